Context: an optimization exercise on an open-source flow, tuned for small area. The choices shown serve that exercise and are no tape-out recipe. RTL that was checked went through simulation tests only; none was proved equivalent to the original. Runs are listed by start time; runs that overlapped did not see each other's results, and the first one shown may already differ from the original design. Some runs may be left out. An edit can pass the tests and still lose a function that they never use. Function not checked in runs 4 to 6: the RTL went through the layout flow alone. No activity file was given, so power comes from the tool's default toggle rates. The clock port is modelled as an ideal driver; clocking choices that lean on that would not hold on a real chip.

## run.sh

```bash
#!/bin/bash
# synth_recipe.tcl (not shown) runs the flow's synth.tcl, then flattens the netlist and writes it again
# the make line also repeats each setting of config.mk as NAME=value (left out here)
make -C /OpenROAD-flow-scripts/flow DESIGN_CONFIG=/design/flow/config.mk WORK_HOME=/design/flow/orfs CLKGATE_MAP_FILE= SYNTH_SCRIPT=/design/flow/synth_recipe.tcl finish
```

## config.mk

```make
export PLATFORM = sky130hd
export DESIGN_NAME = lcdm_framer
export DESIGN_NICKNAME = lcdm_framer
export VERILOG_FILES = /design/flow/design.v
export SDC_FILE = /design/flow/constraint.sdc
export NUM_CORES = 4
export LEC_CHECK = 0
export CAP_MARGIN = 20
export CORE_MARGIN = 2
export CORE_UTILIZATION = 40
export SLEW_MARGIN = 20
```

## constraint.sdc

```tcl
create_clock -name core_clock -period 10.0 [get_ports {clk}]
set_input_delay 2.0000 -clock core_clock [delete_from_list [all_inputs] [get_ports {clk}]]
set_output_delay 2.0000 -clock core_clock [all_outputs]
set_load 0.01 [all_outputs]
```

## design.v

```verilog
module lcdm_framer (
    input  wire        clk,
    input  wire        rst,
    input  wire        op_valid,
    output wire        op_ready,
    input  wire [7:0]  op_sel,
    input  wire [15:0] op_arg,
    input  wire [7:0]  op_len,
    input  wire        hin_valid,
    output reg         hin_ready,
    input  wire [7:0]  hin_data,
    output reg         hout_valid,
    input  wire        hout_ready,
    output reg  [7:0]  hout_data,
    output reg         res_valid,
    output reg  [3:0]  res_code,
    output reg  [7:0]  res_byte,
    output reg         t_req_valid,
    input  wire        t_req_ready,
    output reg  [2:0]  t_req_kind,
    output reg  [15:0] t_req_data,
    output reg         t_req_last,
    input  wire        t_rsp_valid,
    output reg         t_rsp_ready,
    input  wire [7:0]  t_rsp_data,
    input  wire        t_rsp_last,
    input  wire        t_rsp_err,
    input  wire        t_rsp_empty
);
    localparam [7:0] REQUEST_START  = 8'h04;
    localparam [7:0] RESPONSE_START = 8'h01;
    localparam [7:0] DEVICE_ID      = 8'h50;
    localparam [7:0] TEXT_START     = 8'h02;
    localparam [7:0] TEXT_END       = 8'h03;
    localparam [7:0] ACK            = 8'h06;
    localparam [7:0] NACK           = 8'h15;
    localparam [7:0] EOT            = 8'h04;
    localparam [7:0]  RX_MAX   = 8'd64;    
    localparam [10:0]  N_RETRY  = 11'd1050;
    localparam [15:0]  SETTLE_MS = 16'd200;
    localparam [7:0] SEL_OPEN      = 8'h01;
    localparam [7:0] SEL_CLOSE     = 8'h02;
    localparam [7:0] SEL_CHECKSUM  = 8'h10;
    localparam [7:0] SEL_ENCODE    = 8'h11;
    localparam [7:0] SEL_SEND      = 8'h12;
    localparam [7:0] SEL_CLASSIFY  = 8'h20;
    localparam [7:0] SEL_READ_CTL  = 8'h21;
    localparam [7:0] SEL_VALIDATE  = 8'h22;
    localparam [7:0] SEL_READ_FRM  = 8'h23;
    localparam [7:0] SEL_READ_RSP  = 8'h30;
    localparam [7:0] SEL_TRANSACT  = 8'h31;
    localparam [3:0] R_OK        = 4'd0;
    localparam [3:0] R_CLOSED    = 4'd1;
    localparam [3:0] R_TRANSPORT = 4'd2;
    localparam [3:0] R_EXHAUSTED = 4'd3;
    localparam [3:0] R_NOT_ACK   = 4'd4;
    localparam [3:0] R_MALFORMED = 4'd5;
    localparam [3:0] R_CHECKSUM  = 4'd6;
    localparam [3:0] R_REF_SEL   = 4'd8;
    localparam [3:0] R_REF_OPEN  = 4'd9;
    localparam [3:0] R_REF_BAUD  = 4'd10;
    localparam [3:0] R_REF_NOPEN = 4'd11;
    localparam [2:0] T_OPEN  = 3'd1;
    localparam [2:0] T_CLOSE = 3'd2;
    localparam [2:0] T_READ  = 3'd3;
    localparam [2:0] T_WRITE = 3'd4;
    localparam [2:0] T_SLEEP = 3'd5;
    localparam [1:0] C_ACK  = 2'd0;
    localparam [1:0] C_NACK = 2'd1;
    localparam [1:0] C_EOT  = 2'd2;
    localparam [1:0] C_UNR  = 2'd3;
    localparam [4:0]
        S_IDLE      = 5'd0,
        S_DRAIN     = 5'd1,    
        S_CHKSUM    = 5'd2,    
        S_ENC_HDR   = 5'd3,    
        S_ENC_PL    = 5'd4,    
        S_ENC_END   = 5'd5,    
        S_ENC_SUM   = 5'd6,    
        S_WR_RSP    = 5'd7,    
        S_VAL_IN    = 5'd8,    
        S_RD_REQ    = 5'd9,    
        S_RD_RSP    = 5'd10,   
        S_CHECK     = 5'd11,   
        S_ACK_REQ   = 5'd12,
        S_ACK_RSP   = 5'd13,
        S_SLP_REQ   = 5'd14,
        S_SLP_RSP   = 5'd15,
        S_OUT       = 5'd16,   
        S_RES       = 5'd17,   
        S_OC_REQ    = 5'd18,   
        S_OC_RSP    = 5'd19;
    reg [4:0]  state;
    reg        open;           
    reg [7:0]  sel;            
    reg [15:0] arg;
    reg [7:0]  len;            
    reg [1:0]  hidx;           
    reg [7:0]  acc;            
    reg        to_trans;       
    reg        ctl_loop;       
    reg [10:0] attempts;
    reg        chunk_first;    
    reg [1:0]  cls;
    reg [3:0]  code;
    reg [7:0]  rbyte;
    reg [7:0]  rxbuf [0:63];
    reg [7:0]  rxlen;          
    reg [7:0]  last1;          
    reg [7:0]  last2;          
    reg [7:0]  oidx;           
    function [1:0] classify(input [7:0] b);
        begin
            if (b == ACK)       classify = C_ACK;
            else if (b == NACK) classify = C_NACK;
            else if (b == EOT)  classify = C_EOT;
            else                classify = C_UNR;
        end
    endfunction
    wire needs_open = (op_sel == SEL_SEND) || (op_sel == SEL_READ_CTL) ||
                      (op_sel == SEL_READ_FRM) || (op_sel == SEL_READ_RSP) ||
                      (op_sel == SEL_TRANSACT);
    wire takes_bytes = (op_sel == SEL_CHECKSUM) || (op_sel == SEL_ENCODE) ||
                       (op_sel == SEL_SEND) || (op_sel == SEL_VALIDATE) ||
                       (op_sel == SEL_TRANSACT);
    wire baud_ok = (op_arg == 16'd9600) || (op_arg == 16'd19200);
    wire frm_stop = (rxlen >= 8'd2) && (last2 == TEXT_END);
    wire val_a = (rxlen >= 8'd2) && (rxbuf[0] == RESPONSE_START) && (rxbuf[1] == DEVICE_ID);
    wire val_b = (acc == 8'h00);
    wire val_c = (rxlen >= 8'd4) && (rxbuf[2] == TEXT_START) && (last2 == TEXT_END);
    wire val_fit = (rxlen <= RX_MAX);
    assign op_ready = (state == S_IDLE);
    reg        enc_valid;
    reg [7:0]  enc_data;
    reg        enc_last;
    wire       enc_ready = to_trans ? t_req_ready : hout_ready;
    always @(*) begin
        enc_valid = 1'b0;
        enc_data  = 8'h00;
        enc_last  = 1'b0;
        case (state)
            S_ENC_HDR: begin
                enc_valid = 1'b1;
                case (hidx)
                    2'd0: enc_data = REQUEST_START;
                    2'd1: enc_data = DEVICE_ID;
                    2'd2: enc_data = TEXT_START;
                    default: enc_data = arg[7:0];
                endcase
            end
            S_ENC_PL: begin
                enc_valid = hin_valid;
                enc_data  = hin_data;
            end
            S_ENC_END: begin
                enc_valid = 1'b1;
                enc_data  = TEXT_END;
            end
            S_ENC_SUM: begin
                enc_valid = 1'b1;
                enc_data  = acc;
                enc_last  = 1'b1;
            end
            default: ;
        endcase
    end
    always @(*) begin
        hin_ready   = 1'b0;
        hout_valid  = 1'b0;
        hout_data   = 8'h00;
        t_req_valid = 1'b0;
        t_req_kind  = 3'd0;
        t_req_data  = 16'h0000;
        t_req_last  = 1'b0;
        t_rsp_ready = 1'b0;
        res_valid   = 1'b0;
        res_code    = 4'd0;
        res_byte    = 8'h00;
        case (state)
            S_DRAIN, S_CHKSUM, S_VAL_IN: hin_ready = 1'b1;
            S_ENC_HDR, S_ENC_END, S_ENC_SUM, S_ENC_PL: begin
                if (state == S_ENC_PL) hin_ready = enc_ready;
                if (to_trans) begin
                    t_req_valid = enc_valid;
                    t_req_kind  = T_WRITE;
                    t_req_data  = {8'h00, enc_data};
                    t_req_last  = enc_last;
                end else begin
                    hout_valid = enc_valid;
                    hout_data  = enc_data;
                end
            end
            S_RD_REQ: begin
                t_req_valid = 1'b1;
                t_req_kind  = T_READ;
                t_req_last  = 1'b1;
            end
            S_ACK_REQ: begin
                t_req_valid = 1'b1;
                t_req_kind  = T_WRITE;
                t_req_data  = {8'h00, ACK};
                t_req_last  = 1'b1;
            end
            S_SLP_REQ: begin
                t_req_valid = 1'b1;
                t_req_kind  = T_SLEEP;
                t_req_data  = SETTLE_MS;
                t_req_last  = 1'b1;
            end
            S_OC_REQ: begin
                t_req_valid = 1'b1;
                t_req_kind  = (sel == SEL_OPEN) ? T_OPEN : T_CLOSE;
                t_req_data  = (sel == SEL_OPEN) ? arg : 16'h0000;
                t_req_last  = 1'b1;
            end
            S_WR_RSP, S_RD_RSP, S_ACK_RSP, S_SLP_RSP, S_OC_RSP: t_rsp_ready = 1'b1;
            S_OUT: begin
                hout_valid = 1'b1;
                hout_data  = rxbuf[oidx[5:0]];
            end
            S_RES: begin
                res_valid = 1'b1;
                res_code  = code;
                res_byte  = rbyte;
            end
            default: ;
        endcase
    end
    task take_byte(input [7:0] b);
        begin
            if (rxlen < RX_MAX) rxbuf[rxlen[5:0]] <= b;
            if (rxlen != 8'hff) rxlen <= rxlen + 8'd1;
            acc   <= acc ^ b;
            last2 <= last1;
            last1 <= b;
        end
    endtask
    task start_loop(input ctl);
        begin
            ctl_loop <= ctl;
            attempts <= 11'd0;
            rxlen    <= 8'd0;
            acc      <= 8'h00;
            last1    <= 8'h00;
            last2    <= 8'h00;
            state    <= S_RD_REQ;
        end
    endtask
    task finish(input [3:0] c);
        begin
            code  <= c;
            state <= S_RES;
        end
    endtask
    always @(posedge clk) begin
        if (rst) begin
            state       <= S_IDLE;
            open        <= 1'b0;
            sel         <= 8'h00;
            arg         <= 16'h0000;
            len         <= 8'd0;
            hidx        <= 2'd0;
            acc         <= 8'h00;
            to_trans    <= 1'b0;
            ctl_loop    <= 1'b0;
            attempts    <= 11'd0;
            chunk_first <= 1'b1;
            cls         <= C_UNR;
            code        <= R_OK;
            rbyte       <= 8'h00;
            rxlen       <= 8'd0;
            last1       <= 8'h00;
            last2       <= 8'h00;
            oidx        <= 8'd0;
        end else begin
            case (state)
                S_IDLE: begin
                    if (op_valid) begin
                        sel   <= op_sel;
                        arg   <= op_arg;
                        len   <= op_len;
                        hidx  <= 2'd0;
                        acc   <= 8'h00;
                        rbyte <= 8'h00;
                        rxlen <= 8'd0;
                        last1 <= 8'h00;
                        last2 <= 8'h00;
                        if (needs_open && !open) begin
                            code  <= R_CLOSED;
                            state <= (takes_bytes && op_len != 8'd0) ? S_DRAIN : S_RES;
                        end else begin
                            case (op_sel)
                                SEL_OPEN: begin
                                    if (open)         finish(R_REF_OPEN);
                                    else if (!baud_ok) finish(R_REF_BAUD);
                                    else              state <= S_OC_REQ;
                                end
                                SEL_CLOSE: begin
                                    if (!open) finish(R_REF_NOPEN);
                                    else       state <= S_OC_REQ;
                                end
                                SEL_CHECKSUM: begin
                                    code  <= R_OK;
                                    state <= (op_len != 8'd0) ? S_CHKSUM : S_RES;
                                end
                                SEL_ENCODE: begin
                                    to_trans <= 1'b0;
                                    state    <= S_ENC_HDR;
                                end
                                SEL_SEND, SEL_TRANSACT: begin
                                    to_trans <= 1'b1;
                                    state    <= S_ENC_HDR;
                                end
                                SEL_CLASSIFY: begin
                                    rbyte <= {6'd0, classify(op_arg[7:0])};
                                    finish(R_OK);
                                end
                                SEL_READ_CTL, SEL_READ_RSP: start_loop(1'b1);
                                SEL_READ_FRM:               start_loop(1'b0);
                                SEL_VALIDATE: begin
                                    state <= (op_len != 8'd0) ? S_VAL_IN : S_CHECK;
                                end
                                default: finish(R_REF_SEL);
                            endcase
                        end
                    end
                end
                S_DRAIN: begin
                    if (hin_valid) begin
                        len <= len - 8'd1;
                        if (len == 8'd1) state <= S_RES;
                    end
                end
                S_CHKSUM: begin
                    if (hin_valid) begin
                        acc   <= acc ^ hin_data;
                        rbyte <= acc ^ hin_data;
                        len   <= len - 8'd1;
                        if (len == 8'd1) state <= S_RES;
                    end
                end
                S_ENC_HDR: begin
                    if (enc_ready) begin
                        acc  <= acc ^ enc_data;
                        hidx <= hidx + 2'd1;
                        if (hidx == 2'd3) state <= (len != 8'd0) ? S_ENC_PL : S_ENC_END;
                    end
                end
                S_ENC_PL: begin
                    if (hin_valid && enc_ready) begin
                        acc <= acc ^ hin_data;
                        len <= len - 8'd1;
                        if (len == 8'd1) state <= S_ENC_END;
                    end
                end
                S_ENC_END: begin
                    if (enc_ready) begin
                        acc   <= acc ^ TEXT_END;
                        state <= S_ENC_SUM;
                    end
                end
                S_ENC_SUM: begin
                    if (enc_ready) begin
                        if (to_trans) state <= S_WR_RSP;
                        else          finish(R_OK);
                    end
                end
                S_WR_RSP: begin
                    if (t_rsp_valid) begin
                        if (t_rsp_err)               finish(R_TRANSPORT);
                        else if (sel == SEL_SEND)    finish(R_OK);
                        else                         start_loop(1'b1);
                    end
                end
                S_VAL_IN: begin
                    if (hin_valid) begin
                        take_byte(hin_data);
                        len <= len - 8'd1;
                        if (len == 8'd1) state <= S_CHECK;
                    end
                end
                S_RD_REQ: begin
                    if (t_req_ready) begin
                        attempts    <= attempts + 11'd1;
                        chunk_first <= 1'b1;
                        state       <= S_RD_RSP;
                    end
                end
                S_RD_RSP: begin
                    if (t_rsp_valid) begin
                        chunk_first <= t_rsp_last;
                        if (t_rsp_err) begin
                            finish(R_TRANSPORT);
                        end else begin
                            if (!t_rsp_empty) begin
                                if (ctl_loop) begin
                                    if (chunk_first && rxlen == 8'd0) begin
                                        cls   <= classify(t_rsp_data);
                                        rxlen <= 8'd1;
                                    end
                                end else begin
                                    take_byte(t_rsp_data);
                                end
                            end
                            if (t_rsp_last) begin
                                if (ctl_loop) begin
                                    if (rxlen != 8'd0 || !t_rsp_empty) begin
                                        if (sel == SEL_READ_CTL) begin
                                            rbyte <= {6'd0, (rxlen != 8'd0) ? cls : classify(t_rsp_data)};
                                            finish(R_OK);
                                        end else if (((rxlen != 8'd0) ? cls : classify(t_rsp_data)) != C_ACK) begin
                                            finish(R_NOT_ACK);
                                        end else begin
                                            start_loop(1'b0);
                                        end
                                    end else if (attempts == N_RETRY) begin
                                        finish(R_EXHAUSTED);
                                    end else begin
                                        state <= S_RD_REQ;
                                    end
                                end else begin
                                    if (!t_rsp_empty && (rxlen != 8'd0) && (last1 == TEXT_END)) begin
                                        state <= S_CHECK;
                                    end else if (t_rsp_empty && frm_stop) begin
                                        state <= S_CHECK;
                                    end else if (attempts == N_RETRY) begin
                                        finish(R_EXHAUSTED);
                                    end else begin
                                        state <= S_RD_REQ;
                                    end
                                end
                            end
                        end
                    end
                end
                S_CHECK: begin
                    oidx <= 8'd3;
                    if (!val_a)        finish(R_MALFORMED);
                    else if (!val_b)   finish(R_CHECKSUM);
                    else if (!val_c)   finish(R_MALFORMED);
                    else if (!val_fit) finish(R_MALFORMED);
                    else if (sel == SEL_VALIDATE) begin
                        code  <= R_OK;
                        state <= (rxlen > 8'd5) ? S_OUT : S_RES;
                    end else begin
                        state <= S_ACK_REQ;
                    end
                end
                S_ACK_REQ: if (t_req_ready) state <= S_ACK_RSP;
                S_ACK_RSP: begin
                    if (t_rsp_valid) begin
                        if (t_rsp_err) finish(R_TRANSPORT);
                        else           state <= S_SLP_REQ;
                    end
                end
                S_SLP_REQ: if (t_req_ready) state <= S_SLP_RSP;
                S_SLP_RSP: begin
                    if (t_rsp_valid) begin
                        code  <= R_OK;
                        state <= (rxlen > 8'd5) ? S_OUT : S_RES;
                    end
                end
                S_OUT: begin
                    if (hout_ready) begin
                        oidx <= oidx + 8'd1;
                        if (oidx == rxlen - 8'd3) state <= S_RES;
                    end
                end
                S_OC_REQ: if (t_req_ready) state <= S_OC_RSP;
                S_OC_RSP: begin
                    if (t_rsp_valid) begin
                        if (sel == SEL_OPEN) begin
                            if (!t_rsp_err) open <= 1'b1;
                        end else begin
                            open <= 1'b0;
                        end
                        finish(t_rsp_err ? R_TRANSPORT : R_OK);
                    end
                end
                S_RES: begin
                    state <= S_IDLE;
                end
                default: state <= S_IDLE;
            endcase
        end
    end
endmodule
```

==> results.toml, run 1 <==
[floorplanning]
dieArea_um2 = 72360
core_area_um2 = 69790
die_x_um = 269.0
start_util = 0.4025
die_y_um = 269.0
fp-row-count = 97
ios = 104

[finish]
fill_cells = 6030
fin_nets = 2106
drive_gt1_frac = 0.1645
area_growth_pct = 14.78
final_util = 0.4620

[routing]
via_per_inst = 5.805
ant_nets = 0
wl_met3_um = 5763
top_layer = "met4"
num_vias = 17570
post-route-drc-count = 0
wl_per_cell_um = 25.24
wl_met1_um = 31670
wl_met2_um = 36650
drt-pass1-iter-count = 7
drt_iter0_drc = 1868
wirelength_um = 76380

[logic_synthesis]
ys_seq_area_frac = 0.6286
synth-edff-count = 512
async_flop_share = 0
yosys_warnings = 1
synth-adder-area-share = 0.006147
synth_comb_area_leader = "multiplexers"
synth.mux.area_fraction = 0.1437
synth.avg_cell_area_um2 = 14.39
syn_inst = 1952
ys_ff_latch = 626
synth-main-ff-cell = "edfxtp_1"
yosys.area_share.xor_xnor = 0.01158
syn-cell-area_um2 = 28090
yosys.area_share.simple = 0.1048
synth-compound-area-share = 0.08281
yosysUniqueCellTypes = 103

[clock_network]
cts_resized = 0
root_buffer = "clkbuf_16"
cts_made_buffers = 69
cts.sink_count = 626
clk-insertion-delay-late_ps = 620
post_cts_buffers = 0
cts.clk_slew.worst_paths_ps = 60
hold_buffers = 0
h-tree-depth = 3
ctsLongestPathBuffers = 3
cts_tree = "done"

[worst_setup_path]
critPathMaxStageDelay_ps = 930
worstPathMaxFanout = 58
crit_chain = "buf_4 > mux4_2 > mux4_2 > mux2i_1 > nor2_1 > a21oi_1 > o21ai_0 > clkdlybuf4s50_1"
critPathCapture = "hout_data[7]"
crit_type = "flop to output port"
crit_buf_inv = 2
reg2reg_from = "state[1]"
worstReg2RegEnd = "rxbuf[56][2]"
endpoint_kind = "output port"
arrival_ps = 4690
reg2reg_slack_ps = 5520
worst_r2r_path_depth = 8
path_delay_family = "buffers and inverters"
crit_slowest_cell = "dfxtp_4"
crit_top_cell = "mux4_2"
cp-start-kind = "flop"
required_ps = 8000
path_depth = 8

[timing]
drv_slew = 0
setup_viol = 0
period_minus_slack_ps = 6688
tightest_slew_ps = 1024
finalHoldViolations = 0
period_share = 0.6688
rsz0062_at_grt = "no"
finClkSkew_ps = 29.63
fmax_ghz = 0.1495
relSlewSlack = 0.3165
finalSetupTns_ps = 0

[run]
drv_cap = 0

[global_routing]
overflow = 0
grt_max_degree = 73
antenna_found_initial = 0
grt_pass1_vias = 17660
grt_use_total = 0.2122
grt_pass1_wl_um = 113600

[run_status]
outcome = "timing/DRC/antenna clean"

[power_and_ir_drop]
ir_drop_mv = 0.1589
power.density_nw_per_um2 = 203.5
p_leak_uw = 0.009965

[placement]
dp_hpwl_um = 49670
gp_congestion = 0.9290
port_buffers = 103

[min_path]
hold_path.startpoint = "arg[9]"
hold_class = "flop to flop"
[how the worst min path moves through the flow]
stage               endpoint  slack, ps  cells after the start
finish                arg[9]        450                      2
global route         arg[11]        470                      2
CTS                  arg[11]        450                      2
detailed placement   arg[11]        440                      2
global placement     arg[13]        440                      2
floorplan            arg[10]        430                      2
[sequential cells by signal, summed over array words and instances, names as in the netlist, 2 cells and up, named ones only]
name	cells
hidx	2
len	8
rbyte	8
arg	16
sel	8
cls	2
last2	8
acc	8
code	4
attempts	11
rxlen	8
state	5
rxbuf	512
oidx	8
last1	8
[logic make-up (layout without fill, tap and decap cells)]
| family | count (synthesis) | after routing |
|---|---|---|
| flops | 626 | 626 |
| buf+inv | 144 | 277 |
| xor+xnor | 35 | 35 |
| mux | 202 | 202 |
| compound gates | 344 | 344 |
| fa+ha+maj | 14 | 14 |
| other cells | 0 | 1 |
| simple gates | 587 | 587 |
[stage by stage]
| stage | instance area, um2 | std cells | hold WS [ps] | power (uW) | setup slack (ps) |
|---|---|---|---|---|---|
| 2_1_floorplan | 28090 | 1952 | 431.7 | 3725 | 5244 |
| 3_3_place_gp | 29990 | 2904 | 438.8 | 4061 | 3462 |
| 3_5_place_dp | 29990 | 2904 | 442.2 | 4077 | 3345 |
| 4_1_cts | 32220 | 3025 | 449.5 | 6605 | 3347 |
| 5_1_grt | 32240 | 3025 | 466.7 | 6803 | 3040 |
| 6_report | 32240 | 3026 | 448.0 | 6561 | 3312 |
[layer usage]
metal  track usage  vias up
li1              -     7808
met1        0.2822     8896
met2        0.3490      727
met3       0.04420      136
met4       0.06892        0
met5             0        -
[layout by cell type (no fill, tap or decap), types with 7 or more instances in the layout]
| cell type | synthesis | routed |
|---|---|---|
| mux4_2 | 160 | 160 |
| and3_1 | 12 | 12 |
| nand3b_1 | 9 | 9 |
| a22oi_1 | 10 | 10 |
| nor4b_1 | 7 | 7 |
| nand4_1 | 11 | 11 |
| clkbuf_1 | 64 | 13 |
| mux2i_1 | 33 | 33 |
| xor2_1 | 10 | 10 |
| ha_1 | 13 | 13 |
| nand2_1 | 144 | 144 |
| edfxtp_1 | 512 | 512 |
| nor4_1 | 15 | 15 |
| and2_1 | 27 | 27 |
| or3_1 | 9 | 9 |
| buf_4 | 6 | 27 |
| mux2_2 | 9 | 9 |
| a22o_1 | 28 | 28 |
| nor2b_1 | 16 | 16 |
| a211oi_1 | 15 | 15 |
| a21oi_1 | 97 | 97 |
| a221oi_1 | 7 | 7 |
| o21ai_0 | 67 | 67 |
| or2_2 | 7 | 7 |
| nand3_1 | 25 | 25 |
| o22ai_1 | 9 | 9 |
| o21a_1 | 7 | 7 |
| clkbuf_16 | 0 | 69 |
| inv_1 | 24 | 24 |
| nor2_1 | 194 | 193 |
| clkinv_1 | 1 | 12 |
| clkinv_2 | 0 | 7 |
| clkdlybuf4s50_1 | 0 | 102 |
| dfxtp_1 | 114 | 111 |
| o31ai_1 | 9 | 9 |
| nor3_1 | 39 | 37 |
| bufinv_16 | 0 | 7 |
| nand2b_1 | 22 | 22 |
| xnor2_1 | 24 | 24 |
| a221o_1 | 11 | 11 |
[tightest hold or removal path, delay by kind of cell (launching register included)]
| family | cells | cell delay (ps) |
|---|---|---|
| AND/OR/NAND/NOR | 1 | 50 |
| flip-flops | 1 | 300 |
| AO/OA/AOI/OAI | 1 | 50 |
[layout make-up]
class / instances / area, um2 / share of cell area
flip-flops and latches: 626 / 17670 / 0.5479
diodes: 1 / 2.502 / 0.00007762
repair buffers: 131 / 1249 / 0.03873
clock inverters: 38 / 447.9 / 0.01389
well taps: 940 / 1176 / 0.03648
clock buffers: 83 / 1789 / 0.05550
multi-input cells: 1182 / 9816 / 0.3045
inverters: 25 / 93.84 / 0.002911
[synth_stat cells (all sizes together), types with 11 or more instances]
cell type	count	area, um2
a211oi	15	112.6
nand2	145	546.8
nand4	11	68.82
nor2	198	758.2
a221o	11	110.1
ha	13	162.7
a22o	30	265.3
edfxtp	512	15370
clkbuf	64	240.2
nor3	43	235.2
and3	12	75.07
dfxtp	114	2282
and2	27	168.9
mux2i	33	330.3
xnor2	25	237.7
nor2b	16	100.1
o21ai	71	355.3
a21oi	98	494.2
inv	24	90.09
nand2b	23	146.4
nand3	27	145.1
buf	55	295.3
nor4	18	140.1
mux4	160	3603
[where the power goes]
part | switching, uW | internal (uW)
registers | 82.5 | 2870
clock network | 1050 | 1470
logic | 659 | 427
total | 1790 | 4770
==> run 2: changes to the inputs <==
==> design.v (replaced) <==
module lcdm_framer (
    input  wire        clk,
    input  wire        rst,
    input  wire        op_valid,
    output wire        op_ready,
    input  wire [7:0]  op_sel,
    input  wire [15:0] op_arg,
    input  wire [7:0]  op_len,
    input  wire        hin_valid,
    output reg         hin_ready,
    input  wire [7:0]  hin_data,
    output reg         hout_valid,
    input  wire        hout_ready,
    output reg  [7:0]  hout_data,
    output reg         res_valid,
    output reg  [3:0]  res_code,
    output reg  [7:0]  res_byte,
    output reg         t_req_valid,
    input  wire        t_req_ready,
    output reg  [2:0]  t_req_kind,
    output reg  [15:0] t_req_data,
    output reg         t_req_last,
    input  wire        t_rsp_valid,
    output reg         t_rsp_ready,
    input  wire [7:0]  t_rsp_data,
    input  wire        t_rsp_last,
    input  wire        t_rsp_err,
    input  wire        t_rsp_empty
);
    localparam [7:0] REQUEST_START  = 8'h04;
    localparam [7:0] RESPONSE_START = 8'h01;
    localparam [7:0] DEVICE_ID      = 8'h50;
    localparam [7:0] TEXT_START     = 8'h02;
    localparam [7:0] TEXT_END       = 8'h03;
    localparam [7:0] ACK            = 8'h06;
    localparam [7:0] NACK           = 8'h15;
    localparam [7:0] EOT            = 8'h04;
    localparam [10:0] N_RETRY = 11'd1050;
    localparam integer RING = 59;
    localparam [5:0]  P_FIRST = 6'd3;
    localparam [5:0]  P_LAST  = 6'd61;
    localparam [7:0] SEL_OPEN      = 8'h01;
    localparam [7:0] SEL_CLOSE     = 8'h02;
    localparam [7:0] SEL_CHECKSUM  = 8'h10;
    localparam [7:0] SEL_ENCODE    = 8'h11;
    localparam [7:0] SEL_SEND      = 8'h12;
    localparam [7:0] SEL_CLASSIFY  = 8'h20;
    localparam [7:0] SEL_READ_CTL  = 8'h21;
    localparam [7:0] SEL_VALIDATE  = 8'h22;
    localparam [7:0] SEL_READ_FRM  = 8'h23;
    localparam [7:0] SEL_READ_RSP  = 8'h30;
    localparam [7:0] SEL_TRANSACT  = 8'h31;
    localparam [3:0] R_OK        = 4'd0;
    localparam [3:0] R_CLOSED    = 4'd1;
    localparam [3:0] R_TRANSPORT = 4'd2;
    localparam [3:0] R_EXHAUSTED = 4'd3;
    localparam [3:0] R_NOT_ACK   = 4'd4;
    localparam [3:0] R_MALFORMED = 4'd5;
    localparam [3:0] R_CHECKSUM  = 4'd6;
    localparam [3:0] R_REF_SEL   = 4'd8;
    localparam [3:0] R_REF_OPEN  = 4'd9;
    localparam [3:0] R_REF_BAUD  = 4'd10;
    localparam [3:0] R_REF_NOPEN = 4'd11;
    localparam [2:0] T_OPEN  = 3'd1;
    localparam [2:0] T_CLOSE = 3'd2;
    localparam [2:0] T_READ  = 3'd3;
    localparam [2:0] T_WRITE = 3'd4;
    localparam [2:0] T_SLEEP = 3'd5;
    localparam [4:0]
        S_IDLE = 5'd0,
        S_IN   = 5'd1,    
        S_HDR  = 5'd2,    
        S_PL   = 5'd3,    
        S_END  = 5'd4,    
        S_SUM  = 5'd5,    
        S_WRSP = 5'd6,    
        S_RREQ = 5'd7,    
        S_RRSP = 5'd8,    
        S_CHK  = 5'd9,    
        S_AREQ = 5'd10,   
        S_ARSP = 5'd11,
        S_SREQ = 5'd12,   
        S_SRSP = 5'd13,
        S_OUT  = 5'd14,   
        S_RES  = 5'd15,   
        S_OREQ = 5'd16,   
        S_ORSP = 5'd17;
    reg [4:0]  state;
    reg        open;        
    reg        xo;          
    reg        yo;          
    reg        ctl;         
    reg [3:0]  code;
    reg [7:0]  acc;         
    reg [6:0]  cnt;         
    reg [10:0] r1;          
    reg        fa;          
    reg        fc;          
    reg        l1;          
    reg        l2;          
    reg [5:0]  ph;          
    reg [7:0]  ring [0:RING-1];
    function [1:0] classify(input [7:0] b);
        begin
            if (b == ACK)       classify = 2'd0;
            else if (b == NACK) classify = 2'd1;
            else if (b == EOT)  classify = 2'd2;
            else                classify = 2'd3;
        end
    endfunction
    wire needs_open = (op_sel == SEL_SEND) || (op_sel == SEL_READ_CTL) ||
                      (op_sel == SEL_READ_FRM) || (op_sel == SEL_READ_RSP) ||
                      (op_sel == SEL_TRANSACT);
    wire takes_bytes = (op_sel == SEL_SEND) || (op_sel == SEL_TRANSACT);
    wire baud_ok = (op_arg == 16'd9600) || (op_arg == 16'd19200);
    wire       match   = (ph == cnt[5:0]);
    wire       storing = (cnt[5:0] >= P_FIRST) && (cnt[5:0] <= P_LAST);
    wire       wr_ok   = match || !storing;
    wire       rmatch  = (ph == r1[5:0]);
    wire [7:0] tap     = ring[RING-1];
    wire       ops_done = (r1[7:0] == 8'hff);
    wire       out_done = (r1[6:0] == cnt - 7'd2);
    wire [7:0] din = (state == S_IN) ? hin_data : t_rsp_data;
    wire       to_trans  = xo;
    wire       enc_ready = to_trans ? t_req_ready : hout_ready;
    reg        enc_valid;
    reg [7:0]  dout;
    assign op_ready = (state == S_IDLE);
    always @(*) begin
        hin_ready   = 1'b0;
        enc_valid   = 1'b0;
        hout_valid  = 1'b0;
        t_req_valid = 1'b0;
        t_req_kind  = T_WRITE;
        t_req_last  = 1'b1;
        t_rsp_ready = 1'b0;
        dout        = 8'h00;
        t_req_data  = 16'h0000;
        case (state)
            S_IN: hin_ready = wr_ok && !ops_done;
            S_HDR: begin
                enc_valid  = 1'b1;
                t_req_last = 1'b0;
                case (cnt[1:0])
                    2'd0: dout = REQUEST_START;
                    2'd1: dout = DEVICE_ID;
                    2'd2: dout = TEXT_START;
                    default: dout = acc;
                endcase
            end
            S_PL: begin
                enc_valid  = hin_valid && !ops_done;
                hin_ready  = enc_ready && !ops_done;
                t_req_last = 1'b0;
                dout       = hin_data;
            end
            S_END: begin
                enc_valid  = 1'b1;
                t_req_last = 1'b0;
                dout       = TEXT_END;
            end
            S_SUM: begin
                enc_valid = 1'b1;
                dout      = acc;
            end
            S_RREQ: begin
                t_req_valid = 1'b1;
                t_req_kind  = T_READ;
            end
            S_AREQ: begin
                t_req_valid = 1'b1;
                dout        = ACK;
            end
            S_SREQ: begin
                t_req_valid = 1'b1;
                t_req_kind  = T_SLEEP;
                dout        = 8'd200;
            end
            S_OREQ: begin
                t_req_valid = 1'b1;
                t_req_kind  = yo ? T_OPEN : T_CLOSE;
                dout        = acc;
                t_req_data[15:8] = !yo ? 8'h00 : acc[7] ? 8'h25 : 8'h4b;
            end
            S_RRSP: t_rsp_ready = wr_ok;
            S_WRSP, S_ARSP, S_SRSP, S_ORSP: t_rsp_ready = 1'b1;
            S_OUT: begin
                hout_valid = rmatch && !out_done;
                dout       = tap;
            end
            default: ;
        endcase
        if (enc_valid) begin
            if (to_trans) t_req_valid = 1'b1;
            else          hout_valid  = 1'b1;
        end
        t_req_data[7:0] = dout;
        hout_data       = dout;
        res_valid       = (state == S_RES);
        res_code        = code;
        res_byte        = acc;
    end
    integer k;
    always @(posedge clk) begin
        ring[0] <= match ? din : tap;
        for (k = 1; k < RING; k = k + 1)
            ring[k] <= ring[k-1];
    end
    always @(posedge clk) begin
        if (rst) ph <= P_FIRST;
        else     ph <= (ph == P_LAST) ? P_FIRST : ph + 6'd1;
    end
    task take_byte;
        begin
            acc <= acc ^ din;
            if (!(cnt[6] && cnt[0])) cnt <= cnt + 7'd1;
            if (cnt == 7'd1) fa <= (acc == RESPONSE_START) && (din == DEVICE_ID);
            if (cnt == 7'd2) fc <= (din == TEXT_START);
            l1 <= (din == TEXT_END);
            l2 <= l1;
        end
    endtask
    task start_loop(input c);
        begin
            ctl   <= c;
            r1    <= 11'd0;
            cnt   <= 7'd0;
            acc   <= 8'h00;
            fa    <= 1'b0;
            fc    <= 1'b0;
            l1    <= 1'b0;
            l2    <= 1'b0;
            state <= S_RREQ;
        end
    endtask
    task finish(input [3:0] c);
        begin
            code  <= c;
            state <= S_RES;
        end
    endtask
    wire [1:0] rsp_cls = fa ? acc[1:0] : classify(t_rsp_data);
    always @(posedge clk) begin
        if (rst) begin
            state <= S_IDLE;
            open  <= 1'b0;
        end else begin
            case (state)
                S_IDLE: begin
                    if (op_valid) begin
                        r1   <= {3'd0, ~op_len};
                        cnt  <= 7'd0;
                        fa   <= 1'b0;
                        fc   <= 1'b0;
                        l1   <= 1'b0;
                        l2   <= 1'b0;
                        acc  <= 8'h00;
                        code <= R_OK;
                        xo   <= 1'b0;
                        yo   <= 1'b0;
                        if (needs_open && !open) begin
                            code  <= R_CLOSED;
                            state <= takes_bytes ? S_IN : S_RES;
                        end else begin
                            case (op_sel)
                                SEL_OPEN: begin
                                    yo  <= 1'b1;
                                    acc <= op_arg[7:0];
                                    if (open)          finish(R_REF_OPEN);
                                    else if (!baud_ok) finish(R_REF_BAUD);
                                    else               state <= S_OREQ;
                                end
                                SEL_CLOSE: begin
                                    if (!open) finish(R_REF_NOPEN);
                                    else       state <= S_OREQ;
                                end
                                SEL_CHECKSUM: state <= S_IN;
                                SEL_VALIDATE: begin
                                    yo    <= 1'b1;
                                    state <= S_IN;
                                end
                                SEL_ENCODE: begin
                                    acc   <= op_arg[7:0];
                                    state <= S_HDR;
                                end
                                SEL_SEND: begin
                                    xo    <= 1'b1;
                                    acc   <= op_arg[7:0];
                                    state <= S_HDR;
                                end
                                SEL_TRANSACT: begin
                                    xo    <= 1'b1;
                                    yo    <= 1'b1;
                                    acc   <= op_arg[7:0];
                                    state <= S_HDR;
                                end
                                SEL_CLASSIFY: begin
                                    acc   <= {6'd0, classify(op_arg[7:0])};
                                    state <= S_RES;
                                end
                                SEL_READ_CTL: start_loop(1'b1);
                                SEL_READ_RSP: begin
                                    xo <= 1'b1;
                                    yo <= 1'b1;
                                    start_loop(1'b1);
                                end
                                SEL_READ_FRM: begin
                                    xo <= 1'b1;
                                    start_loop(1'b0);
                                end
                                default: finish(R_REF_SEL);
                            endcase
                        end
                    end
                end
                S_IN: begin
                    if (ops_done) begin
                        state <= yo ? S_CHK : S_RES;
                    end else if (hin_valid && wr_ok) begin
                        take_byte;
                        r1 <= r1 + 11'd1;
                    end
                end
                S_HDR: begin
                    if (enc_ready) begin
                        cnt <= cnt + 7'd1;
                        if (cnt[1:0] == 2'd3) begin
                            acc   <= acc ^ (REQUEST_START ^ DEVICE_ID ^ TEXT_START ^ TEXT_END);
                            state <= S_PL;
                        end
                    end
                end
                S_PL: begin
                    if (ops_done) begin
                        state <= S_END;
                    end else if (hin_valid && enc_ready) begin
                        acc <= acc ^ hin_data;
                        r1  <= r1 + 11'd1;
                    end
                end
                S_END: if (enc_ready) state <= S_SUM;
                S_SUM: begin
                    if (enc_ready) begin
                        if (to_trans) state <= S_WRSP;
                        else          finish(R_OK);
                    end
                end
                S_WRSP: begin
                    if (t_rsp_valid) begin
                        if (t_rsp_err) finish(R_TRANSPORT);
                        else if (!yo)  finish(R_OK);
                        else           start_loop(1'b1);
                    end
                end
                S_RREQ: begin
                    if (t_req_ready) begin
                        r1    <= r1 + 11'd1;
                        state <= S_RRSP;
                    end
                end
                S_RRSP: begin
                    if (t_rsp_valid && wr_ok) begin
                        if (t_rsp_err) begin
                            finish(R_TRANSPORT);
                        end else if (ctl) begin
                            if (!t_rsp_empty && !fa) begin
                                acc <= {6'd0, classify(t_rsp_data)};
                                fa  <= 1'b1;
                            end
                            if (t_rsp_last) begin
                                if (fa || !t_rsp_empty) begin
                                    if (!yo)                    finish(R_OK);
                                    else if (rsp_cls != 2'd0)   finish(R_NOT_ACK);
                                    else                        start_loop(1'b0);
                                end else if (r1 == N_RETRY) begin
                                    finish(R_EXHAUSTED);
                                end else begin
                                    state <= S_RREQ;
                                end
                            end
                        end else begin
                            if (!t_rsp_empty) take_byte;
                            if (t_rsp_last) begin
                                if (t_rsp_empty ? l2 : l1) state <= S_CHK;
                                else if (r1 == N_RETRY)    finish(R_EXHAUSTED);
                                else                       state <= S_RREQ;
                            end
                        end
                    end
                end
                S_CHK: begin
                    r1 <= {8'd0, P_FIRST};
                    if (!fa)                     finish(R_MALFORMED);
                    else if (acc != 8'h00)       finish(R_CHECKSUM);
                    else if (!(fc && l2))        finish(R_MALFORMED);
                    else if (cnt[6] && cnt[0])   finish(R_MALFORMED);
                    else if (xo)                 state <= S_AREQ;
                    else                         state <= S_OUT;
                end
                S_AREQ: if (t_req_ready) state <= S_ARSP;
                S_ARSP: begin
                    if (t_rsp_valid) begin
                        if (t_rsp_err) finish(R_TRANSPORT);
                        else           state <= S_SREQ;
                    end
                end
                S_SREQ: if (t_req_ready) state <= S_SRSP;
                S_SRSP: if (t_rsp_valid) state <= S_OUT;
                S_OUT: begin
                    if (out_done)                 state <= S_RES;
                    else if (rmatch && hout_ready) r1 <= r1 + 11'd1;
                end
                S_OREQ: if (t_req_ready) state <= S_ORSP;
                S_ORSP: begin
                    if (t_rsp_valid) begin
                        open <= yo && !t_rsp_err;
                        finish(t_rsp_err ? R_TRANSPORT : R_OK);
                    end
                end
                S_RES: state <= S_IDLE;
                default: state <= S_IDLE;
            endcase
        end
    end
endmodule
==> run 2 against run 1 <==
Utilization rose by 2.3 points. Sequential cell count fell by 105. Largest power group unchanged. Final cell count down 38%. Critical path depth shrank 2. Sequential share of layout area rose by 4.6 points. Clock power is 28% lower. Count of clock-buffer cells in the layout decreased by 12.
==> results.toml, run 2 <==
[min_path]
hold_path.startpoint = "ring[46][6]"
hold_class = "flop to flop"

[logic_synthesis]
synth.avg_cell_area_um2 = 12.50
yosys_warnings = 2
ys_ff_latch = 521
synth-main-ff-cell = "dfxtp_1"
async_flop_share = 0
synth_area_leaders = "dfxtp_1 (64%), edfxtp_1 (7.3%), nor2_1 (2.0%)"
synth-edff-count = 37
yosysMostFrequentCell = "dfxtp_1"
synth_top_area_frac = 0.6408
syn_inst = 1210
ys_top_cells_by_count = "dfxtp_1 (484), nor2_1 (80), nand2_1 (68), a21oi_1 (38), o21ai_0 (38)"
syn-cell-area_um2 = 15120
yosysUniqueCellTypes = 86
yosys.area.top_type = "dfxtp_1"
ys_seq_area_frac = 0.7143

[finish]
final_cell_mix = "dfxtp_1 (484), clkdlybuf4s50_1 (101), nor2_1 (80)"
largest_register_ffs = 472
multi_input_area_um2 = 3900
fill_cells = 3359
area_growth_pct = 20.22
drive_gt1_frac = 0.09513
final_common_cell = "dfxtp_1"
final_cells = 1868
seq_area_um2 = 10800
fin_nets = 1385

[worst_setup_path]
endpoint_kind = "output port"
reg2reg_from = "cnt[1]"
worstPathMaxFanout = 5
crit_type = "input pin to output port"
crit_buf_inv = 2
crit_slowest_cell = "clkdlybuf4s50_1"
path_delay_family = "buffers and inverters"
required_ps = 8000
critPathMaxStageDelay_ps = 550
cp-start-kind = "input pin"
arrival_ps = 3730
crit_top_cell = "clkdlybuf4s50_1"
startpoint = "hin_data[2]"
crit_chain = "clkdlybuf4s50_1 > nand3_1 > a211oi_1 > a221oi_1 > nand2_1 > clkdlybuf4s50_1"

[routing]
wl_per_cell_um = 19.11
drt_iter0_drc = 964
drt-pass1-iter-count = 6
ant_nets = 0
via_per_inst = 5.092
wirelength_um = 35700
post-route-drc-count = 0
num_vias = 9511

[timing]
setup_viol = 0
finClkSkew_ps = 18.82
relSlewSlack = 0.3020
tightest_slew_ps = 1043
period_minus_slack_ps = 5733
finalSetupTns_ps = 0
rsz0062_at_grt = "no"
finalHoldViolations = 0
drv_slew = 0
period_share = 0.5733
fmax_ghz = 0.1744

[clock_network]
root_buffer = "clkbuf_16"
post_cts_buffers = 0
cts.clk_slew.worst_paths_ps = 60
h-tree-depth = 2
hold_buffers = 0
cts.sink_count = 521
cts_resized = 0
ctsLongestPathBuffers = 3
clk-insertion-delay-late_ps = 570
cts_tree = "done"
cts_made_buffers = 49

[global_routing]
grt_max_degree = 36
antenna_found_initial = 2
grt_pass1_wl_um = 54550
grt_pass1_vias = 9080
grt_use_total = 0.1823
overflow = 0

[floorplanning]
ios = 104
die_x_um = 198.4
start_util = 0.4033
die_y_um = 198.4
core_area_um2 = 37490
dieArea_um2 = 39370
fp-row-count = 71

[run_status]
outcome = "timing/DRC/antenna clean"

[power_and_ir_drop]
power.density_nw_per_um2 = 293.5
p_leak_uw = 0.007005
ir_drop_mv = 0.1403

[placement]
dp_cells = 1776
dp_hpwl_um = 24320
gp_congestion = 0.9364
port_buffers = 101

[run]
drv_cap = 0
[run 2: cell types whose count changed in the layout (fill, tap and decap cells not counted), moves of 18 or more]
cell,change
nand2_1,-76
nor2_1,-113
edfxtp_1,-475
o21ai_0,-29
mux2i_1,-29
mux4_2,-160
clkbuf_16,-18
nor3_1,-22
and2_1,-22
a22o_1,-22
a21oi_1,-59
dfxtp_1,+373
[run 2: worst paths after layout]
check / end / slack [ps] / depth (start not counted)
max: hout_data[2] / 4270 / 6
max reg2reg: cnt[3] / 6370 / 8
min: ring[47][6] / 320 / 0
min reg2reg: ring[47][6] / 320 / 0
[run 2: logic make-up (layout without fill, tap and decap cells)]
group,count (synthesis),count (layout),synth area share
mux,14,14,0.01010
fa+ha+maj,11,11,0.009102
xor+xnor,36,36,0.02085
other cells,1,3,0.0002480
simple gates,319,319,0.1114
compound gates,224,224,0.1057
flops,521,521,0.7143
buf+inv,84,229,0.02838
[run 2: through the flow]
| step | hold WS (ps) | setup slack [ps] | total power (uW) | instance area, um2 | utilization |
|---|---|---|---|---|---|
| 2_1_floorplan | 309.6 | 5348 | 3145 | 15120 | - |
| 3_3_place_gp | 310.4 | 4287 | 3536 | 16540 | 0.4413 |
| 3_5_place_dp | 312.1 | 4266 | 3531 | 16540 | 0.4413 |
| 4_1_cts | 323.7 | 4263 | 5368 | 18170 | 0.4847 |
| 5_1_grt | 327.9 | 4191 | 5575 | 18180 | 0.4848 |
| 6_report | 316.9 | 4267 | 5336 | 18180 | 0.4849 |
[run 2: power breakdown]
group | internal (uW) | switching [uW]
registers | 2350 | 154
logic | 403 | 606
clock network | 1050 | 770
[run 2: metal layers]
layer / GRT usage / up-vias / wire [um]
li1: - / 4452 / -
met1: 0.2697 / 4540 / 16910
met2: 0.2548 / 438 / 14640
met3: 0.04476 / 81 / 3096
met4: 0.07020 / 0 / 1054
met5: 0 / - / 0
[run 2: cell type report]
type	instances	share of cell area
Clock inverter	20	0.01129
Clock buffer	71	0.07819
Multi-Input combinational cell	606	0.2145
Antenna cell	1	0.0001377
Inverter	21	0.004336
Sequential cell	521	0.5941
Timing Repair Buffer	117	0.06222
Tap cell	511	0.03517
==> run 3: changes to the inputs <==
--- a/config.mk
+++ b/config.mk
@@ -7,2 +7,3 @@
 export LEC_CHECK = 0
+export ABC_AREA = 1
 export CAP_MARGIN = 20
==> run 3 against run 2 <==
Design area increased by 0.96%. Critical path depth did not move. Sequential power shrank 4%. Final cell count grew 9.3%. Critical path type unchanged. Largest cell class unchanged. Routed wire length decreased by 6.0%. Clock skew up 6.4 ps. Setup slack worse by 130 ps. Critical endpoint is now hout_data[6].
==> results.toml, run 3 <==
[clock_network]
cts.sink_count = 521
root_buffer = "clkbuf_16"
cts_made_buffers = 49
h-tree-depth = 2
cts_tree = "done"
cts_resized = 0
ctsLongestPathBuffers = 3
cts.clk_slew.worst_paths_ps = 60
post_cts_buffers = 0
hold_buffers = 0
clk-insertion-delay-late_ps = 570

[global_routing]
overflow = 0
antenna_found_initial = 1
grt_pass1_vias = 9449
grt_max_degree = 20
grt_pass1_wl_um = 52140
grt_use_total = 0.1742

[logic_synthesis]
yosys.area_share.xor_xnor = 0.01506
synth_top_area_frac = 0.6406
yosys.area_share.simple = 0.1477
ys_seq_area_frac = 0.7141
yosysUniqueCellTypes = 56
yosysMostFrequentCell = "dfxtp_1"
synth_comb_area_leader = "simple AND/OR/NAND/NOR gates"
synth.mux.area_fraction = 0
ys_ff_latch = 521
syn-cell-area_um2 = 15120
yosys.area.top_type = "dfxtp_1"
synth.avg_cell_area_um2 = 11.09
synth-adder-area-share = 0.009100
synth-compound-area-share = 0.06511
yosys_warnings = 2
syn_inst = 1364
synth_area_leaders = "dfxtp_1 (64%), edfxtp_1 (7.3%), nand2_1 (4.9%)"
async_flop_share = 0
synth-edff-count = 37
synth-main-ff-cell = "dfxtp_1"
ys_top_cells_by_count = "dfxtp_1 (484), nand2_1 (199), nor2_1 (131), inv_1 (129), nand3_1 (52)"

[power_and_ir_drop]
power.density_nw_per_um2 = 284.4
p_sw_frac = 0.2850
ir_drop_mv = 0.1356
internal_power_uw = 3732
p_leak_uw = 0.007602
combPwrFrac = 0.175
sequentialPowerShare = 0.460
p_sw_uw = 1487
clockPowerShare = 0.365

[finish]
multi_input_area_um2 = 3591
fin_nets = 1560
largest_register_ffs = 472
drive_gt1_frac = 0.1071
fill_cells = 3414
seq_area_um2 = 10800
final_common_cell = "dfxtp_1"
final_cells = 2042
insertedDiodeCount = 0
area_growth_pct = 21.34
final_cell_mix = "dfxtp_1 (484), nand2_1 (199), nor2_1 (131)"

[worst_setup_path]
arrival_ps = 3860
reg2reg_from = "cnt[1]"
reg2reg_slack_ps = 6650
worstReg2RegEnd = "r1[4]"
required_ps = 8000
worst_r2r_path_depth = 10
endpoint_kind = "output port"
cp-start-kind = "input pin"
crit_type = "input pin to output port"
worstPathMaxFanout = 3

[floorplanning]
start_util = 0.4034
die_x_um = 198.5
ios = 104
core_area_um2 = 37490
fp-row-count = 71
dieArea_um2 = 39380
die_y_um = 198.5

[routing]
wl_per_cell_um = 16.43
num_vias = 9402
drt_iter0_drc = 617
post-route-drc-count = 0
via_per_inst = 4.604
drt-pass1-iter-count = 5
ant_nets = 0
wirelength_um = 33550

[placement]
dp_hpwl_um = 23950
port_buffers = 101
dp_cells = 1951
gp_congestion = 0.9605

[run_status]
outcome = "timing/DRC/antenna clean"

[timing]
finalHoldViolations = 0
period_minus_slack_ps = 5861
relSlewSlack = 0.3993
setup_viol = 0
drv_slew = 0
finClkSkew_ps = 25.21
period_share = 0.5861
rsz0062_at_grt = "no"
fmax_ghz = 0.1706
finalSetupTns_ps = 0
tightest_slew_ps = 897.8

[min_path]
min_path_cells = 0
hold_end = "ring[57][1]"
hold_class = "flop to flop"
hold_path.startpoint = "ring[56][1]"

[run]
drv_cap = 0
run 3: layout make-up:
class / count / share of cell area
clock buffer: 68 / 0.07963
inverter: 149 / 0.03075
multi-input combinational: 668 / 0.1957
tap: 511 / 0.03484
timing repair buffer: 102 / 0.05550
sequential: 521 / 0.5885
clock inverter: 23 / 0.01513
run 3: worst max-delay path by stage:
stage                           start       endpoint  slack, ps  depth (start not counted)
after global routing      hin_data[6]   hout_data[6]       4030                          6
after floorplan           hin_data[6]  t_req_data[6]       5140                          5
final                     hin_data[6]   hout_data[6]       4140                          6
after CTS                 hin_data[6]   hout_data[6]       4120                          6
after detailed placement  hin_data[6]   hout_data[6]       4110                          6
after global placement    hin_data[6]  t_req_data[6]       4190                          6
run 3: kinds of logic after synthesis:
family          Yosys count
other cells               1
simple gates            479
xor+xnor                 26
flops                   521
buf+inv                 176
compound gates          150
fa+ha+maj                11
run 3: critical path, stage by stage:
cell,delay [ps]
clkdlybuf4s50_1,480
inv_1,140
nor2_1,70
a2111oi_0,350
o21ai_0,270
clkdlybuf4s50_1,540
run 3: layer usage:
layer | part of all wire | track usage | routed length (um)
met5 | 0.00036 | 0 | 12
met4 | 0.041 | 0.08430 | 1383
met3 | 0.057 | 0.03425 | 1920
met2 | 0.42 | 0.2648 | 14250
met1 | 0.48 | 0.2388 | 15990
run 3: through the flow:
step	hold WS [ps]	setup WS (ps)	utilization	cell area, um2	power (uW)
4_1_cts	301.3	4117	0.4896	18350	5260
6_report	310.5	4139	0.4896	18350	5220
3_3_place_gp	310.9	4194	0.4432	16610	3350
3_5_place_dp	312.1	4113	0.4432	16610	3351
2_1_floorplan	309.6	5139	-	15130	3012
5_1_grt	309.5	4027	0.4896	18350	5456
run 3: power by group through the flow:
stage	Clock, uW	Combinational, uW	Sequential [uW]
6_report	1900	915	2400
5_1_grt	2030	1010	2420
4_1_cts	1950	913	2400
3_5_place_dp	0	908	2440
3_3_place_gp	0	908	2440
2_1_floorplan	0	608	2400
==> run 4: changes to the inputs <==
--- a/design.v
+++ b/design.v
@@ -122,3 +122,3 @@
     wire       out_done = (r1[6:0] == cnt - 7'd2);
-    wire [7:0] din = (state == S_IN) ? hin_data : t_rsp_data;
+    wire [7:0] din = (state == S_RRSP) ? t_rsp_data : hin_data;
     wire       to_trans  = xo;
@@ -200,3 +200,3 @@
         res_code        = code;
-        res_byte        = acc;
+        res_byte        = ctl ? {6'd0, classify(acc)} : acc;
     end
@@ -241,3 +241,2 @@
     endtask
-    wire [1:0] rsp_cls = fa ? acc[1:0] : classify(t_rsp_data);
     always @(posedge clk) begin
@@ -256,3 +255,6 @@
                         l2   <= 1'b0;
-                        acc  <= 8'h00;
+                        acc  <= ((op_sel == SEL_OPEN) || (op_sel == SEL_ENCODE) ||
+                                 (op_sel == SEL_SEND) || (op_sel == SEL_TRANSACT) ||
+                                 (op_sel == SEL_CLASSIFY)) ? op_arg[7:0] : 8'h00;
+                        ctl  <= (op_sel == SEL_CLASSIFY);
                         code <= R_OK;
@@ -267,3 +269,2 @@
                                     yo  <= 1'b1;
-                                    acc <= op_arg[7:0];
                                     if (open)          finish(R_REF_OPEN);
@@ -282,3 +283,2 @@
                                 SEL_ENCODE: begin
-                                    acc   <= op_arg[7:0];
                                     state <= S_HDR;
@@ -287,3 +287,2 @@
                                     xo    <= 1'b1;
-                                    acc   <= op_arg[7:0];
                                     state <= S_HDR;
@@ -293,9 +292,5 @@
                                     yo    <= 1'b1;
-                                    acc   <= op_arg[7:0];
                                     state <= S_HDR;
                                 end
-                                SEL_CLASSIFY: begin
-                                    acc   <= {6'd0, classify(op_arg[7:0])};
-                                    state <= S_RES;
-                                end
+                                SEL_CLASSIFY: state <= S_RES;
                                 SEL_READ_CTL: start_loop(1'b1);
@@ -336,3 +331,3 @@
                     end else if (hin_valid && enc_ready) begin
-                        acc <= acc ^ hin_data;
+                        acc <= acc ^ din;
                         r1  <= r1 + 11'd1;
@@ -366,3 +361,3 @@
                             if (!t_rsp_empty && !fa) begin
-                                acc <= {6'd0, classify(t_rsp_data)};
+                                acc <= acc ^ din;
                                 fa  <= 1'b1;
@@ -371,5 +366,3 @@
                                 if (fa || !t_rsp_empty) begin
-                                    if (!yo)                    finish(R_OK);
-                                    else if (rsp_cls != 2'd0)   finish(R_NOT_ACK);
-                                    else                        start_loop(1'b0);
+                                    state <= S_CHK;
                                 end else if (r1 == N_RETRY) begin
@@ -392,3 +385,8 @@
                     r1 <= {8'd0, P_FIRST};
-                    if (!fa)                     finish(R_MALFORMED);
+                    if (ctl) begin
+                        if (!yo)             finish(R_OK);
+                        else if (acc != ACK) finish(R_NOT_ACK);
+                        else                 start_loop(1'b0);
+                    end
+                    else if (!fa)                finish(R_MALFORMED);
                     else if (acc != 8'h00)       finish(R_CHECKSUM);
--- a/config.mk
+++ b/config.mk
@@ -7,3 +7,2 @@
 export LEC_CHECK = 0
-export ABC_AREA = 1
 export CAP_MARGIN = 20
@@ -11,2 +10,3 @@
 export CORE_UTILIZATION = 40
+export CTS_BUF_LIST = sky130_fd_sc_hd__clkbuf_4
 export SLEW_MARGIN = 20
==> run 4 against run 3 <==
Critical endpoint is now hout_data[5]. Sequential share of layout area up 1.9 points. Final cell count down 6.6%. Register-to-register slack got worse by 150 ps. Clock power is 12% lower. Largest cell class unchanged. Synthesized cell count down 14%. Utilization down 0.48 points. Die area down 1.1%. Sequential power rose by 5%. Fmax shrank 1.3%.
==> results.toml, run 4 <==
[run]
drv_cap = 0

[timing]
finalHoldViolations = 0
fmax_ghz = 0.1685
period_minus_slack_ps = 5936
finClkSkew_ps = 63.49
rsz0062_at_grt = "no"
period_share = 0.5936
tightest_slew_ps = 1065
relSlewSlack = 0.2843
finalSetupTns_ps = 0
setup_viol = 0
drv_slew = 0

[worst_setup_path]
arrival_ps = 3940
cp-start-kind = "flop"
worstReg2RegEnd = "acc[4]"
reg2reg_slack_ps = 6500
endpoint_kind = "output port"
reg2reg_from = "cnt[1]"
worstPathMaxFanout = 36
worst_r2r_path_depth = 7
crit_type = "flop to output port"
required_ps = 8000

[finish]
drive_gt1_frac = 0.1550
final_common_cell = "dfxtp_1"
fin_nets = 1408
final_util = 0.4847
largest_register_ffs = 472
area_growth_pct = 18.92
final_cell_mix = "dfxtp_1 (484), clkbuf_4 (177), clkdlybuf4s50_1 (101)"

[floorplanning]
fp-row-count = 70
die_x_um = 197.4
start_util = 0.4076
die_y_um = 197.4
dieArea_um2 = 38960
core_area_um2 = 36700
ios = 104

[clock_network]
cts_made_buffers = 119
cts_tree = "done"
cts.sink_count = 521
h-tree-depth = 3
hold_buffers = 0
root_buffer = "clkbuf_4"
cts.clk_slew.worst_paths_ps = 70
ctsLongestPathBuffers = 3
cts_resized = 0
post_cts_buffers = 0
clk-insertion-delay-late_ps = 790

[placement]
dp_hpwl_um = 20650
port_buffers = 101
gp_congestion = 0.9053

[logic_synthesis]
synth-edff-count = 37
synth.avg_cell_area_um2 = 12.70
synth_area_leaders = "dfxtp_1 (65%), edfxtp_1 (7.4%), nor2_1 (2.0%)"
synth-main-ff-cell = "dfxtp_1"
synth_top_area_frac = 0.6478
ys_top_cells_by_count = "dfxtp_1 (484), nor2_1 (79), nand2_1 (75), a21oi_1 (40), o21ai_0 (39)"
syn-cell-area_um2 = 14960
ys_seq_area_frac = 0.7220
yosys_warnings = 2
async_flop_share = 0
yosysUniqueCellTypes = 87
syn_inst = 1178
yosysMostFrequentCell = "dfxtp_1"
ys_ff_latch = 521
yosys.area.top_type = "dfxtp_1"

[routing]
post-route-drc-count = 0
via_per_inst = 4.892
num_vias = 9334
wirelength_um = 31560
ant_nets = 0
wl_per_cell_um = 16.54
drt-pass1-iter-count = 6
drt_iter0_drc = 603

[global_routing]
grt_busiest_layer = "met2"
grtUsageMet1 = 0.2199
use_met3 = 0.05156
grt_use_met2 = 0.2441
overflow = 0
grt_use_total = 0.1653
grt_pass1_wl_um = 50190
grt_max_degree = 40
grt_pass1_vias = 9291
antenna_found_initial = 1

[min_path]
hold_class = "flop to flop"
hold_end = "ring[21][3]"
hold_path.startpoint = "ring[20][3]"
min_path_cells = 0

[power_and_ir_drop]
ir_drop_mv = 0.1318
p_leak_uw = 0.006951
power.density_nw_per_um2 = 288.5

[run_status]
outcome = "timing/DRC/antenna clean"
-- run 4: cell count changes in the layout (fill, tap and decap cells not counted), moves of 11 or more --
cell / delta
a21oi_1: +13
clkbuf_16: -52
clkbuf_4: +177
clkinv_1: +31
inv_1: -112
inv_2: -19
nand2_1: -124
nand3_1: -28
nand4_1: -11
nor2_1: -52
nor2b_1: +24
xnor2_1: +13
-- run 4: cell families after synthesis --
family	after synthesis	share of synthesized area
compound gates	200	0.09293
xor+xnor	41	0.02401
fa+ha+maj	10	0.008365
buf+inv	87	0.03572
flops	521	0.7220
mux	13	0.009117
other cells	1	0.0002507
simple gates	305	0.1076
-- run 4: worst max-delay path, cell delays in order, from the launching register on --
cell and delay (ps):
dfxtp_1 310, buf_4 360, nor2b_1 530, nand2_1 320, nor2_1 630, a222oi_1 300
inv_1 140, clkdlybuf4s50_1 540
-- run 4: worst max path at each step --
stage	slack, ps	depth (start not counted)	startpoint	endpoint
global route	3880	7	state[3]	hout_data[5]
floorplan	5400	3	hin_data[4]	t_req_data[4]
detailed placement	4200	4	hin_data[5]	hout_data[5]
finish	4060	7	state[3]	hout_data[5]
CTS	4060	7	state[3]	hout_data[5]
global placement	4200	4	hin_data[5]	t_req_data[5]
-- run 4: stage by stage --
stage | setup slack [ps] | cell area, um2 | hold WS [ps] | cells | total power [uW]
after floorplan | 5404 | 14960 | 309.6 | 1179 | 3156
after global placement | 4201 | 16160 | 310.4 | 1687 | 3476
after detailed placement | 4204 | 16160 | 312.1 | 1687 | 3483
after CTS | 4056 | 17780 | 263.6 | 1907 | 5196
after global routing | 3883 | 17790 | 278.6 | 1908 | 5419
final | 4064 | 17790 | 268.4 | 1908 | 5131
-- run 4: layout make-up --
class / instances / area (um2)
inverters: 17 / 63.81
clock buffers: 177 / 1329
repair buffers: 110 / 1079
diodes: 1 / 2.502
clock inverters: 43 / 292.8
well taps: 468 / 585.6
multi-input cells: 571 / 3636
fillers: 3305 / 18910
flip-flops and latches: 521 / 10800
-- run 4: power breakdown --
group | total, uW | internal (uW) | switching (uW)
clock network | 1680 | 901 | 776
registers | 2510 | 2360 | 145
logic | 949 | 379 | 570
total | 5130 | 3640 | 1490
-- run 4: metal layers --
metal,wire [um],share of wire
met1,14510,0.46
met2,13730,0.44
met3,2362,0.075
met4,955,0.030
met5,0,0
==> run 5: changes to the inputs <==
--- a/config.mk
+++ b/config.mk
@@ -9,4 +9,4 @@
 export CORE_MARGIN = 2
-export CORE_UTILIZATION = 40
-export CTS_BUF_LIST = sky130_fd_sc_hd__clkbuf_4
+export CORE_UTILIZATION = 60
+export CTS_BUF_LIST = sky130_fd_sc_hd__clkbuf_2 sky130_fd_sc_hd__clkbuf_4
 export SLEW_MARGIN = 20
==> run 5 against run 4 <==
Sequential share of layout area grew 1.1 points. Utilization grew 23 points. Critical endpoint is now t_req_data[0]. Sequential cell count is the same. Die area shrank 33%. Sequential power is essentially flat. Area after synthesis is the same. Fmax grew 0.94%. Worst hold slack gained 12 ps. Global-route usage grew 9.5 points. Still clean. Non-clock buffer count shrank 1. Register-to-register slack lost 60 ps. Clock power shrank 4%.
==> results.toml, run 5 <==
[run_status]
outcome = "timing/DRC/antenna clean"

[logic_synthesis]
synth_top_area_frac = 0.6478
synth.avg_cell_area_um2 = 12.70
ys_top_cells_by_count = "dfxtp_1 (484), nor2_1 (79), nand2_1 (75), a21oi_1 (40), o21ai_0 (39)"
yosysMostFrequentCell = "dfxtp_1"
syn-cell-area_um2 = 14960
ys_ff_latch = 521
ys_seq_area_frac = 0.7220
yosysUniqueCellTypes = 87
syn_inst = 1178
yosys.area.top_type = "dfxtp_1"
yosys_warnings = 2
synth-edff-count = 37
synth-main-ff-cell = "dfxtp_1"
async_flop_share = 0
synth_area_leaders = "dfxtp_1 (65%), edfxtp_1 (7.4%), nor2_1 (2.0%)"

[clock_network]
hold_buffers = 0
ctsLongestPathBuffers = 3
cts_made_buffers = 113
cts_tree = "done"
cts.clk_slew.worst_paths_ps = 80
cts.sink_count = 521
clk-insertion-delay-late_ps = 790
root_buffer = "clkbuf_4"
cts_resized = 0
post_cts_buffers = 0
h-tree-depth = 3

[placement]
dp_hpwl_um = 21110
gp_congestion = 0.9101
port_buffers = 101

[worst_setup_path]
crit_slowest_cell = "nor2_1"
crit_buf_inv = 1
endpoint_kind = "output port"
critPathMaxStageDelay_ps = 630
worstPathMaxFanout = 9
reg2reg_slack_ps = 6440
worst_r2r_path_depth = 7
reg2reg_from = "cnt[1]"
path_delay_family = "compound AO/OA/AOI/OAI gates"
crit_type = "flop to output port"
required_ps = 8000
cp-start-kind = "flop"
arrival_ps = 3880
crit_chain = "ha_1 > a21oi_1 > o32a_1 > nor2_1 > a221o_1 > clkdlybuf4s50_1"
worstReg2RegEnd = "acc[4]"

[global_routing]
grt_max_degree = 40
grt_use_total = 0.2608
antenna_found_initial = 1
grt_pass1_wl_um = 52630
grt_pass1_vias = 9658
overflow = 0

[floorplanning]
core_area_um2 = 24390
dieArea_um2 = 26210
die_x_um = 161.9
die_y_um = 161.9
start_util = 0.6133
fp-row-count = 57
ios = 104

[finish]
final_util = 0.7158
final_common_cell = "dfxtp_1"
seq_area_um2 = 10800
final_cell_mix = "dfxtp_1 (484), clkbuf_4 (163), clkdlybuf4s50_1 (101)"
largest_register_ffs = 472
drive_gt1_frac = 0.1472
multi_input_area_um2 = 3636
fin_nets = 1401
fill_cells = 1641
area_growth_pct = 16.71

[routing]
via_per_inst = 5.365
post-route-drc-count = 0
num_vias = 9330
wl_per_cell_um = 19.27
drt_iter0_drc = 869
drt-pass1-iter-count = 5
ant_nets = 0
wirelength_um = 33510

[min_path]
hold_path.startpoint = "ring[35][0]"
hold_class = "flop to flop"
min_path_cells = 0
hold_end = "ring[36][0]"

[timing]
tightest_slew_ps = 999.9
period_minus_slack_ps = 5881
rsz0062_at_grt = "no"
drv_slew = 0
hold_ws_ps = 280.1
finalSetupTns_ps = 0
finalHoldViolations = 0
setup_viol = 0
period_share = 0.5881
relSlewSlack = 0.3283
finClkSkew_ps = 69.53
fmax_ghz = 0.1700

[power_and_ir_drop]
ir_drop_mv = 0.1878
p_leak_uw = 0.006863
power.density_nw_per_um2 = 291.9

[run]
drv_cap = 0
run 5: cell count changes in the layout (fill, tap and decap cells not counted):
cell and change:
bufinv_16 -1, diode_2 +1, buf_4 -1, clkbuf_4 -14, inv_12 +1, clkinv_1 -11
clkinv_2 -1, inv_16 +1
run 5: worst max-delay path by stage:
| stage | from | to | depth (start not counted) |
|---|---|---|---|
| 6_report | cnt[1] | t_req_data[0] | 6 |
| 5_1_grt | cnt[1] | t_req_data[0] | 6 |
| 4_1_cts | cnt[1] | t_req_data[0] | 6 |
| 3_5_place_dp | hin_valid | hout_valid | 6 |
| 3_3_place_gp | hin_valid | hout_valid | 6 |
| 2_1_floorplan | hin_data[4] | t_req_data[4] | 3 |
run 5: metrics by stage:
step | setup WS (ps) | cell area [um2] | cells | power, uW
after floorplan | 5404 | 14960 | 1179 | 3156
after CTS | 4127 | 17440 | 1737 | 5122
after global placement | 4328 | 15970 | 1542 | 3485
after detailed placement | 4303 | 15970 | 1542 | 3488
after global routing | 3904 | 17460 | 1739 | 5333
final | 4119 | 17460 | 1739 | 5095
run 5: area by class of cell:
type                    count  share of cell area
diodes                      2           0.0002867
clock buffers             163             0.07009
clock inverters            32             0.01448
inverters                  17            0.003655
multi-input cells         571              0.2083
flip-flops and latches    521              0.6187
well taps                 324             0.02322
repair buffers            109             0.06135
run 5: kinds of logic (layout without fill, tap and decap cells):
kind of cell | after synthesis | after routing | synth area share
buffers and inverters | 87 | 321 | 0.03572
other | 1 | 4 | 0.0002507
adder cells (fa/ha/maj) | 10 | 10 | 0.008365
AND/OR/NAND/NOR | 305 | 305 | 0.1076
flip-flops | 521 | 521 | 0.7220
AO/OA/AOI/OAI | 200 | 200 | 0.09293
multiplexers | 13 | 13 | 0.009117
XOR/XNOR | 41 | 41 | 0.02401
run 5: metal layers:
metal | vias up | global-route usage | wire length, um
li1 | 4454 | - | -
met5 | - | 0 | 0
met2 | 428 | 0.4114 | 15360
met4 | 0 | 0.1082 | 914
met1 | 4375 | 0.3414 | 14650
met3 | 73 | 0.07278 | 2591
run 5: report_power, final:
part | switching, uW | total (uW) | internal [uW]
sequential | 159 | 2520 | 2360
combinational | 584 | 962 | 378
clock | 795 | 1610 | 818
==> run 6: changes to the inputs <==
==> flow/run.sh (new file) <==
#!/bin/bash
# Standard ORFS layout (standard.sh, unchanged synthesis), with
# smaller port buffers and a clock tree built without dummy loads.
set -euo pipefail
export BUFFER_PORTS_ARGS="-buffer_cell sky130_fd_sc_hd__buf_1"
export CTS_ARGS="-sink_clustering_enable -repair_clock_nets -dont_use_dummy_load -sink_clustering_size 30 -sink_clustering_max_diameter 100 -buf_list {sky130_fd_sc_hd__clkbuf_8 sky130_fd_sc_hd__clkbuf_16}"
bash standard.sh > standard_flow.log 2>&1
==> standard.sh (new file) <==
#!/bin/bash
# synth_recipe.tcl (not shown) runs the flow's synth.tcl, then flattens the netlist and writes it again
# the make line also repeats each setting of config.mk as NAME=value (left out here)
make -C /OpenROAD-flow-scripts/flow DESIGN_CONFIG=/design/flow/config.mk WORK_HOME=/design/flow/orfs CLKGATE_MAP_FILE= SYNTH_SCRIPT=/design/flow/synth_recipe.tcl "${@:-finish}"
--- a/config.mk
+++ b/config.mk
@@ -10,3 +10,2 @@
 export CORE_UTILIZATION = 60
-export CTS_BUF_LIST = sky130_fd_sc_hd__clkbuf_2 sky130_fd_sc_hd__clkbuf_4
 export SLEW_MARGIN = 20
removed: run.sh
==> run 6 against run 5 <==
Still clean. Critical path depth did not move. Setup slack better by 760 ps. Clock skew up 33 ps. Synthesized cell count unchanged. Non-clock buffer count up 1. Register-to-register slack better by 290 ps. Worst hold slack better by 2.5 ps. Sequential cell count unchanged. Fmax grew 15%.
==> results.toml, run 6 <==
[run_status]
outcome = "timing/DRC/antenna clean"

[clock_network]
clk-insertion-delay-late_ps = 570
cts.clk_slew.worst_paths_ps = 100
cts_made_buffers = 23
cts_tree = "done"
h-tree-depth = 1
root_buffer = "clkbuf_16"
cts.sink_count = 521
hold_buffers = 0
cts_resized = 0
ctsLongestPathBuffers = 3
post_cts_buffers = 0

[worst_setup_path]
crit_type = "flop to output port"
required_ps = 8000
worstPathMaxFanout = 9
endpoint_kind = "output port"
arrival_ps = 3120
cp-start-kind = "flop"
worst_r2r_path_depth = 6

[floorplanning]
die_x_um = 161.9
dieArea_um2 = 26210
fp-row-count = 57
core_area_um2 = 24390
start_util = 0.6133
die_y_um = 161.9
ios = 104

[power_and_ir_drop]
p_leak_uw = 0.006017
clockPowerShare = 0.225
sequentialPowerShare = 0.577
combPwrFrac = 0.198
internal_power_uw = 3072
p_sw_frac = 0.2939
p_sw_uw = 1279
p_total_uw = 4351
ir_drop_mv = 0.1798
power.density_nw_per_um2 = 273.2

[finish]
final_util = 0.6529
final_cell_mix = "dfxtp_1 (484), buf_1 (101), nor2_1 (79)"
drive_gt1_frac = 0.04589
largest_register_ffs = 472
fin_nets = 1312
final_common_cell = "dfxtp_1"
area_growth_pct = 6.457

[placement]
gp_congestion = 0.9323
dp_hpwl_um = 19790
port_buffers = 101
post-place-ws_ps = 5065

[timing]
fmax_ghz = 0.1953
relSlewSlack = 0.2793
hold_ws_ps = 282.6
finClkSkew_ps = 102.1
drv_slew = 0
tightest_slew_ps = 1078
period_share = 0.5121
finalHoldViolations = 0
setup_viol = 0
rsz0062_at_grt = "no"
period_minus_slack_ps = 5121
finalSetupTns_ps = 0
setup_ws_ps = 4879

[logic_synthesis]
synth_top_area_frac = 0.6478
yosysMostFrequentCell = "dfxtp_1"
yosys_warnings = 2
synth_area_leaders = "dfxtp_1 (65%), edfxtp_1 (7.4%), nor2_1 (2.0%)"
synth.avg_cell_area_um2 = 12.70
synth-edff-count = 37
ys_seq_area_frac = 0.7220
yosysUniqueCellTypes = 87
yosys.area.top_type = "dfxtp_1"
syn-cell-area_um2 = 14960
syn_inst = 1178
ys_ff_latch = 521
ys_top_cells_by_count = "dfxtp_1 (484), nor2_1 (79), nand2_1 (75), a21oi_1 (40), o21ai_0 (39)"
async_flop_share = 0
synth-main-ff-cell = "dfxtp_1"

[routing]
drt-pass1-iter-count = 5
wl_per_cell_um = 19.15
wirelength_um = 30020
num_vias = 8710
via_per_inst = 5.555
drt_iter0_drc = 987
ant_nets = 0
post-route-drc-count = 0

[min_path]
min_path_cells = 0
hold_class = "flop to flop"

[global_routing]
grt_max_degree = 40
grt_use_total = 0.2294
antenna_found_initial = 1
overflow = 0
grt_pass1_vias = 8214
grt_pass1_wl_um = 47090

[run]
drv_cap = 0
run 6: cell types whose count changed in the layout (fill, tap and decap cells not counted), sizes merged:
cell | previous run | this run
bufinv | 2 | 0
inv | 23 | 17
buf | 8 | 110
clkinv | 24 | 0
clkdlybuf4s50 | 101 | 0
clkbuf | 163 | 23
run 6: layer usage:
layer | GRT usage | share of wire
met1 | 0.3458 | 0.48
met2 | 0.3369 | 0.42
met3 | 0.03166 | 0.063
met4 | 0.09010 | 0.039
met5 | 0 | 0
run 6: power groups by stage:
stage               Combinational, uW  Sequential (uW)  Clock, uW
global route                      931             2540       1070
finish                            861             2510        977
floorplan                         690             2470          0
global placement                  843             2550          0
detailed placement                841             2550          0
CTS                               845             2510       1000
run 6: cell families after synthesis:
logic type	Yosys count	synth area share
AOI/OAI and AO/OA	200	0.09293
other	1	0.0002507
DFF	521	0.7220
and+or+nand+nor	305	0.1076
buffers and inverters	87	0.03572
adders and majority gates	10	0.008365
muxes	13	0.009117
xor gates and xnor gates	41	0.02401
run 6: worst paths after layout:
path / slack [ps] / to / start
setup reg to reg: 6730 / cnt[6] / cnt[0]
setup / recovery: 4880 / t_req_data[0] / cnt[0]
hold reg to reg: 280 / ring[57][4] / ring[56][4]
hold / removal: 280 / ring[57][4] / ring[56][4]
run 6: per-stage QoR:
step | instances | area, um2
floorplan | 1179 | 14960
CTS | 1566 | 15920
global placement | 1543 | 15340
finish | 1568 | 15920
detailed placement | 1543 | 15340
global route | 1567 | 15920
run 6: layout make-up:
cell class,count,area (um2)
fillers,1842,8467
repair buffers,110,446.7
multi-input cells,571,3627
clock buffers,23,575.6
flip-flops and latches,521,10800
inverters,17,63.81
well taps,324,405.4
diodes,2,5.005
run 6: worst max-delay path: stages (launching register included):
cell and delay (ps):
edfxtp_1 560, ha_1 460, a21oi_1 120, o32a_1 290, nor2_1 580, a221o_1 360, buf_1 220
==> run 7: changes to the inputs <==
--- a/design.v
+++ b/design.v
@@ -71,18 +71,18 @@
         S_IN   = 5'd1,    
-        S_HDR  = 5'd2,    
+        S_EMIT = 5'd2,    
         S_PL   = 5'd3,    
-        S_END  = 5'd4,    
-        S_SUM  = 5'd5,    
-        S_WRSP = 5'd6,    
-        S_RREQ = 5'd7,    
-        S_RRSP = 5'd8,    
-        S_CHK  = 5'd9,    
-        S_AREQ = 5'd10,   
-        S_ARSP = 5'd11,
-        S_SREQ = 5'd12,   
-        S_SRSP = 5'd13,
-        S_OUT  = 5'd14,   
-        S_RES  = 5'd15,   
-        S_OREQ = 5'd16,   
-        S_ORSP = 5'd17;
+        S_WRSP = 5'd4,    
+        S_RREQ = 5'd5,    
+        S_RRSP = 5'd6,    
+        S_CHK  = 5'd7,    
+        S_AREQ = 5'd8,    
+        S_ARSP = 5'd9,
+        S_SREQ = 5'd10,   
+        S_SRSP = 5'd11,
+        S_OUT  = 5'd12,   
+        S_OREQ = 5'd13,   
+        S_ORSP = 5'd14;
+    function [4:0] res(input [3:0] c);
+        res = {1'b1, c};
+    endfunction
     reg [4:0]  state;
@@ -92,3 +92,2 @@
     reg        ctl;         
-    reg [3:0]  code;
     reg [7:0]  acc;         
@@ -114,2 +113,3 @@
     wire takes_bytes = (op_sel == SEL_SEND) || (op_sel == SEL_TRANSACT);
+    wire reads = (op_sel == SEL_READ_CTL) || (op_sel == SEL_READ_FRM) || (op_sel == SEL_READ_RSP);
     wire baud_ok = (op_arg == 16'd9600) || (op_arg == 16'd19200);
@@ -123,4 +123,3 @@
     wire [7:0] din = (state == S_RRSP) ? t_rsp_data : hin_data;
-    wire       to_trans  = xo;
-    wire       enc_ready = to_trans ? t_req_ready : hout_ready;
+    wire       enc_ready = xo ? t_req_ready : hout_ready;
     reg        enc_valid;
@@ -140,9 +139,10 @@
             S_IN: hin_ready = wr_ok && !ops_done;
-            S_HDR: begin
+            S_EMIT: begin
                 enc_valid  = 1'b1;
-                t_req_last = 1'b0;
-                case (cnt[1:0])
-                    2'd0: dout = REQUEST_START;
-                    2'd1: dout = DEVICE_ID;
-                    2'd2: dout = TEXT_START;
+                t_req_last = cnt[2] && cnt[0];
+                case (cnt[2:0])
+                    3'd0: dout = REQUEST_START;
+                    3'd1: dout = DEVICE_ID;
+                    3'd2: dout = TEXT_START;
+                    3'd4: dout = TEXT_END;
                     default: dout = acc;
@@ -156,11 +156,2 @@
             end
-            S_END: begin
-                enc_valid  = 1'b1;
-                t_req_last = 1'b0;
-                dout       = TEXT_END;
-            end
-            S_SUM: begin
-                enc_valid = 1'b1;
-                dout      = acc;
-            end
             S_RREQ: begin
@@ -193,4 +184,4 @@
         if (enc_valid) begin
-            if (to_trans) t_req_valid = 1'b1;
-            else          hout_valid  = 1'b1;
+            if (xo) t_req_valid = 1'b1;
+            else    hout_valid  = 1'b1;
         end
@@ -198,5 +189,5 @@
         hout_data       = dout;
-        res_valid       = (state == S_RES);
-        res_code        = code;
-        res_byte        = ctl ? {6'd0, classify(acc)} : acc;
+        res_valid       = state[4];
+        res_code        = state[3:0];
+        res_byte        = acc;
     end
@@ -235,8 +226,3 @@
     endtask
-    task finish(input [3:0] c);
-        begin
-            code  <= c;
-            state <= S_RES;
-        end
-    endtask
+    wire stop = ctl ? (fa || !t_rsp_empty) : (t_rsp_empty ? l2 : l1);
     always @(posedge clk) begin
@@ -249,3 +235,3 @@
                     if (op_valid) begin
-                        r1   <= {3'd0, ~op_len};
+                        r1   <= {3'd0, ~(op_len | {8{reads}})};
                         cnt  <= 7'd0;
@@ -258,9 +244,12 @@
                                  (op_sel == SEL_CLASSIFY)) ? op_arg[7:0] : 8'h00;
-                        ctl  <= (op_sel == SEL_CLASSIFY);
-                        code <= R_OK;
-                        xo   <= 1'b0;
-                        yo   <= 1'b0;
+                        ctl  <= (op_sel == SEL_CLASSIFY) || (op_sel == SEL_READ_CTL) ||
+                                (op_sel == SEL_READ_RSP);
+                        xo   <= (op_sel == SEL_SEND) || (op_sel == SEL_TRANSACT) ||
+                                (op_sel == SEL_READ_FRM) || (op_sel == SEL_READ_RSP);
+                        yo   <= (op_sel == SEL_TRANSACT) || (op_sel == SEL_READ_RSP) ||
+                                (op_sel == SEL_VALIDATE) || (op_sel == SEL_OPEN);
                         if (needs_open && !open) begin
-                            code  <= R_CLOSED;
-                            state <= takes_bytes ? S_IN : S_RES;
+                            xo    <= 1'b1;
+                            yo    <= 1'b0;
+                            state <= takes_bytes ? S_IN : res(R_CLOSED);
                         end else begin
@@ -268,5 +257,4 @@
                                 SEL_OPEN: begin
-                                    yo  <= 1'b1;
-                                    if (open)          finish(R_REF_OPEN);
-                                    else if (!baud_ok) finish(R_REF_BAUD);
+                                    if (open)          state <= res(R_REF_OPEN);
+                                    else if (!baud_ok) state <= res(R_REF_BAUD);
                                     else               state <= S_OREQ;
@@ -274,34 +262,10 @@
                                 SEL_CLOSE: begin
-                                    if (!open) finish(R_REF_NOPEN);
+                                    if (!open) state <= res(R_REF_NOPEN);
                                     else       state <= S_OREQ;
                                 end
-                                SEL_CHECKSUM: state <= S_IN;
-                                SEL_VALIDATE: begin
-                                    yo    <= 1'b1;
-                                    state <= S_IN;
-                                end
-                                SEL_ENCODE: begin
-                                    state <= S_HDR;
-                                end
-                                SEL_SEND: begin
-                                    xo    <= 1'b1;
-                                    state <= S_HDR;
-                                end
-                                SEL_TRANSACT: begin
-                                    xo    <= 1'b1;
-                                    yo    <= 1'b1;
-                                    state <= S_HDR;
-                                end
-                                SEL_CLASSIFY: state <= S_RES;
-                                SEL_READ_CTL: start_loop(1'b1);
-                                SEL_READ_RSP: begin
-                                    xo <= 1'b1;
-                                    yo <= 1'b1;
-                                    start_loop(1'b1);
-                                end
-                                SEL_READ_FRM: begin
-                                    xo <= 1'b1;
-                                    start_loop(1'b0);
-                                end
-                                default: finish(R_REF_SEL);
+                                SEL_CHECKSUM, SEL_VALIDATE:            state <= S_IN;
+                                SEL_ENCODE, SEL_SEND, SEL_TRANSACT:    state <= S_EMIT;
+                                SEL_CLASSIFY:                          state <= S_CHK;
+                                SEL_READ_CTL, SEL_READ_RSP, SEL_READ_FRM: state <= S_RREQ;
+                                default: state <= res(R_REF_SEL);
                             endcase
@@ -312,3 +276,3 @@
                     if (ops_done) begin
-                        state <= yo ? S_CHK : S_RES;
+                        state <= yo ? S_CHK : xo ? res(R_CLOSED) : res(R_OK);
                     end else if (hin_valid && wr_ok) begin
@@ -318,6 +282,6 @@
                 end
-                S_HDR: begin
+                S_EMIT: begin
                     if (enc_ready) begin
                         cnt <= cnt + 7'd1;
-                        if (cnt[1:0] == 2'd3) begin
+                        if (cnt[2:0] == 3'd3) begin
                             acc   <= acc ^ (REQUEST_START ^ DEVICE_ID ^ TEXT_START ^ TEXT_END);
@@ -325,2 +289,4 @@
                         end
+                        if (cnt[2:0] == 3'd5)
+                            state <= xo ? S_WRSP : res(R_OK);
                     end
@@ -329,3 +295,3 @@
                     if (ops_done) begin
-                        state <= S_END;
+                        state <= S_EMIT;
                     end else if (hin_valid && enc_ready) begin
@@ -335,13 +301,6 @@
                 end
-                S_END: if (enc_ready) state <= S_SUM;
-                S_SUM: begin
-                    if (enc_ready) begin
-                        if (to_trans) state <= S_WRSP;
-                        else          finish(R_OK);
-                    end
-                end
                 S_WRSP: begin
                     if (t_rsp_valid) begin
-                        if (t_rsp_err) finish(R_TRANSPORT);
-                        else if (!yo)  finish(R_OK);
+                        if (t_rsp_err) state <= res(R_TRANSPORT);
+                        else if (!yo)  state <= res(R_OK);
                         else           start_loop(1'b1);
@@ -358,23 +317,15 @@
                         if (t_rsp_err) begin
-                            finish(R_TRANSPORT);
-                        end else if (ctl) begin
-                            if (!t_rsp_empty && !fa) begin
-                                acc <= acc ^ din;
-                                fa  <= 1'b1;
-                            end
-                            if (t_rsp_last) begin
-                                if (fa || !t_rsp_empty) begin
-                                    state <= S_CHK;
-                                end else if (r1 == N_RETRY) begin
-                                    finish(R_EXHAUSTED);
-                                end else begin
-                                    state <= S_RREQ;
+                            state <= res(R_TRANSPORT);
+                        end else begin
+                            if (!t_rsp_empty) begin
+                                if (!ctl) take_byte;
+                                else if (!fa) begin
+                                    acc <= acc ^ din;
+                                    fa  <= 1'b1;
                                 end
                             end
-                        end else begin
-                            if (!t_rsp_empty) take_byte;
                             if (t_rsp_last) begin
-                                if (t_rsp_empty ? l2 : l1) state <= S_CHK;
-                                else if (r1 == N_RETRY)    finish(R_EXHAUSTED);
-                                else                       state <= S_RREQ;
+                                if (stop)               state <= S_CHK;
+                                else if (r1 == N_RETRY) state <= res(R_EXHAUSTED);
+                                else                    state <= S_RREQ;
                             end
@@ -386,10 +337,13 @@
                     if (ctl) begin
-                        if (!yo)             finish(R_OK);
-                        else if (acc != ACK) finish(R_NOT_ACK);
+                        if (!yo) begin
+                            acc   <= {6'd0, classify(acc)};
+                            state <= res(R_OK);
+                        end
+                        else if (acc != ACK) state <= res(R_NOT_ACK);
                         else                 start_loop(1'b0);
                     end
-                    else if (!fa)                finish(R_MALFORMED);
-                    else if (acc != 8'h00)       finish(R_CHECKSUM);
-                    else if (!(fc && l2))        finish(R_MALFORMED);
-                    else if (cnt[6] && cnt[0])   finish(R_MALFORMED);
+                    else if (!fa)                state <= res(R_MALFORMED);
+                    else if (acc != 8'h00)       state <= res(R_CHECKSUM);
+                    else if (!(fc && l2))        state <= res(R_MALFORMED);
+                    else if (cnt[6] && cnt[0])   state <= res(R_MALFORMED);
                     else if (xo)                 state <= S_AREQ;
@@ -400,3 +354,3 @@
                     if (t_rsp_valid) begin
-                        if (t_rsp_err) finish(R_TRANSPORT);
+                        if (t_rsp_err) state <= res(R_TRANSPORT);
                         else           state <= S_SREQ;
@@ -407,3 +361,3 @@
                 S_OUT: begin
-                    if (out_done)                 state <= S_RES;
+                    if (out_done)                  state <= res(R_OK);
                     else if (rmatch && hout_ready) r1 <= r1 + 11'd1;
@@ -413,8 +367,7 @@
                     if (t_rsp_valid) begin
-                        open <= yo && !t_rsp_err;
-                        finish(t_rsp_err ? R_TRANSPORT : R_OK);
+                        open  <= yo && !t_rsp_err;
+                        state <= t_rsp_err ? res(R_TRANSPORT) : res(R_OK);
                     end
                 end
-                S_RES: state <= S_IDLE;
-                default: state <= S_IDLE;
+                default: state <= S_IDLE;    
             endcase
==> run 7 against run 6 <==
Synthesized cell count is 6.9% lower. Sequential cell count is 4 lower. Routed wire length is 9.4% lower. Fmax is 0.54% lower. Design area is 3.4% lower. Clock skew is 41 ps lower. Power is 9.7% lower. Global-route usage is 1.1 points lower. Setup slack worse by 28 ps.
==> results.toml, run 7 <==
[min_path]
hold_end = "ring[51][0]"
hold_class = "flop to flop"
hold_path.startpoint = "ring[50][0]"
min_path_cells = 0

[power_and_ir_drop]
p_leak_uw = 0.005799
sequentialPowerShare = 0.623
p_sw_frac = 0.2642
ir_drop_mv = 0.1696
combPwrFrac = 0.135
power.density_nw_per_um2 = 255.5
internal_power_uw = 2891
p_sw_uw = 1038
clockPowerShare = 0.242

[routing]
post-route-drc-count = 0
wl_per_cell_um = 18.26
wirelength_um = 27210
drt-pass1-iter-count = 5
drt_iter0_drc = 567
num_vias = 7865
ant_nets = 0
via_per_inst = 5.279

[floorplanning]
dieArea_um2 = 25050
fp-row-count = 56
ios = 104
die_y_um = 158.3
die_x_um = 158.3
start_util = 0.6101
core_area_um2 = 23400

[timing]
tightest_slew_ps = 1081
rsz0062_at_grt = "no"
setup_viol = 0
period_share = 0.5149
fmax_ghz = 0.1942
relSlewSlack = 0.2735
finalHoldViolations = 0
finClkSkew_ps = 61.22
drv_slew = 0
period_minus_slack_ps = 5149
finalSetupTns_ps = 0

[clock_network]
h-tree-depth = 1
root_buffer = "clkbuf_16"
ctsLongestPathBuffers = 3
cts_resized = 0
cts.sink_count = 517
cts.clk_slew.worst_paths_ps = 110
cts_tree = "done"
post_cts_buffers = 0
clk-insertion-delay-late_ps = 530
hold_buffers = 0
cts_made_buffers = 22

[worst_setup_path]
reg2reg_from = "cnt[1]"
worstPathMaxFanout = 23
worstReg2RegEnd = "r1[7]"
crit_type = "flop to output port"
endpoint_kind = "output port"
cp-start-kind = "flop"
reg2reg_slack_ps = 6240
worst_r2r_path_depth = 8
arrival_ps = 3150
required_ps = 8000

[global_routing]
grt_use_total = 0.2181
overflow = 0
grt_max_degree = 31
grt_pass1_vias = 7371
antenna_found_initial = 0
grt_pass1_wl_um = 41730

[logic_synthesis]
ys_seq_area_frac = 0.7481
async_flop_share = 0
yosysUniqueCellTypes = 80
yosys_warnings = 2
ys_top_cells_by_count = "dfxtp_1 (484), nor2_1 (72), nand2_1 (51), a21oi_1 (40), nand3_1 (34)"
synth_top_area_frac = 0.6786
syn_inst = 1097
synth-edff-count = 33
synth_area_leaders = "dfxtp_1 (68%), edfxtp_1 (6.9%), nor2_1 (1.9%)"
ys_ff_latch = 517
syn-cell-area_um2 = 14280
synth-main-ff-cell = "dfxtp_1"
yosys.area.top_type = "dfxtp_1"
yosysMostFrequentCell = "dfxtp_1"
synth.avg_cell_area_um2 = 13.01

[placement]
port_buffers = 101
dp_hpwl_um = 18690
dp_cells = 1468
gp_congestion = 0.8974

[finish]
largest_register_ffs = 472
fin_nets = 1244
final_cell_mix = "dfxtp_1 (484), buf_1 (101), nor2_1 (72)"
area_growth_pct = 7.712
final_cells = 1490
final_common_cell = "dfxtp_1"
drive_gt1_frac = 0.04270
fill_cells = 1809
insertedDiodeCount = 0

[run]
drv_cap = 0

[run_status]
outcome = "timing/DRC/antenna clean"
run 7: changes by cell type after synthesis, moves of 7 or more:
cell	previous run	this run
nand2_1	75	51
o21ai_0	39	26
nand3_1	24	34
nor2b_1	24	14
nand2b_1	10	19
clkbuf_8	8	0
nor2_1	79	72
run 7: worst max path at each step:
stage / startpoint / endpoint / slack [ps] / cells past startpoint
2_1_floorplan: hin_data[2] / t_req_data[2] / 5330 / 5
5_1_grt: state[3] / t_req_data[4] / 4700 / 7
3_5_place_dp: hin_data[2] / t_req_data[2] / 4950 / 6
3_3_place_gp: hin_data[2] / hout_data[2] / 4970 / 6
4_1_cts: state[3] / t_req_data[2] / 4850 / 5
6_report: state[3] / t_req_data[2] / 4850 / 5
run 7: critical path: stages (launching register included):
cell and delay (ps):
dfxtp_1 820, nand2_1 360, nor4_2 880, a22oi_1 220
nand3_1 200, buf_1 170
run 7: logic make-up (layout without fill, tap and decap cells):
group | after synthesis | count (layout) | synth area share
xor gates and xnor gates | 41 | 41 | 0.02515
other | 1 | 2 | 0.0002627
muxes | 18 | 18 | 0.01332
adders and majority gates | 13 | 13 | 0.01139
buffers and inverters | 76 | 149 | 0.02480
DFF | 517 | 517 | 0.7480
AOI/OAI and AO/OA | 163 | 163 | 0.08054
and+or+nand+nor | 268 | 268 | 0.09649
run 7: layout make-up:
type / count / area, um2 / area share
inverter: 21 / 78.83 / 0.005126
sequential: 517 / 10680 / 0.6945
multi-input combinational: 505 / 3253 / 0.2115
timing repair buffer: 106 / 416.7 / 0.02709
tap: 319 / 399.1 / 0.02595
clock buffer: 22 / 550.5 / 0.03580
run 7: power groups by stage:
stage / Clock [uW] / Combinational (uW) / Sequential [uW]
floorplan: 0 / 418 / 2410
global placement: 0 / 525 / 2490
detailed placement: 0 / 525 / 2490
CTS: 976 / 527 / 2450
global route: 1030 / 581 / 2470
finish: 951 / 532 / 2450
run 7: per-stage QoR:
step / power (uW) / instance area, um2 / hold WS (ps) / worst slack (ps) / util
2_1_floorplan: 2829 / 14280 / 309.6 / 5331 / -
3_3_place_gp: 3014 / 14830 / 309.9 / 4968 / 0.6336
3_5_place_dp: 3015 / 14830 / 312.1 / 4954 / 0.6336
4_1_cts: 3953 / 15380 / 328.5 / 4846 / 0.6571
5_1_grt: 4089 / 15380 / 332.1 / 4700 / 0.6571
6_report: 3930 / 15380 / 326.3 / 4851 / 0.6571
run 7: routing by layer:
layer | global-route usage | wire length (um) | part of all wire | up-vias
met4 | 0.08923 | 1146 | 0.042 | 0
met3 | 0.03756 | 1457 | 0.054 | 56
met5 | 0 | 0 | 0 | -
met2 | 0.3209 | 11500 | 0.42 | 221
met1 | 0.3215 | 13110 | 0.48 | 3698
li1 | - | - | - | 3890
==> run 8: changes to the inputs <==
==> flow/run.sh (replaced) <==
#!/bin/bash
# Standard ORFS layout (standard.sh, unchanged synthesis), with
# smaller port buffers, a clock tree built without dummy loads, and
# power recovery (downsizing off the critical paths) after global route.
set -euo pipefail
export BUFFER_PORTS_ARGS="-buffer_cell sky130_fd_sc_hd__buf_1"
export CTS_ARGS="-sink_clustering_enable -repair_clock_nets -dont_use_dummy_load -sink_clustering_size 30 -sink_clustering_max_diameter 100 -buf_list {sky130_fd_sc_hd__clkbuf_16}"
export RECOVER_POWER=100
bash standard.sh > standard_flow.log 2>&1
==> run 8 against run 7 <==
Routed wire length up 0.11%. Sequential share of layout area increased by 0.28 points. Final cell count unchanged. Power down 0.32%. Fmax down 13%. Design area fell by 0.41%. Sequential cell count is the same. Setup slack worse by 790 ps. Sequential power hardly changed. Clock power barely moved. Largest cell class unchanged.
==> results.toml, run 8 <==
[floorplanning]
core_area_um2 = 23400
ios = 104
dieArea_um2 = 25050
die_y_um = 158.3
die_x_um = 158.3
start_util = 0.6101
fp-row-count = 56

[min_path]
min_path_cells = 0
hold_end = "ring[51][0]"
hold_path.startpoint = "ring[50][0]"
hold_class = "flop to flop"

[global_routing]
grt_pass1_wl_um = 41730
overflow = 0
grt_max_degree = 31
grt_pass1_vias = 7371
antenna_found_initial = 0
grt_use_total = 0.2181

[worst_setup_path]
crit_buf_inv = 2
critPathMaxStageDelay_ps = 750
crit_chain = "clkbuf_1 > nor2b_1 > nand2_1 > nor3_1 > or2_0 > a221o_1 > buf_1"
path_depth = 7
arrival_ps = 3940
required_ps = 8000
crit_slowest_cell = "clkbuf_1"
path_delay_family = "simple AND/OR/NAND/NOR gates"
cp-start-kind = "flop"
reg2reg_from = "state[0]"
worst_r2r_path_depth = 7
worstReg2RegEnd = "fc"
reg2reg_slack_ps = 5870
crit_type = "flop to output port"
endpoint_kind = "output port"
worstPathMaxFanout = 21

[logic_synthesis]
syn-cell-area_um2 = 14280
synth-edff-count = 33
ys_top_cells_by_count = "dfxtp_1 (484), nor2_1 (72), nand2_1 (51), a21oi_1 (40), nand3_1 (34)"
synth_area_leaders = "dfxtp_1 (68%), edfxtp_1 (6.9%), nor2_1 (1.9%)"
synth-main-ff-cell = "dfxtp_1"
ys_ff_latch = 517
synth.avg_cell_area_um2 = 13.01
synth_top_area_frac = 0.6786
yosysUniqueCellTypes = 80
yosys.area.top_type = "dfxtp_1"
syn_inst = 1097
async_flop_share = 0
ys_seq_area_frac = 0.7481
yosysMostFrequentCell = "dfxtp_1"
yosys_warnings = 2

[clock_network]
clk-insertion-delay-late_ps = 530
cts.clk_slew.worst_paths_ps = 110
root_buffer = "clkbuf_16"
cts_made_buffers = 22
post_cts_buffers = 0
cts_tree = "done"
cts_resized = 0
h-tree-depth = 1
cts.sink_count = 517
hold_buffers = 0
ctsLongestPathBuffers = 3

[timing]
period_minus_slack_ps = 5938
period_share = 0.5938
finClkSkew_ps = 63.03
drv_slew = 0
relSlewSlack = 0.2504
finalHoldViolations = 0
tightest_slew_ps = 1115
setup_viol = 0
fmax_ghz = 0.1684
setup_ws_ps = 4062
finalSetupTns_ps = 0
rsz0062_at_grt = "no"

[run]
drv_cap = 0

[finish]
final_cell_mix = "dfxtp_1 (484), buf_1 (95), nor2_1 (73)"
largest_register_ffs = 472
final_common_cell = "dfxtp_1"
final_util = 0.6545
fin_nets = 1244
drive_gt1_frac = 0.03160
fill_cells = 1820
insertedDiodeCount = 0
final_cells = 1490
area_growth_pct = 7.273

[placement]
dp_cells = 1468
post-place-ws_ps = 4954
port_buffers = 101
dp_hpwl_um = 18690
gp_congestion = 0.8974

[routing]
wl_per_cell_um = 18.28
num_vias = 7876
wirelength_um = 27240
via_per_inst = 5.286
drt_iter0_drc = 607
ant_nets = 0
post-route-drc-count = 0
drt-pass1-iter-count = 7

[power_and_ir_drop]
p_total_uw = 3917
ir_drop_mv = 0.1696
power.density_nw_per_um2 = 255.8
p_leak_uw = 0.005764

[run_status]
outcome = "timing/DRC/antenna clean"
## run 8: cell counts after synthesis
No cell type changed its count.
## run 8: routing by layer
| layer | track usage | wire length [um] |
|---|---|---|
| met3 | 0.03756 | 1579 |
| met2 | 0.3209 | 11430 |
| met5 | 0 | 0 |
| met1 | 0.3215 | 13070 |
| met4 | 0.08923 | 1166 |
## run 8: cells by family (layout without fill, tap and decap cells)
family / after synthesis / in the layout / share of synthesized area
AND/OR/NAND/NOR: 268 / 268 / 0.09649
XOR/XNOR: 41 / 41 / 0.02515
multiplexers: 18 / 18 / 0.01332
buffers and inverters: 76 / 149 / 0.02480
adder cells (fa/ha/maj): 13 / 13 / 0.01139
other: 1 / 2 / 0.0002627
AO/OA/AOI/OAI: 163 / 163 / 0.08054
flip-flops: 517 / 517 / 0.7480
## run 8: metrics by stage
| step | hold slack (ps) | area [um2] |
|---|---|---|
| floorplan | 309.6 | 14280 |
| global placement | 309.9 | 14830 |
| detailed placement | 312.1 | 14830 |
| CTS | 328.5 | 15380 |
| global route | 332.1 | 15320 |
| finish | 325.7 | 15320 |
## run 8: report_power, final
part,switching (uW),internal (uW)
clock,555,396
sequential,150,2300
combinational,328,191
total,1030,2880
## run 8: area by class of cell
cell class | count | area (um2) | share of cell area
Sequential cell | 517 | 10680 | 0.6973
Clock buffer | 22 | 550.5 | 0.03594
Inverter | 21 | 78.83 | 0.005147
Timing Repair Buffer | 106 | 401.6 | 0.02622
Tap cell | 319 | 399.1 | 0.02606
Multi-Input combinational cell | 505 | 3206 | 0.2093
## run 8: worst max path at each step
stage                            from            end  slack, ps
after detailed placement  hin_data[2]  t_req_data[2]       4950
after global routing         state[1]   hout_data[7]       3950
final                        state[1]   hout_data[7]       4060
after global placement    hin_data[2]   hout_data[2]       4970
after CTS                    state[3]  t_req_data[2]       4850
after floorplan           hin_data[2]  t_req_data[2]       5330
==> run 9: changes to the inputs <==
--- a/flow/run.sh
+++ b/flow/run.sh
@@ -6,3 +6,3 @@
 export BUFFER_PORTS_ARGS="-buffer_cell sky130_fd_sc_hd__buf_1"
-export CTS_ARGS="-sink_clustering_enable -repair_clock_nets -dont_use_dummy_load -sink_clustering_size 30 -sink_clustering_max_diameter 100 -buf_list {sky130_fd_sc_hd__clkbuf_16}"
+export CTS_ARGS="-sink_clustering_enable -repair_clock_nets -dont_use_dummy_load -sink_clustering_size 34 -sink_clustering_max_diameter 90 -buf_list {sky130_fd_sc_hd__clkbuf_16}"
 export RECOVER_POWER=100
--- a/config.mk
+++ b/config.mk
@@ -9,3 +9,4 @@
 export CORE_MARGIN = 2
-export CORE_UTILIZATION = 60
+export CORE_UTILIZATION = 70
+export PLACE_DENSITY = 0.75
 export SLEW_MARGIN = 20
==> run 9 against run 8 <==
Still clean on timing, DRC and antenna. Power increased by 0.20%. Utilization increased by 10 points. First-iteration DRC count increased by 21%. Die area decreased by 14%. Routed wire length increased by 17%. Combinational power increased by 5.6%. Critical endpoint is now t_req_data[6]. Highest routed layer unchanged.
==> results.toml, run 9 <==
[global_routing]
grt_busiest_layer = "met2"
grt_max_degree = 35
use_met3 = 0.04255
grt_pass1_vias = 8252
grt_use_met2 = 0.4892
overflow = 0
grt_pass1_wl_um = 48700
grt_use_total = 0.2970
grtUsageMet1 = 0.4008
antenna_found_initial = 0

[logic_synthesis]
yosys.area.top_type = "dfxtp_1"
synth.avg_cell_area_um2 = 13.01
syn-cell-area_um2 = 14280
syn_inst = 1097
ys_top_cells_by_count = "dfxtp_1 (484), nor2_1 (72), nand2_1 (51), a21oi_1 (40), nand3_1 (34)"
synth-main-ff-cell = "dfxtp_1"
ys_ff_latch = 517
yosys_warnings = 2
synth-edff-count = 33
synth_area_leaders = "dfxtp_1 (68%), edfxtp_1 (6.9%), nor2_1 (1.9%)"
async_flop_share = 0
ys_seq_area_frac = 0.7481
yosysUniqueCellTypes = 80
yosysMostFrequentCell = "dfxtp_1"
synth_top_area_frac = 0.6786

[clock_network]
cts_made_buffers = 20
cts_resized = 0
hold_buffers = 0
cts.clk_slew.worst_paths_ps = 120
root_buffer = "clkbuf_16"
ctsLongestPathBuffers = 3
clk-insertion-delay-late_ps = 540
h-tree-depth = 1
cts_tree = "done"
cts.sink_count = 517
post_cts_buffers = 0

[worst_setup_path]
endpoint_kind = "output port"
critPathMaxStageDelay_ps = 890
crit_type = "flop to output port"
reg2reg_slack_ps = 5900
crit_chain = "clkbuf_1 > nor2b_1 > nand2_1 > nor3_1 > or2_0 > o21ai_0 > nand3_1 > buf_1"
reg2reg_from = "state[1]"
crit_slowest_cell = "clkbuf_1"
required_ps = 8000
cp-start-kind = "flop"
worstPathMaxFanout = 27
worstReg2RegEnd = "cnt[3]"
arrival_ps = 3990
worst_r2r_path_depth = 7

[min_path]
hold_path.startpoint = "ring[49][2]"
hold_end = "ring[50][2]"
hold_class = "flop to flop"
min_path_cells = 0

[placement]
post-place-ws_ps = 4996
gp_congestion = 1.036
placed_area_um2 = 14780
dp_hpwl_um = 20900
port_buffers = 101

[power_and_ir_drop]
power.density_nw_per_um2 = 258.0
ir_drop_mv = 0.2015
combPwrFrac = 0.140
sequentialPowerShare = 0.624
p_leak_uw = 0.005740
clockPowerShare = 0.236
p_sw_frac = 0.2726
p_sw_uw = 1070
internal_power_uw = 2855

[timing]
tightest_slew_ps = 1208
finalHoldViolations = 0
setup_ws_ps = 4006
finalSetupTns_ps = 0
period_minus_slack_ps = 5994
setup_viol = 0
period_share = 0.5994
drv_slew = 0
relSlewSlack = 0.1950
finClkSkew_ps = 64.71
hold_ws_ps = 272.2
fmax_ghz = 0.1668
rsz0062_at_grt = "no"

[floorplanning]
fp-row-count = 52
die_y_um = 146.8
start_util = 0.7102
die_x_um = 146.8
dieArea_um2 = 21550
ios = 104
core_area_um2 = 20100

[run_status]
outcome = "timing/DRC/antenna clean"

[finish]
insertedDiodeCount = 0
area_growth_pct = 6.546
largest_register_ffs = 472
final_common_cell = "dfxtp_1"
drive_gt1_frac = 0.02989
fin_nets = 1244
final_cell_area_um2 = 15210
final_cell_mix = "dfxtp_1 (484), buf_1 (98), nor2_1 (73)"
fill_cells = 1237

[run]
drv_cap = 0

[routing]
drt_iter0_drc = 732
ant_nets = 0
post-route-drc-count = 0
via_per_inst = 5.745
drt-pass1-iter-count = 5
wirelength_um = 31790
wl_per_cell_um = 22.06
num_vias = 8278
## run 9: cell counts after synthesis
Identical to the previous run, type by type.
## run 9: metal layers
metal  vias up  share of wire
met5         -              0
met4         0          0.045
met3        77          0.060
met2       354           0.47
met1      3971           0.42
li1       3876              -
## run 9: layout make-up
type / instances / area, um2 / area share
repair buffers: 108 / 409.1 / 0.02690
flip-flops and latches: 517 / 10680 / 0.7021
clock buffers: 20 / 500.5 / 0.03290
well taps: 270 / 337.8 / 0.02221
multi-input cells: 505 / 3206 / 0.2107
inverters: 21 / 78.83 / 0.005182
## run 9: power groups by stage
stage | clock [uW] | sequential (uW) | combinational (uW)
5_1_grt | 999 | 2470 | 591
2_1_floorplan | 0 | 2410 | 418
6_report | 926 | 2450 | 548
3_3_place_gp | 0 | 2480 | 532
4_1_cts | 934 | 2450 | 547
3_5_place_dp | 0 | 2490 | 541
## run 9: stage by stage
| stage | total power (uW) | util | std cells |
|---|---|---|---|
| after global routing | 4060 | 0.7567 | 1441 |
| after CTS | 3932 | 0.7601 | 1441 |
| after global placement | 3009 | 0.7353 | 1421 |
| final | 3925 | 0.7567 | 1441 |
| after floorplan | 2829 | - | 1098 |
| after detailed placement | 3028 | 0.7353 | 1421 |
## run 9: how the worst max path moves through the flow
stage                      startpoint             to  cells after the start  slack [ps]
after global routing         state[1]   hout_data[6]                      8        3800
after global placement    hin_data[2]  t_req_data[2]                      6        4990
after CTS                      cnt[1]    t_rsp_ready                      9        4890
after detailed placement  hin_data[2]   hout_data[2]                      6        5000
after floorplan           hin_data[2]  t_req_data[2]                      5        5330
final                        state[1]  t_req_data[6]                      8        4010
## run 9: critical path: cells and delay by family (launching register included)
family | cells | cell delay (ps)
DFF | 1 | 340
AOI/OAI and AO/OA | 1 | 210
buffers and inverters | 2 | 1070
and+or+nand+nor | 5 | 1860
## run 9: cell families (layout without fill, tap and decap cells)
group                      Yosys count  in the layout  share of synthesized area
muxes                               18             18                    0.01332
adders and majority gates           13             13                    0.01139
DFF                                517            517                     0.7480
other                                1              2                  0.0002627
AOI/OAI and AO/OA                  163            163                    0.08054
buffers and inverters               76            149                    0.02480
xor gates and xnor gates            41             41                    0.02515
and+or+nand+nor                    268            268                    0.09649
==> run 10: changes to the inputs <==
--- a/design.v
+++ b/design.v
@@ -69,17 +69,17 @@
     localparam [4:0]
-        S_IDLE = 5'd0,
-        S_IN   = 5'd1,    
-        S_EMIT = 5'd2,    
-        S_PL   = 5'd3,    
-        S_WRSP = 5'd4,    
-        S_RREQ = 5'd5,    
-        S_RRSP = 5'd6,    
-        S_CHK  = 5'd7,    
-        S_AREQ = 5'd8,    
-        S_ARSP = 5'd9,
-        S_SREQ = 5'd10,   
-        S_SRSP = 5'd11,
-        S_OUT  = 5'd12,   
-        S_OREQ = 5'd13,   
-        S_ORSP = 5'd14;
+        S_IDLE = 5'b00000,
+        S_IN   = 5'b00001,   
+        S_EMIT = 5'b00010,   
+        S_PL   = 5'b00011,   
+        S_RREQ = 5'b00100,   
+        S_AREQ = 5'b00101,   
+        S_SREQ = 5'b00110,   
+        S_OREQ = 5'b00111,   
+        S_RRSP = 5'b01000,   
+        S_ARSP = 5'b01001,
+        S_SRSP = 5'b01010,
+        S_ORSP = 5'b01011,
+        S_WRSP = 5'b01100,   
+        S_CHK  = 5'b01101,   
+        S_OUT  = 5'b01110;   
     function [4:0] res(input [3:0] c);
@@ -109,7 +109,12 @@
     endfunction
-    wire needs_open = (op_sel == SEL_SEND) || (op_sel == SEL_READ_CTL) ||
-                      (op_sel == SEL_READ_FRM) || (op_sel == SEL_READ_RSP) ||
-                      (op_sel == SEL_TRANSACT);
-    wire takes_bytes = (op_sel == SEL_SEND) || (op_sel == SEL_TRANSACT);
-    wire reads = (op_sel == SEL_READ_CTL) || (op_sel == SEL_READ_FRM) || (op_sel == SEL_READ_RSP);
+    wire [1:0] sh = op_sel[5:4];
+    wire [1:0] sl = op_sel[1:0];
+    wire sel_valid = (op_sel[7:6] == 2'd0) && (op_sel[3:2] == 2'd0) &&
+                     ((sh == 2'd0) ? (sl == 2'd1 || sl == 2'd2) :
+                      (sh == 2'd1) ? (sl != 2'd3) :
+                      (sh == 2'd2) ? 1'b1 : !sl[1]);
+    wire needs_open  = (sh == 2'd1 && sl == 2'd2) || (sh == 2'd2 && sl[0]) || (sh == 2'd3);
+    wire takes_bytes = (sh == 2'd1) || (sh == 2'd3 && sl[0]);
+    wire reads       = sh[1] && (sh[0] ^ sl[0]);
+    wire ld_arg      = (sh == 2'd0) ? sl[0] : (sh == 2'd1) ? (sl != 2'd0) : (sh == 2'd2) ? (sl == 2'd0) : sl[0];
     wire baud_ok = (op_arg == 16'd9600) || (op_arg == 16'd19200);
@@ -241,12 +246,9 @@
                         l2   <= 1'b0;
-                        acc  <= ((op_sel == SEL_OPEN) || (op_sel == SEL_ENCODE) ||
-                                 (op_sel == SEL_SEND) || (op_sel == SEL_TRANSACT) ||
-                                 (op_sel == SEL_CLASSIFY)) ? op_arg[7:0] : 8'h00;
-                        ctl  <= (op_sel == SEL_CLASSIFY) || (op_sel == SEL_READ_CTL) ||
-                                (op_sel == SEL_READ_RSP);
-                        xo   <= (op_sel == SEL_SEND) || (op_sel == SEL_TRANSACT) ||
-                                (op_sel == SEL_READ_FRM) || (op_sel == SEL_READ_RSP);
-                        yo   <= (op_sel == SEL_TRANSACT) || (op_sel == SEL_READ_RSP) ||
-                                (op_sel == SEL_VALIDATE) || (op_sel == SEL_OPEN);
-                        if (needs_open && !open) begin
+                        acc  <= ld_arg ? op_arg[7:0] : 8'h00;
+                        ctl  <= !sl[1];
+                        xo   <= sh[1] ? (sh[0] || sl[0]) : sl[1];
+                        yo   <= sh[1] ? (sh[0] || sl[1]) : (!sh[0] && sl[0]);
+                        if (!sel_valid) begin
+                            state <= res(R_REF_SEL);
+                        end else if (needs_open && !open) begin
                             xo    <= 1'b1;
@@ -255,17 +257,17 @@
                         end else begin
-                            case (op_sel)
-                                SEL_OPEN: begin
-                                    if (open)          state <= res(R_REF_OPEN);
-                                    else if (!baud_ok) state <= res(R_REF_BAUD);
-                                    else               state <= S_OREQ;
+                            case (sh)
+                                2'd0: begin
+                                    if (sl[0]) begin             
+                                        if (open)          state <= res(R_REF_OPEN);
+                                        else if (!baud_ok) state <= res(R_REF_BAUD);
+                                        else               state <= S_OREQ;
+                                    end else begin               
+                                        if (!open)         state <= res(R_REF_NOPEN);
+                                        else               state <= S_OREQ;
+                                    end
                                 end
-                                SEL_CLOSE: begin
-                                    if (!open) state <= res(R_REF_NOPEN);
-                                    else       state <= S_OREQ;
-                                end
-                                SEL_CHECKSUM, SEL_VALIDATE:            state <= S_IN;
-                                SEL_ENCODE, SEL_SEND, SEL_TRANSACT:    state <= S_EMIT;
-                                SEL_CLASSIFY:                          state <= S_CHK;
-                                SEL_READ_CTL, SEL_READ_RSP, SEL_READ_FRM: state <= S_RREQ;
-                                default: state <= res(R_REF_SEL);
+                                2'd1: state <= (sl == 2'd0) ? S_IN : S_EMIT;        
+                                2'd2: state <= (sl == 2'd0) ? S_CHK :               
+                                               (sl == 2'd2) ? S_IN : S_RREQ;        
+                                default: state <= sl[0] ? S_EMIT : S_RREQ;          
                             endcase
--- a/flow/run.sh
+++ b/flow/run.sh
@@ -6,3 +6,3 @@
 export BUFFER_PORTS_ARGS="-buffer_cell sky130_fd_sc_hd__buf_1"
-export CTS_ARGS="-sink_clustering_enable -repair_clock_nets -dont_use_dummy_load -sink_clustering_size 34 -sink_clustering_max_diameter 90 -buf_list {sky130_fd_sc_hd__clkbuf_16}"
+export CTS_ARGS="-sink_clustering_enable -repair_clock_nets -dont_use_dummy_load -sink_clustering_size 30 -sink_clustering_max_diameter 100 -buf_list {sky130_fd_sc_hd__clkbuf_16}"
 export RECOVER_POWER=100
--- a/config.mk
+++ b/config.mk
@@ -9,4 +9,3 @@
 export CORE_MARGIN = 2
-export CORE_UTILIZATION = 70
-export PLACE_DENSITY = 0.75
+export CORE_UTILIZATION = 60
 export SLEW_MARGIN = 20
==> run 10 against run 9 <==
Now fails the layout checks on max-capacitance violations, max-slew violations. Synthesized cell count down 2.5%. Final cell count up 2.1%. First-iteration DRC count down 20%. Worst hold slack better by 15 ps. Count of clock-buffer cells in the layout up 1. Fmax down 2.4%. Sequential share of layout area about the same.
==> results.toml, run 10 <==
[power_and_ir_drop]
power.density_nw_per_um2 = 268.2
p_sw_uw = 1154
sequentialPowerShare = 0.603
clockPowerShare = 0.229
internal_power_uw = 2925
p_leak_uw = 0.005855
combPwrFrac = 0.167
p_sw_frac = 0.2829
ir_drop_mv = 0.2062
p_total_uw = 4079

[clock_network]
h-tree-depth = 1
hold_buffers = 0
cts_made_buffers = 21
cts_tree = "done"
cts.sink_count = 517
clk-insertion-delay-late_ps = 530
root_buffer = "clkbuf_16"
post_cts_buffers = 0
ctsLongestPathBuffers = 3
cts.clk_slew.worst_paths_ps = 110
cts_resized = 0

[run_status]
violations = "max-capacitance violations, max-slew violations"
outcome = "failed layout checks"

[routing]
ant_nets = 0
drt_iter0_drc = 582
via_per_inst = 5.285
wirelength_um = 26760
wl_per_cell_um = 18.19
num_vias = 7774
post-route-drc-count = 0
drt-pass1-iter-count = 8

[worst_setup_path]
endpoint_kind = "output port"
required_ps = 8000
arrival_ps = 4140
worst_r2r_path_depth = 7
cp-start-kind = "flop"
crit_type = "flop to output port"
worstPathMaxFanout = 24

[logic_synthesis]
ys_ff_latch = 517
yosysUniqueCellTypes = 75
syn-cell-area_um2 = 14150
ys_top_cells_by_count = "dfxtp_1 (484), nor2_1 (74), nand2_1 (52), a21oi_1 (36), o21ai_0 (34)"
async_flop_share = 0
syn_inst = 1070
yosys_warnings = 2
yosys.area.top_type = "dfxtp_1"
synth-main-ff-cell = "dfxtp_1"
yosysMostFrequentCell = "dfxtp_1"
ys_seq_area_frac = 0.7547
synth_area_leaders = "dfxtp_1 (68%), edfxtp_1 (7.0%), nor2_1 (2.0%)"
synth_top_area_frac = 0.6846
synth.avg_cell_area_um2 = 13.23
synth-edff-count = 33

[timing]
relSlewSlack = -0.1521
hold_ws_ps = 287.1
tightest_slew_ps = 1706
period_share = 0.6145
period_minus_slack_ps = 6145
finalSetupTns_ps = 0
finalHoldViolations = 0
rsz0062_at_grt = "no"
fmax_ghz = 0.1627
finClkSkew_ps = 35.15
setup_viol = 0
drv_slew = 10

[floorplanning]
die_x_um = 157.6
ios = 104
start_util = 0.6066
dieArea_um2 = 24830
fp-row-count = 56
die_y_um = 157.6
core_area_um2 = 23330

[finish]
fill_cells = 1811
final_cells = 1471
area_growth_pct = 7.453
fin_nets = 1229
final_common_cell = "dfxtp_1"
final_util = 0.6518
largest_register_ffs = 472
multi_input_area_um2 = 3119
drive_gt1_frac = 0.03215
seq_area_um2 = 10680
final_cell_mix = "dfxtp_1 (484), buf_1 (96), nor2_1 (74)"

[min_path]
hold_class = "flop to flop"
min_path_cells = 0

[global_routing]
grt_pass1_vias = 7381
grt_max_degree = 31
grt_pass1_wl_um = 41260
overflow = 0
grt_use_total = 0.2166
antenna_found_initial = 4

[placement]
port_buffers = 101
dp_cells = 1449
gp_congestion = 0.9325
dp_hpwl_um = 18070

[run]
drv_cap = 2
==> run 10: stage by stage <==
stage	cell area [um2]	worst slack (ps)
final	15210	3855
after global routing	15200	3747
after CTS	15240	4604
after detailed placement	14720	4933
after global placement	14720	4926
after floorplan	14160	5311
==> run 10: path summary, 6_finish.rpt <==
kind                             startpoint            to  slack (ps)
worst max-delay path               state[1]  hout_data[2]        3860
worst min-delay path            ring[42][2]   ring[43][2]         290
worst max register to register     state[0]        cnt[2]        5660
worst min register to register  ring[42][2]   ring[43][2]         290
==> run 10: logic make-up (layout without fill, tap and decap cells) <==
| family | Yosys count | count (layout) | synth area share |
|---|---|---|---|
| multiplexers | 18 | 18 | 0.01432 |
| other | 1 | 3 | 0.0002650 |
| adder cells (fa/ha/maj) | 18 | 18 | 0.01591 |
| buffers and inverters | 67 | 147 | 0.02378 |
| AND/OR/NAND/NOR | 248 | 248 | 0.08806 |
| XOR/XNOR | 43 | 43 | 0.02661 |
| AO/OA/AOI/OAI | 158 | 158 | 0.07639 |
| flip-flops | 517 | 517 | 0.7547 |
==> run 10: final cells by class <==
type	count	share of cell area
diodes	1	0.0001646
clock buffers	21	0.03456
inverters	20	0.004937
multi-input cells	487	0.2051
flip-flops and latches	517	0.7023
well taps	319	0.02625
repair buffers	106	0.02666
==> run 10: critical path, stage by stage (launching register included) <==
cell      delay, ps
dfxtp_1         330
clkbuf_1        860
nor2b_1         360
nand2_1         310
o32ai_1        1110
a21oi_1         260
o21ai_0         200
buf_1           190
==> run 10: power by group through the flow <==
stage	clock network [uW]	registers, uW	logic (uW)
final	934	2460	683
after global routing	1030	2490	755
after CTS	965	2460	686
after detailed placement	0	2510	681
after global placement	0	2500	678
after floorplan	0	2420	530
==> run 10: per-layer routing <==
metal,part of all wire,GRT usage
met1,0.48,0.3174
met2,0.42,0.3171
met3,0.071,0.04763
met4,0.031,0.08009
met5,0.0016,0
==> run 11: changes to the inputs <==
--- a/flow/run.sh
+++ b/flow/run.sh
@@ -6,3 +6,3 @@
 export BUFFER_PORTS_ARGS="-buffer_cell sky130_fd_sc_hd__buf_1"
-export CTS_ARGS="-sink_clustering_enable -repair_clock_nets -dont_use_dummy_load -sink_clustering_size 30 -sink_clustering_max_diameter 100 -buf_list {sky130_fd_sc_hd__clkbuf_16}"
+export CTS_ARGS="-sink_clustering_enable -repair_clock_nets -dont_use_dummy_load -sink_clustering_size 32 -sink_clustering_max_diameter 90 -buf_list {sky130_fd_sc_hd__clkbuf_16}"
 export RECOVER_POWER=100
--- a/config.mk
+++ b/config.mk
@@ -9,3 +9,4 @@
 export CORE_MARGIN = 2
-export CORE_UTILIZATION = 60
+export CORE_UTILIZATION = 70
+export PLACE_DENSITY = 0.75
 export SLEW_MARGIN = 20
==> run 11 against run 10 <==
The layout still fails its checks (max-capacitance violations, max-slew violations). Sequential share of layout area is 0.38 points higher. Utilization is 10 points higher. Non-clock buffer count is 2 higher. Sequential power hardly changed. First-iteration DRC count is 21% higher. Via count is 5.5% higher. Power is 1.3% higher. Largest cell class unchanged. Largest power group unchanged. Highest routed layer unchanged.
==> results.toml, run 11 <==
[run_status]
outcome = "failed layout checks"
violations = "max-capacitance violations, max-slew violations"

[finish]
final_cell_area_um2 = 15130
final_cells = 1422
fin_nets = 1230
largest_register_ffs = 472
drive_gt1_frac = 0.03125
final_cell_mix = "dfxtp_1 (484), buf_1 (96), nor2_1 (74)"
area_growth_pct = 6.879
final_common_cell = "dfxtp_1"
insertedDiodeCount = 0
fill_cells = 1167

[worst_setup_path]
critPathMaxStageDelay_ps = 1080
crit_type = "flop to output port"
reg2reg_from = "state[0]"
worstReg2RegEnd = "cnt[6]"
arrival_ps = 4190
crit_slowest_cell = "o32ai_1"
cp-start-kind = "flop"
endpoint_kind = "output port"
reg2reg_slack_ps = 5510
worstPathMaxFanout = 24
crit_chain = "clkbuf_1 > nor2b_1 > nand2_1 > o32ai_1 > a21oi_1 > o21ai_0 > buf_1"
worst_r2r_path_depth = 8
required_ps = 8000

[timing]
period_minus_slack_ps = 6189
finalHoldViolations = 0
tightest_slew_ps = 1699
relSlewSlack = -0.1472
fmax_ghz = 0.1616
period_share = 0.6189
finalSetupTns_ps = 0
setup_viol = 0
finClkSkew_ps = 74.58
drv_slew = 9
rsz0062_at_grt = "no"

[placement]
gp_congestion = 0.9389
port_buffers = 101
dp_hpwl_um = 18970
dp_cells = 1402
placed_area_um2 = 14660

[global_routing]
overflow = 0
grt_pass1_wl_um = 47420
antenna_found_initial = 1
grt_use_total = 0.2890
grt_pass1_vias = 7932
grt_max_degree = 33

[logic_synthesis]
async_flop_share = 0
yosys_warnings = 2
yosys.area.top_type = "dfxtp_1"
ys_top_cells_by_count = "dfxtp_1 (484), nor2_1 (74), nand2_1 (52), a21oi_1 (36), o21ai_0 (34)"
ys_seq_area_frac = 0.7547
syn_inst = 1070
synth_top_area_frac = 0.6846
synth.avg_cell_area_um2 = 13.23
yosysUniqueCellTypes = 75
synth-edff-count = 33
synth-main-ff-cell = "dfxtp_1"
ys_ff_latch = 517
syn-cell-area_um2 = 14150
yosysMostFrequentCell = "dfxtp_1"
synth_area_leaders = "dfxtp_1 (68%), edfxtp_1 (7.0%), nor2_1 (2.0%)"

[floorplanning]
core_area_um2 = 20040
die_y_um = 146.2
dieArea_um2 = 21370
start_util = 0.7062
die_x_um = 146.2
fp-row-count = 52
ios = 104

[clock_network]
clk-insertion-delay-late_ps = 560
ctsLongestPathBuffers = 3
cts_tree = "done"
cts.clk_slew.worst_paths_ps = 110
cts_resized = 0
cts.sink_count = 517
hold_buffers = 0
post_cts_buffers = 0
cts_made_buffers = 20
root_buffer = "clkbuf_16"
h-tree-depth = 1

[power_and_ir_drop]
power.density_nw_per_um2 = 273.2
ir_drop_mv = 0.2033
p_leak_uw = 0.005845
clockPowerShare = 0.228
sequentialPowerShare = 0.601
combPwrFrac = 0.172
p_sw_uw = 1219
internal_power_uw = 2913
p_sw_frac = 0.2951

[run]
drv_cap = 1

[min_path]
hold_end = "ring[34][6]"
min_path_cells = 0
hold_class = "flop to flop"
hold_path.startpoint = "ring[33][6]"

[routing]
wirelength_um = 30910
num_vias = 8200
wl_per_cell_um = 21.74
post-route-drc-count = 0
ant_nets = 0
drt_iter0_drc = 707
drt-pass1-iter-count = 7
via_per_inst = 5.767
run 11: layout make-up:
type | instances | area [um2] | area share
Multi-Input combinational cell | 487 | 3119 | 0.2062
Inverter | 20 | 75.07 | 0.004963
Sequential cell | 517 | 10680 | 0.7061
Timing Repair Buffer | 108 | 412.9 | 0.02730
Tap cell | 270 | 337.8 | 0.02233
Clock buffer | 20 | 500.5 | 0.03309
run 11: power by group through the flow:
stage	clock (uW)	sequential, uW	combinational, uW
2_1_floorplan	0	2420	530
3_3_place_gp	0	2500	673
3_5_place_dp	0	2510	683
4_1_cts	950	2480	699
5_1_grt	1010	2500	759
6_report	941	2480	710
run 11: cell families (layout without fill, tap and decap cells):
family / count (synthesis) / after routing / synth area share
other: 1 / 2 / 0.0002650
adder cells (fa/ha/maj): 18 / 18 / 0.01591
AND/OR/NAND/NOR: 248 / 248 / 0.08806
AO/OA/AOI/OAI: 158 / 158 / 0.07639
buffers and inverters: 67 / 148 / 0.02378
flip-flops: 517 / 517 / 0.7547
XOR/XNOR: 43 / 43 / 0.02661
multiplexers: 18 / 18 / 0.01432
run 11: critical path: cells and delay by family, from the launching register on:
kind | cells | cell delay, ps
buf+inv | 2 | 1130
compound gates | 3 | 1600
flops | 1 | 310
simple gates | 2 | 660
run 11: layer usage:
metal	vias to the layer above	global-route usage	routed length, um
met2	389	0.4616	14520
met4	2	0.08786	1010
met5	-	0	16
met3	89	0.04406	2090
met1	3931	0.4152	13270
li1	3789	-	-
run 11: stage by stage:
| stage | setup WS, ps | hold WS [ps] | utilization | power, uW |
|---|---|---|---|---|
| global route | 3764 | 294.4 | 0.7548 | 4272 |
| floorplan | 5311 | 309.6 | - | 2949 |
| global placement | 4967 | 309.7 | 0.7318 | 3176 |
| detailed placement | 4947 | 312.1 | 0.7318 | 3193 |
| finish | 3811 | 288.8 | 0.7548 | 4132 |
| CTS | 4624 | 292.5 | 0.7567 | 4126 |
run 11: worst max-delay path by stage:
| stage | to | depth (start not counted) | startpoint |
|---|---|---|---|
| floorplan | t_req_data[2] | 5 | hin_data[2] |
| global placement | t_req_valid | 6 | hin_valid |
| detailed placement | t_req_valid | 6 | hin_valid |
| CTS | t_req_data[2] | 6 | state[2] |
| global route | hout_data[2] | 7 | state[1] |
| finish | t_req_data[2] | 7 | state[1] |
==> run 12: changes to the inputs <==
==> flow/run.sh (replaced) <==
#!/bin/bash
# Standard ORFS layout (standard.sh, unchanged synthesis), with
# smaller port buffers and a clock tree built without dummy loads.
set -euo pipefail
export BUFFER_PORTS_ARGS="-buffer_cell sky130_fd_sc_hd__buf_1"
export CTS_ARGS="-sink_clustering_enable -repair_clock_nets -dont_use_dummy_load -sink_clustering_size 30 -sink_clustering_max_diameter 100 -buf_list {sky130_fd_sc_hd__clkbuf_16}"
bash standard.sh > standard_flow.log 2>&1
--- a/config.mk
+++ b/config.mk
@@ -9,4 +9,3 @@
 export CORE_MARGIN = 2
-export CORE_UTILIZATION = 70
-export PLACE_DENSITY = 0.75
+export CORE_UTILIZATION = 60
 export SLEW_MARGIN = 20
==> run 12 against run 11 <==
The run now finishes clean. Area after synthesis unchanged. Final cell count is 3.4% higher. Sequential power about the same. Sequential cell count unchanged. Highest routed layer unchanged. Via count is 5.0% lower. Clock skew down 41 ps. Count of clock-buffer cells in the layout is 1 higher. Global-route usage decreased by 7.2 points.
==> results.toml, run 12 <==
[clock_network]
cts.clk_slew.worst_paths_ps = 100
clk-insertion-delay-late_ps = 530
hold_buffers = 0
ctsLongestPathBuffers = 3
cts.sink_count = 517
h-tree-depth = 1
cts_tree = "done"
post_cts_buffers = 0
cts_made_buffers = 21
cts_resized = 0
root_buffer = "clkbuf_16"

[worst_setup_path]
crit_slowest_cell = "dfxtp_1"
required_ps = 8000
endpoint_kind = "output port"
path_delay_family = "simple AND/OR/NAND/NOR gates"
worstPathMaxFanout = 22
crit_top_cell = "o21ai_0"
crit_type = "flop to output port"
cp-start-kind = "flop"
crit_chain = "nand2_1 > nor3_1 > buf_4 > a22oi_1 > o21ai_0 > a21oi_1 > o21ai_0 > buf_1"
startpoint = "state[2]"
reg2reg_from = "state[4]"
arrival_ps = 3490
crit_buf_inv = 2
critPathMaxStageDelay_ps = 820

[timing]
setup_ws_ps = 4506
hold_ws_ps = 288.5
fmax_ghz = 0.1820
finClkSkew_ps = 33.81
setup_viol = 0
period_share = 0.5494
finalHoldViolations = 0
finalSetupTns_ps = 0
relSlewSlack = 0.3168
tightest_slew_ps = 1017
period_minus_slack_ps = 5494
rsz0062_at_grt = "no"
drv_slew = 0

[power_and_ir_drop]
ir_drop_mv = 0.2062
power.density_nw_per_um2 = 268.1
p_leak_uw = 0.005871

[placement]
gp_congestion = 0.9325
port_buffers = 101
post-place-ws_ps = 4933
dp_hpwl_um = 18070

[finish]
area_growth_pct = 7.798
final_common_cell = "dfxtp_1"
fin_nets = 1229
largest_register_ffs = 472
fill_cells = 1798
seq_area_um2 = 10680
multi_input_area_um2 = 3157
drive_gt1_frac = 0.03997
final_cell_mix = "dfxtp_1 (484), buf_1 (101), nor2_1 (74)"

[floorplanning]
start_util = 0.6066
die_y_um = 157.6
fp-row-count = 56
dieArea_um2 = 24830
die_x_um = 157.6
core_area_um2 = 23330
ios = 104

[global_routing]
grt_pass1_wl_um = 41260
grt_pass1_vias = 7381
grt_use_total = 0.2166
antenna_found_initial = 4
overflow = 0
grt_max_degree = 31

[logic_synthesis]
synth-edff-count = 33
syn_inst = 1070
synth.avg_cell_area_um2 = 13.23
ys_ff_latch = 517
yosysUniqueCellTypes = 75
synth-adder-area-share = 0.01591
synth-compound-area-share = 0.07639
yosys.area_share.xor_xnor = 0.02661
synth.mux.area_fraction = 0.01432
syn-cell-area_um2 = 14150
synth-main-ff-cell = "dfxtp_1"
synth_top_area_frac = 0.6846
synth_area_leaders = "dfxtp_1 (68%), edfxtp_1 (7.0%), nor2_1 (2.0%)"
yosys_warnings = 2
synth_comb_area_leader = "simple AND/OR/NAND/NOR gates"
async_flop_share = 0
yosysMostFrequentCell = "dfxtp_1"
yosys.area_share.simple = 0.08806
ys_seq_area_frac = 0.7547
yosys.area.top_type = "dfxtp_1"
ys_top_cells_by_count = "dfxtp_1 (484), nor2_1 (74), nand2_1 (52), a21oi_1 (36), o21ai_0 (34)"

[routing]
wl_met3_um = 1977
num_vias = 7790
wl_met2_um = 11130
ant_nets = 0
drt-pass1-iter-count = 5
drt_iter0_drc = 603
post-route-drc-count = 0
wl_met1_um = 12690
wirelength_um = 26730
top_layer = "met5"
via_per_inst = 5.296
wl_per_cell_um = 18.17

[run_status]
outcome = "timing/DRC/antenna clean"

[min_path]
hold_path.startpoint = "ring[42][2]"
hold_class = "flop to flop"

[run]
drv_cap = 0
[run 12: path summary, 6_finish.rpt]
kind	end	slack [ps]	cells after the start
max	hout_data[2]	4510	8
min	ring[43][2]	290	0
max reg2reg	cnt[2]	6360	6
min reg2reg	ring[43][2]	290	0
[run 12: area by class of cell]
class,instances,share of cell area
flip-flops and latches,517,0.7001
multi-input cells,487,0.2069
clock buffers,21,0.03445
repair buffers,106,0.02731
well taps,319,0.02616
inverters,20,0.004921
diodes,1,0.0001640
[run 12: worst register-to-register path: cells and delay by family (launching register included)]
kind / cells / cell delay (ps)
DFF: 1 / 840
AOI/OAI and AO/OA: 2 / 470
and+or+nand+nor: 4 / 1970
[run 12: stage by stage]
step | area [um2] | cells | power, uW | util
finish | 15260 | 1471 | 4091 | 0.6539
global route | 15250 | 1470 | 4282 | 0.6537
CTS | 15240 | 1470 | 4114 | 0.6533
detailed placement | 14720 | 1449 | 3187 | 0.6307
global placement | 14720 | 1449 | 3182 | 0.6307
floorplan | 14160 | 1071 | 2949 | -
[run 12: kinds of logic after synthesis]
family | Yosys count
DFF | 517
and+or+nand+nor | 248
AOI/OAI and AO/OA | 158
buffers and inverters | 67
xor gates and xnor gates | 43
adders and majority gates | 18
muxes | 18
other | 1
[run 12: where the power goes]
group / leakage, uW / internal, uW / switching [uW] / total, uW
Clock: 0.000259 / 380 / 555 / 935
Sequential: 0.00423 / 2300 / 162 / 2460
Combinational: 0.00139 / 252 / 442 / 694
[run 12: per-layer routing]
| metal | GRT usage | up-vias |
|---|---|---|
| met3 | 0.04763 | 69 |
| met4 | 0.08009 | 6 |
| met5 | 0 | - |
| met2 | 0.3171 | 275 |
| met1 | 0.3174 | 3645 |
| li1 | - | 3795 |
==> run 13: changes to the inputs <==
==> flow/run.sh (replaced) <==
#!/bin/bash
# Standard ORFS layout (standard.sh, unchanged synthesis), with
# smaller port buffers and a clock tree built without dummy loads.
set -euo pipefail
export BUFFER_PORTS_ARGS="-buffer_cell sky130_fd_sc_hd__buf_1"
export CTS_ARGS="-sink_clustering_enable -repair_clock_nets -dont_use_dummy_load -sink_clustering_size 32 -sink_clustering_max_diameter 90 -buf_list {sky130_fd_sc_hd__clkbuf_16}"
bash standard.sh > standard_flow.log 2>&1
--- a/config.mk
+++ b/config.mk
@@ -9,3 +9,4 @@
 export CORE_MARGIN = 2
-export CORE_UTILIZATION = 60
+export CORE_UTILIZATION = 70
+export PLACE_DENSITY = 0.75
 export SLEW_MARGIN = 20
==> run 13 against run 12 <==
Highest routed layer unchanged. Final cell count is 3.3% lower. Clock power is 0.6% higher. Design area is 0.53% lower. Worst hold slack better by 14 ps. Setup slack worse by 59 ps. Via count is 5.3% higher. Largest cell class unchanged. Register-to-register slack worse by 180 ps. Non-clock buffer count is 2 higher. First-iteration DRC count is 11% higher. Sequential power hardly changed. Sequential share of layout area is 0.37 points higher.
==> results.toml, run 13 <==
[logic_synthesis]
synth.avg_cell_area_um2 = 13.23
yosysMostFrequentCell = "dfxtp_1"
syn_inst = 1070
async_flop_share = 0
yosys_warnings = 2
ys_top_cells_by_count = "dfxtp_1 (484), nor2_1 (74), nand2_1 (52), a21oi_1 (36), o21ai_0 (34)"
synth_area_leaders = "dfxtp_1 (68%), edfxtp_1 (7.0%), nor2_1 (2.0%)"
yosys.area.top_type = "dfxtp_1"
ys_seq_area_frac = 0.7547
ys_ff_latch = 517
synth-main-ff-cell = "dfxtp_1"
synth_top_area_frac = 0.6846
synth-edff-count = 33
yosysUniqueCellTypes = 75
syn-cell-area_um2 = 14150

[clock_network]
cts_tree = "done"
hold_buffers = 0
cts.sink_count = 517
root_buffer = "clkbuf_16"
cts.clk_slew.worst_paths_ps = 110
clk-insertion-delay-late_ps = 560
ctsLongestPathBuffers = 3
h-tree-depth = 1
cts_made_buffers = 20
post_cts_buffers = 0
cts_resized = 0

[global_routing]
grt_max_degree = 33
overflow = 0
grt_use_total = 0.2890
grt_pass1_vias = 7932
antenna_found_initial = 1
grt_pass1_wl_um = 47420

[timing]
fmax_ghz = 0.1801
period_minus_slack_ps = 5553
period_share = 0.5553
finClkSkew_ps = 75.15
finalSetupTns_ps = 0
hold_ws_ps = 302.3
drv_slew = 0
relSlewSlack = 0.2803
finalHoldViolations = 0
setup_viol = 0
rsz0062_at_grt = "no"
tightest_slew_ps = 1071

[routing]
drt-pass1-iter-count = 7
post-route-drc-count = 0
via_per_inst = 5.770
wl_per_cell_um = 21.70
ant_nets = 0
num_vias = 8205
drt_iter0_drc = 670
wirelength_um = 30860

[finish]
final_cells = 1422
area_growth_pct = 7.232
insertedDiodeCount = 0
final_util = 0.7573
largest_register_ffs = 472
final_cell_mix = "dfxtp_1 (484), buf_1 (101), nor2_1 (74)"
final_cell_area_um2 = 15180
final_common_cell = "dfxtp_1"
fin_nets = 1230
drive_gt1_frac = 0.03993

[floorplanning]
fp-row-count = 52
start_util = 0.7062
ios = 104
dieArea_um2 = 21370
die_y_um = 146.2
core_area_um2 = 20040
die_x_um = 146.2

[placement]
dp_cells = 1402
placed_area_um2 = 14660
dp_hpwl_um = 18970
gp_congestion = 0.9389
port_buffers = 101

[power_and_ir_drop]
power.density_nw_per_um2 = 272.9
ir_drop_mv = 0.2033
p_leak_uw = 0.005867

[run]
drv_cap = 0

[run_status]
outcome = "timing/DRC/antenna clean"

[worst_setup_path]
arrival_ps = 3550
required_ps = 8000
worstPathMaxFanout = 22
cp-start-kind = "flop"
endpoint_kind = "output port"
crit_type = "flop to output port"

[min_path]
hold_class = "flop to flop"
[run 13: logic make-up (layout without fill, tap and decap cells)]
| family | Yosys count | in the layout | share of synthesized area |
|---|---|---|---|
| and+or+nand+nor | 248 | 248 | 0.08806 |
| buffers and inverters | 67 | 148 | 0.02378 |
| other | 1 | 2 | 0.0002650 |
| DFF | 517 | 517 | 0.7547 |
| AOI/OAI and AO/OA | 158 | 158 | 0.07639 |
| adders and majority gates | 18 | 18 | 0.01591 |
| xor gates and xnor gates | 43 | 43 | 0.02661 |
| muxes | 18 | 18 | 0.01432 |
[run 13: report_power, final]
part,internal [uW],switching [uW]
Combinational,257,462
Sequential,2300,179
Clock,363,578
Total,2920,1220
[run 13: worst paths after layout]
path / from / to / slack (ps) / cells after the start
setup / recovery: state[2] / t_req_data[2] / 4450 / 6
hold / removal: ring[33][6] / ring[34][6] / 300 / 0
setup reg to reg: state[4] / cnt[6] / 6180 / 6
hold reg to reg: ring[33][6] / ring[34][6] / 300 / 0
[run 13: worst max-delay path: stages (launching register included)]
cell and delay [ps]:
dfxtp_1 560, nor3_1 640, nand2_1 380, o32ai_2 730, a21oi_1 230, o21ai_0 260, buf_1 200
[run 13: per-layer routing]
layer / vias up / global-route usage / share of wire
li1: 3794 / - / -
met1: 3908 / 0.4152 / 0.43
met2: 400 / 0.4616 / 0.46
met3: 101 / 0.04406 / 0.073
met4: 2 / 0.08786 / 0.037
met5: - / 0 / 0.00052
[run 13: per-stage QoR]
step | total power (uW) | worst slack [ps]
CTS | 4126 | 4624
global route | 4284 | 4393
floorplan | 2949 | 5311
finish | 4141 | 4447
detailed placement | 3193 | 4947
global placement | 3176 | 4967
[run 13: cell type report]
cell class / count / area (um2)
timing repair buffer: 108 / 431.7
tap: 270 / 337.8
sequential: 517 / 10680
fill: 1154 / 4863
inverter: 20 / 75.07
multi-input combinational: 487 / 3151
clock buffer: 20 / 500.5
==> run 14: changes to the inputs <==
==> flow/run.sh (replaced) <==
#!/bin/bash
# Standard ORFS layout (standard.sh, unchanged synthesis), with
# smaller port buffers, a clock tree built without dummy loads, and an
# area-oriented resynthesis of the combinational logic after floorplan
# (flow/restructure.tcl; registers untouched).
set -euo pipefail
here=$(pwd)
export BUFFER_PORTS_ARGS="-buffer_cell sky130_fd_sc_hd__buf_1"
export CTS_ARGS="-sink_clustering_enable -repair_clock_nets -dont_use_dummy_load -sink_clustering_size 32 -sink_clustering_max_diameter 90 -buf_list {sky130_fd_sc_hd__clkbuf_16}"
export POST_FLOORPLAN_TCL="$here/flow/restructure.tcl"
export RS_PASSES=1
bash standard.sh > standard_flow.log 2>&1
==> flow/restructure.tcl (new file) <==
# Post-floorplan hook: area-oriented resynthesis of the combinational logic
# between the registers (OpenROAD restructure, ABC).  Registers, ports and
# the synthesized register names are left as the standard synthesis made them.
set rs_lib [lindex $::env(LIB_FILES) 0]
set rs_dir $::env(OBJECTS_DIR)/restructure
file mkdir $rs_dir
report_design_area
for {set rs_i 0} {$rs_i < $::env(RS_PASSES)} {incr rs_i} {
  restructure -target area -liberty_file $rs_lib \
    -tielo_port sky130_fd_sc_hd__conb_1/LO -tiehi_port sky130_fd_sc_hd__conb_1/HI \
    -work_dir $rs_dir
  report_design_area
}
==> run 14 against run 13 <==
Clock skew decreased by 13 ps. Area after synthesis unchanged. Setup slack got worse by 480 ps. Largest power group unchanged. Critical path depth increased by 3. Final cell count decreased by 0.98%. Largest cell class unchanged. Count of clock-buffer cells in the layout unchanged. Still clean on timing, DRC and antenna. Synthesized cell count unchanged. Power increased by 0.56%.
==> results.toml, run 14 <==
[run_status]
outcome = "timing/DRC/antenna clean"

[worst_setup_path]
arrival_ps = 4030
worstPathMaxFanout = 14
reg2reg_slack_ps = 5340
worst_r2r_path_depth = 12
reg2reg_from = "state[2]"
endpoint_kind = "output port"
cp-start-kind = "flop"
required_ps = 8000
worstReg2RegEnd = "state[0]"
crit_type = "flop to output port"

[clock_network]
clk-insertion-delay-late_ps = 550
cts_resized = 0
ctsLongestPathBuffers = 3
cts.sink_count = 517
root_buffer = "clkbuf_16"
cts_tree = "done"
h-tree-depth = 1
hold_buffers = 0
cts_made_buffers = 20
cts.clk_slew.worst_paths_ps = 110
post_cts_buffers = 0

[finish]
insertedDiodeCount = 0
largest_register_ffs = 472
fin_nets = 1198
drive_gt1_frac = 0.02373
area_growth_pct = 3.298
final_common_cell = "dfxtp_1"
final_cell_area_um2 = 14620
final_cell_mix = "dfxtp_1 (484), clkinv_1 (107), buf_1 (101)"
final_cells = 1408
fill_cells = 1284

[power_and_ir_drop]
ir_drop_mv = 0.1979
sequentialPowerShare = 0.596
p_sw_uw = 1262
p_sw_frac = 0.3031
clockPowerShare = 0.223
p_leak_uw = 0.005369
combPwrFrac = 0.181
power.density_nw_per_um2 = 284.8
internal_power_uw = 2902

[routing]
drt_iter0_drc = 942
post-route-drc-count = 0
num_vias = 8365
ant_nets = 0
wl_per_cell_um = 22.91
via_per_inst = 5.941
drt-pass1-iter-count = 5
wirelength_um = 32260

[logic_synthesis]
synth-edff-count = 33
yosysMostFrequentCell = "dfxtp_1"
syn-cell-area_um2 = 14150
ys_top_cells_by_count = "dfxtp_1 (484), nor2_1 (74), nand2_1 (52), a21oi_1 (36), o21ai_0 (34)"
syn_inst = 1070
ys_ff_latch = 517
yosys.area.top_type = "dfxtp_1"
async_flop_share = 0
synth-main-ff-cell = "dfxtp_1"
yosys_warnings = 2
ys_seq_area_frac = 0.7547
synth_area_leaders = "dfxtp_1 (68%), edfxtp_1 (7.0%), nor2_1 (2.0%)"
synth_top_area_frac = 0.6846
yosysUniqueCellTypes = 75
synth.avg_cell_area_um2 = 13.23

[placement]
gp_congestion = 1.014
dp_cells = 1388
port_buffers = 101
placed_area_um2 = 14120
dp_hpwl_um = 22320

[timing]
period_share = 0.6033
relSlewSlack = 0.2847
finalHoldViolations = 0
setup_viol = 0
rsz0062_at_grt = "no"
finalSetupTns_ps = 0
fmax_ghz = 0.1657
period_minus_slack_ps = 6033
drv_slew = 0
finClkSkew_ps = 62.36
tightest_slew_ps = 1073

[global_routing]
grt_pass1_wl_um = 48940
grt_max_degree = 33
antenna_found_initial = 1
grt_pass1_vias = 8212
grt_use_total = 0.3017
overflow = 0

[min_path]
hold_path.startpoint = "ring[2][0]"
hold_class = "flop to flop"
hold_end = "ring[3][0]"
min_path_cells = 0

[floorplanning]
fp-row-count = 52
ios = 104
die_y_um = 146.2
start_util = 0.7062
core_area_um2 = 20040
die_x_um = 146.2
dieArea_um2 = 21370

[run]
drv_cap = 0
## run 14: cell types whose count changed in the layout (fill, tap and decap cells not counted), moves of 10 or more
cell      delta
nor3_1      +22
clkinv_1   +107
nor2b_1     -12
xor2_1      -25
nand2_1     -27
inv_1       -20
nor2_1      -10
xnor2_1     -16
ha_1        -18
nand3_1     -12
o22ai_1     +37
o221ai_1    +11
and3_1      -10
## run 14: per-layer routing
metal	share of wire	vias up	track usage	wire, um
met2	0.46	556	0.4795	14770
met3	0.10	112	0.06719	3354
met5	0.00040	-	0	13
met4	0.040	2	0.1053	1280
met1	0.40	3953	0.4155	12840
li1	-	3742	-	-
## run 14: power groups by stage
stage                     clock (uW)  sequential, uW  combinational, uW
after floorplan                    0            2420                530
after detailed placement           0            2520                707
final                            930            2480                752
after global routing            1000            2500                794
after CTS                        938            2480                719
after global placement             0            2500                698
## run 14: worst max-delay path, stage by stage, from the launching register on
cell and delay [ps]:
dfxtp_1 670, clkinv_1 370, nor2_1 290, clkinv_1 140, nor3_1 250, clkinv_1 270
o31ai_1 440, clkinv_1 390, o221ai_1 470, buf_1 200
## run 14: cell type report
class	count	area, um2	area share
multi-input combinational	388	2282	0.1561
tap	270	337.8	0.02311
clock buffer	20	500.5	0.03423
sequential	517	10680	0.7306
timing repair buffer	106	416.7	0.02850
inverter	107	401.6	0.02747
## run 14: cell families (layout without fill, tap and decap cells)
| family | count (synthesis) | in the layout | synth area share |
|---|---|---|---|
| AND/OR/NAND/NOR | 248 | 172 | 0.08806 |
| flip-flops | 517 | 517 | 0.7547 |
| AO/OA/AOI/OAI | 158 | 210 | 0.07639 |
| multiplexers | 18 | 0 | 0.01432 |
| adder cells (fa/ha/maj) | 18 | 0 | 0.01591 |
| XOR/XNOR | 43 | 2 | 0.02661 |
| buffers and inverters | 67 | 233 | 0.02378 |
| other | 1 | 4 | 0.0002650 |
## run 14: worst max path at each step
| stage | startpoint | to | slack (ps) | cells after the start |
|---|---|---|---|---|
| after global placement | state[1] | t_req_data[0] | 4790 | 10 |
| after global routing | state[1] | hout_data[0] | 3540 | 10 |
| after floorplan | hin_data[2] | t_req_data[2] | 5310 | 5 |
| final | state[1] | t_req_data[2] | 3970 | 9 |
| after detailed placement | state[1] | t_req_data[2] | 4700 | 9 |
| after CTS | state[1] | t_req_data[2] | 4080 | 9 |
## run 14: through the flow
step	total power, uW	hold slack [ps]	util	worst slack [ps]
4_1_cts	4137	292.4	0.7295	4082
6_report	4164	289.9	0.7295	3967
3_5_place_dp	3224	312.1	0.7045	4697
2_1_floorplan	2949	309.6	-	5311
5_1_grt	4298	310.5	0.7295	3535
3_3_place_gp	3202	311.1	0.7045	4792
==> run 15: changes to the inputs <==
--- a/flow/run.sh
+++ b/flow/run.sh
@@ -10,3 +10,3 @@
 export POST_FLOORPLAN_TCL="$here/flow/restructure.tcl"
-export RS_PASSES=1
+export RS_PASSES=4
 bash standard.sh > standard_flow.log 2>&1
--- a/flow/restructure.tcl
+++ b/flow/restructure.tcl
@@ -1,4 +1,6 @@
 # Post-floorplan hook: area-oriented resynthesis of the combinational logic
-# between the registers (OpenROAD restructure, ABC).  Registers, ports and
-# the synthesized register names are left as the standard synthesis made them.
+# between the registers (OpenROAD restructure, ABC), repeated RS_PASSES times.
+# Registers, ports and the synthesized register names are left as the
+# standard synthesis made them.  Each pass names its tie cells rmp_const_*,
+# so the previous pass's tie cells are renamed first to keep names unique.
 set rs_lib [lindex $::env(LIB_FILES) 0]
@@ -11,2 +13,8 @@
     -work_dir $rs_dir
+  foreach rs_inst [[ord::get_db_block] getInsts] {
+    set rs_name [$rs_inst getName]
+    if {[string match "rmp_const_*" $rs_name]} {
+      $rs_inst rename "rs${rs_i}_[string range $rs_name 4 end]"
+    }
+  }
   report_design_area
--- a/config.mk
+++ b/config.mk
@@ -7,2 +7,3 @@
 export LEC_CHECK = 0
+export ABC_AREA = 1
 export CAP_MARGIN = 20
==> run 15 against run 14 <==
Non-clock buffer count up 3. Area after synthesis up 1.1%. Design area down 1.2%. Sequential share of layout area up 0.92 points. Sequential power down 3%. Setup slack better by 590 ps. First-iteration DRC count up 0.42%. Worst hold slack better by 14 ps. Sequential cell count unchanged. Routed wire length down 6.6%. Via count down 6.3%. Global-route usage down 2.1 points. Critical path type unchanged. Largest cell class unchanged. Highest routed layer unchanged.
==> results.toml, run 15 <==
[power_and_ir_drop]
p_leak_uw = 0.005313
power.density_nw_per_um2 = 277.7
p_sw_frac = 0.2913
clockPowerShare = 0.232
ir_drop_mv = 0.2247
internal_power_uw = 2842
combPwrFrac = 0.171
sequentialPowerShare = 0.598
p_sw_uw = 1168

[floorplanning]
core_area_um2 = 20170
die_x_um = 147.0
die_y_um = 147.0
fp-row-count = 52
dieArea_um2 = 21610
start_util = 0.7097
ios = 104

[finish]
fill_cells = 1307
final_cell_mix = "dfxtp_1 (484), buf_1 (101), clkinv_1 (89)"
largest_register_ffs = 472
area_growth_pct = 0.8566
final_common_cell = "dfxtp_1"
drive_gt1_frac = 0.02644
fin_nets = 1157

[logic_synthesis]
ys_ff_latch = 517
syn-cell-area_um2 = 14310
yosysMostFrequentCell = "dfxtp_1"
ys_seq_area_frac = 0.7461
synth_top_area_frac = 0.6769
yosysUniqueCellTypes = 46
synth-edff-count = 33
async_flop_share = 0
synth.avg_cell_area_um2 = 11.38
synth-main-ff-cell = "dfxtp_1"
ys_top_cells_by_count = "dfxtp_1 (484), nand2_1 (187), nor2_1 (126), inv_1 (118), o21ai_0 (54)"
synth_area_leaders = "dfxtp_1 (68%), edfxtp_1 (6.9%), nand2_1 (4.9%)"
yosys_warnings = 2
syn_inst = 1258
yosys.area.top_type = "dfxtp_1"

[clock_network]
cts_made_buffers = 20
h-tree-depth = 1
cts_tree = "done"
root_buffer = "clkbuf_16"
cts.clk_slew.worst_paths_ps = 110
cts_resized = 0
post_cts_buffers = 0
clk-insertion-delay-late_ps = 550
ctsLongestPathBuffers = 3
hold_buffers = 0
cts.sink_count = 517

[worst_setup_path]
crit_type = "flop to output port"
cp-start-kind = "flop"
crit_top_cell = "clkinv_1"
crit_buf_inv = 4
path_delay_family = "buffers and inverters"
critPathMaxStageDelay_ps = 340
crit_chain = "nor3_1 > clkinv_1 > nor2_1 > clkinv_1 > nor2_1 > a21oi_1 > a31oi_1 > clkinv_1 > o21ai_0 > buf_1"
crit_slowest_cell = "dfxtp_1"
endpoint_kind = "output port"
worstPathMaxFanout = 6
required_ps = 8000
arrival_ps = 3450

[placement]
port_buffers = 101
dp_hpwl_um = 19910
gp_congestion = 0.9872

[run_status]
outcome = "timing/DRC/antenna clean"

[timing]
drv_slew = 0
period_share = 0.5447
finClkSkew_ps = 63.99
finalHoldViolations = 0
hold_ws_ps = 303.8
period_minus_slack_ps = 5447
setup_viol = 0
relSlewSlack = 0.2267
rsz0062_at_grt = "no"
tightest_slew_ps = 1149
finalSetupTns_ps = 0
fmax_ghz = 0.1836

[routing]
wirelength_um = 30130
num_vias = 7840
via_per_inst = 5.723
wl_per_cell_um = 22.00
post-route-drc-count = 0
ant_nets = 0
drt-pass1-iter-count = 6
drt_iter0_drc = 946

[global_routing]
grt_max_degree = 33
grt_pass1_wl_um = 45680
overflow = 0
antenna_found_initial = 4
grt_use_total = 0.2806
grt_pass1_vias = 7683

[run]
drv_cap = 0

[min_path]
hold_class = "flop to flop"
run 15: cell count changes after synthesis, moves of 9 or more:
cell,before,now
nand2_1,52,187
inv_1,20,118
nor2_1,74,126
nand3_1,19,50
o21ai_0,34,54
nor2b_1,15,0
xnor2_1,18,3
clkbuf_1,19,5
nand2b_1,12,0
a21oi_1,36,25
nor3_1,12,22
xor2_1,25,15
and3_1,10,1
mux2i_1,9,0
run 15: worst paths after layout:
check                                     end  cells past startpoint  slack [ps]         from
worst max register to register             l1                     10        5670       cnt[0]
worst min-delay path              ring[21][7]                      0         300  ring[20][7]
worst max-delay path            t_req_data[5]                     10        4550     state[2]
worst min register to register    ring[21][7]                      0         300  ring[20][7]
run 15: layout make-up:
| cell class | instances | area, um2 | share of cell area |
|---|---|---|---|
| sequential | 517 | 10680 | 0.7397 |
| multi-input combinational | 362 | 2138 | 0.1481 |
| clock buffer | 20 | 500.5 | 0.03467 |
| timing repair buffer | 109 | 439.2 | 0.03042 |
| tap | 270 | 337.8 | 0.02340 |
| inverter | 89 | 334.1 | 0.02314 |
| antenna | 3 | 7.507 | 0.0005200 |
run 15: cell families (layout without fill, tap and decap cells):
family                     count (synthesis)  count (layout)  synth area share
adders and majority gates                 18               0           0.01573
other                                      1               7         0.0002620
buffers and inverters                    147             218           0.04300
DFF                                      517             517            0.7461
and+or+nand+nor                          438             167            0.1351
AOI/OAI and AO/OA                        119             190           0.04877
xor gates and xnor gates                  18               1           0.01101
run 15: per-stage QoR:
step | instances | setup slack [ps] | instance area [um2] | total power, uW | utilization
floorplan | 1259 | 5368 | 14320 | 2886 | -
global placement | 1347 | 5062 | 13930 | 3077 | 0.6906
detailed placement | 1347 | 5005 | 13930 | 3085 | 0.6906
CTS | 1367 | 4680 | 14430 | 3994 | 0.7154
finish | 1370 | 4553 | 14440 | 4010 | 0.7158
global route | 1367 | 4314 | 14430 | 4146 | 0.7154
run 15: power by group through the flow:
stage / registers, uW / logic [uW] / clock network, uW
after CTS: 2390 / 660 / 941
after floorplan: 2390 / 494 / 0
after detailed placement: 2430 / 654 / 0
after global routing: 2410 / 732 / 1000
after global placement: 2430 / 652 / 0
final: 2400 / 684 / 930
run 15: per-layer routing:
metal	wire (um)	part of all wire	track usage	up-vias
met5	13	0.00043	0	-
met1	12430	0.41	0.3876	3682
met3	3120	0.10	0.07795	85
met4	983	0.033	0.08462	2
li1	-	-	-	3621
met2	13590	0.45	0.4394	450
==> run 16: changes to the inputs <==
--- a/flow/run.sh
+++ b/flow/run.sh
@@ -8,3 +8,3 @@
 export BUFFER_PORTS_ARGS="-buffer_cell sky130_fd_sc_hd__buf_1"
-export CTS_ARGS="-sink_clustering_enable -repair_clock_nets -dont_use_dummy_load -sink_clustering_size 32 -sink_clustering_max_diameter 90 -buf_list {sky130_fd_sc_hd__clkbuf_16}"
+export CTS_ARGS="-sink_clustering_enable -repair_clock_nets -dont_use_dummy_load -sink_clustering_size 35 -sink_clustering_max_diameter 90 -buf_list {sky130_fd_sc_hd__clkbuf_16}"
 export POST_FLOORPLAN_TCL="$here/flow/restructure.tcl"
==> run 16 against run 15 <==
Register-to-register slack worse by 20 ps. Sequential cell count unchanged. Worst hold slack better by 22 ps. Clock skew down 6.7 ps. Area after synthesis unchanged. Largest power group unchanged. Final cell count down 0.29%. Synthesized cell count unchanged. Via count down 0.91%.
==> results.toml, run 16 <==
[run_status]
outcome = "timing/DRC/antenna clean"

[worst_setup_path]
cp-start-kind = "flop"
required_ps = 8000
crit_type = "flop to output port"
critPathMaxStageDelay_ps = 350
arrival_ps = 3480
crit_top_cell = "clkinv_1"
crit_chain = "nor3_1 > clkinv_1 > nor2_1 > clkinv_1 > nor2_1 > a21oi_1 > a31oi_1 > clkinv_1 > o21ai_0 > buf_1"
worstPathMaxFanout = 6
crit_buf_inv = 4
path_delay_family = "buffers and inverters"
endpoint_kind = "output port"
crit_slowest_cell = "a31oi_1"

[power_and_ir_drop]
ir_drop_mv = 0.2057
p_total_uw = 3977
power.density_nw_per_um2 = 276.1
p_leak_uw = 0.005301

[routing]
via_per_inst = 5.687
drt-pass1-iter-count = 9
wl_per_cell_um = 21.16
post-route-drc-count = 0
num_vias = 7769
wirelength_um = 28900
ant_nets = 0
drt_iter0_drc = 824

[finish]
drive_gt1_frac = 0.02555
final_common_cell = "dfxtp_1"
final_util = 0.7142
final_cell_mix = "dfxtp_1 (484), buf_1 (101), clkinv_1 (89)"
area_growth_pct = 0.6296
insertedDiodeCount = 0
fill_cells = 1326
fin_nets = 1156
final_cell_area_um2 = 14410
largest_register_ffs = 472

[timing]
setup_viol = 0
period_share = 0.5477
relSlewSlack = 0.2971
rsz0062_at_grt = "no"
drv_slew = 0
fmax_ghz = 0.1826
finClkSkew_ps = 57.31
period_minus_slack_ps = 5477
finalSetupTns_ps = 0
finalHoldViolations = 0
tightest_slew_ps = 1045

[floorplanning]
ios = 104
die_y_um = 147.0
die_x_um = 147.0
dieArea_um2 = 21610
core_area_um2 = 20170
start_util = 0.7097
fp-row-count = 52

[clock_network]
clk-insertion-delay-late_ps = 540
post_cts_buffers = 0
cts_tree = "done"
hold_buffers = 0
cts_resized = 0
h-tree-depth = 1
ctsLongestPathBuffers = 3
cts_made_buffers = 19
cts.sink_count = 517
root_buffer = "clkbuf_16"
cts.clk_slew.worst_paths_ps = 110

[logic_synthesis]
syn-cell-area_um2 = 14310
synth.avg_cell_area_um2 = 11.38
synth-main-ff-cell = "dfxtp_1"
ys_top_cells_by_count = "dfxtp_1 (484), nand2_1 (187), nor2_1 (126), inv_1 (118), o21ai_0 (54)"
synth_area_leaders = "dfxtp_1 (68%), edfxtp_1 (6.9%), nand2_1 (4.9%)"
synth-edff-count = 33
syn_inst = 1258
synth_top_area_frac = 0.6769
ys_seq_area_frac = 0.7461
yosys_warnings = 2
async_flop_share = 0
yosysUniqueCellTypes = 46
ys_ff_latch = 517
yosysMostFrequentCell = "dfxtp_1"
yosys.area.top_type = "dfxtp_1"

[global_routing]
overflow = 0
grt_pass1_vias = 7644
grt_pass1_wl_um = 44350
grt_max_degree = 36
grt_use_total = 0.2692
antenna_found_initial = 3

[placement]
dp_hpwl_um = 19910
gp_congestion = 0.9872
port_buffers = 101
placed_area_um2 = 13930

[run]
drv_cap = 0

[min_path]
hold_class = "flop to flop"
-- run 16: cell counts after synthesis --
No cell type changed its count.
-- run 16: routing by layer --
metal | track usage | wire (um)
met1 | 0.3849 | 12550
met4 | 0.07885 | 837
met3 | 0.06335 | 2695
met5 | 0 | 13
met2 | 0.4169 | 12810
-- run 16: worst paths after layout --
check	from	endpoint	slack, ps	cells past startpoint
min	ring[20][7]	ring[21][7]	330	0
min reg2reg	ring[20][7]	ring[21][7]	330	0
max reg2reg	cnt[0]	l1	5650	10
max	state[2]	t_req_data[5]	4520	10
-- run 16: worst register-to-register path, cell delays in order (launching register included) --
cell and delay [ps]:
edfxtp_1 560, clkinv_1 390, a221oi_1 360, nand4_1 520
o211ai_1 410, clkinv_1 160, o21ai_0 240, o21ai_0 180
or3_1 380, a2111oi_0 580, o21a_1 280
-- run 16: logic make-up after synthesis --
logic type                 after synthesis  share of synthesized area
and+or+nand+nor                        438                     0.1351
other                                    1                  0.0002620
DFF                                    517                     0.7461
buffers and inverters                  147                    0.04300
adders and majority gates               18                    0.01573
xor gates and xnor gates                18                    0.01101
AOI/OAI and AO/OA                      119                    0.04877
-- run 16: power by group --
group          leakage, uW  switching [uW]  internal [uW]  total (uW)
sequential         0.00423             119           2270        2390
combinational     0.000837             482            204         685
clock             0.000234             552            346         898
total              0.00530            1150           2820        3980
-- run 16: through the flow --
stage          setup WS [ps]  hold slack [ps]  instances
2_1_floorplan           5368            309.6       1259
3_3_place_gp            5062            311.3       1347
3_5_place_dp            5005            312.1       1347
4_1_cts                 4705            325.4       1366
5_1_grt                 4334            331.1       1366
6_report                4523            326.0       1366
-- run 16: layout make-up --
class	instances	area, um2	area share
Timing Repair Buffer	109	439.2	0.03049
Clock buffer	19	475.5	0.03301
Inverter	89	334.1	0.02319
Tap cell	270	337.8	0.02345
Multi-Input combinational cell	362	2138	0.1484
Sequential cell	517	10680	0.7414

## what the ideal ports hide
In the flow no input, the clock included, has a driving cell. The finished layouts below were timed again as built, in two steps. Step 1 assumes that a clkbuf_16 drives the clock port and a buf_2 every other input. Step 2 times the ports against the registers' clock, not the clock port: input delays grow and output delays shrink by t, the midpoint of the rising clock arrivals with the driver on. Three values: ideal, step 1, step 2; two values: the first two.
| run | t (ns) | setup WS [ns] | worst register clock-pin slew, ns | cell pins on the clock port's net |
|---|---|---|---|---|
| run 1 | 0.669 | 3.312 / 3.251 / 3.406 | 0.06 / 0.06 | 1 |
| run 2 | 0.603 | 4.267 / 4.163 / 4.163 | 0.07 / 0.07 | 1 |
| run 3 | 0.612 | 4.139 / 4.114 / 4.114 | 0.07 / 0.07 | 1 |
| run 4 | 0.796 | 4.064 / 4.022 / 4.154 | 0.07 / 0.07 | 1 |
| run 5 | 0.811 | 4.119 / 4.079 / 4.257 | 0.10 / 0.10 | 1 |
| run 6 | 0.569 | 4.879 / 4.828 / 5.040 | 0.11 / 0.11 | 1 |
| run 7 | 0.553 | 4.851 / 4.801 / 4.905 | 0.11 / 0.11 | 1 |
| run 8 | 0.553 | 4.062 / 4.012 / 4.566 | 0.11 / 0.11 | 1 |
| run 9 | 0.552 | 4.006 / 3.958 / 4.510 | 0.12 / 0.12 | 1 |
| run 10 | 0.562 | 3.855 / 3.805 / 4.368 | 0.11 / 0.11 | 1 |
| run 11 | 0.570 | 3.811 / 3.762 / 4.332 | 0.12 / 0.12 | 1 |
| run 12 | 0.564 | 4.506 / 4.456 / 4.890 | 0.11 / 0.11 | 1 |
| run 13 | 0.568 | 4.447 / 4.397 / 4.800 | 0.12 / 0.12 | 1 |
| run 14 | 0.571 | 3.967 / 3.918 / 4.488 | 0.12 / 0.12 | 1 |
| run 15 | 0.568 | 4.553 / 4.505 / 4.957 | 0.12 / 0.12 | 1 |
| run 16 | 0.560 | 4.523 / 4.476 / 4.933 | 0.12 / 0.12 | 1 |
For run 2, which loses most, drivers alone change the setup slack by -0.104 ns; drivers and shift together by -0.104 ns.
